Background: an optimization exercise with open tools, aiming at small area and a short achievable clock period. Do not read the settings as production practice. Where RTL was checked, it was by simulation tests only, not by an equivalence proof against the original. Order is by start time. A run may have started before the one above it ended, and the first run may already hold edits. Not every run is shown, and edits may drop behaviour that the tests do not exercise. No functional check of the RTL was part of run 1.

==> flow/design.v <==
module p2core (
    input  logic        clk,
    input  logic        rst,
    output logic [31:0] imem_pc,
    input  logic [63:0] imem_word,
    input  logic        imem_ok,
    output logic        dmem_re,
    output logic        dmem_we,
    output logic [11:0] dmem_addr,
    output logic [31:0] dmem_wdata,
    input  logic [31:0] dmem_rdata,
    output logic        ret_valid,
    output logic [31:0] ret_pc,
    output logic        ret_has_dest,
    output logic [3:0]  ret_rd,
    output logic [31:0] ret_value,
    output logic        halted,
    output logic        fault,
    output logic [2:0]  fault_code,
    output logic [31:0] fault_pc,
    output logic [63:0] fault_info,
    output logic [31:0] cycles,
    output logic [31:0] retired
);
    localparam int NA        = 16;
    localparam int NP        = 24;
    localparam int NIQ       = 8;
    localparam int NROB      = 16;
    localparam int NLSQ      = 8;
    localparam int DMEM_SIZE = 4096;
    localparam logic [31:0] PC_BASE = 32'd4000;
    localparam logic [3:0] OP_MOVC  = 4'h1, OP_ADD  = 4'h2, OP_SUB  = 4'h3, OP_AND = 4'h4,
                           OP_OR    = 4'h5, OP_XOR  = 4'h6, OP_MUL  = 4'h7, OP_DIV = 4'h8,
                           OP_LOAD  = 4'h9, OP_STORE = 4'hA, OP_BZ  = 4'hB, OP_BNZ = 4'hC,
                           OP_JUMP  = 4'hD, OP_NOP  = 4'hE, OP_HALT = 4'hF;
    localparam logic [1:0] CL_INT = 2'd0, CL_MUL = 2'd1, CL_BR = 2'd2;
    localparam logic [2:0] F_ILLEGAL = 3'd1, F_FETCH_RANGE = 3'd2, F_FETCH_ALIGN = 3'd3,
                           F_DIV_ZERO = 3'd4, F_DATA_RANGE = 3'd5;
    typedef struct packed {
        logic [4:0]  tag;
        logic [31:0] value;
        logic        valid;
    } src_t;
    typedef struct packed {
        logic [31:0] pc;
        logic [3:0]  opcode;
        logic [1:0]  cls;
        logic [3:0]  rd;
        logic        has_dest;
        logic [4:0]  dest_tag;
        src_t        src1;
        src_t        src2;
        logic [31:0] imm;
        logic [3:0]  rob_idx;
        logic        has_lsq;
        logic [2:0]  lsq_idx;
    } uop_t;
    typedef struct packed {
        logic has;
        uop_t uop;
    } latch_t;
    typedef struct packed {
        logic        has;
        logic [3:0]  rob_idx;
        logic        has_dest;
        logic [4:0]  dest_tag;
        logic [31:0] value;
    } res_t;
    typedef struct packed {
        logic [31:0] pc;
        logic [3:0]  opcode;
        logic        has_dest;
        logic [3:0]  rd;
        logic [4:0]  pd;
        logic [31:0] result;
        logic        result_valid;
        logic        complete;
    } rob_t;
    typedef struct packed {
        logic        is_store;
        logic [31:0] addr;
        logic        addr_valid;
        logic [31:0] data;
        logic        data_ready;
        logic [4:0]  dest_tag;
        logic [3:0]  rob_idx;
    } lsq_t;
    localparam int UOP_W = 164;
    localparam int ROB_W = 80;
    localparam int LSQ_W = 76;
    localparam int RES_W = 43;
    logic [31:0]                q_pc, n_pc;
    logic [NA-1:0][31:0]        q_arf, n_arf;
    logic [NP-1:0][31:0]        q_prf_val, n_prf_val;
    logic [NP-1:0]              q_prf_valid, n_prf_valid;
    logic [NA-1:0][4:0]         q_rt_phys, n_rt_phys;
    logic [NA-1:0]              q_rt_src, n_rt_src;
    logic [NP-1:0][4:0]         q_free_slot, n_free_slot;
    logic [4:0]                 q_free_head, n_free_head, q_free_tail, n_free_tail;
    logic [4:0]                 q_free_count, n_free_count;
    logic [NIQ-1:0]             q_iq_alloc, n_iq_alloc;
    logic [NIQ-1:0][UOP_W-1:0]  q_iq_uop, n_iq_uop;
    logic [NROB-1:0][ROB_W-1:0] q_rob, n_rob;
    logic [3:0]                 q_rob_head, n_rob_head, q_rob_tail, n_rob_tail;
    logic [4:0]                 q_rob_count, n_rob_count;
    logic [NLSQ-1:0][LSQ_W-1:0] q_lsq, n_lsq;
    logic [2:0]                 q_lsq_head, n_lsq_head, q_lsq_tail, n_lsq_tail;
    logic [3:0]                 q_lsq_count, n_lsq_count;
    logic                       q_fd_has, n_fd_has;
    logic [31:0]                q_fd_pc, n_fd_pc;
    logic [63:0]                q_fd_word, n_fd_word;
    logic                       q_fd_ok, n_fd_ok;
    latch_t                     q_rdl, n_rdl;
    latch_t                     q_int_in, n_int_in, q_br_in, n_br_in;
    latch_t                     q_mul1, n_mul1, q_mul2, n_mul2, q_mul3, n_mul3, q_mul4, n_mul4;
    res_t                       q_int_out, n_int_out, q_mul_out, n_mul_out;
    res_t                       q_br_out, n_br_out, q_mem_out, n_mem_out;
    logic                       q_fetch_enabled, n_fetch_enabled;
    logic                       q_fetch_skip, n_fetch_skip;
    logic                       q_branch_pending, n_branch_pending;
    logic                       q_mem_busy, n_mem_busy;
    logic                       q_halted, n_halted;
    logic                       q_fault, n_fault;
    logic [2:0]                 q_fault_code, n_fault_code;
    logic [31:0]                q_fault_pc, n_fault_pc;
    logic [63:0]                q_fault_info, n_fault_info;
    logic [31:0]                q_cycles, n_cycles;
    logic [31:0]                q_retired, n_retired;
    logic                       q_ret_valid, n_ret_valid;
    logic [31:0]                q_ret_pc, n_ret_pc;
    logic                       q_ret_has_dest, n_ret_has_dest;
    logic [3:0]                 q_ret_rd, n_ret_rd;
    logic [31:0]                q_ret_value, n_ret_value;
    wire [31:0] m4_a     = q_mul4.uop.src1.value;
    wire [31:0] m4_b     = q_mul4.uop.src2.value;
    wire [31:0] m4_prod  = m4_a * m4_b;
    wire        m4_aneg  = m4_a[31];
    wire        m4_bneg  = m4_b[31];
    wire [31:0] m4_amag  = m4_aneg ? (~m4_a + 32'd1) : m4_a;
    wire [31:0] m4_bmag  = m4_bneg ? (~m4_b + 32'd1) : m4_b;
    wire [31:0] m4_qmag  = (m4_bmag == 32'd0) ? 32'd0 : (m4_amag / m4_bmag);
    wire [31:0] m4_quot  = (m4_aneg ^ m4_bneg) ? (~m4_qmag + 32'd1) : m4_qmag;
    wire [31:0] m4_value = (q_mul4.uop.opcode == OP_DIV) ? m4_quot : m4_prod;
    lsq_t head_e;
    assign head_e     = q_lsq[q_lsq_head];
    assign dmem_addr  = head_e.addr[11:0];
    assign dmem_wdata = head_e.data;
    logic mem_write, mem_read;
    assign dmem_we = mem_write & ~rst;
    assign dmem_re = mem_read & ~rst;
    logic        stop;
    logic [3:0][RES_W-1:0] outs;
    res_t        o;
    rob_t        re, tr;
    lsq_t        le, tl;
    uop_t        u, tu;
    logic [31:0] a, b, v, target;
    logic        taken, found;
    logic [2:0]  kfree;
    logic [3:0]  r;
    logic [2:0]  l;
    logic [31:0] off;
    logic [3:0]  op, f_rd, f_rs1, f_rs2;
    logic [1:0]  d_cls;
    logic        d_rd, d_s1, d_s2, d_imm, d_mem, illegal;
    src_t        s1, s2;
    logic [4:0]  t, p;
    always_comb begin
        n_pc = q_pc;                 n_arf = q_arf;
        n_prf_val = q_prf_val;       n_prf_valid = q_prf_valid;
        n_rt_phys = q_rt_phys;       n_rt_src = q_rt_src;
        n_free_slot = q_free_slot;   n_free_head = q_free_head;
        n_free_tail = q_free_tail;   n_free_count = q_free_count;
        n_iq_alloc = q_iq_alloc;     n_iq_uop = q_iq_uop;
        n_rob = q_rob;               n_rob_head = q_rob_head;
        n_rob_tail = q_rob_tail;     n_rob_count = q_rob_count;
        n_lsq = q_lsq;               n_lsq_head = q_lsq_head;
        n_lsq_tail = q_lsq_tail;     n_lsq_count = q_lsq_count;
        n_fd_has = q_fd_has;         n_fd_pc = q_fd_pc;
        n_fd_word = q_fd_word;       n_fd_ok = q_fd_ok;
        n_rdl = q_rdl;
        n_int_in = q_int_in;         n_br_in = q_br_in;
        n_mul1 = q_mul1;             n_mul2 = q_mul2;
        n_mul3 = q_mul3;             n_mul4 = q_mul4;
        n_int_out = q_int_out;       n_mul_out = q_mul_out;
        n_br_out = q_br_out;         n_mem_out = q_mem_out;
        n_fetch_enabled = q_fetch_enabled;
        n_fetch_skip = q_fetch_skip;
        n_branch_pending = q_branch_pending;
        n_mem_busy = q_mem_busy;
        n_halted = q_halted;
        n_fault = q_fault;           n_fault_code = q_fault_code;
        n_fault_pc = q_fault_pc;     n_fault_info = q_fault_info;
        n_cycles = q_cycles;         n_retired = q_retired;
        n_ret_valid = 1'b0;          n_ret_pc = q_ret_pc;
        n_ret_has_dest = q_ret_has_dest;
        n_ret_rd = q_ret_rd;         n_ret_value = q_ret_value;
        mem_write = 1'b0;  mem_read = 1'b0;
        stop = 1'b0;
        outs = '0;  o = '0;  re = '0;  le = '0;  u = '0;  tr = '0;  tl = '0;  tu = '0;
        a = '0;  b = '0;  v = '0;  target = '0;  taken = 1'b0;  found = 1'b0;
        kfree = '0;  r = '0;  l = '0;  off = '0;
        op = '0;  f_rd = '0;  f_rs1 = '0;  f_rs2 = '0;
        d_cls = CL_INT;  d_rd = 1'b0;  d_s1 = 1'b0;  d_s2 = 1'b0;  d_imm = 1'b0;  d_mem = 1'b0;
        illegal = 1'b0;  s1 = '0;  s2 = '0;  t = '0;  p = '0;
        if (!q_halted && !q_fault) begin
            n_cycles = q_cycles + 32'd1;
            if (n_rob_count != 5'd0) begin
                re = n_rob[n_rob_head];
                if (re.complete) begin
                    if (re.has_dest) begin
                        for (int i = 0; i < NA; i++) begin
                            if (re.rd == 4'(i)) begin
                                n_arf[i] = re.result;
                                if (n_rt_src[i] && n_rt_phys[i] == re.pd)
                                    n_rt_src[i] = 1'b0;
                            end
                        end
                        for (int i = 0; i < NP; i++)
                            if (n_free_tail == 5'(i)) n_free_slot[i] = re.pd;
                        n_free_tail  = (n_free_tail == 5'(NP - 1)) ? 5'd0 : n_free_tail + 5'd1;
                        n_free_count = n_free_count + 5'd1;
                    end
                    n_retired = n_retired + 32'd1;
                    if (re.opcode == OP_HALT) n_halted = 1'b1;
                    n_rob_head  = n_rob_head + 4'd1;
                    n_rob_count = n_rob_count - 5'd1;
                    n_ret_valid    = 1'b1;
                    n_ret_pc       = re.pc;
                    n_ret_has_dest = re.has_dest;
                    n_ret_rd       = re.rd;
                    n_ret_value    = re.result;
                end
            end
            outs[0] = n_int_out;
            outs[1] = n_mul_out;
            outs[2] = n_mem_out;
            outs[3] = n_br_out;
            for (int j = 0; j < 4; j++) begin
                o = outs[j];
                if (o.has) begin
                    if (o.has_dest) begin
                        for (int k = 0; k < NIQ; k++) begin
                            if (n_iq_alloc[k]) begin
                                tu = n_iq_uop[k];
                                if (!tu.src1.valid && tu.src1.tag == o.dest_tag) begin
                                    tu.src1.value = o.value;
                                    tu.src1.valid = 1'b1;
                                end
                                if (!tu.src2.valid && tu.src2.tag == o.dest_tag) begin
                                    tu.src2.value = o.value;
                                    tu.src2.valid = 1'b1;
                                end
                                n_iq_uop[k] = tu;
                            end
                        end
                        if (n_rdl.has) begin
                            if (!n_rdl.uop.src1.valid && n_rdl.uop.src1.tag == o.dest_tag) begin
                                n_rdl.uop.src1.value = o.value;
                                n_rdl.uop.src1.valid = 1'b1;
                            end
                            if (!n_rdl.uop.src2.valid && n_rdl.uop.src2.tag == o.dest_tag) begin
                                n_rdl.uop.src2.value = o.value;
                                n_rdl.uop.src2.valid = 1'b1;
                            end
                        end
                        for (int i = 0; i < NP; i++) begin
                            if (o.dest_tag == 5'(i)) begin
                                n_prf_val[i]   = o.value;
                                n_prf_valid[i] = 1'b1;
                            end
                        end
                        for (int i = 0; i < NROB; i++) begin
                            if (o.rob_idx == 4'(i)) begin
                                tr = n_rob[i];
                                tr.result       = o.value;
                                tr.result_valid = 1'b1;
                                n_rob[i] = tr;
                            end
                        end
                    end
                    for (int i = 0; i < NROB; i++) begin
                        if (o.rob_idx == 4'(i)) begin
                            tr = n_rob[i];
                            tr.complete = 1'b1;
                            n_rob[i] = tr;
                        end
                    end
                end
            end
            n_int_out.has = 1'b0;
            n_mul_out.has = 1'b0;
            n_mem_out.has = 1'b0;
            n_br_out.has  = 1'b0;
            le = n_lsq[n_lsq_head];
            if (n_mem_busy) begin
                if (le.addr >= 32'(DMEM_SIZE)) begin
                    n_fault      = 1'b1;
                    n_fault_code = F_DATA_RANGE;
                    re = n_rob[le.rob_idx];
                    n_fault_pc   = re.pc;
                    n_fault_info = {32'd0, le.addr};
                    stop = 1'b1;
                end else begin
                    if (le.is_store) begin
                        mem_write = 1'b1;
                        for (int i = 0; i < NROB; i++) begin
                            if (le.rob_idx == 4'(i)) begin
                                tr = n_rob[i];
                                tr.complete = 1'b1;
                                n_rob[i] = tr;
                            end
                        end
                    end else begin
                        mem_read = 1'b1;
                        n_mem_out.has      = 1'b1;
                        n_mem_out.rob_idx  = le.rob_idx;
                        n_mem_out.has_dest = 1'b1;
                        n_mem_out.dest_tag = le.dest_tag;
                        n_mem_out.value    = dmem_rdata;
                    end
                    n_lsq_head  = n_lsq_head + 3'd1;
                    n_lsq_count = n_lsq_count - 4'd1;
                    n_mem_busy  = 1'b0;
                end
            end else if (n_lsq_count != 4'd0) begin
                if (le.is_store ? (le.addr_valid && le.data_ready && le.rob_idx == n_rob_head)
                                : le.addr_valid)
                    n_mem_busy = 1'b1;
            end
            if (!stop && n_mul4.has) begin
                if (n_mul4.uop.opcode == OP_DIV && n_mul4.uop.src2.value == 32'd0) begin
                    n_fault      = 1'b1;
                    n_fault_code = F_DIV_ZERO;
                    n_fault_pc   = n_mul4.uop.pc;
                    n_fault_info = 64'd0;
                    stop = 1'b1;
                end else begin
                    n_mul_out.has      = 1'b1;
                    n_mul_out.rob_idx  = n_mul4.uop.rob_idx;
                    n_mul_out.has_dest = 1'b1;
                    n_mul_out.dest_tag = n_mul4.uop.dest_tag;
                    n_mul_out.value    = m4_value;
                    n_mul4.has = 1'b0;
                end
            end
            if (!stop) begin
                n_mul4 = n_mul3;  n_mul3.has = 1'b0;
                n_mul3 = n_mul2;  n_mul2.has = 1'b0;
                n_mul2 = n_mul1;  n_mul1.has = 1'b0;
                if (n_int_in.has) begin
                    u = n_int_in.uop;
                    a = u.src1.value;
                    b = u.src2.value;
                    case (u.opcode)
                        OP_MOVC: v = u.imm;
                        OP_ADD:  v = a + b;
                        OP_SUB:  v = a - b;
                        OP_AND:  v = a & b;
                        OP_OR:   v = a | b;
                        OP_XOR:  v = a ^ b;
                        default: v = 32'd0;
                    endcase
                    if (u.opcode == OP_LOAD || u.opcode == OP_STORE) begin
                        for (int i = 0; i < NLSQ; i++) begin
                            if (u.lsq_idx == 3'(i)) begin
                                tl = n_lsq[i];
                                if (u.opcode == OP_LOAD) begin
                                    tl.addr       = a + u.imm;
                                    tl.addr_valid = 1'b1;
                                end else begin
                                    tl.addr       = b + u.imm;
                                    tl.addr_valid = 1'b1;
                                    tl.data       = a;
                                    tl.data_ready = 1'b1;
                                end
                                n_lsq[i] = tl;
                            end
                        end
                    end else if (u.opcode == OP_NOP || u.opcode == OP_HALT) begin
                        n_int_out.has      = 1'b1;
                        n_int_out.rob_idx  = u.rob_idx;
                        n_int_out.has_dest = 1'b0;
                        n_int_out.dest_tag = 5'd0;
                        n_int_out.value    = 32'd0;
                    end else begin
                        n_int_out.has      = 1'b1;
                        n_int_out.rob_idx  = u.rob_idx;
                        n_int_out.has_dest = 1'b1;
                        n_int_out.dest_tag = u.dest_tag;
                        n_int_out.value    = v;
                    end
                    n_int_in.has = 1'b0;
                end
                if (n_br_in.has) begin
                    u = n_br_in.uop;
                    a = u.src1.value;
                    case (u.opcode)
                        OP_BZ:   begin taken = (a == 32'd0); target = u.pc + u.imm; end
                        OP_BNZ:  begin taken = (a != 32'd0); target = u.pc + u.imm; end
                        default: begin taken = 1'b1;         target = a + u.imm;    end
                    endcase
                    n_branch_pending = 1'b0;
                    if (taken) begin
                        n_pc            = target;
                        n_fd_has        = 1'b0;
                        n_fetch_skip    = 1'b1;
                        n_fetch_enabled = 1'b1;
                    end
                    n_br_out.has      = 1'b1;
                    n_br_out.rob_idx  = u.rob_idx;
                    n_br_out.has_dest = 1'b0;
                    n_br_out.dest_tag = 5'd0;
                    n_br_out.value    = 32'd0;
                    n_br_in.has = 1'b0;
                end
                found = 1'b0;
                for (int k = 0; k < NIQ; k++) begin
                    tu = n_iq_uop[k];
                    if (!found && n_iq_alloc[k] && tu.cls == CL_INT &&
                        tu.src1.valid && tu.src2.valid) begin
                        found = 1'b1;
                        n_int_in.has = 1'b1;
                        n_int_in.uop = tu;
                        n_iq_alloc[k] = 1'b0;
                    end
                end
                found = 1'b0;
                for (int k = 0; k < NIQ; k++) begin
                    tu = n_iq_uop[k];
                    if (!found && n_iq_alloc[k] && tu.cls == CL_MUL &&
                        tu.src1.valid && tu.src2.valid) begin
                        found = 1'b1;
                        n_mul1.has = 1'b1;
                        n_mul1.uop = tu;
                        n_iq_alloc[k] = 1'b0;
                    end
                end
                found = 1'b0;
                for (int k = 0; k < NIQ; k++) begin
                    tu = n_iq_uop[k];
                    if (!found && n_iq_alloc[k] && tu.cls == CL_BR &&
                        tu.src1.valid && tu.src2.valid) begin
                        found = 1'b1;
                        n_br_in.has = 1'b1;
                        n_br_in.uop = tu;
                        n_iq_alloc[k] = 1'b0;
                    end
                end
                if (n_rdl.has) begin
                    found = 1'b0;
                    for (int k = 0; k < NIQ; k++) begin
                        if (!found && !n_iq_alloc[k]) begin
                            found = 1'b1;
                            kfree = 3'(k);
                        end
                    end
                    if (found && n_rob_count != 5'(NROB) &&
                        !(n_rdl.uop.has_lsq && n_lsq_count == 4'(NLSQ))) begin
                        u = n_rdl.uop;
                        r = n_rob_tail;
                        tr.pc           = u.pc;
                        tr.opcode       = u.opcode;
                        tr.has_dest     = u.has_dest;
                        tr.rd           = u.rd;
                        tr.pd           = u.dest_tag;
                        tr.result       = 32'd0;
                        tr.result_valid = 1'b0;
                        tr.complete     = 1'b0;
                        for (int i = 0; i < NROB; i++)
                            if (r == 4'(i)) n_rob[i] = tr;
                        n_rob_tail  = n_rob_tail + 4'd1;
                        n_rob_count = n_rob_count + 5'd1;
                        l = 3'd0;
                        if (u.has_lsq) begin
                            l = n_lsq_tail;
                            tl.is_store   = (u.opcode == OP_STORE);
                            tl.addr       = 32'd0;
                            tl.addr_valid = 1'b0;
                            tl.data       = 32'd0;
                            tl.data_ready = 1'b0;
                            tl.dest_tag   = u.dest_tag;
                            tl.rob_idx    = r;
                            for (int i = 0; i < NLSQ; i++)
                                if (l == 3'(i)) n_lsq[i] = tl;
                            n_lsq_tail  = n_lsq_tail + 3'd1;
                            n_lsq_count = n_lsq_count + 4'd1;
                        end
                        u.rob_idx = r;
                        u.lsq_idx = l;
                        for (int k = 0; k < NIQ; k++) begin
                            if (kfree == 3'(k)) begin
                                n_iq_alloc[k] = 1'b1;
                                n_iq_uop[k]   = u;
                            end
                        end
                        n_rdl.has = 1'b0;
                    end
                end
                if (n_fd_has && !n_branch_pending && !n_rdl.has) begin
                    op    = n_fd_word[59:56];
                    f_rd  = n_fd_word[51:48];
                    f_rs1 = n_fd_word[43:40];
                    f_rs2 = n_fd_word[35:32];
                    case (op)
                        OP_MOVC:  {d_cls, d_rd, d_s1, d_s2, d_imm, d_mem} = {CL_INT, 5'b10010};
                        OP_ADD, OP_SUB, OP_AND, OP_OR, OP_XOR:
                                  {d_cls, d_rd, d_s1, d_s2, d_imm, d_mem} = {CL_INT, 5'b11100};
                        OP_MUL, OP_DIV:
                                  {d_cls, d_rd, d_s1, d_s2, d_imm, d_mem} = {CL_MUL, 5'b11100};
                        OP_LOAD:  {d_cls, d_rd, d_s1, d_s2, d_imm, d_mem} = {CL_INT, 5'b11011};
                        OP_STORE: {d_cls, d_rd, d_s1, d_s2, d_imm, d_mem} = {CL_INT, 5'b01111};
                        OP_BZ, OP_BNZ, OP_JUMP:
                                  {d_cls, d_rd, d_s1, d_s2, d_imm, d_mem} = {CL_BR,  5'b01010};
                        default:  {d_cls, d_rd, d_s1, d_s2, d_imm, d_mem} = {CL_INT, 5'b00000};
                    endcase
                    illegal = (n_fd_word[63:56] == 8'h00) || (n_fd_word[63:56] > 8'h0F) ||
                              (d_rd && n_fd_word[55:52] != 4'd0) ||
                              (d_s1 && n_fd_word[47:44] != 4'd0) ||
                              (d_s2 && n_fd_word[39:36] != 4'd0);
                    if (!n_fd_ok) begin
                        off = n_fd_pc - PC_BASE;
                        n_fault      = 1'b1;
                        n_fault_code = (off[1:0] != 2'd0) ? F_FETCH_ALIGN : F_FETCH_RANGE;
                        n_fault_pc   = n_fd_pc;
                        n_fault_info = 64'd0;
                        stop = 1'b1;
                    end else if (illegal) begin
                        n_fault      = 1'b1;
                        n_fault_code = F_ILLEGAL;
                        n_fault_pc   = n_fd_pc;
                        n_fault_info = n_fd_word;
                        stop = 1'b1;
                    end else if (!(d_rd && n_free_count == 5'd0)) begin
                        s1 = '0;  s1.valid = 1'b1;
                        if (d_s1) begin
                            if (!n_rt_src[f_rs1]) begin
                                s1.value = n_arf[f_rs1];
                            end else begin
                                p = n_rt_phys[f_rs1];
                                s1.tag = p;
                                if (n_prf_valid[p]) s1.value = n_prf_val[p];
                                else                s1.valid = 1'b0;
                            end
                        end
                        s2 = '0;  s2.valid = 1'b1;
                        if (d_s2) begin
                            if (!n_rt_src[f_rs2]) begin
                                s2.value = n_arf[f_rs2];
                            end else begin
                                p = n_rt_phys[f_rs2];
                                s2.tag = p;
                                if (n_prf_valid[p]) s2.value = n_prf_val[p];
                                else                s2.valid = 1'b0;
                            end
                        end
                        t = 5'd0;
                        if (d_rd) begin
                            t = n_free_slot[n_free_head];
                            n_free_head  = (n_free_head == 5'(NP - 1)) ? 5'd0 : n_free_head + 5'd1;
                            n_free_count = n_free_count - 5'd1;
                            for (int i = 0; i < NP; i++)
                                if (t == 5'(i)) n_prf_valid[i] = 1'b0;
                            for (int i = 0; i < NA; i++) begin
                                if (f_rd == 4'(i)) begin
                                    n_rt_phys[i] = t;
                                    n_rt_src[i]  = 1'b1;
                                end
                            end
                        end
                        n_rdl.has          = 1'b1;
                        n_rdl.uop.pc       = n_fd_pc;
                        n_rdl.uop.opcode   = op;
                        n_rdl.uop.cls      = d_cls;
                        n_rdl.uop.rd       = d_rd ? f_rd : 4'd0;
                        n_rdl.uop.has_dest = d_rd;
                        n_rdl.uop.dest_tag = t;
                        n_rdl.uop.src1     = s1;
                        n_rdl.uop.src2     = s2;
                        n_rdl.uop.imm      = d_imm ? n_fd_word[31:0] : 32'd0;
                        n_rdl.uop.rob_idx  = 4'd0;
                        n_rdl.uop.has_lsq  = d_mem;
                        n_rdl.uop.lsq_idx  = 3'd0;
                        n_fd_has = 1'b0;
                        if (d_cls == CL_BR) n_branch_pending = 1'b1;
                    end
                end
            end
            if (!stop) begin
                if (n_fetch_skip) begin
                    n_fetch_skip = 1'b0;
                end else if (n_fetch_enabled && !n_fd_has) begin
                    n_fd_has  = 1'b1;
                    n_fd_pc   = n_pc;
                    n_fd_word = imem_word;
                    n_fd_ok   = imem_ok;
                    if (imem_ok && imem_word[63:56] == 8'h0F) n_fetch_enabled = 1'b0;
                    n_pc = n_pc + 32'd4;
                end
            end
        end
    end
    always_ff @(posedge clk) begin
        if (rst) begin
            q_pc <= PC_BASE;
            q_arf <= '0;
            q_prf_val <= '0;
            q_prf_valid <= '0;
            q_rt_phys <= '0;
            q_rt_src <= '0;
            for (int i = 0; i < NP; i++) q_free_slot[i] <= 5'(i);
            q_free_head <= '0;  q_free_tail <= '0;  q_free_count <= 5'(NP);
            q_iq_alloc <= '0;   q_iq_uop <= '0;
            q_rob <= '0;  q_rob_head <= '0;  q_rob_tail <= '0;  q_rob_count <= '0;
            q_lsq <= '0;  q_lsq_head <= '0;  q_lsq_tail <= '0;  q_lsq_count <= '0;
            q_fd_has <= 1'b0;  q_fd_pc <= '0;  q_fd_word <= '0;  q_fd_ok <= 1'b0;
            q_rdl <= '0;
            q_int_in <= '0;  q_br_in <= '0;
            q_mul1 <= '0;  q_mul2 <= '0;  q_mul3 <= '0;  q_mul4 <= '0;
            q_int_out <= '0;  q_mul_out <= '0;  q_br_out <= '0;  q_mem_out <= '0;
            q_fetch_enabled <= 1'b1;
            q_fetch_skip <= 1'b0;
            q_branch_pending <= 1'b0;
            q_mem_busy <= 1'b0;
            q_halted <= 1'b0;
            q_fault <= 1'b0;  q_fault_code <= '0;  q_fault_pc <= '0;  q_fault_info <= '0;
            q_cycles <= '0;  q_retired <= '0;
            q_ret_valid <= 1'b0;  q_ret_pc <= '0;  q_ret_has_dest <= 1'b0;
            q_ret_rd <= '0;  q_ret_value <= '0;
        end else begin
            q_pc <= n_pc;
            q_arf <= n_arf;
            q_prf_val <= n_prf_val;
            q_prf_valid <= n_prf_valid;
            q_rt_phys <= n_rt_phys;
            q_rt_src <= n_rt_src;
            q_free_slot <= n_free_slot;
            q_free_head <= n_free_head;  q_free_tail <= n_free_tail;  q_free_count <= n_free_count;
            q_iq_alloc <= n_iq_alloc;    q_iq_uop <= n_iq_uop;
            q_rob <= n_rob;  q_rob_head <= n_rob_head;  q_rob_tail <= n_rob_tail;  q_rob_count <= n_rob_count;
            q_lsq <= n_lsq;  q_lsq_head <= n_lsq_head;  q_lsq_tail <= n_lsq_tail;  q_lsq_count <= n_lsq_count;
            q_fd_has <= n_fd_has;  q_fd_pc <= n_fd_pc;  q_fd_word <= n_fd_word;  q_fd_ok <= n_fd_ok;
            q_rdl <= n_rdl;
            q_int_in <= n_int_in;  q_br_in <= n_br_in;
            q_mul1 <= n_mul1;  q_mul2 <= n_mul2;  q_mul3 <= n_mul3;  q_mul4 <= n_mul4;
            q_int_out <= n_int_out;  q_mul_out <= n_mul_out;  q_br_out <= n_br_out;  q_mem_out <= n_mem_out;
            q_fetch_enabled <= n_fetch_enabled;
            q_fetch_skip <= n_fetch_skip;
            q_branch_pending <= n_branch_pending;
            q_mem_busy <= n_mem_busy;
            q_halted <= n_halted;
            q_fault <= n_fault;  q_fault_code <= n_fault_code;  q_fault_pc <= n_fault_pc;  q_fault_info <= n_fault_info;
            q_cycles <= n_cycles;  q_retired <= n_retired;
            q_ret_valid <= n_ret_valid;  q_ret_pc <= n_ret_pc;  q_ret_has_dest <= n_ret_has_dest;
            q_ret_rd <= n_ret_rd;  q_ret_value <= n_ret_value;
        end
    end
    assign imem_pc      = q_pc;
    assign ret_valid    = q_ret_valid;
    assign ret_pc       = q_ret_pc;
    assign ret_has_dest = q_ret_has_dest;
    assign ret_rd       = q_ret_rd;
    assign ret_value    = q_ret_value;
    assign halted       = q_halted;
    assign fault        = q_fault;
    assign fault_code   = q_fault_code;
    assign fault_pc     = q_fault_pc;
    assign fault_info   = q_fault_info;
    assign cycles       = q_cycles;
    assign retired      = q_retired;
endmodule
==> flow/run.sh <==
#!/bin/bash
# synth_recipe.tcl (not shown) runs the flow's synth.tcl, then flattens the netlist and writes it again
# the make line also repeats each setting of config.mk as NAME=value (left out here)
make -C /OpenROAD-flow-scripts/flow DESIGN_CONFIG=/design/flow/config.mk WORK_HOME=/design/flow/orfs CLKGATE_MAP_FILE= SYNTH_SCRIPT=/design/flow/synth_recipe.tcl finish
==> flow/config.mk <==
export PLATFORM = sky130hd
export DESIGN_NAME = p2core
export DESIGN_NICKNAME = p2core
export VERILOG_FILES = /design/flow/design.v
export SDC_FILE = /design/flow/constraint.sdc
export NUM_CORES = 8
export LEC_CHECK = 0
export CAP_MARGIN = 20
export CORE_MARGIN = 2
export CORE_UTILIZATION = 30
export PLACE_DENSITY = 0.4
export SLEW_MARGIN = 20
==> flow/constraint.sdc <==
create_clock -name core_clock -period 90.0 [get_ports {clk}]
set_input_delay 18.0000 -clock core_clock [delete_from_list [all_inputs] [get_ports {clk}]]
set_output_delay 18.0000 -clock core_clock [all_outputs]
set_load 0.01 [all_outputs]
==> flow_summary_export.csv, run 1 <==
group,metric,value,unit
status,status,"no timing/DRC/antenna violations",
global_routing,grt_max_degree,200,
timing,timing.final.crit_share,93.80,%
floorplanning,coreArea,1343000,sq um
logic_synthesis,synth_cell_types,133,
clock_tree,cts_sinks,6028,
detailed_routing,drt-total-wl,2354000,um
logic_synthesis,synth_edf_count,0,
timing,clock_skew,0.1734,ns
worst_setup_path,cp_num_buf_inv,65,
cells_and_area,fin_cells,70790,
logic_synthesis,synth_seq_area_share,29.90,%
clock_tree,htree_num_levels,6,
logic_synthesis,synth_cells,53150,
worst_setup_path,cp-end-kind,"flop",
worst_setup_path,startpoint_type,"flop",
logic_synthesis,synth.most_common_cell,"nand2_1",
timing,setup_tns,0,ns
cells_and_area,nFillCells,139900,
detailed_routing,detail_route.wl_per_cell,33.25,um
timing,grt_setup_unrepaired,"false",
logic_synthesis,synth_flop_cell,"dfxtp_1",
detailed_routing,ant_nets,0,
logic_synthesis,syn-num-nets,54510,
logic_synthesis,synth_area_per_cell,7.592,sq um
clock_tree,cts_buffers,778,
global_routing,grt_use_total,33.09,%
clock_tree,tritoncts,"built",
clock_tree,max-clock-path-buffers,5,
place,hpwl,1555000,um
clock_tree,insertion_delay,1.29,ns
floorplanning,die-area,1354000,sq um
detailed_routing,drt-initial-drc-count,50470,
cells_and_area,drive_gt1_share,13.30,%
floorplanning,pin_count,412,
timing,tightestPinTransition,1.357,ns
logic_synthesis,synthTopCellsByArea,"dfxtp_1 30%, nand2_1 8.9%, mux2i_1 8.0%",
place,dpl.cell_count,69280,
cells_and_area,nets,53660,
timing,slew_viol_final,0,
detailed_routing,drc,0,
timing,min_period,84.42,ns
floorplanning,dieWidth,1164,um
worst_setup_path,worstPathMaxFanout,21,
clock_tree,postCtsSetupRepairBufs,0,
clock_tree,clk_pin_slew,0.06,ns
logic_synthesis,yosys-top-cells-count,"9582 x nand2_1, 6371 x nor2_1, 6028 x dfxtp_1, 5670 x a21oi_1, 4625 x clkbuf_1",
logic_synthesis,synth_top_area_share,29.90,%
cells_and_area,fin_util,34.70,%
logic_synthesis,async_flop_share,0,%
cells_and_area,synthToLayoutAreaGrowth,15.50,%
floorplanning,die_h,1164,um
place,portBuffers,411,
logic_synthesis,ys_ff_latch,6028,
logic_synthesis,yosysWarnings,1,
worst_setup_path,cp_data_arrival_time,85.51,ns
logic_synthesis,synth_area_leader_cell,"dfxtp_1",
worst_setup_path,required,91.09,ns
clock_tree,hold_buffers,0,
logic_synthesis,syn-cell-area,403500,sq um
worst_setup_path,cp_common_cell,"buf_4",
worst_setup_path,worst_path_max_delay_cell,"or4b_2",
worst_setup_path,critPathMaxStageDelay,0.66,ns
job,cap_violations,0,
global_routing,grt_pass1_vias,397100,
floorplanning,start_util,30.04,%
timing,relSlewSlack,9.551,%
timing,setup_violations,0,
floorplanning,rows,426,
global_routing,antenna_found_initial,214,
clock_tree,cts_root_buf,"clkbuf_16",
global_routing,grt_pass1_wl,3231000,um
timing,hold_violations,0,
worst_setup_path,critPathTopFamily,"compound AO/OA/AOI/OAI gates",
detailed_routing,detail_route.first_pass.iterations,8,
detailed_routing,avgViaCountPerCell,5.951,
global_routing,overflow,0,
place,gp_congestion,0.9289,
worst_hold_path,hold_class,"reg -> reg",
detailed_routing,vias,421300,
timing,max_freq,11.85,MHz
worst_setup_path,path_class,"reg -> reg",
state kept, by name (all words and copies together) (netlist names), 43 cells and up, named ones only:
name,count
q_iq_uop,1264
q_rob,1264
q_prf_val,768
q_lsq,608
q_arf,512
q_rdl,158
q_free_slot,120
q_int_in,113
q_mul1,110
q_mul2,110
q_mul3,110
q_mul4,110
q_br_in,105
q_rt_phys,80
q_fault_info,64
q_fd_word,64
q_int_out,43
q_mem_out,43
q_mul_out,43
metal layers:
metal  global-route usage, %  wire length [um]  share of wire, %
met1                   42.74            965400                41
met4                   20.22            169100               7.2
met2                   50.86           1019000                43
met5                       0               509             0.022
met3                   6.560            200100               8.5
final timing paths:
kind	from	endpoint	slack, ns	depth (start not counted)
worst max register to register	q_mul4[57]	q_mul_out[30]	5.58	378
worst max-delay path	q_mul4[57]	q_mul_out[30]	5.58	378
worst min register to register	q_mul1[91]	q_mul2[91]	0.45	2
worst min-delay path	q_mul1[91]	q_mul2[91]	0.45	2
per-stage QoR:
stage / setup slack [ns] / hold slack, ns / instance area (sq um)
after floorplan: 7.690 / 0.4198 / 403500
after CTS: 5.410 / 0.4350 / 465700
after global placement: 5.276 / 0.4330 / 438900
final: 5.579 / 0.4466 / 466100
after detailed placement: 5.992 / 0.4406 / 439300
after global routing: 0.02080 / 0.4478 / 466000
cell type report:
cell class / instances / area, sq um / area share (%)
Multi-Input combinational cell: 40910 / 262700 / 56.36
Sequential cell: 6028 / 121100 / 25.99
Timing Repair Buffer: 3792 / 30480 / 6.539
Clock buffer: 1163 / 22950 / 4.925
Tap cell: 17760 / 22220 / 4.768
Clock inverter: 257 / 3437 / 0.7374
Inverter: 793 / 2984 / 0.6403
Antenna cell: 82 / 205.2 / 0.04403
cells in the final DEF, fill, tap and decap left out, types with 111 or more instances in the layout:
master / instances
fa_1: 411
a311oi_1: 115
o211ai_1: 1293
o21ai_0: 2101
nor2b_1: 117
clkbuf_1: 188
mux2_2: 437
clkdlybuf4s50_1: 410
xnor2_1: 588
and3_1: 115
inv_1: 790
a21o_1: 198
a21oi_1: 5646
o21a_1: 147
clkbuf_8: 191
a22oi_1: 309
nand4_1: 155
nand2_1: 9484
nand2b_1: 148
ha_1: 850
buf_4: 3301
xor2_1: 410
nor2_1: 6228
and2_1: 258
mux2i_1: 3212
clkinv_2: 130
nor3_1: 1274
mux4_2: 1087
nor2_4: 125
dfxtp_4: 111
dfxtp_1: 5884
a31oi_1: 191
nand3_1: 799
a211oi_1: 3023
o22ai_1: 338
or3_1: 116
clkbuf_16: 784
worst reg2reg max path: cells and delay by family, from the launching register on:
family,cells,cell delay (ns)
compound gates,179,40.99
simple gates,92,18.71
buf+inv,65,11.25
fa+ha+maj,32,9.28
mux,9,3.31
flops,1,0.61
xor+xnor,1,0.14
what timing repair did:
action / CTS / global route
endpoints found under the setup margin: 0 / 27
gates resized for setup: 0 / 7
hold endpoints to repair: 0 / 0
logic make-up after synthesis:
kind of cell | share of synthesized area (%)
XOR/XNOR | 2.254
AO/OA/AOI/OAI | 22.05
AND/OR/NAND/NOR | 19.85
adder cells (fa/ha/maj) | 4.674
multiplexers | 15.39
buffers and inverters | 5.877
flip-flops | 29.90
Power of run 1 is left out: the tool's default activity adds up to more than one toggle a clock period on the data nets, which glitch-free logic cannot reach.
==> inputs of run 2 (changes only) <==
==> flow/design.v (replaced) <==
module p2core (
    input  logic        clk,
    input  logic        rst,
    output logic [31:0] imem_pc,
    input  logic [63:0] imem_word,
    input  logic        imem_ok,
    output logic        dmem_re,
    output logic        dmem_we,
    output logic [11:0] dmem_addr,
    output logic [31:0] dmem_wdata,
    input  logic [31:0] dmem_rdata,
    output logic        ret_valid,
    output logic [31:0] ret_pc,
    output logic        ret_has_dest,
    output logic [3:0]  ret_rd,
    output logic [31:0] ret_value,
    output logic        halted,
    output logic        fault,
    output logic [2:0]  fault_code,
    output logic [31:0] fault_pc,
    output logic [63:0] fault_info,
    output logic [31:0] cycles,
    output logic [31:0] retired
);
    localparam logic [31:0] PC_BASE = 32'd4000;
    localparam logic [3:0] OP_MOVC  = 4'h1, OP_ADD  = 4'h2, OP_SUB  = 4'h3, OP_AND = 4'h4,
                           OP_OR    = 4'h5, OP_XOR  = 4'h6, OP_MUL  = 4'h7, OP_DIV = 4'h8,
                           OP_LOAD  = 4'h9, OP_STORE = 4'hA, OP_BZ  = 4'hB, OP_BNZ = 4'hC,
                           OP_JUMP  = 4'hD, OP_NOP  = 4'hE, OP_HALT = 4'hF;
    localparam logic [3:0] I_NONE = 4'b0000, I_MOVC = 4'b0001, I_ADD = 4'b0010, I_SUB = 4'b0011,
                           I_AND  = 4'b0100, I_OR   = 4'b0101, I_XOR = 4'b0110,
                           I_LD   = 4'b1000, I_ST   = 4'b1001,
                           I_MUL  = 4'b1010, I_DIV  = 4'b1011,
                           I_BZ   = 4'b1100, I_BNZ  = 4'b1101, I_JUMP = 4'b1110;
    localparam logic [2:0] F_ILLEGAL = 3'd1, F_FETCH_RANGE = 3'd2, F_FETCH_ALIGN = 3'd3,
                           F_DIV_ZERO = 3'd4, F_DATA_RANGE = 3'd5;
    function automatic logic is_br(input logic [3:0] c);
        is_br = c[3] & c[2];
    endfunction
    function automatic logic is_mul(input logic [3:0] c);
        is_mul = c[3] & ~c[2] & c[1];
    endfunction
    function automatic logic is_int(input logic [3:0] c);
        is_int = ~c[3] | (c[3:1] == 3'b100);
    endfunction
    logic [31:0] q_pc, n_pc;
    logic        q_fd_has, n_fd_has, q_fd_ok, n_fd_ok;
    logic        q_fetch_en, n_fetch_en, q_fetch_skip, n_fetch_skip;
    logic        q_br_pend, n_br_pend, q_mem_busy, n_mem_busy;
    logic        q_halted, n_halted, q_fault, n_fault;
    logic [2:0]  q_fcode, n_fcode;
    logic [31:0] q_fpc, n_fpc;           
    logic [63:0] q_finfo, n_finfo;       
    logic [31:0] q_cycles, n_cycles, q_retired, n_retired;
    logic        q_ret_valid, n_ret_valid, q_ret_hd, n_ret_hd;
    logic [3:0]  q_ret_rd, n_ret_rd;
    logic [31:0] q_ret_pc, n_ret_pc, q_ret_val, n_ret_val;
    logic [15:0][31:0] q_arf, n_arf;
    logic [15:0]       q_arf_wr, n_arf_wr;       
    logic [15:0][3:0]  q_rt_tag, n_rt_tag;
    logic [15:0]       q_rt_src, n_rt_src;
    logic [15:0]       q_rob_cmp, n_rob_cmp, q_rob_rv, n_rob_rv, q_rob_hd, n_rob_hd, q_rob_halt, n_rob_halt;
    logic [15:0][3:0]  q_rob_rd, n_rob_rd;
    logic [15:0][31:0] q_rob_res, n_rob_res, q_rob_pc, n_rob_pc;
    logic [3:0]        q_rob_head, n_rob_head, q_rob_tail, n_rob_tail;
    logic [4:0]        q_rob_cnt, n_rob_cnt;
    logic        q_rdl_has, n_rdl_has;
    logic [3:0]  q_rdl_op, n_rdl_op, q_rdl_rd, n_rdl_rd;
    logic        q_rdl_hd, n_rdl_hd, q_rdl_halt, n_rdl_halt;
    logic        q_rdl_v1, n_rdl_v1, q_rdl_v2, n_rdl_v2;
    logic [31:0] q_rdl_s1, n_rdl_s1, q_rdl_s2, n_rdl_s2, q_rdl_imm, n_rdl_imm, q_rdl_pc, n_rdl_pc;
    logic [7:0]        q_iq_alloc, n_iq_alloc, q_iq_v1, n_iq_v1, q_iq_v2, n_iq_v2;
    logic [7:0][3:0]   q_iq_op, n_iq_op, q_iq_tag, n_iq_tag;
    logic [7:0][31:0]  q_iq_s1, n_iq_s1, q_iq_s2, n_iq_s2;
    logic [7:0]        q_lsq_st, n_lsq_st, q_lsq_av, n_lsq_av;
    logic [7:0][31:0]  q_lsq_addr, n_lsq_addr, q_lsq_data, n_lsq_data;
    logic [7:0][3:0]   q_lsq_rob, n_lsq_rob;
    logic [2:0]        q_lsq_head, n_lsq_head, q_lsq_tail, n_lsq_tail;
    logic [3:0]        q_lsq_cnt, n_lsq_cnt;
    logic        q_int_has, n_int_has, q_br_has, n_br_has;
    logic [3:0]  q_int_op, n_int_op, q_int_tag, n_int_tag, q_br_op, n_br_op, q_br_tag, n_br_tag;
    logic [31:0] q_int_a, n_int_a, q_int_b, n_int_b, q_br_a, n_br_a, q_br_b, n_br_b;
    logic        q_io_has, n_io_has, q_io_hd, n_io_hd, q_mo_has, n_mo_has, q_me_has, n_me_has, q_bo_has, n_bo_has;
    logic [3:0]  q_io_tag, n_io_tag, q_mo_tag, n_mo_tag, q_me_tag, n_me_tag, q_bo_tag, n_bo_tag;
    logic [31:0] q_io_val, n_io_val, q_mo_val, n_mo_val, q_me_val, n_me_val;
    localparam int K1 = 12, K2 = 20, K3 = 26;    
    logic        q_m1_has, q_m1_div, n_m1_has, n_m1_div;
    logic [3:0]  q_m1_tag, n_m1_tag;
    logic [31:0] q_m1_a, q_m1_b, n_m1_a, n_m1_b;
    logic        q_m2_has, q_m2_div, q_m2_neg, q_m2_dz, q_m3_has, q_m3_div, q_m3_neg, q_m3_dz;
    logic        q_m4_has, q_m4_div, q_m4_neg, q_m4_dz;
    logic [3:0]  q_m2_tag, q_m3_tag, q_m4_tag;
    logic [31:0] q_m2_rem, q_m2_nq, q_m2_d, q_m3_rem, q_m3_nq, q_m3_d, q_m4_rem, q_m4_nq, q_m4_d;
    wire        s1_aneg = q_m1_div & q_m1_a[31];
    wire        s1_bneg = q_m1_div & q_m1_b[31];
    wire [31:0] s1_amag = s1_aneg ? (~q_m1_a + 32'd1) : q_m1_a;
    wire [31:0] s1_bmag = s1_bneg ? (~q_m1_b + 32'd1) : q_m1_b;
    wire [31:0] s1_prod = q_m1_a * q_m1_b;
    logic [31:0] rem_w [0:32];
    logic [31:0] nq_w  [0:32];
    logic [31:0] dv_w  [0:31];
    genvar gj;
    generate
        for (gj = 0; gj < 32; gj++) begin : drow
            wire [31:0] rin;
            wire [31:0] nin;
            if (gj == 0) begin : g0
                assign rin = 32'd0;
                assign nin = s1_amag;
                assign dv_w[gj] = s1_bmag;
            end else if (gj == K1) begin : g1
                assign rin = q_m2_rem;
                assign nin = q_m2_nq;
                assign dv_w[gj] = q_m2_d;
            end else if (gj == K2) begin : g2
                assign rin = q_m3_rem;
                assign nin = q_m3_nq;
                assign dv_w[gj] = q_m3_d;
            end else if (gj == K3) begin : g3
                assign rin = q_m4_rem;
                assign nin = q_m4_nq;
                assign dv_w[gj] = q_m4_d;
            end else begin : gn
                assign rin = rem_w[gj];
                assign nin = nq_w[gj];
                assign dv_w[gj] = dv_w[gj-1];
            end
            wire [gj:0]   x;
            if (gj == 0) begin : gx0
                assign x = nin[31];
            end else begin : gxn
                assign x = {rin[gj-1:0], nin[31]};
            end
            wire [gj+1:0] df = {1'b0, x} - {1'b0, dv_w[gj][gj:0]};
            wire          hz;
            if (gj == 31) begin : gh1
                assign hz = 1'b1;
            end else begin : ghn
                assign hz = ~|dv_w[gj][31:gj+1];
            end
            wire ok = ~df[gj+1] & hz;
            wire [gj:0] rn = ok ? df[gj:0] : x;
            assign rem_w[gj+1] = 32'(rn);
            assign nq_w[gj+1]  = {nin[30:0], ok};
        end
    endgenerate
    wire [31:0] m4_q     = nq_w[32];
    wire [31:0] m4_value = q_m4_div ? (q_m4_neg ? (~m4_q + 32'd1) : m4_q) : q_m4_d;
    always_ff @(posedge clk) begin
        q_m2_div <= q_m1_div;  q_m2_tag <= q_m1_tag;
        q_m2_neg <= s1_aneg ^ s1_bneg;
        q_m2_dz  <= (q_m1_b == 32'd0);
        q_m2_rem <= rem_w[K1];
        q_m2_nq  <= nq_w[K1];
        q_m2_d   <= q_m1_div ? s1_bmag : s1_prod;
        q_m3_div <= q_m2_div;  q_m3_tag <= q_m2_tag;  q_m3_neg <= q_m2_neg;  q_m3_dz <= q_m2_dz;
        q_m3_rem <= rem_w[K2];
        q_m3_nq  <= nq_w[K2];
        q_m3_d   <= q_m2_d;
        q_m4_div <= q_m3_div;  q_m4_tag <= q_m3_tag;  q_m4_neg <= q_m3_neg;  q_m4_dz <= q_m3_dz;
        q_m4_rem <= rem_w[K3];
        q_m4_nq  <= nq_w[K3];
        q_m4_d   <= q_m3_d;
    end
    wire [31:0] head_addr = q_lsq_addr[q_lsq_head];
    assign dmem_addr  = head_addr[11:0];
    assign dmem_wdata = q_lsq_data[q_lsq_head];
    logic mem_write, mem_read;
    assign dmem_we = mem_write & ~rst;
    assign dmem_re = mem_read & ~rst;
    logic        stop, found, taken, ok, use1, use2, d_rd, d_s1, d_s2, illegal, adv_mul;
    logic [3:0]  h, rr, p, t, fop, iop, r1, r2;
    logic [2:0]  k3, li;
    logic [31:0] a, b, v, target, va, vb;
    logic [63:0] w;
    always_comb begin
        n_pc = q_pc;  n_fd_has = q_fd_has;  n_fd_ok = q_fd_ok;
        n_fetch_en = q_fetch_en;  n_fetch_skip = q_fetch_skip;
        n_br_pend = q_br_pend;  n_mem_busy = q_mem_busy;
        n_halted = q_halted;  n_fault = q_fault;  n_fcode = q_fcode;
        n_fpc = q_fpc;  n_finfo = q_finfo;
        n_cycles = q_cycles;  n_retired = q_retired;
        n_ret_valid = 1'b0;  n_ret_hd = q_ret_hd;  n_ret_rd = q_ret_rd;
        n_ret_pc = q_ret_pc;  n_ret_val = q_ret_val;
        n_arf = q_arf;  n_arf_wr = q_arf_wr;  n_rt_tag = q_rt_tag;  n_rt_src = q_rt_src;
        n_rob_cmp = q_rob_cmp;  n_rob_rv = q_rob_rv;  n_rob_hd = q_rob_hd;  n_rob_halt = q_rob_halt;
        n_rob_rd = q_rob_rd;  n_rob_res = q_rob_res;  n_rob_pc = q_rob_pc;
        n_rob_head = q_rob_head;  n_rob_tail = q_rob_tail;  n_rob_cnt = q_rob_cnt;
        n_rdl_has = q_rdl_has;  n_rdl_op = q_rdl_op;  n_rdl_rd = q_rdl_rd;
        n_rdl_hd = q_rdl_hd;  n_rdl_halt = q_rdl_halt;
        n_rdl_v1 = q_rdl_v1;  n_rdl_v2 = q_rdl_v2;  n_rdl_s1 = q_rdl_s1;  n_rdl_s2 = q_rdl_s2;
        n_rdl_imm = q_rdl_imm;  n_rdl_pc = q_rdl_pc;
        n_iq_alloc = q_iq_alloc;  n_iq_v1 = q_iq_v1;  n_iq_v2 = q_iq_v2;
        n_iq_op = q_iq_op;  n_iq_tag = q_iq_tag;  n_iq_s1 = q_iq_s1;  n_iq_s2 = q_iq_s2;
        n_lsq_st = q_lsq_st;  n_lsq_av = q_lsq_av;  n_lsq_addr = q_lsq_addr;  n_lsq_data = q_lsq_data;
        n_lsq_rob = q_lsq_rob;  n_lsq_head = q_lsq_head;  n_lsq_tail = q_lsq_tail;  n_lsq_cnt = q_lsq_cnt;
        n_int_has = q_int_has;  n_int_op = q_int_op;  n_int_tag = q_int_tag;  n_int_a = q_int_a;  n_int_b = q_int_b;
        n_br_has = q_br_has;  n_br_op = q_br_op;  n_br_tag = q_br_tag;  n_br_a = q_br_a;  n_br_b = q_br_b;
        n_m1_has = q_m1_has;  n_m1_div = q_m1_div;  n_m1_tag = q_m1_tag;  n_m1_a = q_m1_a;  n_m1_b = q_m1_b;
        n_io_has = q_io_has;  n_io_hd = q_io_hd;  n_io_tag = q_io_tag;  n_io_val = q_io_val;
        n_mo_has = q_mo_has;  n_mo_tag = q_mo_tag;  n_mo_val = q_mo_val;
        n_me_has = q_me_has;  n_me_tag = q_me_tag;  n_me_val = q_me_val;
        n_bo_has = q_bo_has;  n_bo_tag = q_bo_tag;
        mem_write = 1'b0;  mem_read = 1'b0;  stop = 1'b0;  adv_mul = 1'b0;
        found = 1'b0;  taken = 1'b0;  ok = 1'b0;  use1 = 1'b0;  use2 = 1'b0;
        d_rd = 1'b0;  d_s1 = 1'b0;  d_s2 = 1'b0;  illegal = 1'b0;
        h = '0;  rr = '0;  p = '0;  t = '0;  fop = '0;  iop = '0;  r1 = '0;  r2 = '0;
        k3 = '0;  li = '0;  a = '0;  b = '0;  v = '0;  target = '0;  va = '0;  vb = '0;  w = '0;
        if (!q_halted && !q_fault) begin
            n_cycles = q_cycles + 32'd1;
            h = q_rob_head;
            if (q_rob_cnt != 5'd0 && q_rob_cmp[h]) begin
                rr = q_rob_rd[h];
                if (q_rob_hd[h]) begin
                    n_arf[rr]    = q_rob_res[h];
                    n_arf_wr[rr] = 1'b1;
                    if (q_rt_src[rr] && q_rt_tag[rr] == h &&
                        !(q_rdl_has && q_rdl_hd && q_rdl_rd == rr))
                        n_rt_src[rr] = 1'b0;
                end
                n_retired   = q_retired + 32'd1;
                if (q_rob_halt[h]) n_halted = 1'b1;
                n_rob_head  = h + 4'd1;
                n_rob_cnt   = q_rob_cnt - 5'd1;
                n_ret_valid = 1'b1;
                n_ret_pc    = q_rob_pc[h];
                n_ret_hd    = q_rob_hd[h];
                n_ret_rd    = rr;
                n_ret_val   = q_rob_res[h];
            end
            if (q_io_has && q_io_hd) begin
                for (int k = 0; k < 8; k++) begin
                    if (!n_iq_v1[k] && n_iq_s1[k][3:0] == q_io_tag) begin n_iq_s1[k] = q_io_val; n_iq_v1[k] = 1'b1; end
                    if (!n_iq_v2[k] && n_iq_s2[k][3:0] == q_io_tag) begin n_iq_s2[k] = q_io_val; n_iq_v2[k] = 1'b1; end
                end
                if (!n_rdl_v1 && n_rdl_s1[3:0] == q_io_tag) begin n_rdl_s1 = q_io_val; n_rdl_v1 = 1'b1; end
                if (!n_rdl_v2 && n_rdl_s2[3:0] == q_io_tag) begin n_rdl_s2 = q_io_val; n_rdl_v2 = 1'b1; end
                n_rob_res[q_io_tag] = q_io_val;
                n_rob_rv[q_io_tag]  = 1'b1;
            end
            if (q_io_has) n_rob_cmp[q_io_tag] = 1'b1;
            if (q_mo_has) begin
                for (int k = 0; k < 8; k++) begin
                    if (!n_iq_v1[k] && n_iq_s1[k][3:0] == q_mo_tag) begin n_iq_s1[k] = q_mo_val; n_iq_v1[k] = 1'b1; end
                    if (!n_iq_v2[k] && n_iq_s2[k][3:0] == q_mo_tag) begin n_iq_s2[k] = q_mo_val; n_iq_v2[k] = 1'b1; end
                end
                if (!n_rdl_v1 && n_rdl_s1[3:0] == q_mo_tag) begin n_rdl_s1 = q_mo_val; n_rdl_v1 = 1'b1; end
                if (!n_rdl_v2 && n_rdl_s2[3:0] == q_mo_tag) begin n_rdl_s2 = q_mo_val; n_rdl_v2 = 1'b1; end
                n_rob_res[q_mo_tag] = q_mo_val;
                n_rob_rv[q_mo_tag]  = 1'b1;
                n_rob_cmp[q_mo_tag] = 1'b1;
            end
            if (q_me_has) begin
                for (int k = 0; k < 8; k++) begin
                    if (!n_iq_v1[k] && n_iq_s1[k][3:0] == q_me_tag) begin n_iq_s1[k] = q_me_val; n_iq_v1[k] = 1'b1; end
                    if (!n_iq_v2[k] && n_iq_s2[k][3:0] == q_me_tag) begin n_iq_s2[k] = q_me_val; n_iq_v2[k] = 1'b1; end
                end
                if (!n_rdl_v1 && n_rdl_s1[3:0] == q_me_tag) begin n_rdl_s1 = q_me_val; n_rdl_v1 = 1'b1; end
                if (!n_rdl_v2 && n_rdl_s2[3:0] == q_me_tag) begin n_rdl_s2 = q_me_val; n_rdl_v2 = 1'b1; end
                n_rob_res[q_me_tag] = q_me_val;
                n_rob_rv[q_me_tag]  = 1'b1;
                n_rob_cmp[q_me_tag] = 1'b1;
            end
            if (q_bo_has) n_rob_cmp[q_bo_tag] = 1'b1;
            n_io_has = 1'b0;  n_mo_has = 1'b0;  n_me_has = 1'b0;  n_bo_has = 1'b0;
            li = q_lsq_head;
            if (q_mem_busy) begin
                if (head_addr[31:12] != 20'd0) begin
                    n_fault  = 1'b1;
                    n_fcode  = F_DATA_RANGE;
                    n_fpc    = q_rob_pc[q_lsq_rob[li]];
                    n_finfo  = {32'd0, head_addr};
                    stop = 1'b1;
                end else begin
                    if (q_lsq_st[li]) begin
                        mem_write = 1'b1;
                        n_rob_cmp[q_lsq_rob[li]] = 1'b1;
                    end else begin
                        mem_read = 1'b1;
                        n_me_has = 1'b1;
                        n_me_tag = q_lsq_rob[li];
                        n_me_val = dmem_rdata;
                    end
                    n_lsq_head = li + 3'd1;
                    n_lsq_cnt  = q_lsq_cnt - 4'd1;
                    n_mem_busy = 1'b0;
                end
            end else if (q_lsq_cnt != 4'd0) begin
                if (q_lsq_av[li] && (!q_lsq_st[li] || q_lsq_rob[li] == n_rob_head))
                    n_mem_busy = 1'b1;
            end
            if (!stop && q_m4_has) begin
                if (q_m4_div && q_m4_dz) begin
                    n_fault = 1'b1;
                    n_fcode = F_DIV_ZERO;
                    n_fpc   = q_rob_pc[q_m4_tag];
                    n_finfo = 64'd0;
                    stop = 1'b1;
                end else begin
                    n_mo_has = 1'b1;
                    n_mo_tag = q_m4_tag;
                    n_mo_val = m4_value;
                end
            end
            if (!stop) begin
                adv_mul = 1'b1;
                n_m1_has = 1'b0;
                if (q_int_has) begin
                    a = q_int_a;
                    b = q_int_b;
                    case (q_int_op)
                        I_MOVC:  v = b;
                        I_ADD:   v = a + b;
                        I_SUB:   v = a - b;
                        I_AND:   v = a & b;
                        I_OR:    v = a | b;
                        default: v = a ^ b;
                    endcase
                    if (q_int_op == I_LD || q_int_op == I_ST) begin
                        li = q_int_tag[2:0];
                        n_lsq_addr[li] = b + q_lsq_addr[li];
                        n_lsq_av[li]   = 1'b1;
                        n_lsq_data[li] = a;
                    end else begin
                        n_io_has = 1'b1;
                        n_io_tag = q_int_tag;
                        n_io_hd  = (q_int_op != I_NONE);
                        n_io_val = v;
                    end
                    n_int_has = 1'b0;
                end
                if (q_br_has) begin
                    a = q_br_a;
                    case (q_br_op)
                        I_BZ:    begin taken = (a == 32'd0); target = q_br_b;     end
                        I_BNZ:   begin taken = (a != 32'd0); target = q_br_b;     end
                        default: begin taken = 1'b1;         target = a + q_br_b; end
                    endcase
                    n_br_pend = 1'b0;
                    if (taken) begin
                        n_pc         = target;
                        n_fd_has     = 1'b0;
                        n_fetch_skip = 1'b1;
                        n_fetch_en   = 1'b1;
                    end
                    n_bo_has = 1'b1;
                    n_bo_tag = q_br_tag;
                    n_br_has = 1'b0;
                end
                found = 1'b0;
                for (int k = 0; k < 8; k++) begin
                    if (!found && n_iq_alloc[k] && is_int(n_iq_op[k]) && n_iq_v1[k] && n_iq_v2[k]) begin
                        found = 1'b1;
                        n_int_has = 1'b1;
                        n_int_op  = n_iq_op[k];
                        n_int_tag = n_iq_tag[k];
                        n_int_a   = n_iq_s1[k];
                        n_int_b   = n_iq_s2[k];
                        n_iq_alloc[k] = 1'b0;
                    end
                end
                found = 1'b0;
                for (int k = 0; k < 8; k++) begin
                    if (!found && n_iq_alloc[k] && is_mul(n_iq_op[k]) && n_iq_v1[k] && n_iq_v2[k]) begin
                        found = 1'b1;
                        n_m1_has = 1'b1;
                        n_m1_div = n_iq_op[k][0];
                        n_m1_tag = n_iq_tag[k];
                        n_m1_a   = n_iq_s1[k];
                        n_m1_b   = n_iq_s2[k];
                        n_iq_alloc[k] = 1'b0;
                    end
                end
                found = 1'b0;
                for (int k = 0; k < 8; k++) begin
                    if (!found && n_iq_alloc[k] && is_br(n_iq_op[k]) && n_iq_v1[k] && n_iq_v2[k]) begin
                        found = 1'b1;
                        n_br_has = 1'b1;
                        n_br_op  = n_iq_op[k];
                        n_br_tag = n_iq_tag[k];
                        n_br_a   = n_iq_s1[k];
                        n_br_b   = n_iq_s2[k];
                        n_iq_alloc[k] = 1'b0;
                    end
                end
                if (q_rdl_has) begin
                    found = 1'b0;
                    for (int k = 0; k < 8; k++) begin
                        if (!found && !n_iq_alloc[k]) begin
                            found = 1'b1;
                            k3 = 3'(k);
                        end
                    end
                    if (found && n_rob_cnt != 5'd16 &&
                        !((q_rdl_op == I_LD || q_rdl_op == I_ST) && n_lsq_cnt == 4'd8)) begin
                        t = n_rob_tail;
                        n_rob_cmp[t]  = 1'b0;
                        n_rob_rv[t]   = 1'b0;
                        n_rob_hd[t]   = q_rdl_hd;
                        n_rob_halt[t] = q_rdl_halt;
                        n_rob_rd[t]   = q_rdl_rd;
                        n_rob_pc[t]   = q_rdl_pc;
                        n_rob_tail    = t + 4'd1;
                        n_rob_cnt     = n_rob_cnt + 5'd1;
                        n_iq_tag[k3]  = t;
                        if (q_rdl_op == I_LD || q_rdl_op == I_ST) begin
                            li = n_lsq_tail;
                            n_lsq_st[li]   = (q_rdl_op == I_ST);
                            n_lsq_av[li]   = 1'b0;
                            n_lsq_rob[li]  = t;
                            n_lsq_addr[li] = q_rdl_imm;
                            n_lsq_tail     = li + 3'd1;
                            n_lsq_cnt      = n_lsq_cnt + 4'd1;
                            n_iq_tag[k3]   = {1'b0, li};
                        end
                        n_iq_alloc[k3] = 1'b1;
                        n_iq_op[k3]    = q_rdl_op;
                        n_iq_v1[k3]    = n_rdl_v1;
                        n_iq_s1[k3]    = n_rdl_s1;
                        n_iq_v2[k3]    = n_rdl_v2;
                        n_iq_s2[k3]    = n_rdl_s2;
                        n_rdl_has = 1'b0;
                    end
                end
                if (n_fd_has && !n_br_pend && !n_rdl_has) begin
                    w = q_finfo;
                    fop = w[59:56];
                    d_rd = 1'b0;  d_s1 = 1'b0;  d_s2 = 1'b0;  iop = I_NONE;
                    case (fop)
                        OP_MOVC:  begin iop = I_MOVC; d_rd = 1'b1; end
                        OP_ADD:   begin iop = I_ADD;  d_rd = 1'b1; d_s1 = 1'b1; d_s2 = 1'b1; end
                        OP_SUB:   begin iop = I_SUB;  d_rd = 1'b1; d_s1 = 1'b1; d_s2 = 1'b1; end
                        OP_AND:   begin iop = I_AND;  d_rd = 1'b1; d_s1 = 1'b1; d_s2 = 1'b1; end
                        OP_OR:    begin iop = I_OR;   d_rd = 1'b1; d_s1 = 1'b1; d_s2 = 1'b1; end
                        OP_XOR:   begin iop = I_XOR;  d_rd = 1'b1; d_s1 = 1'b1; d_s2 = 1'b1; end
                        OP_MUL:   begin iop = I_MUL;  d_rd = 1'b1; d_s1 = 1'b1; d_s2 = 1'b1; end
                        OP_DIV:   begin iop = I_DIV;  d_rd = 1'b1; d_s1 = 1'b1; d_s2 = 1'b1; end
                        OP_LOAD:  begin iop = I_LD;   d_rd = 1'b1; d_s1 = 1'b1; end
                        OP_STORE: begin iop = I_ST;   d_s1 = 1'b1; d_s2 = 1'b1; end
                        OP_BZ:    begin iop = I_BZ;   d_s1 = 1'b1; end
                        OP_BNZ:   begin iop = I_BNZ;  d_s1 = 1'b1; end
                        OP_JUMP:  begin iop = I_JUMP; d_s1 = 1'b1; end
                        default:  begin iop = I_NONE; end
                    endcase
                    illegal = (w[63:56] == 8'h00) || (w[63:56] > 8'h0F) ||
                              (d_rd && w[55:52] != 4'd0) ||
                              (d_s1 && w[47:44] != 4'd0) ||
                              (d_s2 && w[39:36] != 4'd0);
                    if (!q_fd_ok) begin
                        n_fault = 1'b1;
                        n_fcode = (q_fpc[1:0] != 2'd0) ? F_FETCH_ALIGN : F_FETCH_RANGE;
                        n_finfo = 64'd0;
                        stop = 1'b1;
                    end else if (illegal) begin
                        n_fault = 1'b1;
                        n_fcode = F_ILLEGAL;
                        stop = 1'b1;
                    end else begin
                        use1 = d_s1 && iop != I_LD;
                        r1 = w[43:40];
                        n_rdl_v1 = 1'b1;
                        n_rdl_s1 = 32'd0;
                        if (use1) begin
                            if (!n_rt_src[r1]) begin
                                n_rdl_s1 = n_arf_wr[r1] ? n_arf[r1] : 32'd0;
                            end else begin
                                p = n_rt_tag[r1];
                                if (n_rob_rv[p]) n_rdl_s1 = n_rob_res[p];
                                else begin n_rdl_v1 = 1'b0; n_rdl_s1 = {28'd0, p}; end
                            end
                        end
                        use2 = d_s2 || iop == I_LD;
                        r2 = (iop == I_LD) ? w[43:40] : w[35:32];
                        n_rdl_v2 = 1'b1;
                        if (iop == I_BZ || iop == I_BNZ) n_rdl_s2 = q_fpc + w[31:0];
                        else                             n_rdl_s2 = w[31:0];
                        if (use2) begin
                            if (!n_rt_src[r2]) begin
                                n_rdl_s2 = n_arf_wr[r2] ? n_arf[r2] : 32'd0;
                            end else begin
                                p = n_rt_tag[r2];
                                if (n_rob_rv[p]) n_rdl_s2 = n_rob_res[p];
                                else begin n_rdl_v2 = 1'b0; n_rdl_s2 = {28'd0, p}; end
                            end
                        end
                        if (d_rd) begin
                            n_rt_tag[w[51:48]] = n_rob_tail;
                            n_rt_src[w[51:48]] = 1'b1;
                        end
                        n_rdl_has  = 1'b1;
                        n_rdl_op   = iop;
                        n_rdl_rd   = w[51:48];
                        n_rdl_hd   = d_rd;
                        n_rdl_halt = (fop == OP_HALT);
                        n_rdl_imm  = w[31:0];
                        n_rdl_pc   = q_fpc;
                        n_fd_has   = 1'b0;
                        if (is_br(iop)) n_br_pend = 1'b1;
                    end
                end
            end
            if (!stop) begin
                if (n_fetch_skip) begin
                    n_fetch_skip = 1'b0;
                end else if (n_fetch_en && !n_fd_has) begin
                    n_fd_has = 1'b1;
                    n_fpc    = n_pc;
                    n_finfo  = imem_word;
                    n_fd_ok  = imem_ok;
                    if (imem_ok && imem_word[63:56] == 8'h0F) n_fetch_en = 1'b0;
                    n_pc = n_pc + 32'd4;
                end
            end
        end
    end
    always_ff @(posedge clk) begin
        if (rst) begin
            q_pc <= PC_BASE;
            q_fd_has <= 1'b0;
            q_fetch_en <= 1'b1;  q_fetch_skip <= 1'b0;
            q_br_pend <= 1'b0;   q_mem_busy <= 1'b0;
            q_halted <= 1'b0;    q_fault <= 1'b0;
            q_cycles <= '0;      q_retired <= '0;
            q_ret_valid <= 1'b0;
            q_arf_wr <= '0;      q_rt_src <= '0;
            q_rob_head <= '0;    q_rob_tail <= '0;  q_rob_cnt <= '0;
            q_rdl_has <= 1'b0;
            q_iq_alloc <= '0;
            q_lsq_head <= '0;    q_lsq_tail <= '0;  q_lsq_cnt <= '0;
            q_int_has <= 1'b0;   q_br_has <= 1'b0;
            q_m1_has <= 1'b0;    q_m2_has <= 1'b0;  q_m3_has <= 1'b0;  q_m4_has <= 1'b0;
            q_io_has <= 1'b0;    q_mo_has <= 1'b0;  q_me_has <= 1'b0;  q_bo_has <= 1'b0;
        end else begin
            q_pc <= n_pc;
            q_fd_has <= n_fd_has;
            q_fetch_en <= n_fetch_en;  q_fetch_skip <= n_fetch_skip;
            q_br_pend <= n_br_pend;    q_mem_busy <= n_mem_busy;
            q_halted <= n_halted;      q_fault <= n_fault;
            q_cycles <= n_cycles;      q_retired <= n_retired;
            q_ret_valid <= n_ret_valid;
            q_arf_wr <= n_arf_wr;      q_rt_src <= n_rt_src;
            q_rob_head <= n_rob_head;  q_rob_tail <= n_rob_tail;  q_rob_cnt <= n_rob_cnt;
            q_rdl_has <= n_rdl_has;
            q_iq_alloc <= n_iq_alloc;
            q_lsq_head <= n_lsq_head;  q_lsq_tail <= n_lsq_tail;  q_lsq_cnt <= n_lsq_cnt;
            q_int_has <= n_int_has;    q_br_has <= n_br_has;
            q_m1_has <= n_m1_has;
            if (adv_mul) begin
                q_m2_has <= q_m1_has;  q_m3_has <= q_m2_has;  q_m4_has <= q_m3_has;
            end
            q_io_has <= n_io_has;  q_mo_has <= n_mo_has;  q_me_has <= n_me_has;  q_bo_has <= n_bo_has;
        end
    end
    always_ff @(posedge clk) begin
        q_fd_ok <= n_fd_ok;
        q_fcode <= n_fcode;  q_fpc <= n_fpc;  q_finfo <= n_finfo;
        q_ret_hd <= n_ret_hd;  q_ret_rd <= n_ret_rd;  q_ret_pc <= n_ret_pc;  q_ret_val <= n_ret_val;
        q_arf <= n_arf;  q_rt_tag <= n_rt_tag;
        q_rob_cmp <= n_rob_cmp;  q_rob_rv <= n_rob_rv;  q_rob_hd <= n_rob_hd;  q_rob_halt <= n_rob_halt;
        q_rob_rd <= n_rob_rd;  q_rob_res <= n_rob_res;  q_rob_pc <= n_rob_pc;
        q_rdl_op <= n_rdl_op;  q_rdl_rd <= n_rdl_rd;  q_rdl_hd <= n_rdl_hd;  q_rdl_halt <= n_rdl_halt;
        q_rdl_v1 <= n_rdl_v1;  q_rdl_v2 <= n_rdl_v2;  q_rdl_s1 <= n_rdl_s1;  q_rdl_s2 <= n_rdl_s2;
        q_rdl_imm <= n_rdl_imm;  q_rdl_pc <= n_rdl_pc;
        q_iq_v1 <= n_iq_v1;  q_iq_v2 <= n_iq_v2;  q_iq_op <= n_iq_op;  q_iq_tag <= n_iq_tag;
        q_iq_s1 <= n_iq_s1;  q_iq_s2 <= n_iq_s2;
        q_lsq_st <= n_lsq_st;  q_lsq_av <= n_lsq_av;  q_lsq_addr <= n_lsq_addr;  q_lsq_data <= n_lsq_data;
        q_lsq_rob <= n_lsq_rob;
        q_int_op <= n_int_op;  q_int_tag <= n_int_tag;  q_int_a <= n_int_a;  q_int_b <= n_int_b;
        q_br_op <= n_br_op;  q_br_tag <= n_br_tag;  q_br_a <= n_br_a;  q_br_b <= n_br_b;
        q_m1_div <= n_m1_div;  q_m1_tag <= n_m1_tag;  q_m1_a <= n_m1_a;  q_m1_b <= n_m1_b;
        q_io_hd <= n_io_hd;  q_io_tag <= n_io_tag;  q_io_val <= n_io_val;
        q_mo_tag <= n_mo_tag;  q_mo_val <= n_mo_val;
        q_me_tag <= n_me_tag;  q_me_val <= n_me_val;
        q_bo_tag <= n_bo_tag;
    end
    assign imem_pc      = q_pc;
    assign ret_valid    = q_ret_valid;
    assign ret_pc       = q_ret_pc;
    assign ret_has_dest = q_ret_hd;
    assign ret_rd       = q_ret_rd;
    assign ret_value    = q_ret_val;
    assign halted       = q_halted;
    assign fault        = q_fault;
    assign fault_code   = q_fcode;
    assign fault_pc     = q_fpc;
    assign fault_info   = q_finfo;
    assign cycles       = q_cycles;
    assign retired      = q_retired;
endmodule
==> run 2 against run 1 <==
Compared with the run above: synthesized cell count fell by 37%; via count fell by 30%; register-to-register slack improved by 48 ns; die area fell by 23%; highest routed layer unchanged; count of clock-buffer cells in the layout fell by 451; cell area fell by 25%; final cell count fell by 34%.
==> flow_summary_export.csv, run 2 <==
group,metric,value,unit
status,status,"no timing/DRC/antenna violations",
logic_synthesis,yosysWarnings,4,
worst_setup_path,worstPathCellList,"buf_8 > nor4_2 > clkdlybuf4s50_1",
worst_setup_path,critPathTopFamily,"buffers and inverters",
cells_and_area,top_regs,"q_arf (512), q_rob_pc (512), q_rob_res (512)",
place,gp_congestion,0.9525,
worst_setup_path,worstPathMaxFanout,91,
global_routing,met2_usage,46.08,%
timing,tightestPinTransition,1.424,ns
detailed_routing,drt-initial-drc-count,42250,
logic_synthesis,synth_flop_cell,"edfxtp_1",
global_routing,grt_pass1_wl,2391000,um
clock_tree,insertion_delay,1.18,ns
clock_tree,cts_root_buf,"clkbuf_16",
logic_synthesis,ys_ff_latch,3971,
clock_tree,tritoncts,"built",
detailed_routing,vias,293500,
timing,hold_violations,0,
global_routing,grt_use_met3,9.800,%
cells_and_area,layout_commonest_cell,"nand2_1",
detailed_routing,drc,0,
cells_and_area,nets,34060,
global_routing,overflow,0,
timing,slew_viol_final,0,
place,hpwl,1206000,um
clock_tree,cts_buffers,552,
place,preCtsSetupSlack,52.78,ns
cells_and_area,drive_gt1_share,13.17,%
timing,grt_setup_unrepaired,"false",
logic_synthesis,synth_cells,33490,
job,cap_violations,0,
worst_setup_path,r2r_slack,53.17,ns
floorplanning,start_util,30.04,%
detailed_routing,detail_route.first_pass.iterations,9,
global_routing,grt_use_total,32.62,%
floorplanning,coreArea,1035000,sq um
logic_synthesis,synth_edf_count,3515,
global_routing,grt_pass1_vias,272400,
logic_synthesis,synth_cell_types,99,
worst_setup_path,path_class,"in -> out",
worst_setup_path,critPathMaxStageDelay,0.59,ns
global_routing,grt_max_degree,176,
global_routing,grt_most_used_layer,"met2",
worst_setup_path,rr_worst_depth,143,
worst_setup_path,cp_data_arrival_time,19.18,ns
logic_synthesis,yosys-top-cells-count,"3684 x nand2_1, 3515 x edfxtp_1, 3010 x nor2_1, 2668 x a21oi_1, 2525 x clkbuf_1",
worst_setup_path,cp_num_buf_inv,2,
timing,timing.final.crit_share,41.31,%
logic_synthesis,synth_top_area_share,33.95,%
cells_and_area,layout_common_cells,"3626 x nand2_1, 3515 x edfxtp_1, 2940 x nor2_1, 2592 x a21oi_1, 2357 x mux2i_1",
floorplanning,pin_count,412,
place,portBuffers,411,
timing,min_period,37.18,ns
clock_tree,postCtsSetupRepairBufs,0,
logic_synthesis,async_flop_share,0,%
global_routing,gr-usage-met1,44.20,%
detailed_routing,ant_nets,0,
logic_synthesis,synth_seq_area_share,36.88,%
clock_tree,htree_num_levels,6,
timing,max_freq,26.90,MHz
worst_setup_path,worst_path_max_delay_cell,"clkdlybuf4s50_1",
detailed_routing,detail_route.wl_per_cell,38.05,um
floorplanning,dieWidth,1022,um
clock_tree,clk_pin_slew,0.06,ns
worst_hold_path,holdPathStages,0,
logic_synthesis,syn-cell-area,310900,sq um
timing,setup_tns,0,ns
cells_and_area,synthToLayoutAreaGrowth,12.85,%
floorplanning,die-area,1045000,sq um
timing,clock_skew,0.1107,ns
worst_setup_path,timing.rr.end,"drow[20].rin[13]",
worst_setup_path,r2r-start,"q_m2_d[1]",
clock_tree,hold_buffers,0,
logic_synthesis,synth_area_leader_cell,"edfxtp_1",
worst_setup_path,startpoint_type,"primary input",
worst_hold_path,hold_class,"reg -> reg",
worst_hold_path,hold_path_startpoint,"q_m2_nq[9]",
cells_and_area,nFillCells,105700,
logic_synthesis,syn-num-nets,34940,
timing,setup_violations,0,
worst_setup_path,cp-end-kind,"output pin",
detailed_routing,avgViaCountPerCell,6.248,
timing,worst_slack,52.82,ns
worst_setup_path,required,72.00,ns
logic_synthesis,synthTopCellsByArea,"edfxtp_1 34%, mux2i_1 7.6%, mux4_2 5.3%",
floorplanning,rows,374,
clock_tree,post_cts_resized,0,
logic_synthesis,synth_area_per_cell,9.284,sq um
clock_tree,cts_sinks,3971,
clock_tree,max-clock-path-buffers,5,
floorplanning,die_h,1022,um
logic_synthesis,synth.most_common_cell,"nand2_1",
timing,relSlewSlack,5.088,%
global_routing,antenna_found_initial,298,
worst_hold_path,whs_endpoint,"q_m3_nq[17]",
detailed_routing,drt-total-wl,1787000,um
==> run 2: changes by cell type in the layout (fill, tap and decap cells not counted), sizes merged, moves of 390 or more <==
cell / delta
dfxtp: -5572
nor2: -3362
clkbuf: -450
nor3: -921
buf: -2215
a211oi: -2077
edfxtp: +3515
nand2: -5899
o22ai: +390
mux2: +640
o211ai: -991
inv: +1034
a21oi: -3006
mux2i: -860
==> run 2: layout make-up <==
class	instances	area (sq um)	share of cell area, %
antenna	224	560.5	0.1597
clock buffer	712	14870	4.237
clock inverter	266	2536	0.7228
inverter	1826	6890	1.964
multi-input combinational	24680	180700	51.51
sequential	3971	114700	32.70
tap	13720	17170	4.894
timing repair buffer	1578	13410	3.821
==> run 2: logic make-up (layout without fill, tap and decap cells) <==
group,after synthesis,count (layout),share of synthesized area [%]
AO/OA/AOI/OAI,9286,9286,19.00
XOR/XNOR,886,886,2.496
adder cells (fa/ha/maj),1351,1351,6.504
buffers and inverters,4842,4382,5.867
flip-flops,3971,3971,36.88
multiplexers,4181,4181,16.83
other,0,224,0
AND/OR/NAND/NOR,8974,8974,12.42
==> run 2: layer usage <==
layer | share of wire, % | up-vias
met2 | 40 | 18920
met4 | 6.7 | 146
li1 | - | 122000
met5 | 0.064 | -
met3 | 12 | 3847
met1 | 41 | 148600
==> run 2: how the worst max path moves through the flow <==
| stage | slack, ns | depth (start not counted) | to | from |
|---|---|---|---|---|
| 2_1_floorplan | 38.44 | 7 | q_lsq_cnt[1] | q_halted |
| 3_3_place_gp | 52.83 | 3 | dmem_we | rst |
| 3_5_place_dp | 52.78 | 3 | dmem_we | rst |
| 4_1_cts | 52.77 | 3 | dmem_we | rst |
| 5_1_grt | 50.14 | 143 | drow[20].rin[10] | q_m2_d[1] |
| 6_report | 52.82 | 3 | dmem_we | rst |
==> run 2: per-stage QoR <==
stage	util, %	instance area, sq um	hold slack [ns]	std cells
2_1_floorplan	-	310900	0.3096	33490
3_3_place_gp	32.12	332500	0.3126	45760
3_5_place_dp	32.14	332700	0.3121	45770
4_1_cts	33.82	350100	0.3193	46750
5_1_grt	33.86	350500	0.3252	46820
6_report	33.90	350900	0.3100	46980
Power of run 2 is not shown: the default activity estimate is doubtful for this run.
==> inputs of run 3 (changes only) <==
==> flow/design.v (replaced) <==
module p2core (
    input  logic        clk,
    input  logic        rst,
    output logic [31:0] imem_pc,
    input  logic [63:0] imem_word,
    input  logic        imem_ok,
    output logic        dmem_re,
    output logic        dmem_we,
    output logic [11:0] dmem_addr,
    output logic [31:0] dmem_wdata,
    input  logic [31:0] dmem_rdata,
    output logic        ret_valid,
    output logic [31:0] ret_pc,
    output logic        ret_has_dest,
    output logic [3:0]  ret_rd,
    output logic [31:0] ret_value,
    output logic        halted,
    output logic        fault,
    output logic [2:0]  fault_code,
    output logic [31:0] fault_pc,
    output logic [63:0] fault_info,
    output logic [31:0] cycles,
    output logic [31:0] retired
);
    localparam logic [31:0] PC_BASE = 32'd4000;
    localparam logic [3:0] OP_MOVC  = 4'h1, OP_ADD  = 4'h2, OP_SUB  = 4'h3, OP_AND = 4'h4,
                           OP_OR    = 4'h5, OP_XOR  = 4'h6, OP_MUL  = 4'h7, OP_DIV = 4'h8,
                           OP_LOAD  = 4'h9, OP_STORE = 4'hA, OP_BZ  = 4'hB, OP_BNZ = 4'hC,
                           OP_JUMP  = 4'hD, OP_NOP  = 4'hE, OP_HALT = 4'hF;
    localparam logic [3:0] I_NONE = 4'b0000, I_MOVC = 4'b0001, I_ADD = 4'b0010, I_SUB = 4'b0011,
                           I_AND  = 4'b0100, I_OR   = 4'b0101, I_XOR = 4'b0110,
                           I_LD   = 4'b1000, I_ST   = 4'b1001,
                           I_MUL  = 4'b1010, I_DIV  = 4'b1011,
                           I_BZ   = 4'b1100, I_BNZ  = 4'b1101, I_JUMP = 4'b1110;
    localparam logic [2:0] F_ILLEGAL = 3'd1, F_FETCH_RANGE = 3'd2, F_FETCH_ALIGN = 3'd3,
                           F_DIV_ZERO = 3'd4, F_DATA_RANGE = 3'd5;
    function automatic logic is_br(input logic [3:0] c);
        is_br = c[3] & c[2];
    endfunction
    function automatic logic is_mul(input logic [3:0] c);
        is_mul = c[3] & ~c[2] & c[1];
    endfunction
    function automatic logic is_int(input logic [3:0] c);
        is_int = ~c[3] | (c[3:1] == 3'b100);
    endfunction
    function automatic logic is_mem(input logic [3:0] c);
        is_mem = (c[3:1] == 3'b100);
    endfunction
    logic [31:0] q_pc;
    logic        q_fd_has, q_fd_ok, q_fetch_en, q_br_pend, q_mem_busy;
    logic        q_we_pre, q_re_pre;     
    logic        q_halted, q_fault;
    logic [2:0]  q_fcode;
    logic [31:0] q_fpc;                  
    logic [63:0] q_finfo;                
    logic [31:0] q_cycles, q_retired;
    logic        q_ret_valid, q_ret_hd;
    logic [3:0]  q_ret_rd;
    logic [31:0] q_ret_pc, q_ret_val;
    logic [31:0] q_hpc;                  
    logic [15:0][31:0] q_arf;
    logic [15:0]       q_arf_wr;         
    logic [15:0][3:0]  q_rt_tag;
    logic [15:0]       q_rt_src;
    logic [15:0]       q_rob_cmp, q_rob_rv, q_rob_hd, q_rob_tk;
    logic [15:0][3:0]  q_rob_rd;
    logic [15:0][31:0] q_rob_val;
    logic [3:0]        q_rob_head, q_rob_tail;
    logic [4:0]        q_rob_cnt;
    logic        q_rdl_has, q_rdl_hd, q_rdl_v1, q_rdl_v2;
    logic [3:0]  q_rdl_op, q_rdl_rd;
    logic [31:0] q_rdl_s1, q_rdl_s2, q_rdl_x;
    logic [7:0]        q_iq_alloc, q_iq_v1, q_iq_v2;
    logic [7:0][3:0]   q_iq_op, q_iq_tag;
    logic [7:0][31:0]  q_iq_s1, q_iq_s2;
    logic [7:0]        q_lsq_st, q_lsq_av;
    logic [7:0][31:0]  q_lsq_addr;
    logic [7:0][3:0]   q_lsq_rob;
    logic [2:0]        q_lsq_head, q_lsq_tail;
    logic [3:0]        q_lsq_cnt;
    logic        q_int_has, q_br_has;
    logic [3:0]  q_int_op, q_int_tag, q_br_op, q_br_tag;
    logic [31:0] q_int_a, q_int_b, q_br_a, q_br_b;
    logic        q_io_has, q_io_hd, q_mo_has, q_me_has, q_bo_has;
    logic [3:0]  q_io_tag, q_mo_tag, q_me_tag, q_bo_tag;
    logic        q_m1_has, q_m1_div, q_m2_has, q_m2_div, q_m2_neg, q_m2_dz;
    logic        q_m3_has, q_m3_div, q_m3_neg, q_m3_dz, q_m4_has, q_m4_div, q_m4_neg, q_m4_dz;
    logic [3:0]  q_m1_tag, q_m2_tag, q_m3_tag, q_m4_tag;
    logic [31:0] q_m1_a, q_m1_b;
    logic [31:0] q_m2_rem, q_m2_nq, q_m2_d, q_m3_rem, q_m3_nq, q_m3_d, q_m4_rem, q_m4_nq, q_m4_d;
    wire        s1_aneg = q_m1_div & q_m1_a[31];
    wire        s1_bneg = q_m1_div & q_m1_b[31];
    wire [31:0] s1_amag = s1_aneg ? (~q_m1_a + 32'd1) : q_m1_a;
    wire [31:0] s1_bmag = s1_bneg ? (~q_m1_b + 32'd1) : q_m1_b;
    wire [31:0] s1_prod = q_m1_a * q_m1_b;
    wire [0:0] dx0 = s1_amag[31];
    wire [31:0] dd0 = s1_bmag;
    wire [1:0] ddf0 = {1'b0, dx0} - {1'b0, dd0[0:0]};
    wire dok0 = ~|dd0[31:1] & ~ddf0[1];
    wire [0:0] drn0 = dok0 ? ddf0[0:0] : dx0;
    wire [31:0] dr1_r = 32'(drn0);
    wire [31:0] dr1_n = {s1_amag[30:0], dok0};
    wire [31:0] dr1_d = dd0;
    wire [1:0] dx1 = {dr1_r[0:0], dr1_n[31]};
    wire [31:0] dd1 = dr1_d;
    wire [2:0] ddf1 = {1'b0, dx1} - {1'b0, dd1[1:0]};
    wire dok1 = ~|dd1[31:2] & ~ddf1[2];
    wire [1:0] drn1 = dok1 ? ddf1[1:0] : dx1;
    wire [31:0] dr2_r = 32'(drn1);
    wire [31:0] dr2_n = {dr1_n[30:0], dok1};
    wire [31:0] dr2_d = dd1;
    wire [2:0] dx2 = {dr2_r[1:0], dr2_n[31]};
    wire [31:0] dd2 = dr2_d;
    wire [3:0] ddf2 = {1'b0, dx2} - {1'b0, dd2[2:0]};
    wire dok2 = ~|dd2[31:3] & ~ddf2[3];
    wire [2:0] drn2 = dok2 ? ddf2[2:0] : dx2;
    wire [31:0] dr3_r = 32'(drn2);
    wire [31:0] dr3_n = {dr2_n[30:0], dok2};
    wire [31:0] dr3_d = dd2;
    wire [3:0] dx3 = {dr3_r[2:0], dr3_n[31]};
    wire [31:0] dd3 = dr3_d;
    wire [4:0] ddf3 = {1'b0, dx3} - {1'b0, dd3[3:0]};
    wire dok3 = ~|dd3[31:4] & ~ddf3[4];
    wire [3:0] drn3 = dok3 ? ddf3[3:0] : dx3;
    wire [31:0] dr4_r = 32'(drn3);
    wire [31:0] dr4_n = {dr3_n[30:0], dok3};
    wire [31:0] dr4_d = dd3;
    wire [4:0] dx4 = {dr4_r[3:0], dr4_n[31]};
    wire [31:0] dd4 = dr4_d;
    wire [5:0] ddf4 = {1'b0, dx4} - {1'b0, dd4[4:0]};
    wire dok4 = ~|dd4[31:5] & ~ddf4[5];
    wire [4:0] drn4 = dok4 ? ddf4[4:0] : dx4;
    wire [31:0] dr5_r = 32'(drn4);
    wire [31:0] dr5_n = {dr4_n[30:0], dok4};
    wire [31:0] dr5_d = dd4;
    wire [5:0] dx5 = {dr5_r[4:0], dr5_n[31]};
    wire [31:0] dd5 = dr5_d;
    wire [6:0] ddf5 = {1'b0, dx5} - {1'b0, dd5[5:0]};
    wire dok5 = ~|dd5[31:6] & ~ddf5[6];
    wire [5:0] drn5 = dok5 ? ddf5[5:0] : dx5;
    wire [31:0] dr6_r = 32'(drn5);
    wire [31:0] dr6_n = {dr5_n[30:0], dok5};
    wire [31:0] dr6_d = dd5;
    wire [6:0] dx6 = {dr6_r[5:0], dr6_n[31]};
    wire [31:0] dd6 = dr6_d;
    wire [7:0] ddf6 = {1'b0, dx6} - {1'b0, dd6[6:0]};
    wire dok6 = ~|dd6[31:7] & ~ddf6[7];
    wire [6:0] drn6 = dok6 ? ddf6[6:0] : dx6;
    wire [31:0] dr7_r = 32'(drn6);
    wire [31:0] dr7_n = {dr6_n[30:0], dok6};
    wire [31:0] dr7_d = dd6;
    wire [7:0] dx7 = {dr7_r[6:0], dr7_n[31]};
    wire [31:0] dd7 = dr7_d;
    wire [8:0] ddf7 = {1'b0, dx7} - {1'b0, dd7[7:0]};
    wire dok7 = ~|dd7[31:8] & ~ddf7[8];
    wire [7:0] drn7 = dok7 ? ddf7[7:0] : dx7;
    wire [31:0] dr8_r = 32'(drn7);
    wire [31:0] dr8_n = {dr7_n[30:0], dok7};
    wire [31:0] dr8_d = dd7;
    wire [8:0] dx8 = {dr8_r[7:0], dr8_n[31]};
    wire [31:0] dd8 = dr8_d;
    wire [9:0] ddf8 = {1'b0, dx8} - {1'b0, dd8[8:0]};
    wire dok8 = ~|dd8[31:9] & ~ddf8[9];
    wire [8:0] drn8 = dok8 ? ddf8[8:0] : dx8;
    wire [31:0] dr9_r = 32'(drn8);
    wire [31:0] dr9_n = {dr8_n[30:0], dok8};
    wire [31:0] dr9_d = dd8;
    wire [9:0] dx9 = {dr9_r[8:0], dr9_n[31]};
    wire [31:0] dd9 = dr9_d;
    wire [10:0] ddf9 = {1'b0, dx9} - {1'b0, dd9[9:0]};
    wire dok9 = ~|dd9[31:10] & ~ddf9[10];
    wire [9:0] drn9 = dok9 ? ddf9[9:0] : dx9;
    wire [31:0] dr10_r = 32'(drn9);
    wire [31:0] dr10_n = {dr9_n[30:0], dok9};
    wire [31:0] dr10_d = dd9;
    wire [10:0] dx10 = {dr10_r[9:0], dr10_n[31]};
    wire [31:0] dd10 = dr10_d;
    wire [11:0] ddf10 = {1'b0, dx10} - {1'b0, dd10[10:0]};
    wire dok10 = ~|dd10[31:11] & ~ddf10[11];
    wire [10:0] drn10 = dok10 ? ddf10[10:0] : dx10;
    wire [31:0] dr11_r = 32'(drn10);
    wire [31:0] dr11_n = {dr10_n[30:0], dok10};
    wire [31:0] dr11_d = dd10;
    wire [11:0] dx11 = {q_m2_rem[10:0], q_m2_nq[31]};
    wire [31:0] dd11 = q_m2_d;
    wire [12:0] ddf11 = {1'b0, dx11} - {1'b0, dd11[11:0]};
    wire dok11 = ~|dd11[31:12] & ~ddf11[12];
    wire [11:0] drn11 = dok11 ? ddf11[11:0] : dx11;
    wire [31:0] dr12_r = 32'(drn11);
    wire [31:0] dr12_n = {q_m2_nq[30:0], dok11};
    wire [31:0] dr12_d = dd11;
    wire [12:0] dx12 = {dr12_r[11:0], dr12_n[31]};
    wire [31:0] dd12 = dr12_d;
    wire [13:0] ddf12 = {1'b0, dx12} - {1'b0, dd12[12:0]};
    wire dok12 = ~|dd12[31:13] & ~ddf12[13];
    wire [12:0] drn12 = dok12 ? ddf12[12:0] : dx12;
    wire [31:0] dr13_r = 32'(drn12);
    wire [31:0] dr13_n = {dr12_n[30:0], dok12};
    wire [31:0] dr13_d = dd12;
    wire [13:0] dx13 = {dr13_r[12:0], dr13_n[31]};
    wire [31:0] dd13 = dr13_d;
    wire [14:0] ddf13 = {1'b0, dx13} - {1'b0, dd13[13:0]};
    wire dok13 = ~|dd13[31:14] & ~ddf13[14];
    wire [13:0] drn13 = dok13 ? ddf13[13:0] : dx13;
    wire [31:0] dr14_r = 32'(drn13);
    wire [31:0] dr14_n = {dr13_n[30:0], dok13};
    wire [31:0] dr14_d = dd13;
    wire [14:0] dx14 = {dr14_r[13:0], dr14_n[31]};
    wire [31:0] dd14 = dr14_d;
    wire [15:0] ddf14 = {1'b0, dx14} - {1'b0, dd14[14:0]};
    wire dok14 = ~|dd14[31:15] & ~ddf14[15];
    wire [14:0] drn14 = dok14 ? ddf14[14:0] : dx14;
    wire [31:0] dr15_r = 32'(drn14);
    wire [31:0] dr15_n = {dr14_n[30:0], dok14};
    wire [31:0] dr15_d = dd14;
    wire [15:0] dx15 = {dr15_r[14:0], dr15_n[31]};
    wire [31:0] dd15 = dr15_d;
    wire [16:0] ddf15 = {1'b0, dx15} - {1'b0, dd15[15:0]};
    wire dok15 = ~|dd15[31:16] & ~ddf15[16];
    wire [15:0] drn15 = dok15 ? ddf15[15:0] : dx15;
    wire [31:0] dr16_r = 32'(drn15);
    wire [31:0] dr16_n = {dr15_n[30:0], dok15};
    wire [31:0] dr16_d = dd15;
    wire [16:0] dx16 = {dr16_r[15:0], dr16_n[31]};
    wire [31:0] dd16 = dr16_d;
    wire [17:0] ddf16 = {1'b0, dx16} - {1'b0, dd16[16:0]};
    wire dok16 = ~|dd16[31:17] & ~ddf16[17];
    wire [16:0] drn16 = dok16 ? ddf16[16:0] : dx16;
    wire [31:0] dr17_r = 32'(drn16);
    wire [31:0] dr17_n = {dr16_n[30:0], dok16};
    wire [31:0] dr17_d = dd16;
    wire [17:0] dx17 = {dr17_r[16:0], dr17_n[31]};
    wire [31:0] dd17 = dr17_d;
    wire [18:0] ddf17 = {1'b0, dx17} - {1'b0, dd17[17:0]};
    wire dok17 = ~|dd17[31:18] & ~ddf17[18];
    wire [17:0] drn17 = dok17 ? ddf17[17:0] : dx17;
    wire [31:0] dr18_r = 32'(drn17);
    wire [31:0] dr18_n = {dr17_n[30:0], dok17};
    wire [31:0] dr18_d = dd17;
    wire [18:0] dx18 = {q_m3_rem[17:0], q_m3_nq[31]};
    wire [31:0] dd18 = q_m3_d;
    wire [19:0] ddf18 = {1'b0, dx18} - {1'b0, dd18[18:0]};
    wire dok18 = ~|dd18[31:19] & ~ddf18[19];
    wire [18:0] drn18 = dok18 ? ddf18[18:0] : dx18;
    wire [31:0] dr19_r = 32'(drn18);
    wire [31:0] dr19_n = {q_m3_nq[30:0], dok18};
    wire [31:0] dr19_d = dd18;
    wire [19:0] dx19 = {dr19_r[18:0], dr19_n[31]};
    wire [31:0] dd19 = dr19_d;
    wire [20:0] ddf19 = {1'b0, dx19} - {1'b0, dd19[19:0]};
    wire dok19 = ~|dd19[31:20] & ~ddf19[20];
    wire [19:0] drn19 = dok19 ? ddf19[19:0] : dx19;
    wire [31:0] dr20_r = 32'(drn19);
    wire [31:0] dr20_n = {dr19_n[30:0], dok19};
    wire [31:0] dr20_d = dd19;
    wire [20:0] dx20 = {dr20_r[19:0], dr20_n[31]};
    wire [31:0] dd20 = dr20_d;
    wire [21:0] ddf20 = {1'b0, dx20} - {1'b0, dd20[20:0]};
    wire dok20 = ~|dd20[31:21] & ~ddf20[21];
    wire [20:0] drn20 = dok20 ? ddf20[20:0] : dx20;
    wire [31:0] dr21_r = 32'(drn20);
    wire [31:0] dr21_n = {dr20_n[30:0], dok20};
    wire [31:0] dr21_d = dd20;
    wire [21:0] dx21 = {dr21_r[20:0], dr21_n[31]};
    wire [31:0] dd21 = dr21_d;
    wire [22:0] ddf21 = {1'b0, dx21} - {1'b0, dd21[21:0]};
    wire dok21 = ~|dd21[31:22] & ~ddf21[22];
    wire [21:0] drn21 = dok21 ? ddf21[21:0] : dx21;
    wire [31:0] dr22_r = 32'(drn21);
    wire [31:0] dr22_n = {dr21_n[30:0], dok21};
    wire [31:0] dr22_d = dd21;
    wire [22:0] dx22 = {dr22_r[21:0], dr22_n[31]};
    wire [31:0] dd22 = dr22_d;
    wire [23:0] ddf22 = {1'b0, dx22} - {1'b0, dd22[22:0]};
    wire dok22 = ~|dd22[31:23] & ~ddf22[23];
    wire [22:0] drn22 = dok22 ? ddf22[22:0] : dx22;
    wire [31:0] dr23_r = 32'(drn22);
    wire [31:0] dr23_n = {dr22_n[30:0], dok22};
    wire [31:0] dr23_d = dd22;
    wire [23:0] dx23 = {dr23_r[22:0], dr23_n[31]};
    wire [31:0] dd23 = dr23_d;
    wire [24:0] ddf23 = {1'b0, dx23} - {1'b0, dd23[23:0]};
    wire dok23 = ~|dd23[31:24] & ~ddf23[24];
    wire [23:0] drn23 = dok23 ? ddf23[23:0] : dx23;
    wire [31:0] dr24_r = 32'(drn23);
    wire [31:0] dr24_n = {dr23_n[30:0], dok23};
    wire [31:0] dr24_d = dd23;
    wire [24:0] dx24 = {dr24_r[23:0], dr24_n[31]};
    wire [31:0] dd24 = dr24_d;
    wire [25:0] ddf24 = {1'b0, dx24} - {1'b0, dd24[24:0]};
    wire dok24 = ~|dd24[31:25] & ~ddf24[25];
    wire [24:0] drn24 = dok24 ? ddf24[24:0] : dx24;
    wire [31:0] dr25_r = 32'(drn24);
    wire [31:0] dr25_n = {dr24_n[30:0], dok24};
    wire [31:0] dr25_d = dd24;
    wire [25:0] dx25 = {q_m4_rem[24:0], q_m4_nq[31]};
    wire [31:0] dd25 = q_m4_d;
    wire [26:0] ddf25 = {1'b0, dx25} - {1'b0, dd25[25:0]};
    wire dok25 = ~|dd25[31:26] & ~ddf25[26];
    wire [25:0] drn25 = dok25 ? ddf25[25:0] : dx25;
    wire [31:0] dr26_r = 32'(drn25);
    wire [31:0] dr26_n = {q_m4_nq[30:0], dok25};
    wire [31:0] dr26_d = dd25;
    wire [26:0] dx26 = {dr26_r[25:0], dr26_n[31]};
    wire [31:0] dd26 = dr26_d;
    wire [27:0] ddf26 = {1'b0, dx26} - {1'b0, dd26[26:0]};
    wire dok26 = ~|dd26[31:27] & ~ddf26[27];
    wire [26:0] drn26 = dok26 ? ddf26[26:0] : dx26;
    wire [31:0] dr27_r = 32'(drn26);
    wire [31:0] dr27_n = {dr26_n[30:0], dok26};
    wire [31:0] dr27_d = dd26;
    wire [27:0] dx27 = {dr27_r[26:0], dr27_n[31]};
    wire [31:0] dd27 = dr27_d;
    wire [28:0] ddf27 = {1'b0, dx27} - {1'b0, dd27[27:0]};
    wire dok27 = ~|dd27[31:28] & ~ddf27[28];
    wire [27:0] drn27 = dok27 ? ddf27[27:0] : dx27;
    wire [31:0] dr28_r = 32'(drn27);
    wire [31:0] dr28_n = {dr27_n[30:0], dok27};
    wire [31:0] dr28_d = dd27;
    wire [28:0] dx28 = {dr28_r[27:0], dr28_n[31]};
    wire [31:0] dd28 = dr28_d;
    wire [29:0] ddf28 = {1'b0, dx28} - {1'b0, dd28[28:0]};
    wire dok28 = ~|dd28[31:29] & ~ddf28[29];
    wire [28:0] drn28 = dok28 ? ddf28[28:0] : dx28;
    wire [31:0] dr29_r = 32'(drn28);
    wire [31:0] dr29_n = {dr28_n[30:0], dok28};
    wire [31:0] dr29_d = dd28;
    wire [29:0] dx29 = {dr29_r[28:0], dr29_n[31]};
    wire [31:0] dd29 = dr29_d;
    wire [30:0] ddf29 = {1'b0, dx29} - {1'b0, dd29[29:0]};
    wire dok29 = ~|dd29[31:30] & ~ddf29[30];
    wire [29:0] drn29 = dok29 ? ddf29[29:0] : dx29;
    wire [31:0] dr30_r = 32'(drn29);
    wire [31:0] dr30_n = {dr29_n[30:0], dok29};
    wire [31:0] dr30_d = dd29;
    wire [30:0] dx30 = {dr30_r[29:0], dr30_n[31]};
    wire [31:0] dd30 = dr30_d;
    wire [31:0] ddf30 = {1'b0, dx30} - {1'b0, dd30[30:0]};
    wire dok30 = ~|dd30[31:31] & ~ddf30[31];
    wire [30:0] drn30 = dok30 ? ddf30[30:0] : dx30;
    wire [31:0] dr31_r = 32'(drn30);
    wire [31:0] dr31_n = {dr30_n[30:0], dok30};
    wire [31:0] dr31_d = dd30;
    wire [31:0] dx31 = {dr31_r[30:0], dr31_n[31]};
    wire [31:0] dd31 = dr31_d;
    wire [32:0] ddf31 = {1'b0, dx31} - {1'b0, dd31[31:0]};
    wire dok31 = 1'b1 & ~ddf31[32];
    wire [31:0] drn31 = dok31 ? ddf31[31:0] : dx31;
    wire [31:0] dquot = {dr31_n[30:0], dok31};
    wire [31:0] m4_value = q_m4_div ? (q_m4_neg ? (~dquot + 32'd1) : dquot) : q_m4_d;
    wire        run     = ~q_halted & ~q_fault;
    wire [3:0]  h       = q_rob_head;
    wire        ret_go  = (q_rob_cnt != 5'd0) & q_rob_cmp[h];
    wire [31:0] val_h   = q_rob_val[h];
    wire [3:0]  rd_h    = q_rob_rd[h];
    wire        arf_go  = ret_go & q_rob_hd[h];
    wire        rt_clr  = arf_go & q_rt_src[rd_h] & (q_rt_tag[rd_h] == h) &
                          ~(q_rdl_has & q_rdl_hd & (q_rdl_rd == rd_h));
    wire [3:0]  head1   = h + {3'd0, ret_go};
    wire [4:0]  cnt1    = q_rob_cnt - {4'd0, ret_go};
    wire io_f = q_io_has & q_io_hd;
    function automatic logic [32:0] fwd(input logic v, input logic [31:0] s,
                                        input logic iof, input logic [3:0] iot, input logic [31:0] iov,
                                        input logic mof, input logic [3:0] mot, input logic [31:0] mov,
                                        input logic mef, input logic [3:0] met, input logic [31:0] mev);
        logic hi, hm, he;
        hi = iof & ~v & (s[3:0] == iot);
        hm = mof & ~v & (s[3:0] == mot);
        he = mef & ~v & (s[3:0] == met);
        fwd[32]   = v | hi | hm | he;
        fwd[31:0] = ({32{hi}} & iov) | ({32{hm}} & mov) | ({32{he}} & mev) |
                    ({32{~(hi | hm | he)}} & s);
    endfunction
    wire [7:0]       fv1 = q_iq_v1, fv2 = q_iq_v2;
    wire [7:0][31:0] fs1 = q_iq_s1, fs2 = q_iq_s2;
    wire             frv1 = q_rdl_v1, frv2 = q_rdl_v2;
    wire [31:0]      frs1 = q_rdl_s1, frs2 = q_rdl_s2;
    logic [15:0] rv_set, cmp_fwd;
    always_comb begin
        for (int i = 0; i < 16; i++) begin
            rv_set[i]  = (io_f & (q_io_tag == 4'(i))) | (q_mo_has & (q_mo_tag == 4'(i))) |
                         (q_me_has & (q_me_tag == 4'(i)));
            cmp_fwd[i] = rv_set[i] | (q_io_has & (q_io_tag == 4'(i))) | (q_bo_has & (q_bo_tag == 4'(i)));
        end
    end
    wire [2:0]  lh        = q_lsq_head;
    wire [31:0] head_addr = q_lsq_addr[lh];
    wire [3:0]  head_rob  = q_lsq_rob[lh];
    wire        head_st   = q_lsq_st[lh];
    wire        head_oob  = (head_addr[31:12] != 20'd0);
    wire        mem_acc   = q_mem_busy & ~head_oob;
    wire        mem_flt   = run & q_mem_busy & head_oob;
    wire        mem_start = ~q_mem_busy & (q_lsq_cnt != 4'd0) & q_lsq_av[lh] &
                            (~head_st | (head_rob == head1));
    wire [3:0]  lcnt1     = q_lsq_cnt - {3'd0, mem_acc};
    assign dmem_addr  = head_addr[11:0];
    assign dmem_wdata = val_h;
    assign dmem_we    = r_we_pre & ~rst;
    assign dmem_re    = r_re_pre & ~rst;
    wire dz_m4   = q_m4_has & q_m4_div & q_m4_dz;
    wire div_flt = run & ~mem_flt & dz_m4;
    wire mo_go   = q_m4_has & ~(q_m4_div & q_m4_dz);
    wire stop2   = mem_flt | div_flt;
    wire        int_mem = is_mem(q_int_op);
    wire        int_st  = (q_int_op == I_ST);
    wire [2:0]  int_li  = q_int_tag[2:0];
    wire        int_sub = (q_int_op == I_SUB);
    wire [31:0] add_x   = int_mem ? q_lsq_addr[int_li] : q_int_a;
    wire [31:0] add_s   = add_x + (q_int_b ^ {32{int_sub}}) + {31'd0, int_sub};
    wire [31:0] ea      = add_s;
    logic [31:0] iv;
    always_comb begin
        case (q_int_op)
            I_MOVC:  iv = q_int_b;
            I_ADD:   iv = add_s;
            I_SUB:   iv = add_s;
            I_AND:   iv = q_int_a & q_int_b;
            I_OR:    iv = q_int_a | q_int_b;
            default: iv = q_int_a ^ q_int_b;
        endcase
    end
    wire [3:0]  st_rob  = q_lsq_rob[int_li];
    wire        io_go   = q_int_has & ~int_mem;
    wire        iw_go   = q_int_has & (~int_mem | int_st);
    wire [3:0]  iw_idx  = int_st ? st_rob : q_int_tag;
    wire [31:0] iw_val  = int_st ? q_int_a : iv;
    logic        taken;
    logic [31:0] target;
    always_comb begin
        case (q_br_op)
            I_BZ:    begin taken = (q_br_a == 32'd0); target = q_br_b;          end
            I_BNZ:   begin taken = (q_br_a != 32'd0); target = q_br_b;          end
            default: begin taken = 1'b1;              target = q_br_a + q_br_b; end
        endcase
    end
    wire br_tk = q_br_has & taken;
    logic [7:0] rdy_i, rdy_m, rdy_b, sel_i, sel_m, sel_b;
    always_comb begin
        for (int k = 0; k < 8; k++) begin
            rdy_i[k] = q_iq_alloc[k] & fv1[k] & fv2[k] & is_int(q_iq_op[k]);
            rdy_m[k] = q_iq_alloc[k] & fv1[k] & fv2[k] & is_mul(q_iq_op[k]);
            rdy_b[k] = q_iq_alloc[k] & fv1[k] & fv2[k] & is_br(q_iq_op[k]);
        end
        sel_i = rdy_i & ~(rdy_i - 8'd1);
        sel_m = rdy_m & ~(rdy_m - 8'd1);
        sel_b = rdy_b & ~(rdy_b - 8'd1);
    end
    wire [7:0] alloc1 = q_iq_alloc & ~(sel_i | sel_m | sel_b);
    logic [3:0]  n_int_op, n_int_tag, n_br_op, n_br_tag, n_m1_tag;
    logic        n_m1_div;
    logic [31:0] n_int_a, n_int_b, n_br_a, n_br_b, n_m1_a, n_m1_b;
    logic [7:0] iq_div;
    always_comb
        for (int k = 0; k < 8; k++) iq_div[k] = (q_iq_op[k] == I_DIV);
    always_comb begin
        n_int_op = '0;  n_int_tag = '0;  n_int_a = '0;  n_int_b = '0;
        n_m1_div = '0;  n_m1_tag = '0;   n_m1_a = '0;   n_m1_b = '0;
        n_br_op = '0;   n_br_tag = '0;   n_br_a = '0;   n_br_b = '0;
        for (int k = 0; k < 8; k++) begin
            n_int_op  = n_int_op  | ({4{sel_i[k]}} & q_iq_op[k]);
            n_int_tag = n_int_tag | ({4{sel_i[k]}} & q_iq_tag[k]);
            n_int_a   = n_int_a   | ({32{sel_i[k]}} & fs1[k]);
            n_int_b   = n_int_b   | ({32{sel_i[k]}} & fs2[k]);
            n_m1_div  = n_m1_div  | (sel_m[k] & iq_div[k]);
            n_m1_tag  = n_m1_tag  | ({4{sel_m[k]}} & q_iq_tag[k]);
            n_m1_a    = n_m1_a    | ({32{sel_m[k]}} & fs1[k]);
            n_m1_b    = n_m1_b    | ({32{sel_m[k]}} & fs2[k]);
            n_br_op   = n_br_op   | ({4{sel_b[k]}} & q_iq_op[k]);
            n_br_tag  = n_br_tag  | ({4{sel_b[k]}} & q_iq_tag[k]);
            n_br_a    = n_br_a    | ({32{sel_b[k]}} & fs1[k]);
            n_br_b    = n_br_b    | ({32{sel_b[k]}} & fs2[k]);
        end
    end
    wire [7:0] freev   = ~alloc1;
    wire [7:0] fsel    = freev & ~(freev - 8'd1);
    wire       rdl_mem = is_mem(q_rdl_op);
    wire       disp    = q_rdl_has & (freev != 8'd0) & (cnt1 != 5'd16) &
                         ~(rdl_mem & (lcnt1 == 4'd8));
    wire [3:0] t       = q_rob_tail;
    wire [3:0] tail1   = t + {3'd0, disp};
    wire [2:0] lt      = q_lsq_tail;
    wire       rdl_has2 = q_rdl_has & ~disp;
    wire [63:0] w     = q_finfo;
    wire [3:0]  fop   = w[59:56];
    logic [3:0] iop;
    logic       d_rd, d_s1, d_s2;
    always_comb begin
        d_rd = 1'b0;  d_s1 = 1'b0;  d_s2 = 1'b0;
        case (fop)
            OP_MOVC:  begin iop = I_MOVC; d_rd = 1'b1; end
            OP_ADD:   begin iop = I_ADD;  d_rd = 1'b1; d_s1 = 1'b1; d_s2 = 1'b1; end
            OP_SUB:   begin iop = I_SUB;  d_rd = 1'b1; d_s1 = 1'b1; d_s2 = 1'b1; end
            OP_AND:   begin iop = I_AND;  d_rd = 1'b1; d_s1 = 1'b1; d_s2 = 1'b1; end
            OP_OR:    begin iop = I_OR;   d_rd = 1'b1; d_s1 = 1'b1; d_s2 = 1'b1; end
            OP_XOR:   begin iop = I_XOR;  d_rd = 1'b1; d_s1 = 1'b1; d_s2 = 1'b1; end
            OP_MUL:   begin iop = I_MUL;  d_rd = 1'b1; d_s1 = 1'b1; d_s2 = 1'b1; end
            OP_DIV:   begin iop = I_DIV;  d_rd = 1'b1; d_s1 = 1'b1; d_s2 = 1'b1; end
            OP_LOAD:  begin iop = I_LD;   d_rd = 1'b1; d_s1 = 1'b1; end
            OP_STORE: begin iop = I_ST;   d_s1 = 1'b1; d_s2 = 1'b1; end
            OP_BZ:    begin iop = I_BZ;   d_s1 = 1'b1; end
            OP_BNZ:   begin iop = I_BNZ;  d_s1 = 1'b1; end
            OP_JUMP:  begin iop = I_JUMP; d_s1 = 1'b1; end
            default:  begin iop = I_NONE; end
        endcase
    end
    wire illegal = (w[63:56] == 8'h00) || (w[63:56] > 8'h0F) ||
                   (d_rd && w[55:52] != 4'd0) || (d_s1 && w[47:44] != 4'd0) ||
                   (d_s2 && w[39:36] != 4'd0);
    wire fd_has1  = q_fd_has & ~br_tk;
    wire br_pend1 = q_br_pend & ~q_br_has;
    wire ren_try  = fd_has1 & ~br_pend1 & ~rdl_has2;
    wire f_flt    = run & ~stop2 & ren_try & ~q_fd_ok;
    wire i_flt    = run & ~stop2 & ren_try & q_fd_ok & illegal;
    wire ren      = ren_try & q_fd_ok & ~illegal;
    wire       ld   = (iop == I_LD);
    wire [3:0] r1   = w[43:40];
    wire [3:0] r2   = ld ? w[43:40] : w[35:32];
    wire       use1 = d_s1 & ~ld;
    wire       use2 = d_s2 | ld;
    function automatic logic [32:0] src_read(input logic [3:0] r, input logic [31:0] robv);
        logic [3:0]  p;
        logic        insrc, rvp;
        logic [31:0] av;
        p     = q_rt_tag[r];
        insrc = q_rt_src[r];
        rvp   = (q_rob_rv[p] | rv_set[p]) & ~(disp & q_rdl_hd & (q_rdl_rd == r));
        av    = q_arf_wr[r] ? q_arf[r] : 32'd0;
        if (!insrc)   src_read = {1'b1, av};
        else if (rvp) src_read = {1'b1, robv};
        else          src_read = {1'b0, 28'd0, p};
    endfunction
    wire        mf_pend = q_mem_busy & head_oob;
    wire [3:0]  p1r  = mf_pend ? head_rob : dz_m4 ? q_m4_tag : q_rt_tag[r1];
    wire [31:0] robv1 = q_rob_val[p1r];
    wire [31:0] robv2 = q_rob_val[q_rt_tag[r2]];
    wire [32:0] rs1v = src_read(r1, robv1);
    wire [32:0] rs2v = src_read(r2, robv2);
    wire [31:0] imm2 = (iop == I_BZ || iop == I_BNZ) ? q_fpc + w[31:0] : w[31:0];
    wire        nv1  = use1 ? rs1v[32] : 1'b1;
    wire [31:0] ns1  = use1 ? rs1v[31:0] : w[31:0];
    wire        nv2  = use2 ? rs2v[32] : 1'b1;
    wire [31:0] ns2  = use2 ? rs2v[31:0] : imm2;
    wire stop3  = stop2 | f_flt | i_flt;
    wire n_run  = run & ~stop3 & ~(ret_go & ~q_rob_hd[h] & (rd_h == 4'hF));
    wire fd_has2 = fd_has1 & ~ren;
    wire fetch  = run & ~stop3 & ~br_tk & (q_fetch_en | br_tk) & ~fd_has2;
    wire [31:0] pc_inc = q_pc + 32'd4;
    wire        dw_go  = disp | br_tk;
    wire [3:0]  dw_idx = br_tk ? q_br_tag : t;
    wire [31:0] dw_val = br_tk ? target : q_rdl_x;
    logic [15:0][31:0] n_rob_val;
    always_comb begin
        for (int i = 0; i < 16; i++) begin
            logic wd, wi, wm, we;
            wd = dw_go & (dw_idx == 4'(i));
            wi = iw_go & (iw_idx == 4'(i));
            wm = mo_go & (q_m4_tag == 4'(i));
            we = mem_acc & ~head_st & (head_rob == 4'(i));
            n_rob_val[i] = ({32{wd}} & dw_val) | ({32{wi}} & iw_val) | ({32{wm}} & m4_value) |
                           ({32{we}} & dmem_rdata) |
                           ({32{~(wd | wi | wm | we)}} & q_rob_val[i]);
        end
    end
    wire        fi_zero = run & (div_flt | f_flt);
    wire        fp_hold = ~(mem_flt | div_flt | fetch);
    wire        fi_hold = ~(mem_flt | fi_zero | fetch);
    wire [31:0] n_fpc   = ({32{mem_flt & head_st}} & q_hpc) | ({32{mem_flt & ~head_st}} & robv1) |
                          ({32{div_flt}} & robv1) | ({32{fetch}} & q_pc) | ({32{fp_hold}} & q_fpc);
    wire [63:0] n_finfo = ({64{mem_flt}} & {32'd0, head_addr}) | ({64{fetch}} & imem_word) |
                          ({64{fi_hold}} & q_finfo);
    wire ci_go = q_int_has & ~int_mem;
    wire ce_go = mem_acc & ~head_st;
    logic [7:0]       cv1, cv2;
    logic [7:0][31:0] cs1, cs2;
    logic             crv1, crv2;
    logic [31:0]      crs1, crs2;
    always_comb begin
        for (int k = 0; k < 8; k++) begin
            if (disp && fsel[k]) begin
                {cv1[k], cs1[k]} = fwd(q_rdl_v1, q_rdl_s1, ci_go, q_int_tag, iv,
                                       mo_go, q_m4_tag, m4_value, ce_go, head_rob, dmem_rdata);
                {cv2[k], cs2[k]} = fwd(q_rdl_v2, q_rdl_s2, ci_go, q_int_tag, iv,
                                       mo_go, q_m4_tag, m4_value, ce_go, head_rob, dmem_rdata);
            end else begin
                {cv1[k], cs1[k]} = fwd(q_iq_v1[k], q_iq_s1[k], ci_go, q_int_tag, iv,
                                       mo_go, q_m4_tag, m4_value, ce_go, head_rob, dmem_rdata);
                {cv2[k], cs2[k]} = fwd(q_iq_v2[k], q_iq_s2[k], ci_go, q_int_tag, iv,
                                       mo_go, q_m4_tag, m4_value, ce_go, head_rob, dmem_rdata);
            end
        end
        if (ren) begin
            {crv1, crs1} = fwd(nv1, ns1, ci_go, q_int_tag, iv,
                               mo_go, q_m4_tag, m4_value, ce_go, head_rob, dmem_rdata);
            {crv2, crs2} = fwd(nv2, ns2, ci_go, q_int_tag, iv,
                               mo_go, q_m4_tag, m4_value, ce_go, head_rob, dmem_rdata);
        end else begin
            {crv1, crs1} = fwd(q_rdl_v1, q_rdl_s1, ci_go, q_int_tag, iv,
                               mo_go, q_m4_tag, m4_value, ce_go, head_rob, dmem_rdata);
            {crv2, crs2} = fwd(q_rdl_v2, q_rdl_s2, ci_go, q_int_tag, iv,
                               mo_go, q_m4_tag, m4_value, ce_go, head_rob, dmem_rdata);
        end
    end
    logic rst_q;
    logic [31:0] r_pc, n_pc;
    assign q_pc = rst_q ? PC_BASE : r_pc;
    logic [31:0] r_hpc, n_hpc;
    assign q_hpc = rst_q ? PC_BASE : r_hpc;
    logic r_fd_has, n_fd_has;
    assign q_fd_has = rst_q ? 1'b0 : r_fd_has;
    logic r_fetch_en, n_fetch_en;
    assign q_fetch_en = rst_q ? 1'b1 : r_fetch_en;
    logic r_br_pend, n_br_pend;
    assign q_br_pend = rst_q ? 1'b0 : r_br_pend;
    logic r_mem_busy, n_mem_busy;
    assign q_mem_busy = rst_q ? 1'b0 : r_mem_busy;
    logic r_we_pre, n_we_pre;
    assign q_we_pre = rst_q ? 1'b0 : r_we_pre;
    logic r_re_pre, n_re_pre;
    assign q_re_pre = rst_q ? 1'b0 : r_re_pre;
    logic r_halted, n_halted;
    assign q_halted = rst_q ? 1'b0 : r_halted;
    logic r_fault, n_fault;
    assign q_fault = rst_q ? 1'b0 : r_fault;
    logic [31:0] r_cycles, n_cycles;
    assign q_cycles = rst_q ? 32'd0 : r_cycles;
    logic [31:0] r_retired, n_retired;
    assign q_retired = rst_q ? 32'd0 : r_retired;
    logic r_ret_valid, n_ret_valid;
    assign q_ret_valid = rst_q ? 1'b0 : r_ret_valid;
    logic [15:0] r_arf_wr, n_arf_wr;
    assign q_arf_wr = rst_q ? 16'd0 : r_arf_wr;
    logic [15:0] r_rt_src, n_rt_src;
    assign q_rt_src = rst_q ? 16'd0 : r_rt_src;
    logic [3:0] r_rob_head, n_rob_head;
    assign q_rob_head = rst_q ? 4'd0 : r_rob_head;
    logic [3:0] r_rob_tail, n_rob_tail;
    assign q_rob_tail = rst_q ? 4'd0 : r_rob_tail;
    logic [4:0] r_rob_cnt, n_rob_cnt;
    assign q_rob_cnt = rst_q ? 5'd0 : r_rob_cnt;
    logic r_rdl_has, n_rdl_has;
    assign q_rdl_has = rst_q ? 1'b0 : r_rdl_has;
    logic [7:0] r_iq_alloc, n_iq_alloc;
    assign q_iq_alloc = rst_q ? 8'd0 : r_iq_alloc;
    logic [2:0] r_lsq_head, n_lsq_head;
    assign q_lsq_head = rst_q ? 3'd0 : r_lsq_head;
    logic [2:0] r_lsq_tail, n_lsq_tail;
    assign q_lsq_tail = rst_q ? 3'd0 : r_lsq_tail;
    logic [3:0] r_lsq_cnt, n_lsq_cnt;
    assign q_lsq_cnt = rst_q ? 4'd0 : r_lsq_cnt;
    logic r_int_has, n_int_has;
    assign q_int_has = rst_q ? 1'b0 : r_int_has;
    logic r_br_has, n_br_has;
    assign q_br_has = rst_q ? 1'b0 : r_br_has;
    logic r_m1_has, n_m1_has;
    assign q_m1_has = rst_q ? 1'b0 : r_m1_has;
    logic r_m2_has, n_m2_has;
    assign q_m2_has = rst_q ? 1'b0 : r_m2_has;
    logic r_m3_has, n_m3_has;
    assign q_m3_has = rst_q ? 1'b0 : r_m3_has;
    logic r_m4_has, n_m4_has;
    assign q_m4_has = rst_q ? 1'b0 : r_m4_has;
    logic r_io_has, n_io_has;
    assign q_io_has = rst_q ? 1'b0 : r_io_has;
    logic r_mo_has, n_mo_has;
    assign q_mo_has = rst_q ? 1'b0 : r_mo_has;
    logic r_me_has, n_me_has;
    assign q_me_has = rst_q ? 1'b0 : r_me_has;
    logic r_bo_has, n_bo_has;
    assign q_bo_has = rst_q ? 1'b0 : r_bo_has;
    always_comb begin
        n_pc = q_pc;
        n_hpc = q_hpc;
        n_fd_has = q_fd_has;
        n_fetch_en = q_fetch_en;
        n_br_pend = q_br_pend;
        n_mem_busy = q_mem_busy;
        n_we_pre = q_we_pre;
        n_re_pre = q_re_pre;
        n_halted = q_halted;
        n_fault = q_fault;
        n_cycles = q_cycles;
        n_retired = q_retired;
        n_ret_valid = q_ret_valid;
        n_arf_wr = q_arf_wr;
        n_rt_src = q_rt_src;
        n_rob_head = q_rob_head;
        n_rob_tail = q_rob_tail;
        n_rob_cnt = q_rob_cnt;
        n_rdl_has = q_rdl_has;
        n_iq_alloc = q_iq_alloc;
        n_lsq_head = q_lsq_head;
        n_lsq_tail = q_lsq_tail;
        n_lsq_cnt = q_lsq_cnt;
        n_int_has = q_int_has;
        n_br_has = q_br_has;
        n_m1_has = q_m1_has;
        n_m2_has = q_m2_has;
        n_m3_has = q_m3_has;
        n_m4_has = q_m4_has;
        n_io_has = q_io_has;
        n_mo_has = q_mo_has;
        n_me_has = q_me_has;
        n_bo_has = q_bo_has;
        if (run) begin
            n_cycles = q_cycles + 32'd1;
            if (ret_go) begin
                n_retired = q_retired + 32'd1;
                n_hpc     = q_rob_tk[h] ? val_h : q_hpc + 32'd4;
                if (!q_rob_hd[h] && rd_h == 4'hF) n_halted = 1'b1;
            end
            if (stop3) n_fault = 1'b1;
            if (!stop2 && br_tk) n_pc = target;
            else if (fetch)      n_pc = pc_inc;
        end
        n_ret_valid = run & ret_go;
        n_fd_has   = fd_has2 | fetch;
        if (fetch) n_fetch_en = ~(imem_ok && imem_word[63:56] == 8'h0F);
        else if (br_tk) n_fetch_en = 1'b1;
        n_br_pend  = br_pend1 | (ren & is_br(iop));
        n_mem_busy = q_mem_busy ? ~mem_acc : mem_start;
        n_we_pre   = ~rst & n_run & mem_start & ~head_oob & head_st;
        n_re_pre   = ~rst & n_run & mem_start & ~head_oob & ~head_st;
        if (arf_go) n_arf_wr[rd_h] = 1'b1;
        for (int r = 0; r < 16; r++) begin
            if (ren && d_rd && w[51:48] == 4'(r)) n_rt_src[r] = 1'b1;
            else if (rt_clr && rd_h == 4'(r))    n_rt_src[r] = 1'b0;
        end
        n_rob_head = head1;
        n_rob_tail = tail1;
        n_rob_cnt  = cnt1 + {4'd0, disp};
        n_rdl_has  = rdl_has2 | ren;
        n_iq_alloc = alloc1 | (disp ? fsel : 8'd0);
        if (mem_acc) n_lsq_head = lh + 3'd1;
        if (disp && rdl_mem) n_lsq_tail = lt + 3'd1;
        n_lsq_cnt = lcnt1 + {3'd0, disp & rdl_mem};
        n_int_has = (sel_i != 8'd0);
        n_br_has  = (sel_b != 8'd0);
        n_m1_has  = (sel_m != 8'd0);
        n_m2_has  = q_m1_has;  n_m3_has = q_m2_has;  n_m4_has = q_m3_has;
        n_io_has = io_go;
        n_mo_has = mo_go;
        n_me_has = mem_acc & ~head_st;
        n_bo_has = q_br_has;
    end
    always_ff @(posedge clk) begin
        rst_q <= rst;
        r_pc <= n_pc;
        r_hpc <= n_hpc;
        r_fd_has <= n_fd_has;
        r_fetch_en <= n_fetch_en;
        r_br_pend <= n_br_pend;
        r_mem_busy <= n_mem_busy;
        r_we_pre <= n_we_pre;
        r_re_pre <= n_re_pre;
        r_halted <= n_halted;
        r_fault <= n_fault;
        r_cycles <= n_cycles;
        r_retired <= n_retired;
        r_ret_valid <= n_ret_valid;
        r_arf_wr <= n_arf_wr;
        r_rt_src <= n_rt_src;
        r_rob_head <= n_rob_head;
        r_rob_tail <= n_rob_tail;
        r_rob_cnt <= n_rob_cnt;
        r_rdl_has <= n_rdl_has;
        r_iq_alloc <= n_iq_alloc;
        r_lsq_head <= n_lsq_head;
        r_lsq_tail <= n_lsq_tail;
        r_lsq_cnt <= n_lsq_cnt;
        r_int_has <= n_int_has;
        r_br_has <= n_br_has;
        r_m1_has <= n_m1_has;
        r_m2_has <= n_m2_has;
        r_m3_has <= n_m3_has;
        r_m4_has <= n_m4_has;
        r_io_has <= n_io_has;
        r_mo_has <= n_mo_has;
        r_me_has <= n_me_has;
        r_bo_has <= n_bo_has;
    end
    always_ff @(posedge clk) begin
        if (run) begin
            if (mem_flt)      q_fcode <= F_DATA_RANGE;
            else if (div_flt) q_fcode <= F_DIV_ZERO;
            else if (f_flt)   q_fcode <= (q_fpc[1:0] != 2'd0) ? F_FETCH_ALIGN : F_FETCH_RANGE;
            else if (i_flt)   q_fcode <= F_ILLEGAL;
        end
        q_fpc   <= n_fpc;
        q_finfo <= n_finfo;
        if (fetch) q_fd_ok <= imem_ok;
        q_ret_pc  <= q_hpc;
        q_ret_hd  <= q_rob_hd[h];
        q_ret_rd  <= rd_h;
        q_ret_val <= val_h;
        if (arf_go) q_arf[rd_h] <= val_h;
        if (ren && d_rd) q_rt_tag[w[51:48]] <= tail1;
        for (int i = 0; i < 16; i++) begin
            if (disp && t == 4'(i)) begin
                q_rob_cmp[i]  <= 1'b0;
                q_rob_rv[i]   <= 1'b0;
                q_rob_hd[i]   <= q_rdl_hd;
                q_rob_rd[i]   <= q_rdl_rd;
                q_rob_tk[i]   <= 1'b0;
            end else begin
                if (cmp_fwd[i] || (mem_acc && head_st && head_rob == 4'(i))) q_rob_cmp[i] <= 1'b1;
                if (rv_set[i]) q_rob_rv[i] <= 1'b1;
                if (q_br_has && q_br_tag == 4'(i)) q_rob_tk[i] <= taken;
            end
            q_rob_val[i] <= n_rob_val[i];
        end
        if (ren) begin
            q_rdl_op   <= iop;
            q_rdl_rd   <= d_rd ? w[51:48] : {4{fop == OP_HALT}};
            q_rdl_hd   <= d_rd;
            q_rdl_x    <= (iop == I_ST) ? w[31:0] : q_fpc;
        end
        q_rdl_v1 <= crv1;  q_rdl_s1 <= crs1;
        q_rdl_v2 <= crv2;  q_rdl_s2 <= crs2;
        for (int k = 0; k < 8; k++) begin
            if (disp && fsel[k]) begin
                q_iq_op[k]  <= q_rdl_op;
                q_iq_tag[k] <= rdl_mem ? {1'b0, lt} : t;
            end
            q_iq_v1[k] <= cv1[k];  q_iq_s1[k] <= cs1[k];
            q_iq_v2[k] <= cv2[k];  q_iq_s2[k] <= cs2[k];
        end
        for (int l = 0; l < 8; l++) begin
            if (disp && rdl_mem && lt == 3'(l)) begin
                q_lsq_st[l]   <= (q_rdl_op == I_ST);
                q_lsq_av[l]   <= 1'b0;
                q_lsq_rob[l]  <= t;
                q_lsq_addr[l] <= (q_rdl_op == I_ST) ? q_rdl_x : q_rdl_s1;
            end else if (q_int_has && int_mem && int_li == 3'(l)) begin
                q_lsq_av[l]   <= 1'b1;
                q_lsq_addr[l] <= ea;
            end
        end
        q_int_op <= n_int_op;  q_int_tag <= n_int_tag;  q_int_a <= n_int_a;  q_int_b <= n_int_b;
        q_br_op  <= n_br_op;   q_br_tag  <= n_br_tag;   q_br_a  <= n_br_a;   q_br_b  <= n_br_b;
        q_m1_div <= n_m1_div;  q_m1_tag  <= n_m1_tag;   q_m1_a  <= n_m1_a;   q_m1_b  <= n_m1_b;
        q_m2_div <= q_m1_div;  q_m2_tag <= q_m1_tag;
        q_m2_neg <= s1_aneg ^ s1_bneg;
        q_m2_dz  <= (q_m1_b == 32'd0);
        q_m2_rem <= dr11_r;  q_m2_nq <= dr11_n;
        q_m2_d   <= q_m1_div ? s1_bmag : s1_prod;
        q_m3_div <= q_m2_div;  q_m3_tag <= q_m2_tag;  q_m3_neg <= q_m2_neg;  q_m3_dz <= q_m2_dz;
        q_m3_rem <= dr18_r;  q_m3_nq <= dr18_n;  q_m3_d <= q_m2_d;
        q_m4_div <= q_m3_div;  q_m4_tag <= q_m3_tag;  q_m4_neg <= q_m3_neg;  q_m4_dz <= q_m3_dz;
        q_m4_rem <= dr25_r;  q_m4_nq <= dr25_n;  q_m4_d <= q_m3_d;
        q_io_hd  <= (q_int_op != I_NONE);
        q_io_tag <= q_int_tag;
        q_mo_tag <= q_m4_tag;
        q_me_tag <= head_rob;
        q_bo_tag <= q_br_tag;
    end
    assign imem_pc      = q_pc;
    assign ret_valid    = q_ret_valid;
    assign ret_pc       = q_ret_pc;
    assign ret_has_dest = q_ret_hd;
    assign ret_rd       = q_ret_rd;
    assign ret_value    = q_ret_val;
    assign halted       = q_halted;
    assign fault        = q_fault;
    assign fault_code   = q_fcode;
    assign fault_pc     = q_fpc;
    assign fault_info   = q_finfo;
    assign cycles       = q_cycles;
    assign retired      = q_retired;
endmodule
==> flow/flow/run.sh (new file) <==
#!/bin/bash
# Layout flow: the standard ORFS flow (standard.sh), with two settings
# changed:
#  - ports are buffered with sky130_fd_sc_hd__buf_2 (instead of the default
#    delay buffer);
#  - clock tree synthesis builds its tree from clkbuf_4 and inserts no dummy
#    loads.
# Everything else (synthesis, floorplan, power grid, placement, routing) is
# the standard flow. ORFS writes each step's full log under orfs/logs/; the
# make output goes to flow_make.log here.
set -o pipefail
bash standard.sh finish \
  "BUFFER_PORTS_ARGS=-buffer_cell sky130_fd_sc_hd__buf_2" \
  "CTS_ARGS=-sink_clustering_enable -repair_clock_nets -dont_use_dummy_load -buf_list sky130_fd_sc_hd__clkbuf_4" \
  > flow_make.log 2>&1
status=$?
tail -40 flow_make.log
exit $status
==> flow/standard.sh (new file) <==
#!/bin/bash
# synth_recipe.tcl (not shown) runs the flow's synth.tcl, then flattens the netlist and writes it again
# the make line also repeats each setting of config.mk as NAME=value (left out here)
make -C /OpenROAD-flow-scripts/flow DESIGN_CONFIG=/design/flow/config.mk WORK_HOME=/design/flow/orfs CLKGATE_MAP_FILE= SYNTH_SCRIPT=/design/flow/synth_recipe.tcl "${@:-finish}"
removed: flow/run.sh
==> run 3 against run 2 <==
Compared with the run above: still clean; routed wire length shrank 23%; first-iteration DRC count shrank 9.8%; sequential share of layout area down 3.2 points; die area down 28%; non-clock buffer count down 170; register-to-register slack improved by 7.5 ns; flip-flop and latch count shrank 867; cell area shrank 30%; worst hold slack got worse by 0.0043 ns; synthesized cell count decreased by 28%; critical path type unchanged; critical endpoint is now dmem_re.
==> flow_summary_export.csv, run 3 <==
group,metric,value,unit
status,status,"no timing/DRC/antenna violations",
detailed_routing,drc,0,
timing,setup_tns,0,ns
timing,tightestPinTransition,1.395,ns
detailed_routing,wl_met2,560800,um
worst_setup_path,cp_data_arrival_time,18.39,ns
worst_setup_path,worstPathCellList,"buf_2 > nor2b_1 > buf_2",
global_routing,grt_pass1_wl,1844000,um
worst_hold_path,hold_path_startpoint,"q_m3_nq[20]",
clock_tree,htree_num_levels,6,
detailed_routing,wl_met1,513700,um
clock_tree,clk_pin_slew,0.06,ns
logic_synthesis,synth_cells,24130,
cells_and_area,top_regs,"q_arf (512), q_rob_val (512)",
logic_synthesis,yosys-top-cells-count,"2824 x nand2_1, 2043 x dfxtp_1, 1792 x clkbuf_1, 1722 x a21oi_1, 1457 x o21ai_0",
clock_tree,insertion_delay,2.04,ns
detailed_routing,drt-total-wl,1378000,um
floorplanning,pin_count,412,
worst_setup_path,cp_common_cell,"buf_2",
clock_tree,hold_buffers,0,
logic_synthesis,synthTopCellsByArea,"dfxtp_1 18%, edfxtp_1 14%, mux4_2 6.6%",
worst_setup_path,startpoint_type,"primary input",
cells_and_area,layout_commonest_cell,"nand2_1",
floorplanning,rows,316,
global_routing,antenna_found_initial,234,
detailed_routing,ant_nets,0,
clock_tree,cts_sinks,3104,
logic_synthesis,synth.most_common_cell,"nand2_1",
worst_setup_path,r2r-start,"q_m3_d[1]",
global_routing,grt_pass1_vias,213800,
worst_setup_path,critPathMaxStageDelay,0.14,ns
timing,setup_violations,0,
worst_setup_path,rr_worst_depth,108,
clock_tree,tritoncts,"built",
cells_and_area,synthToLayoutAreaGrowth,11.03,%
detailed_routing,avgViaCountPerCell,6.625,
logic_synthesis,synth_edf_count,1061,
worst_setup_path,path_class,"in -> out",
cells_and_area,multiInputGateArea,140100,sq um
cells_and_area,drive_gt1_share,18.52,%
worst_setup_path,timing.rr.end,"q_m4_rem[11]",
clock_tree,max-clock-path-buffers,4,
floorplanning,start_util,30.08,%
clock_tree,cts_buffers,923,
timing,clock_skew,0.3168,ns
floorplanning,die-area,748500,sq um
logic_synthesis,synth_area_leader_cell,"dfxtp_1",
worst_setup_path,worst_path_max_delay_cell,"buf_2",
logic_synthesis,synth_cell_types,121,
logic_synthesis,ys_ff_latch,3104,
job,cap_violations,0,
floorplanning,die_h,865.2,um
logic_synthesis,yosysWarnings,1,
place,portBuffers,411,
worst_hold_path,whs_endpoint,"q_m4_nq[27]",
logic_synthesis,synth_top_area_share,18.38,%
cells_and_area,nFillCells,76710,
worst_hold_path,hold_class,"reg -> reg",
worst_setup_path,r2r_slack,60.64,ns
timing,timing.final.crit_share,40.43,%
logic_synthesis,synth_seq_area_share,32.70,%
cells_and_area,nets,25720,
floorplanning,dieWidth,865.2,um
worst_setup_path,worstPathMaxFanout,4,
timing,relSlewSlack,6.980,%
timing,hold_violations,0,
timing,min_period,36.39,ns
detailed_routing,wl_met3,177200,um
logic_synthesis,syn-cell-area,222500,sq um
global_routing,overflow,0,
detailed_routing,vias,228900,
cells_and_area,seqCellArea,72820,sq um
floorplanning,coreArea,739800,sq um
place,gp_congestion,0.9939,
clock_tree,post_cts_resized,0,
place,hpwl,918900,um
logic_synthesis,synth_flop_cell,"dfxtp_1",
logic_synthesis,async_flop_share,0,%
timing,slew_viol_final,0,
detailed_routing,drt-initial-drc-count,38090,
timing,grt_setup_unrepaired,"false",
detailed_routing,detail_route.wl_per_cell,39.90,um
detailed_routing,detail_route.first_pass.iterations,20,
timing,max_freq,27.48,MHz
global_routing,grt_use_total,35.00,%
logic_synthesis,synth_area_per_cell,9.220,sq um
cells_and_area,layout_common_cells,"2810 x nand2_1, 2021 x dfxtp_1, 1692 x a21oi_1, 1419 x o21ai_0, 1221 x nor2_1",
clock_tree,postCtsSetupRepairBufs,0,
detailed_routing,highest_layer,"met5",
worst_setup_path,cp-end-kind,"output pin",
global_routing,grt_max_degree,169,
clock_tree,cts_root_buf,"clkbuf_4",
logic_synthesis,syn-num-nets,25510,
worst_setup_path,required,72.00,ns
worst_hold_path,holdPathStages,0,
[run 3: cell count changes in the layout (fill, tap and decap cells not counted), moves of 794 or more]
cell      change
a211oi_1    -794
edfxtp_1   -2454
a21oi_1     -900
nor2_1     -1719
nand2_1     -816
clkbuf_4    +927
dfxtp_1    +1582
mux2i_1    -1861
[run 3: cells by family after synthesis]
family / Yosys count / share of synthesized area [%]
adders and majority gates: 1283 / 8.703
and+or+nand+nor: 6125 / 12.42
xor gates and xnor gates: 900 / 3.543
buffers and inverters: 3220 / 5.533
muxes: 2098 / 13.66
AOI/OAI and AO/OA: 7402 / 23.44
DFF: 3104 / 32.70
[run 3: final cells by class]
type | count | share of cell area, %
Antenna cell | 354 | 0.3586
Timing Repair Buffer | 1408 | 3.961
Inverter | 1091 | 1.676
Clock buffer | 923 | 2.805
Multi-Input combinational cell | 17810 | 56.73
Sequential cell | 3104 | 29.48
Tap cell | 9858 | 4.993
[run 3: worst max-delay path, delay by kind of cell]
kind / cells / cell delay, ns
AND/OR/NAND/NOR: 1 / 0.12
buffers and inverters: 2 / 0.27
[run 3: layer usage]
| metal | GRT usage (%) | up-vias |
|---|---|---|
| li1 | - | 92200 |
| met1 | 41.67 | 114000 |
| met2 | 50.28 | 17280 |
| met3 | 14.52 | 5330 |
| met4 | 25.91 | 85 |
| met5 | 0.4509 | - |
[run 3: worst max-delay path by stage]
stage	startpoint	endpoint	slack, ns	cells after the start
finish	rst	dmem_re	53.61	3
global route	rst	dmem_re	53.58	3
CTS	rst	dmem_re	53.60	3
detailed placement	rst	dmem_re	53.61	3
global placement	rst	dmem_re	53.60	3
floorplan	rst	dmem_re	53.82	1
[run 3: metrics by stage]
stage                     instances  setup WS [ns]  hold WS (ns)  area (sq um)  util [%]
after CTS                     34180          53.60        0.3155        245900     33.24
final                         34550          53.61        0.3057        247000     33.39
after detailed placement      33250          53.61        0.3121        238900     32.30
after global routing          34390          53.58        0.3206        246600     33.34
after floorplan               24130          53.82        0.3096        222500         -
after global placement        33250          53.60        0.3096        238800     32.28
Power of run 3 is left out: the tool's default activity adds up to more than one toggle a clock period on the data nets, which glitch-free logic cannot reach.
==> inputs of run 4 (changes only) <==
==> flow/run.sh (new file) <==
#!/bin/bash
# synth_recipe.tcl (not shown) runs the flow's synth.tcl, then flattens the netlist and writes it again
# the make line also repeats each setting of config.mk as NAME=value (left out here)
make -C /OpenROAD-flow-scripts/flow DESIGN_CONFIG=/design/flow/config.mk WORK_HOME=/design/flow/orfs CLKGATE_MAP_FILE= SYNTH_SCRIPT=/design/flow/synth_recipe.tcl finish
removed: flow/flow/run.sh
removed: flow/standard.sh
==> run 4 against run 3 <==
Compared with the run above: now fails the layout checks on capacitance limit; synthesized cell count unchanged; flip-flop and latch count did not move; fmax decreased by 2.2%; clock skew decreased by 0.19 ns; count of clock-buffer cells in the layout decreased by 341; cell area increased by 3.2%; die area did not move; sequential share of layout area down 0.90 points; non-clock buffer count is 8 lower; register-to-register slack better by 0.23 ns; critical path depth unchanged; via count fell by 1.6%.
==> flow_summary_export.csv, run 4 <==
group,metric,value,unit
status,status,"failed layout checks",
status,so_faults,"capacitance limit",
detailed_routing,wl_met3,165100,um
floorplanning,start_util,30.08,%
timing,grt_setup_unrepaired,"false",
detailed_routing,avgViaCountPerCell,6.562,
logic_synthesis,yosysWarnings,1,
logic_synthesis,synth.most_common_cell,"nand2_1",
cells_and_area,nFillCells,75880,
global_routing,overflow,0,
clock_tree,max-clock-path-buffers,4,
timing,clock_skew,0.1277,ns
timing,setup_violations,0,
logic_synthesis,synthTopCellsByArea,"dfxtp_1 18%, edfxtp_1 14%, mux4_2 6.6%",
worst_setup_path,critPathLaunch,"rst",
floorplanning,dieWidth,865.2,um
timing,timing.final.crit_share,41.33,%
detailed_routing,wl_met1,512300,um
worst_hold_path,hold_class,"reg -> reg",
detailed_routing,drt-initial-drc-count,38210,
timing,relSlewSlack,-3.090,%
clock_tree,cts_root_buf,"clkbuf_16",
cells_and_area,layout_commonest_cell,"nand2_1",
cells_and_area,layout_common_cells,"2809 x nand2_1, 2022 x dfxtp_1, 1691 x a21oi_1, 1426 x o21ai_0, 1222 x nor2_1",
timing,setup_tns,0,ns
logic_synthesis,synth_area_per_cell,9.220,sq um
timing,max_freq,26.88,MHz
cells_and_area,top_regs,"q_arf (512), q_rob_val (512)",
cells_and_area,drive_gt1_share,15.73,%
logic_synthesis,syn-cell-area,222500,sq um
worst_setup_path,required,72.00,ns
cells_and_area,nets,25190,
logic_synthesis,syn-num-nets,25510,
worst_setup_path,cp_data_arrival_time,19.20,ns
clock_tree,clk_pin_slew,0.06,ns
global_routing,grt_use_total,34.84,%
timing,slew_viol_final,2,
floorplanning,die_h,865.2,um
detailed_routing,wl_met2,567900,um
worst_setup_path,path_class,"in -> out",
logic_synthesis,yosys-top-cells-count,"2824 x nand2_1, 2043 x dfxtp_1, 1792 x clkbuf_1, 1722 x a21oi_1, 1457 x o21ai_0",
clock_tree,postCtsSetupRepairBufs,0,
clock_tree,insertion_delay,1.14,ns
logic_synthesis,synth_cell_types,121,
detailed_routing,vias,225200,
clock_tree,cts_buffers,398,
clock_tree,tritoncts,"built",
global_routing,antenna_found_initial,216,
global_routing,grt_pass1_vias,211100,
place,portBuffers,411,
place,hpwl,922100,um
place,dpl.cell_count,33250,
worst_setup_path,worstPathMaxFanout,4,
worst_setup_path,r2r-start,"q_m3_d[1]",
detailed_routing,detail_route.first_pass.iterations,13,
logic_synthesis,synth_top_area_share,18.38,%
logic_synthesis,synth_area_leader_cell,"dfxtp_1",
floorplanning,rows,316,
cells_and_area,fin_util,34.45,%
logic_synthesis,synth_edf_count,1061,
clock_tree,cts_sinks,3104,
detailed_routing,highest_layer,"met5",
place,gp_congestion,0.9946,
detailed_routing,drt-total-wl,1369000,um
floorplanning,pin_count,412,
worst_setup_path,cp-end-kind,"output pin",
global_routing,grt_max_degree,158,
clock_tree,post_cts_resized,0,
logic_synthesis,synth_flop_cell,"dfxtp_1",
cells_and_area,fin_cells,34320,
global_routing,grt_pass1_wl,1834000,um
clock_tree,hold_buffers,0,
logic_synthesis,ys_ff_latch,3104,
cells_and_area,synthToLayoutAreaGrowth,14.54,%
logic_synthesis,synth_cells,24130,
detailed_routing,drc,0,
worst_setup_path,startpoint_type,"primary input",
clock_tree,htree_num_levels,5,
floorplanning,coreArea,739800,sq um
job,cap_violations,1,
worst_hold_path,hold_path_startpoint,"q_m2_nq[1]",
detailed_routing,detail_route.wl_per_cell,39.90,um
timing,hold_violations,0,
floorplanning,die-area,748500,sq um
detailed_routing,ant_nets,0,
timing,tightestPinTransition,1.503,ns
logic_synthesis,async_flop_share,0,%
logic_synthesis,synth_seq_area_share,32.70,%
timing,min_period,37.20,ns
==> run 4: cell counts after synthesis <==
Identical to the previous run, type by type.
==> run 4: layout make-up <==
type | count | area (sq um) | area share, %
multi-input combinational | 17810 | 140100 | 54.98
timing repair buffer | 1400 | 11610 | 4.554
clock inverter | 159 | 1529 | 0.6000
antenna | 314 | 785.8 | 0.3083
inverter | 1091 | 4135 | 1.623
clock buffer | 582 | 11530 | 4.525
sequential | 3104 | 72820 | 28.57
tap | 9858 | 12330 | 4.840
==> run 4: through the flow <==
step / instance area, sq um / setup WS [ns] / hold slack (ns)
4_1_cts: 253800 / 52.78 / 0.3044
3_5_place_dp: 240800 / 52.80 / 0.3121
2_1_floorplan: 222500 / 53.82 / 0.3096
5_1_grt: 254600 / 52.74 / 0.3153
6_report: 254800 / 52.80 / 0.2985
3_3_place_gp: 240700 / 52.81 / 0.3104
==> run 4: final timing paths <==
| kind | slack (ns) | cells past startpoint | to |
|---|---|---|---|
| min | 0.30 | 0 | q_m3_nq[8] |
| max | 52.80 | 3 | dmem_we |
| min reg2reg | 0.30 | 0 | q_m3_nq[8] |
| max reg2reg | 60.87 | 107 | q_m4_rem[8] |
==> run 4: cells by family after synthesis <==
group           synth area share [%]
simple gates                   12.42
flops                          32.70
buf+inv                        5.533
compound gates                 23.44
mux                            13.66
fa+ha+maj                      8.703
xor+xnor                       3.543
==> run 4: critical path, stage by stage <==
cell	delay (ns)
clkdlybuf4s50_1	0.48
nor2b_1	0.16
clkdlybuf4s50_1	0.56
==> run 4: layer usage <==
layer / vias up / GRT usage, %
li1: 91250 / -
met3: 4797 / 12.85
met1: 112900 / 41.90
met5: - / 0.7493
met2: 16160 / 50.90
met4: 87 / 25.48
Power of run 4 is left out for the same reason.
==> inputs of run 5 (changes only) <==
==> flow/flow/run.sh (new file) <==
#!/bin/bash
# Layout flow: the standard ORFS flow (standard.sh), with one setting
# changed: ports are buffered with sky130_fd_sc_hd__buf_2 (instead of the
# default delay buffer). Everything else (synthesis, floorplan, power grid,
# placement, clock tree, routing) is the standard flow. ORFS writes each
# step's full log under orfs/logs/; the make output goes to flow_make.log here.
set -o pipefail
bash standard.sh finish \
  "BUFFER_PORTS_ARGS=-buffer_cell sky130_fd_sc_hd__buf_2" \
  > flow_make.log 2>&1
status=$?
tail -40 flow_make.log
exit $status
==> flow/standard.sh (new file) <==
#!/bin/bash
# synth_recipe.tcl (not shown) runs the flow's synth.tcl, then flattens the netlist and writes it again
# the make line also repeats each setting of config.mk as NAME=value (left out here)
make -C /OpenROAD-flow-scripts/flow DESIGN_CONFIG=/design/flow/config.mk WORK_HOME=/design/flow/orfs CLKGATE_MAP_FILE= SYNTH_SCRIPT=/design/flow/synth_recipe.tcl "${@:-finish}"
removed: flow/run.sh
==> run 5 against run 4 <==
Compared with the run above: fails the layout checks on capacitance limit, slew limit; worst setup slack improved by 0.81 ns; synthesized area did not move; worst hold slack improved by 0.0096 ns; fmax rose by 2.2%; flip-flop and latch count did not move; first-iteration DRC count fell by 1.9%; via count rose by 0.37%.
==> flow_summary_export.csv, run 5 <==
group,metric,value,unit
cells_and_area,nFillCells,75800,
clock_tree,htree_num_levels,5,
logic_synthesis,async_flop_share,0,%
status,status,"failed layout checks",
worst_setup_path,required,72.00,ns
worst_setup_path,rr_worst_depth,108,
logic_synthesis,synth_top_area_share,18.38,%
cells_and_area,fin_util,34.25,%
logic_synthesis,synth_seq_area_share,32.70,%
worst_setup_path,critPathMaxStageDelay,0.14,ns
detailed_routing,drt-initial-drc-count,37500,
clock_tree,insertion_delay,1.19,ns
cells_and_area,top_regs,"q_arf (512), q_rob_val (512)",
job,cap_violations,1,
floorplanning,start_util,30.08,%
worst_setup_path,critPathTopFamily,"buffers and inverters",
logic_synthesis,synth_area_leader_cell,"dfxtp_1",
place,dpl_cell_area,238900,sq um
logic_synthesis,syn-cell-area,222500,sq um
clock_tree,cts_sinks,3104,
worst_setup_path,r2r_slack,60.57,ns
logic_synthesis,synth_cells,24130,
timing,timing.final.crit_share,40.43,%
worst_setup_path,critPathLaunch,"rst",
worst_setup_path,crit_cells,3,
global_routing,grt_pass1_wl,1838000,um
detailed_routing,ant_nets,0,
clock_tree,tritoncts,"built",
clock_tree,postCtsSetupRepairBufs,0,
worst_setup_path,r2r-start,"q_m3_d[1]",
worst_setup_path,worstPathMaxFanout,4,
logic_synthesis,yosys-top-cells-count,"2824 x nand2_1, 2043 x dfxtp_1, 1792 x clkbuf_1, 1722 x a21oi_1, 1457 x o21ai_0",
worst_setup_path,crit_end,"dmem_re",
timing,tightestPinTransition,1.599,ns
detailed_routing,detail_route.wl_per_cell,40.07,um
logic_synthesis,synth_edf_count,1061,
timing,grt_setup_unrepaired,"false",
detailed_routing,avgViaCountPerCell,6.594,
cells_and_area,layout_common_cells,"2810 x nand2_1, 2021 x dfxtp_1, 1693 x a21oi_1, 1419 x o21ai_0, 1221 x nor2_1",
logic_synthesis,synth.most_common_cell,"nand2_1",
worst_setup_path,path_class,"in -> out",
floorplanning,die-area,748500,sq um
timing,hold_violations,0,
floorplanning,coreArea,739800,sq um
worst_setup_path,cp_num_buf_inv,2,
logic_synthesis,synthTopCellsByArea,"dfxtp_1 18%, edfxtp_1 14%, mux4_2 6.6%",
global_routing,overflow,0,
clock_tree,cts_buffers,398,
detailed_routing,drt-total-wl,1373000,um
logic_synthesis,synth_flop_cell,"dfxtp_1",
clock_tree,clk_pin_slew,0.07,ns
worst_setup_path,cp_data_arrival_time,18.39,ns
place,hpwl,918900,um
cells_and_area,nets,25190,
timing,relSlewSlack,-7.334,%
clock_tree,max-clock-path-buffers,4,
clock_tree,hold_buffers,0,
place,portBuffers,411,
worst_setup_path,cp_common_cell,"buf_2",
cells_and_area,finalInstanceArea,253300,sq um
global_routing,grt_max_degree,169,
logic_synthesis,synth_area_per_cell,9.220,sq um
floorplanning,pin_count,412,
timing,clock_skew,0.1419,ns
global_routing,antenna_found_initial,212,
worst_hold_path,hold_class,"reg -> reg",
status,so_faults,"capacitance limit, slew limit",
clock_tree,cts_root_buf,"clkbuf_16",
cells_and_area,synthToLayoutAreaGrowth,13.87,%
floorplanning,die_h,865.2,um
cells_and_area,layout_commonest_cell,"nand2_1",
timing,setup_violations,0,
timing,slew_viol_final,2,
logic_synthesis,yosysWarnings,1,
place,gp_congestion,0.9939,
logic_synthesis,synth_cell_types,121,
worst_setup_path,cp-end-kind,"output pin",
timing,min_period,36.39,ns
logic_synthesis,syn-num-nets,25510,
timing,max_freq,27.48,MHz
floorplanning,rows,316,
global_routing,grt_use_total,34.93,%
clock_tree,post_cts_resized,0,
floorplanning,dieWidth,865.2,um
detailed_routing,vias,226000,
worst_setup_path,worst_path_max_delay_cell,"buf_2",
cells_and_area,drive_gt1_share,17.45,%
worst_setup_path,worstPathCellList,"buf_2 > nor2b_1 > buf_2",
worst_setup_path,startpoint_type,"primary input",
logic_synthesis,ys_ff_latch,3104,
worst_setup_path,timing.rr.end,"q_m4_rem[17]",
timing,setup_tns,0,ns
detailed_routing,detail_route.first_pass.iterations,15,
detailed_routing,drc,0,
global_routing,grt_pass1_vias,210200,
[run 5: cell counts after synthesis]
Identical to the previous run, type by type.
[run 5: how the worst min path moves through the flow]
stage | endpoint | depth (start not counted) | start | slack [ns]
after floorplan | q_m2_tag[0] | 0 | q_m1_tag[0] | 0.31
after global placement | q_m4_tag[0] | 0 | q_m3_tag[0] | 0.31
after detailed placement | q_m2_tag[1] | 0 | q_m1_tag[1] | 0.31
after CTS | q_m4_nq[11] | 0 | q_m3_nq[4] | 0.29
after global routing | q_m3_nq[26] | 0 | q_m2_nq[19] | 0.31
final | q_m3_nq[26] | 0 | q_m2_nq[19] | 0.31
[run 5: kinds of logic after synthesis]
group,count (synthesis),share of synthesized area [%]
AOI/OAI and AO/OA,7402,23.44
xor gates and xnor gates,900,3.543
adders and majority gates,1283,8.703
buffers and inverters,3220,5.533
DFF,3104,32.70
muxes,2098,13.66
and+or+nand+nor,6125,12.42
[run 5: area by class of cell]
type	instances	area, sq um	area share [%]
clock inverters	150	1602	0.6322
flip-flops and latches	3104	72820	28.74
repair buffers	1407	9818	3.875
diodes	275	688.2	0.2716
inverters	1091	4140	1.634
multi-input cells	17810	140100	55.32
well taps	9858	12330	4.869
clock buffers	586	11800	4.657
[run 5: per-stage QoR]
step | setup slack [ns] | hold slack, ns | std cells
after global routing | 53.58 | 0.3058 | 34140
after global placement | 53.60 | 0.3096 | 33250
after CTS | 53.60 | 0.2925 | 33990
final | 53.61 | 0.3081 | 34280
after detailed placement | 53.61 | 0.3121 | 33250
after floorplan | 53.82 | 0.3096 | 24130
[run 5: per-layer routing]
layer	track usage [%]	up-vias	routed length, um	part of all wire [%]
met5	0.5588	-	1597	0.12
met4	25.50	90	123300	9.0
met3	14.08	5252	172200	13
met2	50.33	16520	561900	41
met1	41.86	112900	514500	37
li1	-	91220	-	-
[run 5: worst register-to-register path: cells and delay by family, from the launching register on]
family / cells / cell delay (ns)
adders and majority gates: 7 / 2.26
DFF: 1 / 0.67
and+or+nand+nor: 20 / 4.57
buffers and inverters: 8 / 1.82
AOI/OAI and AO/OA: 69 / 18.56
muxes: 4 / 1.37
Power of run 5 is left out for the same reason.
==> inputs of run 6 (changes only) <==
==> flow/flow/run.sh (replaced) <==
#!/bin/bash
# Layout flow: the standard ORFS flow (standard.sh), with two settings
# changed:
#  - ports are buffered with sky130_fd_sc_hd__buf_2 (instead of the default
#    delay buffer);
#  - clock tree synthesis builds its tree from clkbuf_4, clusters up to 7
#    registers within 40 um per leaf buffer and inserts no dummy loads.
# Everything else (synthesis, floorplan, power grid, placement, routing) is
# the standard flow. ORFS writes each step's full log under orfs/logs/; the
# make output goes to flow_make.log here.
set -o pipefail
bash standard.sh finish \
  "BUFFER_PORTS_ARGS=-buffer_cell sky130_fd_sc_hd__buf_2" \
  "CTS_ARGS=-sink_clustering_enable -repair_clock_nets -dont_use_dummy_load -buf_list sky130_fd_sc_hd__clkbuf_4 -sink_clustering_size 7 -sink_clustering_max_diameter 40" \
  > flow_make.log 2>&1
status=$?
tail -40 flow_make.log
exit $status
--- a/flow/config.mk
+++ b/flow/config.mk
@@ -7,3 +7,3 @@
 export LEC_CHECK = 0
-export CAP_MARGIN = 20
+export CAP_MARGIN = 30
 export CORE_MARGIN = 2
@@ -11,2 +11,2 @@
 export PLACE_DENSITY = 0.4
-export SLEW_MARGIN = 20
+export SLEW_MARGIN = 30
==> run 6 against run 5 <==
Compared with the run above: now clean on timing, DRC and antenna; register-to-register slack better by 0.03 ns; via count is 0.43% higher; worst setup slack better by 0.010 ns; final cell count is 0.14% higher; routed wire length is 0.14% higher; utilization is 1.0 points lower; synthesized cell count stayed put; cell area is 2.9% lower; highest routed layer unchanged.
==> flow_summary_export.csv, run 6 <==
group,metric,value,unit
place,portBuffers,411,
detailed_routing,drt-initial-drc-count,37690,
worst_setup_path,worstPathMaxFanout,4,
logic_synthesis,synth_seq_area_share,32.70,%
clock_tree,post_cts_resized,0,
cells_and_area,drive_gt1_share,18.07,%
timing,relSlewSlack,13.95,%
clock_tree,hold_buffers,0,
floorplanning,coreArea,739800,sq um
clock_tree,postCtsSetupRepairBufs,0,
timing,timing.final.crit_share,40.42,%
floorplanning,rows,316,
detailed_routing,vias,227000,
global_routing,grt_pass1_wl,1842000,um
clock_tree,cts_root_buf,"clkbuf_4",
worst_setup_path,startpoint_type,"primary input",
floorplanning,pin_count,412,
timing,tightestPinTransition,1.255,ns
logic_synthesis,synthTopCellsByArea,"dfxtp_1 18%, edfxtp_1 14%, mux4_2 6.6%",
detailed_routing,drt-total-wl,1375000,um
global_routing,antenna_found_initial,216,
timing,setup_tns,0,ns
clock_tree,htree_num_levels,6,
detailed_routing,detail_route.wl_per_cell,40.07,um
floorplanning,start_util,30.08,%
clock_tree,max-clock-path-buffers,4,
logic_synthesis,synth_area_leader_cell,"dfxtp_1",
clock_tree,cts_buffers,717,
worst_setup_path,cp_data_arrival_time,18.38,ns
timing,max_freq,27.49,MHz
worst_setup_path,r2r_slack,60.60,ns
cells_and_area,layout_common_cells,"2807 x nand2_1, 2021 x dfxtp_1, 1681 x a21oi_1, 1417 x o21ai_0, 1216 x nor2_1",
logic_synthesis,synth_edf_count,1061,
worst_setup_path,path_class,"in -> out",
cells_and_area,layout_commonest_cell,"nand2_1",
global_routing,overflow,0,
job,cap_violations,0,
timing,min_period,36.38,ns
worst_setup_path,required,72.00,ns
place,hpwl,919200,um
place,dpl_cell_area,239300,sq um
timing,setup_violations,0,
floorplanning,die_h,865.2,um
global_routing,grt_max_degree,169,
clock_tree,cts_sinks,3104,
timing,slew_viol_final,0,
logic_synthesis,synth_top_area_share,18.38,%
clock_tree,tritoncts,"built",
logic_synthesis,ys_ff_latch,3104,
global_routing,grt_use_total,34.97,%
cells_and_area,nFillCells,76960,
status,status,"no timing/DRC/antenna violations",
worst_setup_path,cp-end-kind,"output pin",
logic_synthesis,synth.most_common_cell,"nand2_1",
cells_and_area,synthToLayoutAreaGrowth,10.52,%
detailed_routing,avgViaCountPerCell,6.613,
timing,hold_violations,0,
logic_synthesis,syn-num-nets,25510,
logic_synthesis,synth_cells,24130,
detailed_routing,detail_route.first_pass.iterations,17,
cells_and_area,nets,25520,
timing,clock_skew,0.3411,ns
clock_tree,insertion_delay,2.06,ns
global_routing,grt_pass1_vias,211900,
timing,grt_setup_unrepaired,"false",
cells_and_area,top_regs,"q_arf (512), q_rob_val (512)",
logic_synthesis,syn-cell-area,222500,sq um
logic_synthesis,synth_cell_types,121,
place,gp_congestion,0.9939,
cells_and_area,finalInstanceArea,245900,sq um
logic_synthesis,async_flop_share,0,%
clock_tree,clk_pin_slew,0.08,ns
floorplanning,die-area,748500,sq um
logic_synthesis,yosysWarnings,1,
worst_hold_path,hold_class,"reg -> reg",
floorplanning,dieWidth,865.2,um
logic_synthesis,synth_area_per_cell,9.220,sq um
logic_synthesis,yosys-top-cells-count,"2824 x nand2_1, 2043 x dfxtp_1, 1792 x clkbuf_1, 1722 x a21oi_1, 1457 x o21ai_0",
detailed_routing,drc,0,
logic_synthesis,synth_flop_cell,"dfxtp_1",
detailed_routing,ant_nets,0,
run 6: routing by layer:
metal,up-vias,GRT usage (%),part of all wire (%)
li1,91720,-,-
met1,113200,41.66,37
met3,5197,14.49,13
met4,84,25.49,8.8
met2,16790,50.42,41
met5,-,0.7112,0.11
run 6: final timing paths:
| check | start | cells past startpoint | endpoint |
|---|---|---|---|
| max | rst | 3 | dmem_re |
| min | q_m2_nq[13] | 0 | q_m3_nq[20] |
| max reg2reg | q_m3_d[1] | 109 | q_m4_rem[10] |
| min reg2reg | q_m2_nq[13] | 0 | q_m3_nq[20] |
run 6: area by class of cell:
class,instances,area [sq um],share of cell area (%)
clock buffer,717,5383,2.189
inverter,1091,4140,1.684
sequential,3104,72820,29.61
timing repair buffer,1415,9899,4.026
antenna,334,835.8,0.3399
multi-input combinational,17810,140500,57.13
tap,9858,12330,5.016
run 6: per-stage QoR:
| step | std cells | utilization (%) | hold slack (ns) | worst slack, ns |
|---|---|---|---|---|
| CTS | 33980 | 33.08 | 0.1414 | 53.61 |
| floorplan | 24130 | - | 0.3096 | 53.82 |
| global route | 34180 | 33.19 | 0.1498 | 53.58 |
| detailed placement | 33260 | 32.35 | 0.3121 | 53.62 |
| finish | 34330 | 33.24 | 0.1269 | 53.62 |
| global placement | 33250 | 32.28 | 0.3096 | 53.60 |
run 6: logic make-up after synthesis:
family                   synth area share (%)
multiplexers                            13.66
adder cells (fa/ha/maj)                 8.703
buffers and inverters                   5.533
AO/OA/AOI/OAI                           23.44
XOR/XNOR                                3.543
AND/OR/NAND/NOR                         12.42
flip-flops                              32.70
run 6: critical path, stage by stage:
cell	delay [ns]
buf_2	0.12
nor2b_1	0.11
buf_2	0.14
Power of run 6 is left out for the same reason.

==> static timing again, ports no longer ideal <==
How much do the figures lean on ideal ports? The routed layouts below were timed once more, with nothing changed but the port constraints.
Step 1, drivers: a clkbuf_16 drives clk and a buf_2 each remaining input, both assumed.
Step 2 adds t to the input delays and takes it off the output delays; t is the mean of the earliest and latest rising clock arrival at the registers after step 1. Input paths then give back, and output paths get back, about the clock's delay inside the block.
Slacks: ideal ports / drivers / drivers and shift; pairs: ideal ports / drivers.
run	t (ns)	slack for setup (ns)	worst hold slack (ns)	worst data-port slew with drivers (ns)
run 1	1.395	5.579 / 5.579 / 5.579	0.447 / 0.447 / 0.447	0.18
run 2	1.285	52.823 / 52.784 / 52.784	0.310 / 0.310 / 0.310	0.14
run 3	2.045	53.611 / 53.588 / 53.588	0.306 / 0.306 / 0.306	0.33
run 4	1.228	52.803 / 52.776 / 52.776	0.299 / 0.299 / 0.299	0.26
run 5	1.277	53.614 / 53.590 / 53.590	0.308 / 0.308 / 0.308	0.34
run 6	2.045	53.624 / 53.600 / 53.600	0.127 / 0.127 / 0.127	0.36
For run 2, which loses most, drivers alone change the setup slack by -0.039 ns; drivers and shift together by -0.039 ns.
